Source: an optimization exercise on an open RTL-to-GDS flow (aim: small area, a short achievable clock period and few clock cycles per item). Production flows keep margins and buffers that such runs may drop. Only simulation tests tie the RTL to the original design; equivalence was not proved. Order is by start time. A run may have started before the one above it ended, and the first run may already hold edits. Some runs may be left out. An edit can pass the tests and still lose a function that they never use.

==> design.v <==
module tbacc_sipround (
    input  wire [63:0] i0,
    input  wire [63:0] i1,
    input  wire [63:0] i2,
    input  wire [63:0] i3,
    output wire [63:0] o0,
    output wire [63:0] o1,
    output wire [63:0] o2,
    output wire [63:0] o3
);
    wire [63:0] a0 = i0 + i1;
    wire [63:0] a1 = {i1[50:0], i1[63:51]} ^ a0;    
    wire [63:0] a0r = {a0[31:0], a0[63:32]};         
    wire [63:0] a2 = i2 + i3;
    wire [63:0] a3 = {i3[47:0], i3[63:48]} ^ a2;    
    wire [63:0] b0 = a0r + a3;
    wire [63:0] b3 = {a3[42:0], a3[63:43]} ^ b0;    
    wire [63:0] b2 = a2 + a1;
    wire [63:0] b1 = {a1[46:0], a1[63:47]} ^ b2;    
    assign o0 = b0;
    assign o1 = b1;
    assign o2 = {b2[31:0], b2[63:32]};               
    assign o3 = b3;
endmodule
module tbacc_sipcore (
    input  wire        clk,
    input  wire [2:0]  op,
    input  wire [63:0] d0,
    input  wire [63:0] d1,
    output wire [63:0] digest
);
    localparam OP_IDLE     = 3'd0;
    localparam OP_CREATE   = 3'd1;
    localparam OP_COMPRESS = 3'd2;
    localparam OP_FROUND1  = 3'd3;
    localparam OP_ROUND    = 3'd4;
    reg  [63:0] v0, v1, v2, v3;
    wire [63:0] r0, r1, r2, r3;
    wire [63:0] in2 = (op == OP_FROUND1)  ? (v2 ^ 64'hff) : v2;
    wire [63:0] in3 = (op == OP_COMPRESS) ? (v3 ^ d0)     : v3;
    tbacc_sipround u_round (
        .i0(v0), .i1(v1), .i2(in2), .i3(in3),
        .o0(r0), .o1(r1), .o2(r2), .o3(r3)
    );
    always @(posedge clk) begin
        case (op)
            OP_CREATE: begin
                v0 <= d0 ^ 64'h736f6d6570736575;
                v1 <= d1 ^ 64'h646f72616e646f6d;
                v2 <= d0 ^ 64'h6c7967656e657261;
                v3 <= d1 ^ 64'h7465646279746573;
            end
            OP_COMPRESS: begin
                v0 <= r0 ^ d0;
                v1 <= r1;
                v2 <= r2;
                v3 <= r3;
            end
            OP_FROUND1, OP_ROUND: begin
                v0 <= r0;
                v1 <= r1;
                v2 <= r2;
                v3 <= r3;
            end
            default: ;
        endcase
    end
    assign digest = v0 ^ v1 ^ v2 ^ v3;
endmodule
module tbacc_tailbuf (
    input  wire [63:0] value,
    input  wire [63:0] word,
    input  wire [3:0]  cnt,
    output wire [63:0] new_value,
    output wire [63:0] chunk,
    output wire        chunk_valid
);
    wire [7:0]   byte_count = value[63:56];
    wire [55:0]  tail       = value[55:0];
    wire [2:0]   c          = value[58:56];
    wire [127:0] ext        = {64'd0, word} << {c, 3'b000};
    wire [63:0]  merged     = {8'd0, tail} | ext[63:0];
    wire [7:0]   new_count  = byte_count + {4'd0, cnt};
    assign chunk_valid = ({1'b0, c} + cnt) >= 4'd8;
    assign chunk       = merged;
    assign new_value   = chunk_valid ? {new_count, ext[119:64]}
                                     : {new_count, merged[55:0]};
endmodule
module tbacc (
    input  wire         clk,
    input  wire         rst,
    input  wire         cmd_valid,
    output wire         cmd_ready,
    input  wire [7:0]   cmd_op,
    input  wire [63:0]  cmd_a,
    input  wire [63:0]  cmd_b,
    output wire         rsp_valid,
    output wire [7:0]   rsp_status,
    output wire [63:0]  rsp_data,
    output wire         mem_req,
    output wire         mem_wide,
    output wire [31:0]  mem_addr,
    input  wire         mem_ack,
    input  wire [63:0]  mem_rdata,
    input  wire         mem_err,
    output wire [63:0]  value_o,
    output wire [15:0]  status_o
);
    localparam OPC_INIT      = 8'h01;
    localparam OPC_COMBINE8  = 8'h10;
    localparam OPC_COMBINE16 = 8'h11;
    localparam OPC_COMBINE32 = 8'h12;
    localparam OPC_COMBINE64 = 8'h13;
    localparam OPC_COMBINEW  = 8'h14;
    localparam OPC_BYTES     = 8'h18;
    localparam OPC_FINALIZE  = 8'h20;
    localparam F_INVALID_STATE = 8'h01;
    localparam F_ILLEGAL       = 8'h03;
    localparam F_MEM           = 8'h04;
    localparam S_IDLE     = 4'd0;
    localparam S_EXEC     = 4'd1;
    localparam S_APPEND   = 4'd2;
    localparam S_COMPRESS = 4'd3;
    localparam S_MEMSEL   = 4'd4;
    localparam S_MEMRD    = 4'd5;
    localparam S_FIN0     = 4'd6;
    localparam S_FIN1     = 4'd7;
    localparam S_FIN2     = 4'd8;
    localparam S_FIN3     = 4'd9;
    localparam S_FINOUT   = 4'd10;
    localparam S_RESP     = 4'd11;
    localparam CORE_IDLE     = 3'd0;
    localparam CORE_CREATE   = 3'd1;
    localparam CORE_COMPRESS = 3'd2;
    localparam CORE_FROUND1  = 3'd3;
    localparam CORE_ROUND    = 3'd4;
    reg [3:0]  state;
    reg [7:0]  op_r;
    reg [63:0] a_r, b_r;
    reg [63:0] value;
    reg [7:0]  fault;
    reg [63:0] pend_word;
    reg [3:0]  pend_cnt;
    reg [63:0] chunk_r;
    reg        in_bytes;     
    reg [32:0] cur;
    reg [31:0] rem;
    reg        wide_r;
    reg [3:0]  grp_left;
    reg [63:0] acc;
    reg [3:0]  acc_cnt;
    reg [7:0]  rsp_status_r;
    reg [63:0] rsp_data_r;
    wire op_reserved = !(op_r == OPC_INIT     || op_r == OPC_COMBINE8  ||
                         op_r == OPC_COMBINE16 || op_r == OPC_COMBINE32 ||
                         op_r == OPC_COMBINE64 || op_r == OPC_COMBINEW  ||
                         op_r == OPC_BYTES     || op_r == OPC_FINALIZE);
    wire is_final  = (value == 64'd1);
    wire [32:0] range_end = {1'b0, a_r[31:0]} + {1'b0, b_r[31:0]};
    wire range_wraps = range_end > 33'h1_0000_0000;
    wire [63:0] tb_new_value;
    wire [63:0] tb_chunk;
    wire        tb_chunk_valid;
    tbacc_tailbuf u_tailbuf (
        .value(value), .word(pend_word), .cnt(pend_cnt),
        .new_value(tb_new_value), .chunk(tb_chunk), .chunk_valid(tb_chunk_valid)
    );
    reg  [2:0]  core_op;
    reg  [63:0] core_d0;
    reg  [63:0] core_d1;
    wire [63:0] core_digest;
    always @(*) begin
        core_op = CORE_IDLE;
        core_d0 = chunk_r;
        core_d1 = b_r;
        case (state)
            S_EXEC:     if (fault == 8'd0 && op_r == OPC_INIT) begin
                            core_op = CORE_CREATE;
                            core_d0 = a_r;
                        end
            S_COMPRESS: core_op = CORE_COMPRESS;
            S_FIN0:     begin
                            core_op = CORE_COMPRESS;
                            core_d0 = value;
                        end
            S_FIN1:     core_op = CORE_FROUND1;
            S_FIN2:     core_op = CORE_ROUND;
            S_FIN3:     core_op = CORE_ROUND;
            default:    ;
        endcase
    end
    tbacc_sipcore u_core (
        .clk(clk), .op(core_op), .d0(core_d0), .d1(core_d1), .digest(core_digest)
    );
    wire [3:0] head_room = 4'd8 - {1'b0, cur[2:0]};
    wire [3:0] rem_small = (rem < 32'd8) ? rem[3:0] : 4'd8;
    wire [3:0] head_cnt  = (head_room < rem_small) ? head_room : rem_small;
    always @(posedge clk) begin
        if (rst) begin
            state        <= S_IDLE;
            value        <= 64'd1;
            fault        <= 8'd0;
            rsp_status_r <= 8'd0;
            rsp_data_r   <= 64'd0;
        end else begin
            case (state)
                S_IDLE: begin
                    if (cmd_valid) begin
                        op_r  <= cmd_op;
                        a_r   <= cmd_a;
                        b_r   <= cmd_b;
                        state <= S_EXEC;
                    end
                end
                S_EXEC: begin
                    rsp_status_r <= 8'd0;
                    rsp_data_r   <= 64'd0;
                    in_bytes     <= 1'b0;
                    if (fault != 8'd0) begin
                        rsp_status_r <= fault;
                        state        <= S_RESP;
                    end else if (op_reserved) begin
                        fault        <= F_ILLEGAL;
                        rsp_status_r <= F_ILLEGAL;
                        state        <= S_RESP;
                    end else if (op_r == OPC_INIT) begin
                        value <= 64'd0;
                        state <= S_RESP;
                    end else if (is_final) begin
                        fault        <= F_INVALID_STATE;
                        rsp_status_r <= F_INVALID_STATE;
                        state        <= S_RESP;
                    end else begin
                        case (op_r)
                            OPC_COMBINE8: begin
                                pend_word <= {56'd0, a_r[7:0]};
                                pend_cnt  <= 4'd1;
                                state     <= S_APPEND;
                            end
                            OPC_COMBINE16: begin
                                pend_word <= {48'd0, a_r[15:0]};
                                pend_cnt  <= 4'd2;
                                state     <= S_APPEND;
                            end
                            OPC_COMBINE32: begin
                                pend_word <= {32'd0, a_r[31:0]};
                                pend_cnt  <= 4'd4;
                                state     <= S_APPEND;
                            end
                            OPC_COMBINE64, OPC_COMBINEW: begin
                                pend_word <= a_r;
                                pend_cnt  <= 4'd8;
                                state     <= S_APPEND;
                            end
                            OPC_BYTES: begin
                                if (range_wraps) begin
                                    fault        <= F_ILLEGAL;
                                    rsp_status_r <= F_ILLEGAL;
                                    state        <= S_RESP;
                                end else begin
                                    in_bytes <= 1'b1;
                                    cur      <= {1'b0, a_r[31:0]};
                                    rem      <= b_r[31:0];
                                    state    <= S_MEMSEL;
                                end
                            end
                            default: state <= S_FIN0;    
                        endcase
                    end
                end
                S_APPEND: begin
                    value   <= tb_new_value;
                    chunk_r <= tb_chunk;
                    if (tb_chunk_valid)
                        state <= S_COMPRESS;
                    else
                        state <= in_bytes ? S_MEMSEL : S_RESP;
                end
                S_COMPRESS: begin
                    state <= in_bytes ? S_MEMSEL : S_RESP;
                end
                S_MEMSEL: begin
                    acc     <= 64'd0;
                    acc_cnt <= 4'd0;
                    if (rem == 32'd0) begin
                        state <= S_RESP;
                    end else if (cur[2:0] == 3'd0 && rem >= 32'd8) begin
                        wide_r   <= 1'b1;
                        grp_left <= 4'd8;
                        state    <= S_MEMRD;
                    end else begin
                        wide_r   <= 1'b0;
                        grp_left <= head_cnt;
                        state    <= S_MEMRD;
                    end
                end
                S_MEMRD: begin
                    if (mem_ack) begin
                        if (mem_err) begin
                            fault        <= F_MEM;
                            rsp_status_r <= F_MEM;
                            state        <= S_RESP;
                        end else if (wide_r) begin
                            pend_word <= mem_rdata;
                            pend_cnt  <= 4'd8;
                            cur       <= cur + 33'd8;
                            rem       <= rem - 32'd8;
                            state     <= S_APPEND;
                        end else begin
                            acc      <= acc | ({56'd0, mem_rdata[7:0]} << {acc_cnt[2:0], 3'b000});
                            acc_cnt  <= acc_cnt + 4'd1;
                            cur      <= cur + 33'd1;
                            rem      <= rem - 32'd1;
                            grp_left <= grp_left - 4'd1;
                            if (grp_left == 4'd1) begin
                                pend_word <= acc | ({56'd0, mem_rdata[7:0]} << {acc_cnt[2:0], 3'b000});
                                pend_cnt  <= acc_cnt + 4'd1;
                                state     <= S_APPEND;
                            end
                        end
                    end
                end
                S_FIN0: state <= S_FIN1;
                S_FIN1: state <= S_FIN2;
                S_FIN2: state <= S_FIN3;
                S_FIN3: state <= S_FINOUT;
                S_FINOUT: begin
                    rsp_data_r <= core_digest;
                    value      <= 64'd1;
                    state      <= S_RESP;
                end
                S_RESP: state <= S_IDLE;
                default: state <= S_IDLE;
            endcase
        end
    end
    assign cmd_ready  = (state == S_IDLE);
    assign rsp_valid  = (state == S_RESP);
    assign rsp_status = rsp_status_r;
    assign rsp_data   = rsp_data_r;
    assign mem_req    = (state == S_MEMRD);
    assign mem_wide   = wide_r;
    assign mem_addr   = cur[31:0];
    assign value_o    = value;
    assign status_o   = {fault, 6'd0, (fault != 8'd0), is_final};
endmodule
==> run.sh <==
#!/bin/bash
# synth_recipe.tcl (not shown) runs the flow's synth.tcl, then flattens the netlist and writes it again
# the make line also repeats each setting of config.mk as NAME=value (left out here)
make -C /OpenROAD-flow-scripts/flow DESIGN_CONFIG=/design/flow/config.mk WORK_HOME=/design/flow/orfs CLKGATE_MAP_FILE= SYNTH_SCRIPT=/design/flow/synth_recipe.tcl finish
==> config.mk <==
export PLATFORM = sky130hd
export DESIGN_NAME = tbacc
export DESIGN_NICKNAME = tbacc
export VERILOG_FILES = /design/flow/design.v
export SDC_FILE = /design/flow/constraint.sdc
export NUM_CORES = 4
export LEC_CHECK = 0
export CAP_MARGIN = 20
export CORE_MARGIN = 2
export CORE_UTILIZATION = 40
export PLACE_DENSITY = 0.6
export SLEW_MARGIN = 20
==> constraint.sdc <==
create_clock -name core_clock -period 12.5 [get_ports {clk}]
set_input_delay 2.5000 -clock core_clock [delete_from_list [all_inputs] [get_ports {clk}]]
set_output_delay 2.5000 -clock core_clock [all_outputs]
set_load 0.01 [all_outputs]
==> results of run 1 <==
registers in the layout (all words and copies together), names as in the netlist, 4 cells and up:
signal      count
u_core.v0      64
u_core.v1      64
a_r            64
pend_word      64
chunk_r        64
u_core.v3      64
value          64
rem            32
pend_cnt        4
op_r            8
cur            32
u_core.v2      64
acc_cnt         4
state           4
acc            64
grp_left        4
rsp_data_r     64
b_r            64
worst max-delay path, delay by kind of cell, from the launching register on:
kind,cells,cell delay (ns)
DFF,1,0.61
xor gates and xnor gates,4,1.95
AOI/OAI and AO/OA,13,4.69
buffers and inverters,2,0.54
and+or+nand+nor,9,2.05
adders and majority gates,2,0.92
layout by cell type, fill, tap and decap left out, types with 35 or more instances in the layout:
master,netlist,final
a21o_1,217,217
a21oi_1,603,601
a221o_1,73,73
a22o_1,77,77
a22oi_1,116,116
a31oi_1,42,42
and3_1,91,89
buf_4,17,112
clkbuf_16,0,98
clkdlybuf4s50_1,0,375
dfxtp_1,138,135
edfxtp_1,662,662
ha_1,301,301
inv_1,130,128
mux2_2,35,35
mux2i_1,88,88
nand2_1,605,605
nand3_1,86,85
nand4_1,89,89
nor2_1,523,517
nor3_1,78,75
o211ai_1,67,67
o21a_1,43,43
o21ai_0,397,395
o21bai_1,61,61
xnor2_1,476,461
xor2_1,326,316
through the flow:
step | worst slack [ns] | cell area, µm² | hold slack, ns | instances | util, %
after floorplan | 3.92 | 58100 | 0.496 | 6278 | -
after global routing | 1.28 | 67500 | 0.526 | 8463 | 46.9
after global placement | 1.41 | 63800 | 0.487 | 8277 | 44.3
final | 1.38 | 67500 | 0.510 | 8473 | 46.9
after CTS | 1.70 | 67400 | 0.509 | 8460 | 46.9
after detailed placement | 1.74 | 63800 | 0.493 | 8277 | 44.4
cells by family after synthesis:
kind of cell | Yosys count
flops | 800
buf+inv | 526
mux | 123
xor+xnor | 820
other cells | 1
simple gates | 1700
compound gates | 1986
fa+ha+maj | 307
final cells by class:
class	count	area, µm²
Antenna cell	11	27.5
Clock buffer	131	2720
Clock inverter	52	876
Fill cell	13734	76300
Inverter	131	492
Multi-Input combinational cell	4952	33700
Sequential cell	800	22700
Tap cell	1903	2380
Timing Repair Buffer	493	4700
per-layer routing:
layer	share of wire, %	GRT usage [%]	vias to the layer above
li1	-	-	23446
met1	38	54.4	27057
met2	43	65.6	3706
met3	9.5	8.97	876
met4	10	35.7	12
met5	0.034	0	-
how the worst max path moves through the flow:
stage / slack, ns / to / startpoint / cells after the start
after floorplan: 3.92 / grp_left[0] / rst / 4
after global placement: 1.41 / u_core.v0[61] / op_r[3] / 32
after detailed placement: 1.74 / u_core.v1[57] / state[0] / 30
after CTS: 1.70 / u_core.v1[57] / state[0] / 30
after global routing: 1.28 / u_core.v0[63] / state[0] / 32
final: 1.38 / u_core.v1[57] / state[0] / 30
==> flow_metrics.py, run 1 <==
metrics = {
    "synth": {
        "synth.top_cell.area_share_pct": 34.3,
        "synth_edf_count": 662,
        "synthAdderAreaFrac_pct": 6.70,
        "ys_seq_area_share_pct": 39.0,
        "ys_warn_count": 2,
        "synth_top_flop_cell": "edfxtp_1",
        "async_flop_share_pct": 0,
        "syn_area_mm2": 0.0580,
        "yosysMostFrequentCell": "edfxtp_1",
        "synth_comb_area_leader": "compound AO/OA/AOI/OAI gates",
        "ys_ff_latch": 800,
        "synth_commonest_cells": "662 x edfxtp_1, 605 x nand2_1, 603 x a21oi_1, 523 x nor2_1, 476 x xnor2_1",
        "avgSynthCellArea_um2": 9.26,
        "syn_inst": 6263,
        "synthMuxAreaShare_pct": 2.20,
        "synth_cell_types": 108,
        "yosys.area.top_type": "edfxtp_1",
        "yosys.area_share.simple_pct": 13.4,
        "synth_compound_area_share_pct": 22.4,
        "synth-xor-area-share_pct": 12.7,
        "synth.area.top_cells": "edfxtp_1 34%, xnor2_1 7.2%, ha_1 6.5%, a21oi_1 5.2%, xor2_1 4.9%",
    },
    "clock_tree": {
        "insertion_delay_ns": 0.78,
        "cts.htree.levels": 3,
        "cts_tree": "done",
        "holdBufCountCts": 0,
        "cts_max_path_buffers": 3,
        "path_clk_slew_ns": 0.07,
        "cts_made_buffers": 97,
        "cts-root-buf": "clkbuf_16",
        "post_cts_buffers": 0,
        "cts_resized": 0,
        "clkSinkCount": 800,
    },
    "setup_path": {
        "reg2regPathDepth": 30,
        "crit_top_cell": "a21oi_1",
        "worstSetupPathType": "flip-flop to flip-flop",
        "critical_path_peak_fanout": 27,
        "slowest_delay_ns": 0.94,
        "r2r_slack_ns": 1.38,
        "end_kind": "flip-flop",
        "slowest_stage": "a2111oi_0",
        "crit_arrival_ns": 11.56,
        "r2r_start": "state[0]",
        "startpoint_type": "flip-flop",
        "r2r_end": "u_core.v1[57]",
        "cp_data_required_time_ns": 12.95,
    },
    "die": {
        "core_mm2": 0.144,
        "die_y_um": 385,
        "num_io_pins": 393,
        "start_util_pct": 40.3,
        "num_rows": 139,
        "die_area_mm2": 0.148,
        "die_w_um": 385,
    },
    "global_route": {
        "antenna_found_initial": 28,
        "grt_max_degree": 133,
        "overflow": 0,
        "grt_usage_pct": 43.7,
        "grt_pass1_wl_um": 442000,
        "grt_pass1_vias": 51389,
    },
    "place": {
        "hpwl_um": 273000,
        "portBuffers": 376,
        "place_congestion": 1.13,
    },
    "timing": {
        "finalHoldViolCount": 0,
        "clock_skew_ns": 0.0609,
        "fin_crit_sh_pct": 88.9,
        "layout_min_cycle_time_ns": 11.12,
        "tightest_slew_ns": 1.31,
        "rsz0062_at_grt": "false",
        "slew_headroom_pct": 11.7,
        "slew_viol_final": 0,
        "achievable-frequency_ghz": 0.0899,
        "fin_setup_tns_ns": 0,
        "setup_viol": 0,
    },
    "job": {
        "maxCapViolCount": 0,
    },
    "routing": {
        "ant_nets": 0,
        "vias": 55097,
        "drt_iter0_drc": 7783,
        "via_per_inst": 6.50,
        "drc": 0,
        "wl_per_cell_um": 39.2,
        "totalWireLength_um": 332000,
        "first_pass_iters": 6,
    },
    "hold_path": {
        "whs_path_depth": 2,
        "hold_class": "flip-flop to flip-flop",
        "min_to": "rsp_data_r[16]",
        "hold_start": "rsp_data_r[16]",
    },
    "outcome": {
        "status": "no timing/DRC/antenna violations",
    },
    "layout": {
        "drive_gt1_share_pct": 6.68,
        "syn2layout_area_growth_pct": 16.4,
        "final_nets": 6987,
    },
}
Testbench counts, summed over its fixed seeds: cycles 28,159, hashes 384.
Power of run 1 is left out: the tool's default activity adds up to more than one toggle a clock period on the data nets, which glitch-free logic cannot reach.
==> inputs of run 2 (changes only) <==
==> design.v (replaced) <==
module tbacc_sipround #(
    parameter R0 = 13,
    parameter R1 = 21
) (
    input  wire [63:0] p,
    input  wire [63:0] q,
    input  wire        sel,
    output wire [63:0] s,
    output wire [63:0] t
);
    wire [63:0] q0 = {q[63-R0:0], q[63:64-R0]};
    wire [63:0] q1 = {q[63-R1:0], q[63:64-R1]};
    assign s = p + q;
    assign t = (sel ? q1 : q0) ^ s;
endmodule
module tbacc_sipcore (
    input  wire        clk,
    input  wire        rst,
    input  wire        init,
    input  wire [63:0] seed0,
    input  wire [63:0] seed1,
    input  wire        chunk_wr,
    input  wire        fin_go,
    input  wire [63:0] m,
    input  wire [63:0] value,
    output wire        m_busy,        
    output wire        m_busy_next,
    output wire        f2,            
    output wire        rl,            
    output wire [63:0] digest_reg
);
    localparam S_IDLE = 4'd0;
    localparam S_C1   = 4'd1;
    localparam S_C2   = 4'd2;
    localparam S_F1   = 4'd8;
    localparam S_F2   = 4'd9;
    localparam S_RL   = 4'd15;
    reg  [3:0]  cs;
    reg         fin_pend;
    reg  [63:0] A, B, C, D;
    wire h1   = (cs == S_C1) || (cs[3] && !cs[0]);
    wire busy = (cs != S_IDLE);
    wire fcmp = (cs == S_F1) || (cs == S_F2);
    wire [63:0] msrc = fcmp ? value : m;
    wire cmp1 = (cs == S_C1) || (cs == S_F1);
    wire cmp2 = (cs == S_C2) || (cs == S_F2);
    wire [63:0] q2 = cmp1 ? (D ^ msrc) : D;
    wire [63:0] s1, t1, s2, t2;
    tbacc_sipround #(.R0(21), .R1(13)) u_p1 (.p(A), .q(B),  .sel(h1), .s(s1), .t(t1));
    tbacc_sipround #(.R0(17), .R1(16)) u_p2 (.p(C), .q(q2), .sel(h1), .s(s2), .t(t2));
    wire [63:0] s1r = {s1[31:0], s1[63:32]};
    wire [63:0] s2r = {s2[31:0], s2[63:32]};
    wire [63:0] dx  = {D[46:0], D[63:47]} ^ {B[42:0], B[63:43]};
    wire [63:0] dig = dx ^ s2 ^ s2r;
    wire fgo = fin_go || fin_pend;
    reg [3:0] cs_n;
    always @(*) begin
        if (init)
            cs_n = S_IDLE;
        else if (chunk_wr)
            cs_n = S_C1;
        else case (cs)
            S_IDLE, S_C2: cs_n = fgo ? S_F1 : S_IDLE;
            S_C1:         cs_n = S_C2;
            S_RL:         cs_n = S_IDLE;
            default:      cs_n = cs + 4'd1;
        endcase
    end
    always @(posedge clk) begin
        if (rst) begin
            cs       <= S_IDLE;
            fin_pend <= 1'b0;
        end else begin
            cs <= cs_n;
            if (init || cs_n == S_F1)
                fin_pend <= 1'b0;
            else if (fin_go)
                fin_pend <= 1'b1;
        end
    end
    always @(posedge clk) begin
        if (init) begin
            A <= seed0 ^ 64'h736f6d6570736575;
            B <= seed1 ^ 64'h646f72616e646f6d;
            C <= seed0 ^ 64'h6c7967656e657261;
            D <= seed1 ^ 64'h7465646279746573;
        end else if (busy) begin
            if (h1) begin
                A <= s1r;
                C <= s2;
            end else begin
                A <= (cs == S_RL) ? dig : (cmp2 ? (s1 ^ msrc) : s1);
                C <= s2r ^ {56'd0, {8{cs == S_F2}}};
            end
            B <= t2;
            D <= t1;
        end
    end
    assign m_busy      = (cs == S_C1);
    assign m_busy_next = (cs_n == S_C1);
    assign f2          = (cs == S_F2);
    assign rl          = (cs == S_RL);
    assign digest_reg  = A;
endmodule
module tbacc_tailbuf (
    input  wire [63:0] value,
    input  wire [63:0] src,
    input  wire [3:0]  n,
    output wire [63:0] new_value,
    output wire [63:0] chunk,
    output wire        chunk_valid
);
    wire [7:0]  bc = value[63:56];
    wire [2:0]  c  = value[58:56];
    wire [63:0] sm;
    genvar j;
    generate
        for (j = 0; j < 8; j = j + 1) begin : g_mask
            assign sm[8*j +: 8] = (n > j) ? src[8*j +: 8] : 8'd0;
        end
    endgenerate
    wire [63:0] r1 = c[0] ? {sm[55:0], sm[63:56]} : sm;
    wire [63:0] r2 = c[1] ? {r1[47:0], r1[63:48]} : r1;
    wire [63:0] rot = c[2] ? {r2[31:0], r2[63:32]} : r2;
    wire [63:0] lo;    
    wire [55:0] hi;    
    generate
        for (j = 0; j < 8; j = j + 1) begin : g_merge
            if (j < 7) begin : g_t
                assign lo[8*j +: 8] = (c > j) ? value[8*j +: 8] : rot[8*j +: 8];
                assign hi[8*j +: 8] = (c > j) ? rot[8*j +: 8] : 8'd0;
            end else begin : g_7
                assign lo[8*j +: 8] = rot[8*j +: 8];
            end
        end
    endgenerate
    assign chunk_valid = ({1'b0, c} + n) >= 4'd8;
    assign chunk       = lo;
    assign new_value   = {bc + {4'd0, n}, chunk_valid ? hi : lo[55:0]};
endmodule
module tbacc (
    input  wire         clk,
    input  wire         rst,
    input  wire         cmd_valid,
    output wire         cmd_ready,
    input  wire [7:0]   cmd_op,
    input  wire [63:0]  cmd_a,
    input  wire [63:0]  cmd_b,
    output wire         rsp_valid,
    output wire [7:0]   rsp_status,
    output wire [63:0]  rsp_data,
    output wire         mem_req,
    output wire         mem_wide,
    output wire [31:0]  mem_addr,
    input  wire         mem_ack,
    input  wire [63:0]  mem_rdata,
    input  wire         mem_err,
    output wire [63:0]  value_o,
    output wire [15:0]  status_o
);
    reg         ready_q;
    reg         vq;                     
    reg         oi, o8, o16, o32, o64, ob, of, orv;    
    reg  [63:0] a_q, b_q;
    reg  [63:0] value;
    reg         fin;                    
    reg  [2:0]  fault;                  
    reg         nz;                     
    reg  [63:0] m;                      
    reg         blk;                    
    reg         rd;                     
    reg         bm;                     
    reg         mreq, mwide;
    reg  [2:0]  gcnt;                   
    reg         gdone;                  
    reg  [3:0]  gn;                     
    reg         errq;                   
    reg         rsp_q, rsp_fin_q;
    wire d_init = (cmd_op == 8'h01);
    wire d_8    = (cmd_op == 8'h10);
    wire d_16   = (cmd_op == 8'h11);
    wire d_32   = (cmd_op == 8'h12);
    wire d_64   = (cmd_op == 8'h13) || (cmd_op == 8'h14);
    wire d_b    = (cmd_op == 8'h18);
    wire d_f    = (cmd_op == 8'h20);
    wire d_rv   = !(d_init || d_8 || d_16 || d_32 || d_64 || d_b || d_f);
    wire [2:0] c = value[58:56];
    wire typed = o8 | o16 | o32 | o64;
    wire [3:0] n_typed = o8 ? 4'd1 : o16 ? 4'd2 : o32 ? 4'd4 : 4'd8;
    wire tchunk = o64 | (o32 & c[2]) | (o16 & c[2] & c[1]) | (o8 & (c == 3'd7));
    wire        m_busy, m_busy_next, core_f2, core_rl;
    wire [63:0] digest_reg;
    wire        chunk_wr;
    wire        init_x, fin_x;
    wire ex      = vq & !blk & !(typed & !nz & !fin & tchunk & m_busy);
    wire [32:0] range_end = {1'b0, a_q[31:0]} + {1'b0, b_q[31:0]};
    wire wraps   = range_end[32] & (range_end[31:0] != 32'd0);
    wire len0    = (b_q[31:0] == 32'd0);
    wire x_ign   = ex & nz;
    wire x_rv    = ex & !nz & orv;
    assign init_x = ex & !nz & oi;
    wire x_nohash = ex & !nz & !orv & !oi & fin;
    wire x_live  = ex & !nz & !orv & !oi & !fin;
    wire x_wrap  = x_live & ob & wraps;
    wire x_bytes = x_live & ob & !wraps & !len0;
    assign fin_x = x_live & of;
    wire x_typed = x_live & typed;
    wire x_simple = ex & !x_bytes & !fin_x;
    wire [63:0] ap_src = bm ? {a_q[63:32], b_q[63:32]} : a_q;
    wire [3:0]  ap_n   = bm ? gn : n_typed;
    wire        ap_en  = x_typed | gdone;
    wire [63:0] ap_value, ap_chunk;
    wire        ap_cv;
    tbacc_tailbuf u_tailbuf (
        .value(value), .src(ap_src), .n(ap_n),
        .new_value(ap_value), .chunk(ap_chunk), .chunk_valid(ap_cv)
    );
    assign chunk_wr = ap_en & ap_cv;
    tbacc_sipcore u_core (
        .clk(clk), .rst(rst), .init(init_x), .seed0(a_q), .seed1(b_q),
        .chunk_wr(chunk_wr), .fin_go(fin_x), .m(m), .value(value),
        .m_busy(m_busy), .m_busy_next(m_busy_next), .f2(core_f2), .rl(core_rl),
        .digest_reg(digest_reg)
    );
    wire        rd_ack  = rd & mem_ack;
    wire [31:0] cur_n   = a_q[31:0] + (mwide ? 32'd8 : 32'd1);
    wire [31:0] rem_n   = b_q[31:0] - (mwide ? 32'd8 : 32'd1);
    wire        more    = (rem_n != 32'd0);
    wire        wide_n  = (cur_n[2:0] == 3'd0) && (rem_n[31:3] != 29'd0);
    wire        gend    = mwide | (cur_n[2:0] == 3'd0) | !more;
    wire        bytes_done = gdone & !rd;
    reg  [63:0] value_n;
    always @(*) begin
        if (init_x)
            value_n = 64'd0;
        else if (ap_en)
            value_n = ap_value;
        else if (core_f2)
            value_n = 64'd1;
        else
            value_n = value;
    end
    reg blk_n, rd_n;
    always @(*) begin
        blk_n = blk;
        if (x_bytes | fin_x) blk_n = 1'b1;
        if (bytes_done | errq | core_rl) blk_n = 1'b0;
        rd_n = rd;
        if (x_bytes) rd_n = 1'b1;
        if (rd_ack & (mem_err | !more)) rd_n = 1'b0;
    end
    wire cap    = cmd_valid & ready_q;
    wire hold_n = cap | (vq & !ex);
    wire [2:0] c_n = value_n[58:56];
    wire n8  = ready_q ? d_8  : o8;
    wire n16 = ready_q ? d_16 : o16;
    wire n32 = ready_q ? d_32 : o32;
    wire n64 = ready_q ? d_64 : o64;
    wire nb  = ready_q ? d_b  : ob;
    wire tchunk_n = n64 | (n32 & c_n[2]) | (n16 & c_n[2] & c_n[1]) | (n8 & (c_n == 3'd7));
    wire ready_n = !rd_n & (!hold_n | (!blk_n & !nb & !(tchunk_n & m_busy_next)));
    always @(posedge clk) begin
        if (rst) begin
            ready_q   <= 1'b1;
            vq        <= 1'b0;
            value     <= 64'd1;
            fin       <= 1'b1;
            fault     <= 3'd0;
            nz        <= 1'b0;
            blk       <= 1'b0;
            rd        <= 1'b0;
            bm        <= 1'b0;
            mreq      <= 1'b0;
            gdone     <= 1'b0;
            errq      <= 1'b0;
            rsp_q     <= 1'b0;
            rsp_fin_q <= 1'b0;
        end else begin
            ready_q <= ready_n;
            vq      <= ready_q ? cmd_valid : (vq & !ex);
            value   <= value_n;
            blk     <= blk_n;
            rd      <= rd_n;
            if (init_x)
                fin <= 1'b0;
            else if (core_f2)
                fin <= 1'b1;
            if (x_rv | x_wrap) begin
                fault <= 3'd3;
                nz    <= 1'b1;
            end else if (x_nohash) begin
                fault <= 3'd1;
                nz    <= 1'b1;
            end else if (errq) begin
                fault <= 3'd4;
                nz    <= 1'b1;
            end
            if (x_bytes)
                bm <= 1'b1;
            else if (bytes_done | errq)
                bm <= 1'b0;
            if (x_bytes) begin
                mreq  <= 1'b1;
                mwide <= (a_q[2:0] == 3'd0) && (b_q[31:3] != 29'd0);
                gcnt  <= 3'd0;
            end else if (rd_ack) begin
                if (mem_err) begin
                    mreq <= 1'b0;
                end else begin
                    mreq  <= more;
                    mwide <= wide_n;
                    gcnt  <= gend ? 3'd0 : gcnt + 3'd1;
                end
            end
            gdone <= rd_ack & !mem_err & gend;
            errq  <= rd_ack & mem_err;
            rsp_q     <= x_simple | bytes_done | errq | core_rl;
            rsp_fin_q <= core_rl;
        end
    end
    always @(posedge clk)
        if (rd_ack)
            gn <= mwide ? 4'd8 : {1'b0, gcnt} + 4'd1;
    always @(posedge clk)
        if (chunk_wr)
            m <= ap_chunk;
    integer i;
    always @(posedge clk) begin
        if (ready_q) begin
            a_q <= cmd_a;
            b_q <= cmd_b;
            oi  <= d_init;
            o8  <= d_8;
            o16 <= d_16;
            o32 <= d_32;
            o64 <= d_64;
            ob  <= d_b;
            of  <= d_f;
            orv <= d_rv;
        end else if (rd_ack & !mem_err) begin
            a_q[31:0] <= cur_n;
            b_q[31:0] <= rem_n;
            if (mwide) begin
                b_q[63:32] <= mem_rdata[31:0];
                a_q[63:32] <= mem_rdata[63:32];
            end else begin
                for (i = 0; i < 4; i = i + 1)
                    if (gcnt == i) b_q[32 + 8*i +: 8] <= mem_rdata[7:0];
                for (i = 0; i < 4; i = i + 1)
                    if (gcnt == i + 4) a_q[32 + 8*i +: 8] <= mem_rdata[7:0];
            end
        end
    end
    assign cmd_ready  = ready_q;
    assign rsp_valid  = rsp_q;
    assign rsp_status = {5'd0, fault};
    assign rsp_data   = digest_reg & {64{rsp_fin_q}};
    assign mem_req    = mreq;
    assign mem_wide   = mwide;
    assign mem_addr   = a_q[31:0];
    assign value_o    = value;
    assign status_o   = {5'd0, fault, 6'd0, nz, fin};
endmodule
==> flow_metrics.py, run 2 <==
metrics = {
    "outcome": {
        "status": "no timing/DRC/antenna violations",
    },
    "routing": {
        "vias": 47769,
        "via_per_inst": 6.61,
        "totalWireLength_um": 282000,
        "drt_iter0_drc": 7731,
        "ant_nets": 0,
        "first_pass_iters": 8,
        "drc": 0,
        "wl_per_cell_um": 39.0,
    },
    "job": {
        "maxCapViolCount": 0,
    },
    "synth": {
        "async_flop_share_pct": 0,
        "ys_ff_latch": 548,
        "ys_seq_area_share_pct": 33.9,
        "syn_inst": 5397,
        "yosysMostFrequentCell": "nor2_1",
        "avgSynthCellArea_um2": 8.52,
        "syn_area_mm2": 0.0460,
        "synth.area.top_cells": "edfxtp_1 30%, xnor2_1 7.4%, mux2i_1 6.0%, a21oi_1 5.5%, ha_1 4.8%",
        "synth_commonest_cells": "568 x nor2_1, 557 x nand2_1, 501 x a21oi_1, 459 x edfxtp_1, 410 x o21ai_0",
        "synth_cell_types": 102,
        "yosys.area.top_type": "edfxtp_1",
        "synth_top_flop_cell": "edfxtp_1",
        "ys_warn_count": 2,
        "synth.top_cell.area_share_pct": 30.0,
        "synth_edf_count": 459,
    },
    "layout": {
        "final_cells": 7227,
        "fillers": 11215,
        "final_cell_mix": "560 x nor2_1, 552 x nand2_1, 499 x a21oi_1",
        "syn2layout_area_growth_pct": 17.3,
        "drive_gt1_share_pct": 7.40,
        "final_common_cell": "nor2_1",
        "final_nets": 6018,
    },
    "setup_path": {
        "worstSetupPathType": "flip-flop to flip-flop",
        "crit_path_cell_trace": "inv_1 > ha_1 > nor2_1 > nor3_2 > buf_12 > mux2i_1 > nor2_1 > xnor2_1 > inv_1 > ha_1 > inv_1 > fa_1 > o211ai_1 > a31o_2 > o311a_1 > nor3_2 > o41ai_1 > a211oi_1 > xor2_1 > xor2_1 > xnor2_1 > a221oi_1",
        "r2r_start": "u_core.cs[0]",
        "reg2regPathDepth": 22,
        "slowest_stage": "o41ai_1",
        "cp_data_required_time_ns": 12.98,
        "startpoint_type": "flip-flop",
        "slowest_delay_ns": 1.02,
        "worst-path-buf-inv": 4,
        "end_kind": "flip-flop",
        "critical_path.top_delay_family": "compound AO/OA/AOI/OAI gates",
        "crit_top_cell": "inv_1",
        "r2r_end": "u_core.A[30]",
        "critical_path_peak_fanout": 64,
        "crit_arrival_ns": 8.94,
        "r2r_slack_ns": 4.04,
    },
    "clock_tree": {
        "cts_tree": "done",
        "cts-root-buf": "clkbuf_16",
        "holdBufCountCts": 0,
        "path_clk_slew_ns": 0.06,
        "post_cts_buffers": 0,
        "cts_resized": 0,
        "cts_made_buffers": 73,
        "cts.htree.levels": 3,
        "clkSinkCount": 548,
        "cts_max_path_buffers": 3,
        "insertion_delay_ns": 0.70,
    },
    "global_route": {
        "grt_pass1_vias": 43701,
        "grt_max_degree": 104,
        "grt_usage_pct": 46.6,
        "antenna_found_initial": 49,
        "overflow": 0,
        "grt_pass1_wl_um": 374000,
    },
    "die": {
        "die_y_um": 343,
        "die_w_um": 343,
        "start_util_pct": 40.3,
        "core_mm2": 0.114,
        "die_area_mm2": 0.118,
        "num_io_pins": 393,
        "num_rows": 124,
    },
    "place": {
        "dp.cells": 7068,
        "hpwl_um": 222000,
        "place_congestion": 1.11,
        "portBuffers": 376,
    },
    "hold_path": {
        "hold_class": "flip-flop to flip-flop",
        "hold_start": "rd",
        "min_to": "rd",
        "whs_path_depth": 2,
    },
    "timing": {
        "achievable-frequency_ghz": 0.118,
        "clock_skew_ns": 0.0360,
        "finalHoldViolCount": 0,
        "layout_min_cycle_time_ns": 8.46,
        "setup_viol": 0,
        "slew_headroom_pct": 10.8,
        "fin_setup_tns_ns": 0,
        "slew_viol_final": 0,
        "tightest_slew_ns": 1.33,
        "fin_crit_sh_pct": 67.7,
        "rsz0062_at_grt": "false",
    },
}
-- run 2: cell types whose count changed after synthesis, sizes merged, moves of 71 or more --
cell	before	now
a21o	217	91
xor2	329	209
xnor2	480	389
a21oi	606	502
ha	301	178
a22oi	116	24
edfxtp	662	459
a22o	77	6
mux2i	88	276
-- run 2: layout make-up --
type	count	area (µm²)	area share, %
timing repair buffer	528	4930	9.14
sequential	548	15600	28.9
clock inverter	43	519	0.963
antenna	29	72.6	0.135
clock buffer	87	1950	3.62
multi-input combinational	4331	28400	52.7
inverter	149	559	1.04
tap	1512	1890	3.51
-- run 2: through the flow --
step | utilization (%) | instance area [µm²] | hold slack, ns | setup WS (ns)
floorplan | - | 46000 | 0.465 | 1.55
global placement | 44.9 | 51300 | 0.488 | 4.33
detailed placement | 45.0 | 51300 | 0.490 | 4.37
CTS | 47.1 | 53800 | 0.499 | 4.32
global route | 47.2 | 53900 | 0.513 | 4.01
finish | 47.2 | 53900 | 0.499 | 4.04
-- run 2: routing by layer --
metal | part of all wire (%) | global-route usage, % | up-vias
met3 | 12 | 13.5 | 943
met1 | 38 | 58.5 | 23195
met2 | 41 | 67.1 | 3633
li1 | - | - | 19958
met5 | 0.092 | 0 | -
met4 | 9.2 | 36.0 | 40
-- run 2: worst max path at each step --
stage / cells past startpoint / from / slack, ns / to
5_1_grt: 22 / u_core.cs[0] / 4.01 / u_core.A[30]
3_3_place_gp: 22 / u_core.cs[0] / 4.33 / u_core.A[30]
2_1_floorplan: 11 / value[57] / 1.55 / u_core.A[0]
6_report: 22 / u_core.cs[0] / 4.04 / u_core.A[30]
3_5_place_dp: 22 / u_core.cs[0] / 4.37 / u_core.A[30]
4_1_cts: 22 / u_core.cs[0] / 4.32 / u_core.A[30]
-- run 2: worst min-delay path, cell delays in order (launching register included) --
cell	delay [ns]
dfxtp_1	0.30
inv_1	0.08
a21oi_1	0.07
-- run 2: cell families after synthesis --
family	Yosys count	share of synthesized area (%)
AOI/OAI and AO/OA	1511	20.3
xor gates and xnor gates	608	11.9
adders and majority gates	182	5.02
buffers and inverters	533	4.84
DFF	548	33.9
muxes	345	7.70
other	1	0.00816
and+or+nand+nor	1669	16.4
Testbench counts for the RTL of run 2, summed over its fixed seeds: cycles 16,824, hashes 384.
Power of run 2 is not shown: the default activity estimate is doubtful for this run.
==> inputs of run 3 (changes only) <==
--- a/design.v
+++ b/design.v
@@ -11,7 +11,32 @@
     wire [63:0] q0 = {q[63-R0:0], q[63:64-R0]};
     wire [63:0] q1 = {q[63-R1:0], q[63:64-R1]};
-    assign s = p + q;
+    tbacc_add64 u_add (.a(p), .b(q), .s(s));
     assign t = (sel ? q1 : q0) ^ s;
 endmodule
+module tbacc_add64 (
+    input  wire [63:0] a,
+    input  wire [63:0] b,
+    output wire [63:0] s
+);
+    reg [63:0] g, p, gg, pp;
+    integer i, j;
+    always @(*) begin
+        g = a & b;
+        p = a ^ b;
+        gg = g;
+        pp = p;
+        for (i = 1; i <= 6; i = i + 1)
+            for (j = (1 << i) - 1; j < 64; j = j + (1 << i)) begin
+                gg[j] = gg[j] | (pp[j] & gg[j - (1 << (i-1))]);
+                pp[j] = pp[j] & pp[j - (1 << (i-1))];
+            end
+        for (i = 6; i > 0; i = i - 1)
+            for (j = (1 << i) + (1 << (i-1)) - 1; j < 64; j = j + (1 << i)) begin
+                gg[j] = gg[j] | (pp[j] & gg[j - (1 << (i-1))]);
+                pp[j] = pp[j] & pp[j - (1 << (i-1))];
+            end
+    end
+    assign s = p ^ {gg[62:0], 1'b0};
+endmodule
 module tbacc_sipcore (
     input  wire        clk,
--- a/config.mk
+++ b/config.mk
@@ -10,3 +10,4 @@
 export CORE_UTILIZATION = 40
 export PLACE_DENSITY = 0.6
+export SETUP_SLACK_MARGIN = 5
 export SLEW_MARGIN = 20
==> flow_metrics.py, run 3 <==
metrics = {
    "routing": {
        "via_per_inst": 6.22,
        "totalWireLength_um": 213000,
        "drc": 0,
        "drt_iter0_drc": 5839,
        "first_pass_iters": 9,
        "ant_nets": 0,
        "wl_per_cell_um": 32.9,
        "vias": 40230,
    },
    "global_route": {
        "antenna_found_initial": 17,
        "grt_pass1_wl_um": 290000,
        "overflow": 0,
        "grt_usage_pct": 37.3,
        "grt_pass1_vias": 37061,
        "grt_max_degree": 171,
    },
    "synth": {
        "ys_ff_latch": 548,
        "synth_top_flop_cell": "edfxtp_1",
        "avgSynthCellArea_um2": 8.99,
        "yosys.area.top_type": "edfxtp_1",
        "synth_cell_types": 91,
        "syn_inst": 4804,
        "async_flop_share_pct": 0,
        "ys_seq_area_share_pct": 36.0,
        "synth.area.top_cells": "edfxtp_1 32%, xnor2_1 7.4%, mux2i_1 5.5%, ha_1 5.0%, a21oi_1 4.8%",
        "synth.top_cell.area_share_pct": 31.9,
        "synth_edf_count": 459,
        "ys_warn_count": 3,
        "synth_commonest_cells": "497 x nor2_1, 467 x nand2_1, 459 x edfxtp_1, 417 x a21oi_1, 390 x o21ai_0",
        "yosysMostFrequentCell": "nor2_1",
        "syn_area_mm2": 0.0432,
    },
    "layout": {
        "syn2layout_area_growth_pct": 16.3,
        "final_common_cell": "nor2_1",
        "final_nets": 5447,
        "final_cell_mix": "496 x nor2_1, 465 x nand2_1, 459 x edfxtp_1",
        "drive_gt1_share_pct": 6.68,
    },
    "timing": {
        "setup_viol": 0,
        "finalHoldViolCount": 0,
        "tightest_slew_ns": 1.14,
        "fin_crit_sh_pct": 60.3,
        "clock_skew_ns": 0.0239,
        "achievable-frequency_ghz": 0.133,
        "slew_viol_final": 0,
        "fin_setup_tns_ns": 0,
        "layout_min_cycle_time_ns": 7.54,
        "slew_headroom_pct": 23.5,
        "rsz0062_at_grt": "true",
    },
    "setup_path": {
        "slowest_delay_ns": 0.81,
        "r2r_slack_ns": 4.96,
        "critical_path_peak_fanout": 14,
        "worstSetupPathType": "flip-flop to flip-flop",
        "reg2regPathDepth": 24,
        "end_kind": "flip-flop",
        "crit_arrival_ns": 8.05,
        "worst-path-buf-inv": 1,
        "cp_data_required_time_ns": 13.01,
        "slowest_stage": "a211oi_1",
        "cp.depth": 24,
        "critical_path.top_delay_family": "compound AO/OA/AOI/OAI gates",
        "crit_path_cell_trace": "inv_2 > ha_4 > nor2_4 > or3_2 > mux2i_1 > nor2_1 > xor2_1 > ha_1 > nand4_1 > nor2_1 > a211oi_1 > o41ai_4 > a31oi_4 > o21a_1 > o21ai_0 > fa_1 > xnor2_2 > xnor2_2 > xnor2_2 > xnor2_1 > nor2_1 > a211oi_1 > a21oi_1 > o21ai_0",
        "startpoint_type": "flip-flop",
    },
    "place": {
        "hpwl_um": 168000,
        "portBuffers": 376,
        "place_congestion": 1.10,
    },
    "die": {
        "die_w_um": 333,
        "die_area_mm2": 0.111,
        "core_mm2": 0.107,
        "num_io_pins": 393,
        "die_y_um": 333,
        "start_util_pct": 40.3,
        "num_rows": 120,
    },
    "job": {
        "maxCapViolCount": 0,
    },
    "clock_tree": {
        "holdBufCountCts": 0,
        "cts-root-buf": "clkbuf_16",
        "cts_max_path_buffers": 3,
        "cts_made_buffers": 69,
        "path_clk_slew_ns": 0.06,
        "clkSinkCount": 548,
        "insertion_delay_ns": 0.68,
        "cts.htree.levels": 3,
        "cts_tree": "done",
    },
    "hold_path": {
        "hold_class": "flip-flop to flip-flop",
        "whs_path_depth": 2,
    },
    "outcome": {
        "status": "no timing/DRC/antenna violations",
    },
}
[run 3: cell count changes after synthesis, sizes merged, moves of 25 or more]
cell | before | now
a211oi | 48 | 74
a21oi | 502 | 417
and3 | 58 | 29
fa | 4 | 66
inv | 148 | 189
mux2i | 276 | 238
nand2 | 557 | 467
nand3 | 101 | 64
nand4 | 63 | 32
nor2 | 568 | 497
o21a | 51 | 23
o21ai | 420 | 391
xnor2 | 389 | 364
[run 3: final timing paths]
path | start | to
min | mreq | mreq
max | u_core.cs[0] | u_core.A[31]
min reg2reg | mreq | mreq
max reg2reg | u_core.cs[0] | u_core.A[31]
[run 3: cells by family (layout without fill, tap and decap cells)]
kind of cell             count (synthesis)  in the layout  synth area share, %
AND/OR/NAND/NOR                       1366           1367                 14.1
adder cells (fa/ha/maj)                240            240                 8.10
other                                    1             20              0.00868
multiplexers                           324            324                 7.94
buffers and inverters                  532            769                 5.32
XOR/XNOR                               556            556                 11.3
AO/OA/AOI/OAI                         1237           1237                 17.2
flip-flops                             548            548                 36.0
[run 3: metal layers]
| metal | global-route usage [%] | part of all wire (%) | up-vias |
|---|---|---|---|
| li1 | - | - | 17406 |
| met1 | 48.7 | 39 | 19561 |
| met2 | 54.0 | 41 | 2707 |
| met3 | 9.93 | 12 | 546 |
| met4 | 24.8 | 7.9 | 10 |
| met5 | 0 | 0.034 | - |
[run 3: cell type report]
class                           count  area [µm²]
Antenna cell                        4        10.0
Clock buffer                       89        1870
Clock inverter                     37         238
Fill cell                       10459       56800
Inverter                          189         709
Multi-Input combinational cell   3740       25600
Sequential cell                   548       15600
Tap cell                         1403        1760
Timing Repair Buffer              454        4400
[run 3: worst min-delay path, cell delays in order, from the launching register on]
cell and delay, ns:
dfxtp_1 0.31, o2bb2ai_1 0.12, a21oi_1 0.06
[run 3: what timing repair did]
action / 4_1_cts / 5_1_grt
endpoints found under the setup margin: 83 / 23
gates cloned: 1 / 1
setup buffers: 3 / 2
gates resized for setup: 15 / 14
pin swaps: 2 / 4
[run 3: metrics by stage]
step / worst slack, ns / utilization [%] / cells / hold WS, ns / area, µm²
finish: 4.96 / 46.9 / 6464 / 0.535 / 50200
global placement: 3.93 / 44.7 / 6327 / 0.515 / 47900
global route: 4.93 / 46.9 / 6460 / 0.566 / 50200
CTS: 5.02 / 46.8 / 6457 / 0.530 / 50100
detailed placement: 3.73 / 44.7 / 6327 / 0.520 / 47900
floorplan: 5.43 / - / 4819 / 0.490 / 43300
Testbench counts for the RTL of run 3, summed over its fixed seeds: cycles 16,824, hashes 384.
Power of run 3 is not shown: the default activity estimate is doubtful for this run.
==> inputs of run 4 (changes only) <==
==> flow/run.sh (new file) <==
#!/bin/bash
set -euo pipefail
MARGIN=$(cat flow/margin.txt)
bash standard.sh SETUP_SLACK_MARGIN=$MARGIN finish > standard.log 2>&1
==> flow/margin.txt (new file) <==
9
==> standard.sh (new file) <==
#!/bin/bash
# synth_recipe.tcl (not shown) runs the flow's synth.tcl, then flattens the netlist and writes it again
# the make line also repeats each setting of config.mk as NAME=value (left out here)
make -C /OpenROAD-flow-scripts/flow DESIGN_CONFIG=/design/flow/config.mk WORK_HOME=/design/flow/orfs CLKGATE_MAP_FILE= SYNTH_SCRIPT=/design/flow/synth_recipe.tcl "${@:-finish}"
--- a/config.mk
+++ b/config.mk
@@ -10,4 +10,3 @@
 export CORE_UTILIZATION = 40
 export PLACE_DENSITY = 0.6
-export SETUP_SLACK_MARGIN = 5
 export SLEW_MARGIN = 20
removed: run.sh
==> flow_metrics.py, run 4 <==
metrics = {
    "clock_tree": {
        "insertion_delay_ns": 0.67,
        "cts_made_buffers": 72,
        "cts_tree": "done",
        "cts-root-buf": "clkbuf_16",
        "holdBufCountCts": 0,
        "clkSinkCount": 548,
        "path_clk_slew_ns": 0.06,
        "cts_max_path_buffers": 3,
        "cts.htree.levels": 3,
    },
    "routing": {
        "first_pass_iters": 8,
        "wl_met1_um": 85600,
        "wl_per_cell_um": 33.9,
        "ant_nets": 0,
        "via_per_inst": 6.32,
        "drt_iter0_drc": 6952,
        "drc": 0,
        "routed-wl-met3_um": 32400,
        "vias": 44128,
        "totalWireLength_um": 236000,
        "highest_layer": "met5",
        "route.met2.wl_um": 96100,
    },
    "layout": {
        "fillers": 9333,
        "drive_gt1_share_pct": 29.6,
        "final_nets": 5957,
        "final_common_cell": "nor2_1",
        "final_cell_mix": "477 x nor2_1, 459 x edfxtp_1, 455 x nand2_1",
        "syn2layout_area_growth_pct": 40.6,
    },
    "die": {
        "num_io_pins": 393,
        "core_mm2": 0.107,
        "die_y_um": 333,
        "die_w_um": 333,
        "start_util_pct": 40.3,
        "num_rows": 120,
        "die_area_mm2": 0.111,
    },
    "synth": {
        "yosysMostFrequentCell": "nor2_1",
        "synth.top_cell.area_share_pct": 31.9,
        "ys_seq_area_share_pct": 36.0,
        "synth_edf_count": 459,
        "synth.area.top_cells": "edfxtp_1 32%, xnor2_1 7.4%, mux2i_1 5.5%, ha_1 5.0%, a21oi_1 4.8%",
        "synth_top_flop_cell": "edfxtp_1",
        "avgSynthCellArea_um2": 8.99,
        "syn_area_mm2": 0.0432,
        "yosys.area.top_type": "edfxtp_1",
        "synth_commonest_cells": "497 x nor2_1, 467 x nand2_1, 459 x edfxtp_1, 417 x a21oi_1, 390 x o21ai_0",
        "syn_inst": 4804,
        "async_flop_share_pct": 0,
        "ys_ff_latch": 548,
        "ys_warn_count": 3,
        "synth_cell_types": 91,
    },
    "setup_path": {
        "slowest_stage": "a221o_1",
        "critical_path_peak_fanout": 8,
        "slowest_delay_ns": 0.41,
        "crit_arrival_ns": 7.22,
        "end_kind": "flip-flop",
        "crit_top_cell": "xnor2_2",
        "r2r_start": "u_core.cs[0]",
        "crit_path_start": "u_core.cs[0]",
        "cp_data_required_time_ns": 13.01,
        "startpoint_type": "flip-flop",
        "worstSetupPathType": "flip-flop to flip-flop",
    },
    "timing": {
        "slew_headroom_pct": 19.3,
        "fin_setup_tns_ns": 0,
        "layout_min_cycle_time_ns": 6.71,
        "slew_viol_final": 0,
        "clock_skew_ns": 0.0382,
        "finalHoldViolCount": 0,
        "fin_crit_sh_pct": 53.7,
        "achievable-frequency_ghz": 0.149,
        "rsz0062_at_grt": "true",
        "tightest_slew_ns": 1.20,
        "setup_viol": 0,
        "holdWs_ns": 0.502,
    },
    "place": {
        "place_congestion": 1.09,
        "portBuffers": 376,
        "hpwl_um": 167000,
    },
    "global_route": {
        "grt_usage_pct": 40.5,
        "grt_pass1_vias": 40965,
        "grt_max_degree": 153,
        "overflow": 0,
        "grt_pass1_wl_um": 315000,
        "antenna_found_initial": 13,
    },
    "hold_path": {
        "hold_class": "flip-flop to flip-flop",
        "hold_start": "value[10]",
    },
    "job": {
        "maxCapViolCount": 0,
    },
    "outcome": {
        "status": "no timing/DRC/antenna violations",
    },
}
==> run 4: final cells by class <==
cell class	count	area, µm²	area share, %
well taps	1403	1760	2.89
flip-flops and latches	548	15800	26.1
clock inverters	29	304	0.501
multi-input cells	3743	29700	48.8
repair buffers	957	10300	17.0
diodes	9	22.5	0.0371
repair inverters	1	7.51	0.0124
clock buffers	100	2100	3.46
inverters	189	737	1.21
==> run 4: critical path, delay by kind of cell, from the launching register on <==
kind / cells / cell delay (ns)
mux: 1 / 0.38
simple gates: 4 / 0.52
fa+ha+maj: 3 / 0.80
compound gates: 14 / 2.89
flops: 1 / 0.38
buf+inv: 5 / 0.64
xor+xnor: 5 / 0.93
==> run 4: stage by stage <==
step	utilization [%]	setup WS, ns	area (µm²)	std cells
after floorplan	-	6.61	44500	4819
after global placement	45.8	4.45	49000	6334
after detailed placement	45.8	4.36	49000	6334
after CTS	54.2	5.86	58100	6831
after global routing	56.7	5.70	60700	6971
final	56.7	5.79	60700	6979
==> run 4: layer usage <==
layer	vias to the layer above	track usage, %
met1	21406	51.2
met4	20	30.2
li1	18466	-
met2	3405	57.9
met5	-	0
met3	831	12.4
==> run 4: cells by family (layout without fill, tap and decap cells) <==
group                    after synthesis  after routing  share of synthesized area [%]
AO/OA/AOI/OAI                       1237           1237                           17.2
XOR/XNOR                             556            556                           11.3
adder cells (fa/ha/maj)              240            240                           8.10
buffers and inverters                532           1276                           5.32
flip-flops                           548            548                           36.0
multiplexers                         324            324                           7.94
other                                  1             25                        0.00868
AND/OR/NAND/NOR                     1366           1370                           14.1
==> run 4: timing repair <==
action                                  in CTS  in global routing
resized for setup                         1615                311
gates cloned                                17                  9
endpoints found under the setup margin    1020                741
pin swaps                                  183                145
setup buffers                              351                130
==> run 4: worst paths after layout <==
kind | cells past startpoint | slack [ns] | endpoint
worst max-delay path | 32 | 5.79 | u_core.A[31]
worst min register to register | 1 | 0.50 | value[10]
worst max register to register | 32 | 5.79 | u_core.A[31]
worst min-delay path | 1 | 0.50 | value[10]
Power of run 4 is not shown: the default activity estimate is doubtful for this run.
==> inputs of run 5 (changes only) <==
--- a/design.v
+++ b/design.v
@@ -5,4 +5,5 @@
     input  wire [63:0] p,
     input  wire [63:0] q,
+    input  wire [63:0] x,
     input  wire        sel,
     output wire [63:0] s,
@@ -12,5 +13,5 @@
     wire [63:0] q1 = {q[63-R1:0], q[63:64-R1]};
     tbacc_add64 u_add (.a(p), .b(q), .s(s));
-    assign t = (sel ? q1 : q0) ^ s;
+    assign t = ((sel ? q1 : q0) ^ x) ^ s;
 endmodule
 module tbacc_add64 (
@@ -48,10 +49,11 @@
     input  wire        fin_go,
     input  wire [63:0] m,
-    input  wire [63:0] value,
+    input  wire [63:0] xin,           
     output wire        m_busy,        
     output wire        m_busy_next,
+    output wire        fin_load,      
     output wire        f2,            
     output wire        rl,            
-    output wire [63:0] digest_reg
+    output wire [63:0] dig
 );
     localparam S_IDLE = 4'd0;
@@ -63,20 +65,18 @@
     reg  [3:0]  cs;
     reg         fin_pend;
+    reg         busy_q, h1_q, cmp2_q, f2_q, rl_q, mb_q;
     reg  [63:0] A, B, C, D;
-    wire h1   = (cs == S_C1) || (cs[3] && !cs[0]);
-    wire busy = (cs != S_IDLE);
-    wire fcmp = (cs == S_F1) || (cs == S_F2);
-    wire [63:0] msrc = fcmp ? value : m;
-    wire cmp1 = (cs == S_C1) || (cs == S_F1);
-    wire cmp2 = (cs == S_C2) || (cs == S_F2);
-    wire [63:0] q2 = cmp1 ? (D ^ msrc) : D;
+    wire        fgo = fin_go || fin_pend;
+    wire        fin_load_i = !init && !chunk_wr && (cs == S_IDLE || cs == S_C2) && fgo;
+    wire        xen = chunk_wr | fin_load_i;
+    wire [63:0] xm  = xin & {64{xen}};
+    wire [63:0] m2 = m & {64{cmp2_q}};
     wire [63:0] s1, t1, s2, t2;
-    tbacc_sipround #(.R0(21), .R1(13)) u_p1 (.p(A), .q(B),  .sel(h1), .s(s1), .t(t1));
-    tbacc_sipround #(.R0(17), .R1(16)) u_p2 (.p(C), .q(q2), .sel(h1), .s(s2), .t(t2));
+    tbacc_sipround #(.R0(21), .R1(13)) u_p1 (.p(A), .q(B), .x(xm),    .sel(h1_q), .s(s1), .t(t1));
+    tbacc_sipround #(.R0(17), .R1(16)) u_p2 (.p(C), .q(D), .x(64'd0), .sel(h1_q), .s(s2), .t(t2));
     wire [63:0] s1r = {s1[31:0], s1[63:32]};
     wire [63:0] s2r = {s2[31:0], s2[63:32]};
     wire [63:0] dx  = {D[46:0], D[63:47]} ^ {B[42:0], B[63:43]};
-    wire [63:0] dig = dx ^ s2 ^ s2r;
-    wire fgo = fin_go || fin_pend;
+    assign dig = dx ^ s2 ^ s2r;
     reg [3:0] cs_n;
     always @(*) begin
@@ -96,4 +96,10 @@
             cs       <= S_IDLE;
             fin_pend <= 1'b0;
+            busy_q   <= 1'b0;
+            h1_q     <= 1'b0;
+            cmp2_q   <= 1'b0;
+            f2_q     <= 1'b0;
+            rl_q     <= 1'b0;
+            mb_q     <= 1'b0;
         end else begin
             cs <= cs_n;
@@ -102,4 +108,10 @@
             else if (fin_go)
                 fin_pend <= 1'b1;
+            busy_q <= (cs_n != S_IDLE);
+            h1_q   <= (cs_n == S_C1) || (cs_n[3] && !cs_n[0]);
+            cmp2_q <= (cs_n == S_C2) || (cs_n == S_F2);
+            f2_q   <= (cs_n == S_F2);
+            rl_q   <= (cs_n == S_RL);
+            mb_q   <= (cs_n == S_C1);
         end
     end
@@ -110,21 +122,23 @@
             C <= seed0 ^ 64'h6c7967656e657261;
             D <= seed1 ^ 64'h7465646279746573;
-        end else if (busy) begin
-            if (h1) begin
+        end else if (busy_q) begin
+            if (h1_q) begin
                 A <= s1r;
                 C <= s2;
             end else begin
-                A <= (cs == S_RL) ? dig : (cmp2 ? (s1 ^ msrc) : s1);
-                C <= s2r ^ {56'd0, {8{cs == S_F2}}};
+                A <= s1 ^ m2;
+                C <= s2r ^ {56'd0, {8{f2_q}}};
             end
             B <= t2;
             D <= t1;
+        end else if (xen) begin
+            D <= D ^ xin;
         end
     end
-    assign m_busy      = (cs == S_C1);
+    assign m_busy      = mb_q;
     assign m_busy_next = (cs_n == S_C1);
-    assign f2          = (cs == S_F2);
-    assign rl          = (cs == S_RL);
-    assign digest_reg  = A;
+    assign fin_load    = fin_load_i;
+    assign f2          = f2_q;
+    assign rl          = rl_q;
 endmodule
 module tbacc_tailbuf (
@@ -201,5 +215,5 @@
     reg  [3:0]  gn;                     
     reg         errq;                   
-    reg         rsp_q, rsp_fin_q;
+    reg         rsp_q;
     wire d_init = (cmd_op == 8'h01);
     wire d_8    = (cmd_op == 8'h10);
@@ -215,5 +229,4 @@
     wire tchunk = o64 | (o32 & c[2]) | (o16 & c[2] & c[1]) | (o8 & (c == 3'd7));
     wire        m_busy, m_busy_next, core_f2, core_rl;
-    wire [63:0] digest_reg;
     wire        chunk_wr;
     wire        init_x, fin_x;
@@ -242,9 +255,12 @@
     );
     assign chunk_wr = ap_en & ap_cv;
+    wire        fin_load;
+    wire [63:0] m_n = chunk_wr ? ap_chunk : value;
+    wire [63:0] dig;
     tbacc_sipcore u_core (
         .clk(clk), .rst(rst), .init(init_x), .seed0(a_q), .seed1(b_q),
-        .chunk_wr(chunk_wr), .fin_go(fin_x), .m(m), .value(value),
-        .m_busy(m_busy), .m_busy_next(m_busy_next), .f2(core_f2), .rl(core_rl),
-        .digest_reg(digest_reg)
+        .chunk_wr(chunk_wr), .fin_go(fin_x), .m(m), .xin(m_n),
+        .m_busy(m_busy), .m_busy_next(m_busy_next), .fin_load(fin_load),
+        .f2(core_f2), .rl(core_rl), .dig(dig)
     );
     wire        rd_ack  = rd & mem_ack;
@@ -277,5 +293,5 @@
     wire cap    = cmd_valid & ready_q;
     wire hold_n = cap | (vq & !ex);
-    wire [2:0] c_n = value_n[58:56];
+    wire [2:0] c_n = c + ap_n[2:0];    
     wire n8  = ready_q ? d_8  : o8;
     wire n16 = ready_q ? d_16 : o16;
@@ -300,5 +316,4 @@
             errq      <= 1'b0;
             rsp_q     <= 1'b0;
-            rsp_fin_q <= 1'b0;
         end else begin
             ready_q <= ready_n;
@@ -341,5 +356,4 @@
             errq  <= rd_ack & mem_err;
             rsp_q     <= x_simple | bytes_done | errq | core_rl;
-            rsp_fin_q <= core_rl;
         end
     end
@@ -348,6 +362,9 @@
             gn <= mwide ? 4'd8 : {1'b0, gcnt} + 4'd1;
     always @(posedge clk)
-        if (chunk_wr)
-            m <= ap_chunk;
+        if (chunk_wr | fin_load)
+            m <= m_n;
+    reg  [63:0] dig_q;
+    always @(posedge clk)
+        dig_q <= dig & {64{core_rl}};
     integer i;
     always @(posedge clk) begin
@@ -380,5 +397,5 @@
     assign rsp_valid  = rsp_q;
     assign rsp_status = {5'd0, fault};
-    assign rsp_data   = digest_reg & {64{rsp_fin_q}};
+    assign rsp_data   = dig_q;
     assign mem_req    = mreq;
     assign mem_wide   = mwide;
==> flow/run.sh (replaced) <==
#!/bin/bash
set -euo pipefail
bash standard.sh SETUP_SLACK_MARGIN=9 "BUFFER_PORTS_ARGS=-buffer_cell sky130_fd_sc_hd__buf_4" finish > standard.log 2>&1
--- a/config.mk
+++ b/config.mk
@@ -11,2 +11,3 @@
 export PLACE_DENSITY = 0.6
 export SLEW_MARGIN = 20
+export TNS_END_PERCENT = 0
removed: flow/margin.txt
==> flow_metrics.py, run 5 <==
metrics = {
    "synth": {
        "ys_ff_latch": 617,
        "ys_warn_count": 3,
        "synth.top_cell.area_share_pct": 30.8,
        "yosysMostFrequentCell": "nand2_1",
        "synth_edf_count": 459,
        "avgSynthCellArea_um2": 9.21,
        "synth_commonest_cells": "498 x nand2_1, 459 x edfxtp_1, 409 x a21oi_1, 399 x nor2_1, 378 x xnor2_1",
        "synth_top_flop_cell": "edfxtp_1",
        "synth.area.top_cells": "edfxtp_1 31%, xnor2_1 7.4%, dfxtp_1 7.1%, mux2i_1 5.9%, ha_1 4.9%",
        "ys_seq_area_share_pct": 37.9,
        "syn_area_mm2": 0.0447,
        "async_flop_share_pct": 0,
        "yosys.area.top_type": "edfxtp_1",
        "syn_inst": 4857,
        "synth_cell_types": 92,
    },
    "outcome": {
        "status": "no timing/DRC/antenna violations",
    },
    "global_route": {
        "grt_max_degree": 106,
        "overflow": 0,
        "grt_pass1_wl_um": 312000,
        "grt_pass1_vias": 38793,
        "antenna_found_initial": 13,
        "grt_usage_pct": 38.6,
    },
    "clock_tree": {
        "path_clk_slew_ns": 0.06,
        "cts_max_path_buffers": 3,
        "clkSinkCount": 617,
        "cts_made_buffers": 76,
        "cts_tree": "done",
        "cts.htree.levels": 3,
        "cts-root-buf": "clkbuf_16",
        "insertion_delay_ns": 0.69,
        "holdBufCountCts": 0,
    },
    "setup_path": {
        "critical_path.top_delay_family": "compound AO/OA/AOI/OAI gates",
        "worst-path-buf-inv": 1,
        "startpoint_type": "flip-flop",
        "cp_data_required_time_ns": 12.90,
        "slowest_stage": "edfxtp_1",
        "critical_path_peak_fanout": 4,
        "r2r_start": "u_core.B[35]",
        "crit_path_cell_trace": "ha_1 > nand2_1 > o21ai_0 > a21oi_1 > a2bb2oi_1 > o21ai_1 > o21ba_4 > nor3_4 > nor3_4 > buf_12 > o2bb2ai_2 > o21a_4 > o21ai_2 > fa_2 > xnor2_4 > nor2_1 > mux2_2 > a21oi_1 > a221oi_1",
        "worstSetupPathType": "flip-flop to flip-flop",
        "slowest_delay_ns": 0.61,
        "end_kind": "flip-flop",
        "crit_path_start": "u_core.B[35]",
        "crit_arrival_ns": 5.21,
    },
    "layout": {
        "fillers": 10753,
        "multi_input_area_mm2": 0.0263,
        "final_common_cell": "buf_4",
        "final_cell_mix": "522 x buf_4, 493 x nand2_1, 459 x edfxtp_1",
        "drive_gt1_share_pct": 16.2,
        "regArea_mm2": 0.0170,
        "syn2layout_area_growth_pct": 17.7,
        "final_nets": 5619,
    },
    "timing": {
        "slew_viol_final": 0,
        "tightest_slew_ns": 1.25,
        "clock_skew_ns": 0.0319,
        "achievable-frequency_ghz": 0.208,
        "fin_setup_tns_ns": 0,
        "slew_headroom_pct": 16.0,
        "rsz0062_at_grt": "true",
        "setup_viol": 0,
        "finalHoldViolCount": 0,
        "fin_crit_sh_pct": 38.5,
        "layout_min_cycle_time_ns": 4.81,
    },
    "routing": {
        "via_per_inst": 6.24,
        "drc": 0,
        "totalWireLength_um": 230000,
        "first_pass_iters": 7,
        "wl_per_cell_um": 34.1,
        "vias": 41981,
        "drt_iter0_drc": 6979,
        "ant_nets": 0,
    },
    "place": {
        "portBuffers": 376,
        "place_congestion": 1.10,
        "hpwl_um": 178000,
    },
    "hold_path": {
        "hold_class": "flip-flop to flip-flop",
        "hold_start": "value[52]",
    },
    "job": {
        "maxCapViolCount": 0,
    },
    "die": {
        "die_area_mm2": 0.115,
        "die_y_um": 338,
        "die_w_um": 338,
        "num_rows": 122,
        "core_mm2": 0.111,
        "start_util_pct": 40.4,
        "num_io_pins": 393,
    },
}
[run 5: metal layers]
metal	wire length [µm]	global-route usage (%)
met1	88200	51.5
met2	92900	54.4
met3	30800	11.1
met4	17700	24.8
met5	141	0
[run 5: worst min-delay path: cells and delay by family, from the launching register on]
family | cells | cell delay, ns
AOI/OAI and AO/OA | 1 | 0.07
DFF | 1 | 0.35
and+or+nand+nor | 1 | 0.07
[run 5: what timing repair did]
action	CTS	global route
pin swaps	16	4
setup buffers	38	16
setup endpoints to repair	977	1053
resized for setup	82	28
hold endpoints to repair	0	0
[run 5: per-stage QoR]
step | cells | hold WS (ns) | cell area (µm²) | worst slack (ns) | util [%]
2_1_floorplan | 4872 | 0.477 | 44900 | 8.35 | -
3_3_place_gp | 6530 | 0.509 | 49100 | 6.33 | 44.3
3_5_place_dp | 6530 | 0.508 | 49100 | 6.30 | 44.3
4_1_cts | 6709 | 0.524 | 52300 | 7.78 | 47.2
5_1_grt | 6725 | 0.562 | 52600 | 7.65 | 47.5
6_report | 6730 | 0.522 | 52600 | 7.69 | 47.5
[run 5: area by class of cell]
class	instances	area share (%)
diodes	5	0.0238
clock buffers	99	4.03
multi-input cells	3714	50.0
inverters	231	1.70
well taps	1488	3.54
clock inverters	42	0.720
flip-flops and latches	617	32.2
repair buffers	534	7.77
[run 5: cells by family after synthesis]
family                     share of synthesized area [%]
xor gates and xnor gates                            12.3
muxes                                               7.49
DFF                                                 37.9
adders and majority gates                           7.82
other                                            0.00838
and+or+nand+nor                                     12.6
AOI/OAI and AO/OA                                   16.9
buffers and inverters                               5.06
[run 5: path summary, 6_finish.rpt]
check	slack, ns	cells past startpoint	to
worst min register to register	0.52	2	value[52]
worst max-delay path	7.69	19	u_core.D[62]
worst max register to register	7.69	19	u_core.D[62]
worst min-delay path	0.52	2	value[52]
Testbench counts for the RTL of run 5, summed over its fixed seeds: cycles 16,824, hashes 384.
Power of run 5 is not shown: the default activity estimate is doubtful for this run.
==> inputs of run 6 (changes only) <==
--- a/design.v
+++ b/design.v
@@ -301,4 +301,8 @@
     wire tchunk_n = n64 | (n32 & c_n[2]) | (n16 & c_n[2] & c_n[1]) | (n8 & (c_n == 3'd7));
     wire ready_n = !rd_n & (!hold_n | (!blk_n & !nb & !(tchunk_n & m_busy_next)));
+    wire fin_n  = init_x ? 1'b0 : (core_f2 ? 1'b1 : fin);
+    wire nz_n   = nz | x_rv | x_wrap | x_nohash | errq;
+    wire early  = cap & d_b & !cmd_a[31] & !cmd_b[31] & (cmd_b[31:0] != 32'd0) &
+                  !nz_n & !fin_n & !blk_n;
     always @(posedge clk) begin
         if (rst) begin
@@ -340,9 +344,14 @@
             else if (bytes_done | errq)
                 bm <= 1'b0;
-            if (x_bytes) begin
+            if (early) begin
+                mreq  <= 1'b1;
+                mwide <= (cmd_a[2:0] == 3'd0) && (cmd_b[31:3] != 29'd0);
+            end else if (x_bytes) begin
                 mreq  <= 1'b1;
                 mwide <= (a_q[2:0] == 3'd0) && (b_q[31:3] != 29'd0);
+            end
+            if (x_bytes)
                 gcnt  <= 3'd0;
-            end else if (rd_ack) begin
+            if (rd_ack) begin
                 if (mem_err) begin
                     mreq <= 1'b0;
==> flow_metrics.py, run 6 <==
metrics = {
    "outcome": {
        "status": "no timing/DRC/antenna violations",
    },
    "setup_path": {
        "cp_data_required_time_ns": 12.91,
        "r2r_start": "u_core.B[6]",
        "worstSetupPathType": "flip-flop to flip-flop",
        "end_kind": "flip-flop",
        "r2r_end": "u_core.D[63]",
        "crit_arrival_ns": 5.30,
        "startpoint_type": "flip-flop",
        "critical_path_peak_fanout": 5,
        "r2r_slack_ns": 7.61,
        "reg2regPathDepth": 21,
    },
    "routing": {
        "wl_per_cell_um": 33.6,
        "ant_nets": 0,
        "vias": 42628,
        "via_per_inst": 6.19,
        "drc": 0,
        "first_pass_iters": 6,
        "totalWireLength_um": 231000,
        "drt_iter0_drc": 6800,
    },
    "die": {
        "num_io_pins": 393,
        "die_w_um": 342,
        "core_mm2": 0.113,
        "die_y_um": 342,
        "start_util_pct": 40.4,
        "die_area_mm2": 0.117,
        "num_rows": 123,
    },
    "synth": {
        "synth.area.top_cells": "edfxtp_1 30%, xnor2_1 7.2%, dfxtp_1 6.9%, mux2i_1 6.1%, a21oi_1 4.9%",
        "ys_seq_area_share_pct": 37.2,
        "ys_ff_latch": 617,
        "yosysMostFrequentCell": "nor2_1",
        "async_flop_share_pct": 0,
        "yosys.area.top_type": "edfxtp_1",
        "synth.top_cell.area_share_pct": 30.2,
        "synth_edf_count": 459,
        "ys_warn_count": 3,
        "avgSynthCellArea_um2": 9.07,
        "synth_top_flop_cell": "edfxtp_1",
        "synth_commonest_cells": "467 x nor2_1, 459 x edfxtp_1, 451 x nand2_1, 445 x a21oi_1",
        "synth_cell_types": 99,
        "syn_inst": 5023,
        "syn_area_mm2": 0.0456,
    },
    "hold_path": {
        "hold_start": "fault[0]",
        "min_to": "fault[0]",
        "whs_path_depth": 2,
        "hold_class": "flip-flop to flip-flop",
    },
    "place": {
        "portBuffers": 376,
        "hpwl_um": 179000,
        "place_congestion": 1.07,
    },
    "timing": {
        "setup_viol": 0,
        "fin_crit_sh_pct": 39.1,
        "fin_setup_tns_ns": 0,
        "clock_skew_ns": 0.0456,
        "tightest_slew_ns": 1.12,
        "slew_viol_final": 0,
        "layout_min_cycle_time_ns": 4.89,
        "holdWs_ns": 0.515,
        "achievable-frequency_ghz": 0.205,
        "rsz0062_at_grt": "true",
        "slew_headroom_pct": 25.3,
        "finalHoldViolCount": 0,
    },
    "clock_tree": {
        "path_clk_slew_ns": 0.06,
        "cts_tree": "done",
        "cts.htree.levels": 3,
        "cts_max_path_buffers": 3,
        "clkSinkCount": 617,
        "cts_made_buffers": 78,
        "cts-root-buf": "clkbuf_16",
        "insertion_delay_ns": 0.69,
    },
    "global_route": {
        "overflow": 0,
        "grt_pass1_vias": 39087,
        "antenna_found_initial": 12,
        "grt_usage_pct": 38.5,
        "grt_max_degree": 170,
        "grt_pass1_wl_um": 313000,
    },
    "layout": {
        "syn2layout_area_growth_pct": 17.1,
        "fillers": 10870,
        "final_cell_mix": "521 x buf_4, 462 x nor2_1, 459 x edfxtp_1",
        "drive_gt1_share_pct": 15.9,
        "final_nets": 5763,
        "final_common_cell": "buf_4",
    },
    "job": {
        "maxCapViolCount": 0,
    },
}
run 6: per-stage QoR:
stage          setup slack, ns  util, %  instance area [µm²]  cells
2_1_floorplan             7.67        -                45700   5038
3_5_place_dp              6.16     44.1                49700   6679
3_3_place_gp              6.17     44.1                49700   6679
4_1_cts                   7.74     47.2                53300   6876
6_report                  7.61     47.3                53400   6887
5_1_grt                   7.48     47.3                53300   6879
run 6: per-layer routing:
metal  routed length, µm  track usage [%]
met1               89100             50.6
met5                 112                0
met2               94500             55.2
met3               28700             11.0
met4               18700             25.0
run 6: layout make-up:
cell class / count / area, µm² / area share [%]
inverter: 244 / 926 / 1.74
timing repair buffer: 532 / 4080 / 7.64
sequential: 617 / 17000 / 31.8
clock inverter: 32 / 363 / 0.680
clock buffer: 109 / 2190 / 4.11
multi-input combinational: 3845 / 26900 / 50.5
tap: 1500 / 1880 / 3.52
antenna: 8 / 20.0 / 0.0375
run 6: kinds of logic (layout without fill, tap and decap cells):
group	after synthesis	in the layout	share of synthesized area, %
DFF	617	617	37.2
xor gates and xnor gates	626	626	12.0
muxes	337	337	7.57
buffers and inverters	576	917	5.30
other	1	24	0.00823
adders and majority gates	240	240	7.68
AOI/OAI and AO/OA	1261	1261	16.6
and+or+nand+nor	1365	1365	13.6
run 6: worst max-delay path: stages, from the launching register on:
cell and delay [ns]:
edfxtp_1 0.48, ha_1 0.27, a21oi_1 0.20, nor2_1 0.06, a211o_1 0.27, a21o_1 0.22
a41o_4 0.31, a22oi_2 0.14, buf_6 0.17, o31ai_4 0.07, a41o_1 0.24, o41a_1 0.36
buf_12 0.16, a31oi_4 0.25, o21a_1 0.26, o21ai_2 0.08, fa_2 0.36, xnor2_2 0.16
xnor2_1 0.16, xnor2_1 0.16, a21oi_1 0.14, o21ai_1 0.07
run 6: timing repair:
item                                    4_1_cts  5_1_grt
pin swaps                                    36       11
hold buffers                                  0        0
setup buffers                                56        2
cloned                                        0        0
gates resized for setup                     103        6
endpoints found under the setup margin     1056     1073
run 6: worst max path at each step:
| stage | from | end | slack [ns] |
|---|---|---|---|
| 2_1_floorplan | value[57] | u_core.A[0] | 7.67 |
| 3_3_place_gp | u_core.B[25] | u_core.D[63] | 6.17 |
| 3_5_place_dp | u_core.B[0] | u_core.D[63] | 6.16 |
| 4_1_cts | u_core.A[9] | u_core.D[63] | 7.74 |
| 5_1_grt | u_core.B[0] | u_core.D[61] | 7.48 |
| 6_report | u_core.B[6] | u_core.D[63] | 7.61 |
Testbench counts for the RTL of run 6, summed over its fixed seeds: cycles 16,276, hashes 384.
Power of run 6 is not shown: the default activity estimate is doubtful for this run.
==> inputs of run 7 (changes only) <==
--- a/config.mk
+++ b/config.mk
@@ -11,3 +11,4 @@
 export PLACE_DENSITY = 0.6
 export SLEW_MARGIN = 20
+export SYNTH_HIERARCHICAL = 1
 export TNS_END_PERCENT = 0
==> flow_metrics.py, run 7 <==
metrics = {
    "outcome": {
        "status": "no timing/DRC/antenna violations",
    },
    "place": {
        "hpwl_um": 193000,
        "portBuffers": 376,
        "place_congestion": 1.07,
        "place_area_mm2": 0.0523,
    },
    "job": {
        "maxCapViolCount": 0,
    },
    "hold_path": {
        "hold_class": "flip-flop to flip-flop",
        "hold_start": "ob",
        "min_to": "ob",
        "whs_path_depth": 2,
    },
    "layout": {
        "syn2layout_area_growth_pct": 22.7,
        "fillers": 11367,
        "final_core_util_pct": 49.4,
        "drive_gt1_share_pct": 22.3,
        "multi_input_area_mm2": 0.0311,
        "final_nets": 6215,
        "final_common_cell": "buf_4",
        "fin_area_mm2": 0.0592,
        "regArea_mm2": 0.0170,
        "final_cell_mix": "656 x buf_4, 527 x nand2_1, 459 x edfxtp_1",
    },
    "synth": {
        "synth.area.top_cells": "edfxtp_1 29%, xnor2_1 7.3%, dfxtp_1 6.6%, mux2i_1 5.5%, xor2_1 5.3%",
        "syn_inst": 5262,
        "avgSynthCellArea_um2": 9.16,
        "yosysMostFrequentCell": "nand2_1",
        "yosys.area.top_type": "edfxtp_1",
        "synth.top_cell.area_share_pct": 28.6,
        "async_flop_share_pct": 0,
        "synth_commonest_cells": "537 x nand2_1, 459 x edfxtp_1, 444 x a21oi_1, 433 x o21ai_0, 403 x xnor2_1",
        "synth_cell_types": 101,
        "ys_seq_area_share_pct": 35.2,
        "ys_warn_count": 9,
        "synth_top_flop_cell": "edfxtp_1",
        "ys_ff_latch": 617,
        "syn_area_mm2": 0.0482,
        "synth_edf_count": 459,
    },
    "routing": {
        "drc": 0,
        "vias": 46675,
        "via_per_inst": 6.26,
        "totalWireLength_um": 262000,
        "ant_nets": 0,
        "drt_iter0_drc": 7015,
        "first_pass_iters": 6,
        "wl_per_cell_um": 35.1,
    },
    "setup_path": {
        "worstSetupPathType": "flip-flop to flip-flop",
        "critical_path.top_delay_family": "compound AO/OA/AOI/OAI gates",
        "slowest_stage": "edfxtp_1",
        "worst-path-buf-inv": 2,
        "crit_arrival_ns": 4.85,
        "r2r_end": "u_core.B[43]",
        "crit_path_cell_trace": "ha_1 > nand2_1 > o21ai_0 > a221oi_2 > o31ai_4 > nor2_4 > o31ai_4 > buf_4 > a21o_1 > a21o_1 > fa_2 > xor2_4 > xor2_2 > xnor2_2 > inv_1 > o21ai_1",
        "crit_path_start": "u_core.D[18]",
        "end_kind": "flip-flop",
        "reg2regPathDepth": 16,
        "cp_data_required_time_ns": 13.01,
        "critical_path_peak_fanout": 4,
        "r2r_start": "u_core.D[18]",
        "slowest_delay_ns": 0.54,
        "r2r_slack_ns": 8.16,
        "startpoint_type": "flip-flop",
    },
    "die": {
        "die_y_um": 351,
        "core_mm2": 0.120,
        "num_rows": 127,
        "num_io_pins": 393,
        "die_w_um": 351,
        "start_util_pct": 40.2,
        "die_area_mm2": 0.123,
    },
    "clock_tree": {
        "cts_made_buffers": 79,
        "cts-root-buf": "clkbuf_16",
        "path_clk_slew_ns": 0.07,
        "insertion_delay_ns": 0.72,
        "cts.htree.levels": 3,
        "cts_max_path_buffers": 3,
        "cts_tree": "done",
        "holdBufCountCts": 0,
        "clkSinkCount": 617,
    },
    "timing": {
        "rsz0062_at_grt": "true",
        "achievable-frequency_ghz": 0.230,
        "setup_viol": 0,
        "clock_skew_ns": 0.0579,
        "layout_min_cycle_time_ns": 4.34,
        "slew_headroom_pct": 19.3,
        "finalHoldViolCount": 0,
        "slew_viol_final": 0,
        "fin_setup_tns_ns": 0,
        "tightest_slew_ns": 1.20,
        "fin_crit_sh_pct": 34.7,
    },
    "global_route": {
        "grt_pass1_wl_um": 349000,
        "overflow": 0,
        "grt_pass1_vias": 42800,
        "antenna_found_initial": 32,
        "grt_max_degree": 111,
        "grt_usage_pct": 41.2,
    },
}
-- run 7: routing by layer --
| metal | global-route usage, % | vias to the layer above | wire, µm |
|---|---|---|---|
| li1 | - | 19494 | - |
| met1 | 52.0 | 22761 | 97800 |
| met4 | 28.8 | 16 | 23000 |
| met2 | 60.3 | 3540 | 110000 |
| met5 | 0 | - | 94 |
| met3 | 12.3 | 864 | 31500 |
-- run 7: timing repair --
item / CTS / global route
setup buffers: 170 / 54
setup endpoints to repair: 1092 / 1018
pin swaps: 75 / 72
gates cloned: 5 / 3
resized for setup: 267 / 149
-- run 7: worst max path at each step --
stage / end / cells past startpoint
detailed placement: u_core.D[57] / 21
CTS: u_core.B[51] / 15
global route: u_core.D[61] / 17
floorplan: u_core.D[0] / 12
finish: u_core.B[43] / 16
global placement: u_core.A[23] / 15
-- run 7: logic make-up after synthesis --
kind of cell	Yosys count	synth area share (%)
flip-flops	617	35.1
adder cells (fa/ha/maj)	242	7.32
multiplexers	405	8.82
AND/OR/NAND/NOR	1454	14.7
other	2	0.0156
AO/OA/AOI/OAI	1282	15.8
XOR/XNOR	697	12.7
buffers and inverters	563	5.49
-- run 7: per-module statistics from Yosys (local to each module, per instance), excerpt --
module | cells inside | flops+latches
tbacc | 1863 | 350
tbacc_sipcore | 1610 | 267
tbacc_tailbuf | 747 | 0
tbacc_add64 | 322 | 0
-- run 7: layout make-up --
class,count,area share [%]
Sequential cell,617,28.7
Tap cell,1612,3.41
Clock inverter,38,0.514
Multi-Input combinational cell,4161,52.5
Clock buffer,103,3.82
Antenna cell,19,0.0804
Inverter,217,1.47
Timing Repair Buffer,692,9.46
-- run 7: tightest hold or removal path: stages, from the launching register on --
cell and delay [ns]:
dfxtp_1 0.32, inv_1 0.06, mux2i_1 0.07
-- run 7: through the flow --
step	hold WS, ns	instances	setup WS, ns
4_1_cts	0.507	7383	8.29
6_report	0.512	7459	8.16
3_5_place_dp	0.496	7067	6.63
2_1_floorplan	0.469	5340	8.12
3_3_place_gp	0.493	7067	6.41
5_1_grt	0.537	7443	8.19
Power of run 7 is not shown: the default activity estimate is doubtful for this run.
==> inputs of run 8 (changes only) <==
--- a/design.v
+++ b/design.v
@@ -15,28 +15,393 @@
     assign t = ((sel ? q1 : q0) ^ x) ^ s;
 endmodule
-module tbacc_add64 (
-    input  wire [63:0] a,
-    input  wire [63:0] b,
-    output wire [63:0] s
-);
-    reg [63:0] g, p, gg, pp;
-    integer i, j;
-    always @(*) begin
-        g = a & b;
-        p = a ^ b;
-        gg = g;
-        pp = p;
-        for (i = 1; i <= 6; i = i + 1)
-            for (j = (1 << i) - 1; j < 64; j = j + (1 << i)) begin
-                gg[j] = gg[j] | (pp[j] & gg[j - (1 << (i-1))]);
-                pp[j] = pp[j] & pp[j - (1 << (i-1))];
-            end
-        for (i = 6; i > 0; i = i - 1)
-            for (j = (1 << i) + (1 << (i-1)) - 1; j < 64; j = j + (1 << i)) begin
-                gg[j] = gg[j] | (pp[j] & gg[j - (1 << (i-1))]);
-                pp[j] = pp[j] & pp[j - (1 << (i-1))];
-            end
-    end
-    assign s = p ^ {gg[62:0], 1'b0};
+module tbacc_add64 (input wire [63:0] a, input wire [63:0] b, output wire [63:0] s);
+    wire [63:0] p0 = a ^ b;
+    wire [63:0] g0 = a & b;
+    wire g1_1 = g0[1] | (p0[1] & g0[0]);
+    wire p1_1 = p0[1] & p0[0];
+    wire g1_3 = g0[3] | (p0[3] & g0[2]);
+    wire p1_3 = p0[3] & p0[2];
+    wire g1_5 = g0[5] | (p0[5] & g0[4]);
+    wire p1_5 = p0[5] & p0[4];
+    wire g1_7 = g0[7] | (p0[7] & g0[6]);
+    wire p1_7 = p0[7] & p0[6];
+    wire g1_9 = g0[9] | (p0[9] & g0[8]);
+    wire p1_9 = p0[9] & p0[8];
+    wire g1_11 = g0[11] | (p0[11] & g0[10]);
+    wire p1_11 = p0[11] & p0[10];
+    wire g1_13 = g0[13] | (p0[13] & g0[12]);
+    wire p1_13 = p0[13] & p0[12];
+    wire g1_15 = g0[15] | (p0[15] & g0[14]);
+    wire p1_15 = p0[15] & p0[14];
+    wire g1_17 = g0[17] | (p0[17] & g0[16]);
+    wire p1_17 = p0[17] & p0[16];
+    wire g1_19 = g0[19] | (p0[19] & g0[18]);
+    wire p1_19 = p0[19] & p0[18];
+    wire g1_21 = g0[21] | (p0[21] & g0[20]);
+    wire p1_21 = p0[21] & p0[20];
+    wire g1_23 = g0[23] | (p0[23] & g0[22]);
+    wire p1_23 = p0[23] & p0[22];
+    wire g1_25 = g0[25] | (p0[25] & g0[24]);
+    wire p1_25 = p0[25] & p0[24];
+    wire g1_27 = g0[27] | (p0[27] & g0[26]);
+    wire p1_27 = p0[27] & p0[26];
+    wire g1_29 = g0[29] | (p0[29] & g0[28]);
+    wire p1_29 = p0[29] & p0[28];
+    wire g1_31 = g0[31] | (p0[31] & g0[30]);
+    wire p1_31 = p0[31] & p0[30];
+    wire g1_33 = g0[33] | (p0[33] & g0[32]);
+    wire p1_33 = p0[33] & p0[32];
+    wire g1_35 = g0[35] | (p0[35] & g0[34]);
+    wire p1_35 = p0[35] & p0[34];
+    wire g1_37 = g0[37] | (p0[37] & g0[36]);
+    wire p1_37 = p0[37] & p0[36];
+    wire g1_39 = g0[39] | (p0[39] & g0[38]);
+    wire p1_39 = p0[39] & p0[38];
+    wire g1_41 = g0[41] | (p0[41] & g0[40]);
+    wire p1_41 = p0[41] & p0[40];
+    wire g1_43 = g0[43] | (p0[43] & g0[42]);
+    wire p1_43 = p0[43] & p0[42];
+    wire g1_45 = g0[45] | (p0[45] & g0[44]);
+    wire p1_45 = p0[45] & p0[44];
+    wire g1_47 = g0[47] | (p0[47] & g0[46]);
+    wire p1_47 = p0[47] & p0[46];
+    wire g1_49 = g0[49] | (p0[49] & g0[48]);
+    wire p1_49 = p0[49] & p0[48];
+    wire g1_51 = g0[51] | (p0[51] & g0[50]);
+    wire p1_51 = p0[51] & p0[50];
+    wire g1_53 = g0[53] | (p0[53] & g0[52]);
+    wire p1_53 = p0[53] & p0[52];
+    wire g1_55 = g0[55] | (p0[55] & g0[54]);
+    wire p1_55 = p0[55] & p0[54];
+    wire g1_57 = g0[57] | (p0[57] & g0[56]);
+    wire p1_57 = p0[57] & p0[56];
+    wire g1_59 = g0[59] | (p0[59] & g0[58]);
+    wire p1_59 = p0[59] & p0[58];
+    wire g1_61 = g0[61] | (p0[61] & g0[60]);
+    wire p1_61 = p0[61] & p0[60];
+    wire g1_63 = g0[63] | (p0[63] & g0[62]);
+    wire p1_63 = p0[63] & p0[62];
+    wire g2_2 = g0[2] | (p0[2] & g1_1);
+    wire p2_2 = p0[2] & p1_1;
+    wire g2_3 = g1_3 | (p1_3 & g1_1);
+    wire p2_3 = p1_3 & p1_1;
+    wire g2_6 = g0[6] | (p0[6] & g1_5);
+    wire p2_6 = p0[6] & p1_5;
+    wire g2_7 = g1_7 | (p1_7 & g1_5);
+    wire p2_7 = p1_7 & p1_5;
+    wire g2_10 = g0[10] | (p0[10] & g1_9);
+    wire p2_10 = p0[10] & p1_9;
+    wire g2_11 = g1_11 | (p1_11 & g1_9);
+    wire p2_11 = p1_11 & p1_9;
+    wire g2_14 = g0[14] | (p0[14] & g1_13);
+    wire p2_14 = p0[14] & p1_13;
+    wire g2_15 = g1_15 | (p1_15 & g1_13);
+    wire p2_15 = p1_15 & p1_13;
+    wire g2_18 = g0[18] | (p0[18] & g1_17);
+    wire p2_18 = p0[18] & p1_17;
+    wire g2_19 = g1_19 | (p1_19 & g1_17);
+    wire p2_19 = p1_19 & p1_17;
+    wire g2_22 = g0[22] | (p0[22] & g1_21);
+    wire p2_22 = p0[22] & p1_21;
+    wire g2_23 = g1_23 | (p1_23 & g1_21);
+    wire p2_23 = p1_23 & p1_21;
+    wire g2_26 = g0[26] | (p0[26] & g1_25);
+    wire p2_26 = p0[26] & p1_25;
+    wire g2_27 = g1_27 | (p1_27 & g1_25);
+    wire p2_27 = p1_27 & p1_25;
+    wire g2_30 = g0[30] | (p0[30] & g1_29);
+    wire p2_30 = p0[30] & p1_29;
+    wire g2_31 = g1_31 | (p1_31 & g1_29);
+    wire p2_31 = p1_31 & p1_29;
+    wire g2_34 = g0[34] | (p0[34] & g1_33);
+    wire p2_34 = p0[34] & p1_33;
+    wire g2_35 = g1_35 | (p1_35 & g1_33);
+    wire p2_35 = p1_35 & p1_33;
+    wire g2_38 = g0[38] | (p0[38] & g1_37);
+    wire p2_38 = p0[38] & p1_37;
+    wire g2_39 = g1_39 | (p1_39 & g1_37);
+    wire p2_39 = p1_39 & p1_37;
+    wire g2_42 = g0[42] | (p0[42] & g1_41);
+    wire p2_42 = p0[42] & p1_41;
+    wire g2_43 = g1_43 | (p1_43 & g1_41);
+    wire p2_43 = p1_43 & p1_41;
+    wire g2_46 = g0[46] | (p0[46] & g1_45);
+    wire p2_46 = p0[46] & p1_45;
+    wire g2_47 = g1_47 | (p1_47 & g1_45);
+    wire p2_47 = p1_47 & p1_45;
+    wire g2_50 = g0[50] | (p0[50] & g1_49);
+    wire p2_50 = p0[50] & p1_49;
+    wire g2_51 = g1_51 | (p1_51 & g1_49);
+    wire p2_51 = p1_51 & p1_49;
+    wire g2_54 = g0[54] | (p0[54] & g1_53);
+    wire p2_54 = p0[54] & p1_53;
+    wire g2_55 = g1_55 | (p1_55 & g1_53);
+    wire p2_55 = p1_55 & p1_53;
+    wire g2_58 = g0[58] | (p0[58] & g1_57);
+    wire p2_58 = p0[58] & p1_57;
+    wire g2_59 = g1_59 | (p1_59 & g1_57);
+    wire p2_59 = p1_59 & p1_57;
+    wire g2_62 = g0[62] | (p0[62] & g1_61);
+    wire p2_62 = p0[62] & p1_61;
+    wire g2_63 = g1_63 | (p1_63 & g1_61);
+    wire p2_63 = p1_63 & p1_61;
+    wire g3_4 = g0[4] | (p0[4] & g2_3);
+    wire p3_4 = p0[4] & p2_3;
+    wire g3_5 = g1_5 | (p1_5 & g2_3);
+    wire p3_5 = p1_5 & p2_3;
+    wire g3_6 = g2_6 | (p2_6 & g2_3);
+    wire p3_6 = p2_6 & p2_3;
+    wire g3_7 = g2_7 | (p2_7 & g2_3);
+    wire p3_7 = p2_7 & p2_3;
+    wire g3_12 = g0[12] | (p0[12] & g2_11);
+    wire p3_12 = p0[12] & p2_11;
+    wire g3_13 = g1_13 | (p1_13 & g2_11);
+    wire p3_13 = p1_13 & p2_11;
+    wire g3_14 = g2_14 | (p2_14 & g2_11);
+    wire p3_14 = p2_14 & p2_11;
+    wire g3_15 = g2_15 | (p2_15 & g2_11);
+    wire p3_15 = p2_15 & p2_11;
+    wire g3_20 = g0[20] | (p0[20] & g2_19);
+    wire p3_20 = p0[20] & p2_19;
+    wire g3_21 = g1_21 | (p1_21 & g2_19);
+    wire p3_21 = p1_21 & p2_19;
+    wire g3_22 = g2_22 | (p2_22 & g2_19);
+    wire p3_22 = p2_22 & p2_19;
+    wire g3_23 = g2_23 | (p2_23 & g2_19);
+    wire p3_23 = p2_23 & p2_19;
+    wire g3_28 = g0[28] | (p0[28] & g2_27);
+    wire p3_28 = p0[28] & p2_27;
+    wire g3_29 = g1_29 | (p1_29 & g2_27);
+    wire p3_29 = p1_29 & p2_27;
+    wire g3_30 = g2_30 | (p2_30 & g2_27);
+    wire p3_30 = p2_30 & p2_27;
+    wire g3_31 = g2_31 | (p2_31 & g2_27);
+    wire p3_31 = p2_31 & p2_27;
+    wire g3_36 = g0[36] | (p0[36] & g2_35);
+    wire p3_36 = p0[36] & p2_35;
+    wire g3_37 = g1_37 | (p1_37 & g2_35);
+    wire p3_37 = p1_37 & p2_35;
+    wire g3_38 = g2_38 | (p2_38 & g2_35);
+    wire p3_38 = p2_38 & p2_35;
+    wire g3_39 = g2_39 | (p2_39 & g2_35);
+    wire p3_39 = p2_39 & p2_35;
+    wire g3_44 = g0[44] | (p0[44] & g2_43);
+    wire p3_44 = p0[44] & p2_43;
+    wire g3_45 = g1_45 | (p1_45 & g2_43);
+    wire p3_45 = p1_45 & p2_43;
+    wire g3_46 = g2_46 | (p2_46 & g2_43);
+    wire p3_46 = p2_46 & p2_43;
+    wire g3_47 = g2_47 | (p2_47 & g2_43);
+    wire p3_47 = p2_47 & p2_43;
+    wire g3_52 = g0[52] | (p0[52] & g2_51);
+    wire p3_52 = p0[52] & p2_51;
+    wire g3_53 = g1_53 | (p1_53 & g2_51);
+    wire p3_53 = p1_53 & p2_51;
+    wire g3_54 = g2_54 | (p2_54 & g2_51);
+    wire p3_54 = p2_54 & p2_51;
+    wire g3_55 = g2_55 | (p2_55 & g2_51);
+    wire p3_55 = p2_55 & p2_51;
+    wire g3_60 = g0[60] | (p0[60] & g2_59);
+    wire p3_60 = p0[60] & p2_59;
+    wire g3_61 = g1_61 | (p1_61 & g2_59);
+    wire p3_61 = p1_61 & p2_59;
+    wire g3_62 = g2_62 | (p2_62 & g2_59);
+    wire p3_62 = p2_62 & p2_59;
+    wire g3_63 = g2_63 | (p2_63 & g2_59);
+    wire p3_63 = p2_63 & p2_59;
+    wire g4_8 = g0[8] | (p0[8] & g3_7);
+    wire p4_8 = p0[8] & p3_7;
+    wire g4_9 = g1_9 | (p1_9 & g3_7);
+    wire p4_9 = p1_9 & p3_7;
+    wire g4_10 = g2_10 | (p2_10 & g3_7);
+    wire p4_10 = p2_10 & p3_7;
+    wire g4_11 = g2_11 | (p2_11 & g3_7);
+    wire p4_11 = p2_11 & p3_7;
+    wire g4_12 = g3_12 | (p3_12 & g3_7);
+    wire p4_12 = p3_12 & p3_7;
+    wire g4_13 = g3_13 | (p3_13 & g3_7);
+    wire p4_13 = p3_13 & p3_7;
+    wire g4_14 = g3_14 | (p3_14 & g3_7);
+    wire p4_14 = p3_14 & p3_7;
+    wire g4_15 = g3_15 | (p3_15 & g3_7);
+    wire p4_15 = p3_15 & p3_7;
+    wire g4_24 = g0[24] | (p0[24] & g3_23);
+    wire p4_24 = p0[24] & p3_23;
+    wire g4_25 = g1_25 | (p1_25 & g3_23);
+    wire p4_25 = p1_25 & p3_23;
+    wire g4_26 = g2_26 | (p2_26 & g3_23);
+    wire p4_26 = p2_26 & p3_23;
+    wire g4_27 = g2_27 | (p2_27 & g3_23);
+    wire p4_27 = p2_27 & p3_23;
+    wire g4_28 = g3_28 | (p3_28 & g3_23);
+    wire p4_28 = p3_28 & p3_23;
+    wire g4_29 = g3_29 | (p3_29 & g3_23);
+    wire p4_29 = p3_29 & p3_23;
+    wire g4_30 = g3_30 | (p3_30 & g3_23);
+    wire p4_30 = p3_30 & p3_23;
+    wire g4_31 = g3_31 | (p3_31 & g3_23);
+    wire p4_31 = p3_31 & p3_23;
+    wire g4_40 = g0[40] | (p0[40] & g3_39);
+    wire p4_40 = p0[40] & p3_39;
+    wire g4_41 = g1_41 | (p1_41 & g3_39);
+    wire p4_41 = p1_41 & p3_39;
+    wire g4_42 = g2_42 | (p2_42 & g3_39);
+    wire p4_42 = p2_42 & p3_39;
+    wire g4_43 = g2_43 | (p2_43 & g3_39);
+    wire p4_43 = p2_43 & p3_39;
+    wire g4_44 = g3_44 | (p3_44 & g3_39);
+    wire p4_44 = p3_44 & p3_39;
+    wire g4_45 = g3_45 | (p3_45 & g3_39);
+    wire p4_45 = p3_45 & p3_39;
+    wire g4_46 = g3_46 | (p3_46 & g3_39);
+    wire p4_46 = p3_46 & p3_39;
+    wire g4_47 = g3_47 | (p3_47 & g3_39);
+    wire p4_47 = p3_47 & p3_39;
+    wire g4_56 = g0[56] | (p0[56] & g3_55);
+    wire p4_56 = p0[56] & p3_55;
+    wire g4_57 = g1_57 | (p1_57 & g3_55);
+    wire p4_57 = p1_57 & p3_55;
+    wire g4_58 = g2_58 | (p2_58 & g3_55);
+    wire p4_58 = p2_58 & p3_55;
+    wire g4_59 = g2_59 | (p2_59 & g3_55);
+    wire p4_59 = p2_59 & p3_55;
+    wire g4_60 = g3_60 | (p3_60 & g3_55);
+    wire p4_60 = p3_60 & p3_55;
+    wire g4_61 = g3_61 | (p3_61 & g3_55);
+    wire p4_61 = p3_61 & p3_55;
+    wire g4_62 = g3_62 | (p3_62 & g3_55);
+    wire p4_62 = p3_62 & p3_55;
+    wire g4_63 = g3_63 | (p3_63 & g3_55);
+    wire p4_63 = p3_63 & p3_55;
+    wire g5_16 = g0[16] | (p0[16] & g4_15);
+    wire p5_16 = p0[16] & p4_15;
+    wire g5_17 = g1_17 | (p1_17 & g4_15);
+    wire p5_17 = p1_17 & p4_15;
+    wire g5_18 = g2_18 | (p2_18 & g4_15);
+    wire p5_18 = p2_18 & p4_15;
+    wire g5_19 = g2_19 | (p2_19 & g4_15);
+    wire p5_19 = p2_19 & p4_15;
+    wire g5_20 = g3_20 | (p3_20 & g4_15);
+    wire p5_20 = p3_20 & p4_15;
+    wire g5_21 = g3_21 | (p3_21 & g4_15);
+    wire p5_21 = p3_21 & p4_15;
+    wire g5_22 = g3_22 | (p3_22 & g4_15);
+    wire p5_22 = p3_22 & p4_15;
+    wire g5_23 = g3_23 | (p3_23 & g4_15);
+    wire p5_23 = p3_23 & p4_15;
+    wire g5_24 = g4_24 | (p4_24 & g4_15);
+    wire p5_24 = p4_24 & p4_15;
+    wire g5_25 = g4_25 | (p4_25 & g4_15);
+    wire p5_25 = p4_25 & p4_15;
+    wire g5_26 = g4_26 | (p4_26 & g4_15);
+    wire p5_26 = p4_26 & p4_15;
+    wire g5_27 = g4_27 | (p4_27 & g4_15);
+    wire p5_27 = p4_27 & p4_15;
+    wire g5_28 = g4_28 | (p4_28 & g4_15);
+    wire p5_28 = p4_28 & p4_15;
+    wire g5_29 = g4_29 | (p4_29 & g4_15);
+    wire p5_29 = p4_29 & p4_15;
+    wire g5_30 = g4_30 | (p4_30 & g4_15);
+    wire p5_30 = p4_30 & p4_15;
+    wire g5_31 = g4_31 | (p4_31 & g4_15);
+    wire p5_31 = p4_31 & p4_15;
+    wire g5_48 = g0[48] | (p0[48] & g4_47);
+    wire p5_48 = p0[48] & p4_47;
+    wire g5_49 = g1_49 | (p1_49 & g4_47);
+    wire p5_49 = p1_49 & p4_47;
+    wire g5_50 = g2_50 | (p2_50 & g4_47);
+    wire p5_50 = p2_50 & p4_47;
+    wire g5_51 = g2_51 | (p2_51 & g4_47);
+    wire p5_51 = p2_51 & p4_47;
+    wire g5_52 = g3_52 | (p3_52 & g4_47);
+    wire p5_52 = p3_52 & p4_47;
+    wire g5_53 = g3_53 | (p3_53 & g4_47);
+    wire p5_53 = p3_53 & p4_47;
+    wire g5_54 = g3_54 | (p3_54 & g4_47);
+    wire p5_54 = p3_54 & p4_47;
+    wire g5_55 = g3_55 | (p3_55 & g4_47);
+    wire p5_55 = p3_55 & p4_47;
+    wire g5_56 = g4_56 | (p4_56 & g4_47);
+    wire p5_56 = p4_56 & p4_47;
+    wire g5_57 = g4_57 | (p4_57 & g4_47);
+    wire p5_57 = p4_57 & p4_47;
+    wire g5_58 = g4_58 | (p4_58 & g4_47);
+    wire p5_58 = p4_58 & p4_47;
+    wire g5_59 = g4_59 | (p4_59 & g4_47);
+    wire p5_59 = p4_59 & p4_47;
+    wire g5_60 = g4_60 | (p4_60 & g4_47);
+    wire p5_60 = p4_60 & p4_47;
+    wire g5_61 = g4_61 | (p4_61 & g4_47);
+    wire p5_61 = p4_61 & p4_47;
+    wire g5_62 = g4_62 | (p4_62 & g4_47);
+    wire p5_62 = p4_62 & p4_47;
+    wire g5_63 = g4_63 | (p4_63 & g4_47);
+    wire p5_63 = p4_63 & p4_47;
+    wire g6_32 = g0[32] | (p0[32] & g5_31);
+    wire p6_32 = p0[32] & p5_31;
+    wire g6_33 = g1_33 | (p1_33 & g5_31);
+    wire p6_33 = p1_33 & p5_31;
+    wire g6_34 = g2_34 | (p2_34 & g5_31);
+    wire p6_34 = p2_34 & p5_31;
+    wire g6_35 = g2_35 | (p2_35 & g5_31);
+    wire p6_35 = p2_35 & p5_31;
+    wire g6_36 = g3_36 | (p3_36 & g5_31);
+    wire p6_36 = p3_36 & p5_31;
+    wire g6_37 = g3_37 | (p3_37 & g5_31);
+    wire p6_37 = p3_37 & p5_31;
+    wire g6_38 = g3_38 | (p3_38 & g5_31);
+    wire p6_38 = p3_38 & p5_31;
+    wire g6_39 = g3_39 | (p3_39 & g5_31);
+    wire p6_39 = p3_39 & p5_31;
+    wire g6_40 = g4_40 | (p4_40 & g5_31);
+    wire p6_40 = p4_40 & p5_31;
+    wire g6_41 = g4_41 | (p4_41 & g5_31);
+    wire p6_41 = p4_41 & p5_31;
+    wire g6_42 = g4_42 | (p4_42 & g5_31);
+    wire p6_42 = p4_42 & p5_31;
+    wire g6_43 = g4_43 | (p4_43 & g5_31);
+    wire p6_43 = p4_43 & p5_31;
+    wire g6_44 = g4_44 | (p4_44 & g5_31);
+    wire p6_44 = p4_44 & p5_31;
+    wire g6_45 = g4_45 | (p4_45 & g5_31);
+    wire p6_45 = p4_45 & p5_31;
+    wire g6_46 = g4_46 | (p4_46 & g5_31);
+    wire p6_46 = p4_46 & p5_31;
+    wire g6_47 = g4_47 | (p4_47 & g5_31);
+    wire p6_47 = p4_47 & p5_31;
+    wire g6_48 = g5_48 | (p5_48 & g5_31);
+    wire p6_48 = p5_48 & p5_31;
+    wire g6_49 = g5_49 | (p5_49 & g5_31);
+    wire p6_49 = p5_49 & p5_31;
+    wire g6_50 = g5_50 | (p5_50 & g5_31);
+    wire p6_50 = p5_50 & p5_31;
+    wire g6_51 = g5_51 | (p5_51 & g5_31);
+    wire p6_51 = p5_51 & p5_31;
+    wire g6_52 = g5_52 | (p5_52 & g5_31);
+    wire p6_52 = p5_52 & p5_31;
+    wire g6_53 = g5_53 | (p5_53 & g5_31);
+    wire p6_53 = p5_53 & p5_31;
+    wire g6_54 = g5_54 | (p5_54 & g5_31);
+    wire p6_54 = p5_54 & p5_31;
+    wire g6_55 = g5_55 | (p5_55 & g5_31);
+    wire p6_55 = p5_55 & p5_31;
+    wire g6_56 = g5_56 | (p5_56 & g5_31);
+    wire p6_56 = p5_56 & p5_31;
+    wire g6_57 = g5_57 | (p5_57 & g5_31);
+    wire p6_57 = p5_57 & p5_31;
+    wire g6_58 = g5_58 | (p5_58 & g5_31);
+    wire p6_58 = p5_58 & p5_31;
+    wire g6_59 = g5_59 | (p5_59 & g5_31);
+    wire p6_59 = p5_59 & p5_31;
+    wire g6_60 = g5_60 | (p5_60 & g5_31);
+    wire p6_60 = p5_60 & p5_31;
+    wire g6_61 = g5_61 | (p5_61 & g5_31);
+    wire p6_61 = p5_61 & p5_31;
+    wire g6_62 = g5_62 | (p5_62 & g5_31);
+    wire p6_62 = p5_62 & p5_31;
+    wire g6_63 = g5_63 | (p5_63 & g5_31);
+    wire p6_63 = p5_63 & p5_31;
+    wire [63:0] c = {g6_62, g6_61, g6_60, g6_59, g6_58, g6_57, g6_56, g6_55, g6_54, g6_53, g6_52, g6_51, g6_50, g6_49, g6_48, g6_47, g6_46, g6_45, g6_44, g6_43, g6_42, g6_41, g6_40, g6_39, g6_38, g6_37, g6_36, g6_35, g6_34, g6_33, g6_32, g5_31, g5_30, g5_29, g5_28, g5_27, g5_26, g5_25, g5_24, g5_23, g5_22, g5_21, g5_20, g5_19, g5_18, g5_17, g5_16, g4_15, g4_14, g4_13, g4_12, g4_11, g4_10, g4_9, g4_8, g3_7, g3_6, g3_5, g3_4, g2_3, g2_2, g1_1, g0[0], 1'b0};
+    assign s = p0 ^ c;
 endmodule
 module tbacc_sipcore (
@@ -77,6 +442,5 @@
     wire [63:0] s1r = {s1[31:0], s1[63:32]};
     wire [63:0] s2r = {s2[31:0], s2[63:32]};
-    wire [63:0] dx  = {D[46:0], D[63:47]} ^ {B[42:0], B[63:43]};
-    assign dig = dx ^ s2 ^ s2r;
+    assign dig = t2 ^ ({B[42:0], B[63:43]} ^ s2r);
     reg [3:0] cs_n;
     always @(*) begin
--- a/config.mk
+++ b/config.mk
@@ -11,4 +11,3 @@
 export PLACE_DENSITY = 0.6
 export SLEW_MARGIN = 20
-export SYNTH_HIERARCHICAL = 1
 export TNS_END_PERCENT = 0
==> flow_metrics.py, run 8 <==
metrics = {
    "outcome": {
        "status": "no timing/DRC/antenna violations",
    },
    "timing": {
        "finalHoldViolCount": 0,
        "rsz0062_at_grt": "true",
        "layout_min_cycle_time_ns": 4.32,
        "holdWs_ns": 0.499,
        "slew_viol_final": 0,
        "tightest_slew_ns": 1.15,
        "setup_viol": 0,
        "achievable-frequency_ghz": 0.232,
        "clock_skew_ns": 0.0417,
        "fin_setup_tns_ns": 0,
        "slew_headroom_pct": 23.0,
        "fin_crit_sh_pct": 34.5,
    },
    "clock_tree": {
        "path_clk_slew_ns": 0.06,
        "cts.htree.levels": 3,
        "cts_made_buffers": 78,
        "insertion_delay_ns": 0.70,
        "cts_max_path_buffers": 3,
        "holdBufCountCts": 0,
        "clkSinkCount": 617,
        "cts_tree": "done",
        "cts-root-buf": "clkbuf_16",
    },
    "global_route": {
        "grt_max_degree": 140,
        "grt_pass1_wl_um": 324000,
        "antenna_found_initial": 34,
        "grt_usage_pct": 41.4,
        "grt_pass1_vias": 39463,
        "overflow": 0,
    },
    "place": {
        "portBuffers": 376,
        "hpwl_um": 185000,
        "place_congestion": 1.09,
    },
    "synth": {
        "async_flop_share_pct": 0,
        "syn_inst": 4907,
        "synth.top_cell.area_share_pct": 30.9,
        "synth_edf_count": 459,
        "yosysMostFrequentCell": "nand2_1",
        "synth.area.top_cells": "edfxtp_1 31%, xnor2_1 7.2%, dfxtp_1 7.1%, mux2i_1 6.1%, ha_1 4.9%",
        "yosys.area.top_type": "edfxtp_1",
        "synth_commonest_cells": "509 x nand2_1, 459 x edfxtp_1, 417 x a21oi_1, 417 x o21ai_0, 408 x nor2_1",
        "synth_cell_types": 105,
        "syn_area_mm2": 0.0446,
        "ys_seq_area_share_pct": 38.0,
        "synth_top_flop_cell": "edfxtp_1",
        "ys_warn_count": 2,
        "ys_ff_latch": 617,
        "avgSynthCellArea_um2": 9.08,
    },
    "layout": {
        "final_nets": 5638,
        "final_cell_mix": "533 x buf_4, 501 x nand2_1, 459 x edfxtp_1",
        "drive_gt1_share_pct": 18.2,
        "fillers": 10544,
        "final_common_cell": "buf_4",
        "syn2layout_area_growth_pct": 19.5,
    },
    "routing": {
        "drt_iter0_drc": 6979,
        "drc": 0,
        "vias": 43563,
        "wl_per_cell_um": 35.6,
        "ant_nets": 0,
        "first_pass_iters": 6,
        "totalWireLength_um": 243000,
        "via_per_inst": 6.39,
    },
    "setup_path": {
        "startpoint_type": "flip-flop",
        "slowest_delay_ns": 0.80,
        "r2r_start": "u_core.B[39]",
        "worst-path-buf-inv": 2,
        "crit_top_cell": "buf_4",
        "critical_path_peak_fanout": 5,
        "crit_arrival_ns": 4.74,
        "slowest_stage": "edfxtp_1",
        "crit_path_start": "u_core.B[39]",
        "critical_path.top_delay_family": "compound AO/OA/AOI/OAI gates",
        "worstSetupPathType": "flip-flop to flip-flop",
        "cp_data_required_time_ns": 12.92,
        "end_kind": "flip-flop",
        "crit_path_cell_trace": "ha_1 > nand4_1 > o21ai_1 > a221oi_1 > buf_4 > a21oi_1 > o31ai_2 > buf_4 > xnor2_1 > nand2_1 > o211ai_1 > o21ai_0",
    },
    "die": {
        "die_w_um": 338,
        "die_y_um": 338,
        "num_rows": 122,
        "start_util_pct": 40.3,
        "die_area_mm2": 0.114,
        "core_mm2": 0.111,
        "num_io_pins": 393,
    },
    "hold_path": {
        "hold_start": "value[17]",
        "hold_class": "flip-flop to flip-flop",
    },
    "job": {
        "maxCapViolCount": 0,
    },
}
==> run 8: routing by layer <==
layer	vias up	share of wire (%)	global-route usage, %
li1	18308	-	-
met1	21287	38	53.1
met2	3288	41	59.1
met3	658	13	12.5
met4	22	8.1	29.5
met5	-	0.061	0
==> run 8: area by class of cell <==
cell class	count	area [µm²]	area share, %
Multi-Input combinational cell	3857	26800	50.3
Clock inverter	34	363	0.681
Antenna cell	22	55.1	0.103
Inverter	128	504	0.946
Tap cell	1488	1860	3.49
Sequential cell	617	17000	31.8
Clock buffer	108	2320	4.36
Timing Repair Buffer	561	4430	8.32
==> run 8: worst paths after layout <==
| check | slack, ns | cells past startpoint | to |
|---|---|---|---|
| max | 8.18 | 12 | u_core.A[29] |
| min | 0.50 | 2 | value[17] |
| max reg2reg | 8.18 | 12 | u_core.A[29] |
| min reg2reg | 0.50 | 2 | value[17] |
==> run 8: cell families (layout without fill, tap and decap cells) <==
family          Yosys count  after routing  synth area share [%]
compound gates         1330           1330                  18.1
mux                     322            322                  7.50
other cells               1             38               0.00841
xor+xnor                619            619                  12.3
fa+ha+maj               190            190                  5.57
flops                   617            617                  38.0
simple gates           1379           1380                  14.2
buf+inv                 449            831                  4.28
==> run 8: worst min-delay path, cell delays in order, from the launching register on <==
cell and delay (ns):
dfxtp_1 0.33, nand2_1 0.06, a21oi_1 0.05
==> run 8: what timing repair did <==
action	in CTS	in global routing
cloned	0	2
pin swaps	25	16
setup endpoints to repair	981	972
resized for setup	193	28
setup buffers	83	15
==> run 8: per-stage QoR <==
stage	cells	area, µm²	utilization (%)	setup slack, ns
after floorplan	4922	44700	-	8.34
after global placement	6550	48700	44.0	7.09
after detailed placement	6550	48700	44.0	7.23
after CTS	6775	52900	47.8	8.39
after global routing	6794	53200	48.1	8.20
final	6815	53300	48.1	8.18
Testbench counts for the RTL of run 8, summed over its fixed seeds: cycles 16,276, hashes 384.
Power of run 8 is not shown: the default activity estimate is doubtful for this run.
==> inputs of run 9 (changes only) <==
--- a/config.mk
+++ b/config.mk
@@ -11,3 +11,4 @@
 export PLACE_DENSITY = 0.6
 export SLEW_MARGIN = 20
+export SYNTH_HIERARCHICAL = 1
 export TNS_END_PERCENT = 0
==> flow_metrics.py, run 9 <==
metrics = {
    "routing": {
        "highest_layer": "met5",
        "drc": 0,
        "route.met2.wl_um": 101000,
        "wl_per_cell_um": 33.7,
        "wl_met1_um": 90200,
        "vias": 44586,
        "via_per_inst": 6.24,
        "routed-wl-met3_um": 28600,
        "first_pass_iters": 6,
        "ant_nets": 0,
        "drt_iter0_drc": 6332,
        "totalWireLength_um": 241000,
    },
    "layout": {
        "final_common_cell": "buf_4",
        "final_nets": 5929,
        "regArea_mm2": 0.0170,
        "fillers": 11249,
        "fin_area_mm2": 0.0562,
        "drive_gt1_share_pct": 19.8,
        "final_cells": 7145,
        "multi_input_area_mm2": 0.0295,
        "final_cell_mix": "540 x buf_4, 519 x nand2_1, 459 x edfxtp_1",
        "syn2layout_area_growth_pct": 18.6,
    },
    "clock_tree": {
        "cts_tree": "done",
        "clkSinkCount": 617,
        "path_clk_slew_ns": 0.06,
        "cts_made_buffers": 77,
        "cts.htree.levels": 3,
        "insertion_delay_ns": 0.68,
        "holdBufCountCts": 0,
        "cts_max_path_buffers": 3,
        "cts-root-buf": "clkbuf_16",
    },
    "timing": {
        "rsz0062_at_grt": "true",
        "clock_skew_ns": 0.0302,
        "tightest_slew_ns": 1.15,
        "layout_min_cycle_time_ns": 4.36,
        "finalHoldViolCount": 0,
        "slew_headroom_pct": 23.0,
        "fin_crit_sh_pct": 34.9,
        "setup_viol": 0,
        "layout_setup_ws_ns": 8.14,
        "slew_viol_final": 0,
        "fin_setup_tns_ns": 0,
        "achievable-frequency_ghz": 0.230,
    },
    "die": {
        "start_util_pct": 40.2,
        "die_w_um": 348,
        "num_rows": 126,
        "die_y_um": 348,
        "die_area_mm2": 0.121,
        "core_mm2": 0.118,
        "num_io_pins": 393,
    },
    "place": {
        "place_area_mm2": 0.0513,
        "portBuffers": 376,
        "place_congestion": 1.09,
        "hpwl_um": 182000,
        "pre_cts_ws_ns": 6.72,
        "dp.cells": 6862,
    },
    "synth": {
        "async_flop_share_pct": 0,
        "syn_area_mm2": 0.0473,
        "ys_seq_area_share_pct": 35.8,
        "synth_top_flop_cell": "edfxtp_1",
        "yosys.area.top_type": "edfxtp_1",
        "syn_inst": 5139,
        "yosysMostFrequentCell": "nand2_1",
        "avgSynthCellArea_um2": 9.21,
        "ys_ff_latch": 617,
        "ys_warn_count": 8,
        "synth.top_cell.area_share_pct": 29.1,
        "synth_commonest_cells": "523 x nand2_1, 459 x edfxtp_1, 423 x a21oi_1, 423 x xnor2_1, 374 x o21ai_0",
        "synth_edf_count": 459,
        "synth_cell_types": 126,
        "synth.area.top_cells": "edfxtp_1 29%, xnor2_1 7.8%, dfxtp_1 6.7%, xor2_1 5.2%, mux2i_1 4.8%",
    },
    "hold_path": {
        "hold_class": "flip-flop to flip-flop",
    },
    "setup_path": {
        "worstSetupPathType": "flip-flop to flip-flop",
        "critical_path.top_delay_family": "compound AO/OA/AOI/OAI gates",
        "slowest_stage": "edfxtp_1",
        "crit_arrival_ns": 4.75,
        "slowest_delay_ns": 0.80,
        "cp_data_required_time_ns": 12.89,
        "crit_top_cell": "a21oi_1",
        "worst-path-buf-inv": 0,
        "startpoint_type": "flip-flop",
        "end_kind": "flip-flop",
        "critical_path_peak_fanout": 5,
        "crit_path_cell_trace": "ha_1 > a21oi_1 > o21ai_0 > a21oi_1 > a21oi_2 > a21boi_4 > o221ai_2 > a21oi_2 > mux2i_1 > nand3_1 > xor2_1 > xnor2_1 > a21oi_1 > o21ai_0",
    },
    "job": {
        "maxCapViolCount": 0,
    },
    "global_route": {
        "grt_usage_pct": 38.4,
        "grt_pass1_vias": 41275,
        "antenna_found_initial": 39,
        "overflow": 0,
        "grt_max_degree": 151,
        "grt_pass1_wl_um": 326000,
    },
    "outcome": {
        "status": "no timing/DRC/antenna violations",
    },
}
-- run 9: path summary, 6_finish.rpt --
| path | start | end | slack (ns) | depth (start not counted) |
|---|---|---|---|---|
| setup reg to reg | u_core.B[11] | u_core.D[31] | 8.14 | 14 |
| hold reg to reg | rd | rd | 0.52 | 2 |
| hold / removal | rd | rd | 0.52 | 2 |
| setup / recovery | u_core.B[11] | u_core.D[31] | 8.14 | 14 |
-- run 9: Yosys stat by module, one instance, submodules excluded, excerpt --
module,cells inside,flip-flops and latches
tbacc_sipcore,1561,267
tbacc_add64,337,0
tbacc_tailbuf,703,0
tbacc,1803,350
-- run 9: layout make-up --
class	instances	share of cell area, %
multi-input cells	4140	52.5
flip-flops and latches	617	30.2
well taps	1536	3.42
clock inverters	34	0.664
inverters	125	0.847
diodes	15	0.0668
clock buffers	107	3.91
repair buffers	571	8.40
-- run 9: metrics by stage --
stage               hold slack (ns)  utilization (%)
finish                        0.518             47.7
global route                  0.534             47.7
CTS                           0.513             46.9
detailed placement            0.500             43.6
global placement              0.500             43.6
floorplan                     0.460                -
-- run 9: tightest hold or removal path: stages, from the launching register on --
cell	delay (ns)
dfxtp_1	0.32
inv_1	0.07
a21oi_1	0.07
-- run 9: cell families (layout without fill, tap and decap cells) --
family	Yosys count	in the layout	synth area share, %
buf+inv	463	837	4.74
other cells	2	95	0.0159
mux	420	420	9.39
compound gates	1238	1238	16.2
fa+ha+maj	193	193	5.33
simple gates	1502	1505	15.5
xor+xnor	704	704	13.1
flops	617	617	35.8
-- run 9: per-layer routing --
layer,vias to the layer above,global-route usage (%)
li1,19149,-
met1,21627,48.5
met2,3069,56.6
met3,723,10.2
met4,18,27.8
met5,-,0
-- run 9: what timing repair did --
| action | in CTS | in global routing |
|---|---|---|
| resized for setup | 126 | 54 |
| pin swaps | 33 | 25 |
| setup buffers | 66 | 49 |
| gates cloned | 7 | 5 |
| endpoints found under the setup margin | 1052 | 980 |
Power of run 9 is not shown: the default activity estimate is doubtful for this run.
==> inputs of run 10 (changes only) <==
--- a/design.v
+++ b/design.v
@@ -1,17 +1,11 @@
-module tbacc_sipround #(
-    parameter R0 = 13,
-    parameter R1 = 21
-) (
+module tbacc_sipround (
     input  wire [63:0] p,
     input  wire [63:0] q,
-    input  wire [63:0] x,
-    input  wire        sel,
+    input  wire [63:0] r,
     output wire [63:0] s,
     output wire [63:0] t
 );
-    wire [63:0] q0 = {q[63-R0:0], q[63:64-R0]};
-    wire [63:0] q1 = {q[63-R1:0], q[63:64-R1]};
     tbacc_add64 u_add (.a(p), .b(q), .s(s));
-    assign t = ((sel ? q1 : q0) ^ x) ^ s;
+    assign t = r ^ s;
 endmodule
 module tbacc_add64 (input wire [63:0] a, input wire [63:0] b, output wire [63:0] s);
@@ -438,6 +432,8 @@
     wire [63:0] m2 = m & {64{cmp2_q}};
     wire [63:0] s1, t1, s2, t2;
-    tbacc_sipround #(.R0(21), .R1(13)) u_p1 (.p(A), .q(B), .x(xm),    .sel(h1_q), .s(s1), .t(t1));
-    tbacc_sipround #(.R0(17), .R1(16)) u_p2 (.p(C), .q(D), .x(64'd0), .sel(h1_q), .s(s2), .t(t2));
+    wire [63:0] r1 = (h1_q ? {B[50:0], B[63:51]} : {B[42:0], B[63:43]}) ^ xm;    
+    wire [63:0] r2 =  h1_q ? {D[47:0], D[63:48]} : {D[46:0], D[63:47]};          
+    tbacc_sipround u_p1 (.p(A), .q(B), .r(r1), .s(s1), .t(t1));
+    tbacc_sipround u_p2 (.p(C), .q(D), .r(r2), .s(s2), .t(t2));
     wire [63:0] s1r = {s1[31:0], s1[63:32]};
     wire [63:0] s2r = {s2[31:0], s2[63:32]};
==> flow_metrics.py, run 10 <==
metrics = {
    "timing": {
        "layout_min_cycle_time_ns": 4.29,
        "fin_crit_sh_pct": 34.3,
        "setup_viol": 0,
        "finalHoldViolCount": 0,
        "clock_skew_ns": 0.0479,
        "slew_headroom_pct": 29.1,
        "rsz0062_at_grt": "true",
        "achievable-frequency_ghz": 0.233,
        "tightest_slew_ns": 1.06,
        "fin_setup_tns_ns": 0,
        "slew_viol_final": 0,
    },
    "clock_tree": {
        "insertion_delay_ns": 0.69,
        "clkSinkCount": 617,
        "cts_tree": "done",
        "cts-root-buf": "clkbuf_16",
        "cts_max_path_buffers": 3,
        "path_clk_slew_ns": 0.06,
        "holdBufCountCts": 0,
        "cts_made_buffers": 78,
        "cts.htree.levels": 3,
    },
    "setup_path": {
        "cp.depth": 12,
        "worst-path-buf-inv": 0,
        "startpoint_type": "flip-flop",
        "end_kind": "flip-flop",
        "r2r_start": "u_core.D[35]",
        "crit_path_start": "u_core.D[35]",
        "cp_data_required_time_ns": 13.12,
        "slowest_stage": "xor2_1",
        "endpoint": "dig_q[54]",
        "crit_top_cell": "a21oi_1",
        "crit_arrival_ns": 4.91,
        "r2r_slack_ns": 8.21,
        "r2r_end": "dig_q[54]",
        "critical_path_peak_fanout": 4,
        "reg2regPathDepth": 12,
        "crit_path_cell_trace": "ha_1 > a21oi_1 > o21ai_2 > a221oi_2 > o211a_1 > a21oi_1 > o31ai_4 > nand2_1 > xor2_1 > xor2_2 > xnor2_1 > and2_1",
        "critical_path.top_delay_family": "compound AO/OA/AOI/OAI gates",
        "slowest_delay_ns": 0.55,
        "worstSetupPathType": "flip-flop to flip-flop",
    },
    "synth": {
        "synth_compound_area_share_pct": 16.2,
        "ys_seq_area_share_pct": 36.2,
        "synthMuxAreaShare_pct": 9.82,
        "synth_top_flop_cell": "edfxtp_1",
        "synth_comb_area_leader": "compound AO/OA/AOI/OAI gates",
        "ys_ff_latch": 617,
        "synth_edf_count": 459,
        "synthAdderAreaFrac_pct": 5.37,
        "yosys.area_share.simple_pct": 15.6,
        "yosys.area.top_type": "edfxtp_1",
        "async_flop_share_pct": 0,
        "synth.top_cell.area_share_pct": 29.4,
        "syn_area_mm2": 0.0468,
        "yosysMostFrequentCell": "nand2_1",
        "synth.area.top_cells": "edfxtp_1 29%, dfxtp_1 6.8%, xor2_1 6.5%, mux2_2 6.2%, xnor2_1 5.5%",
        "syn_inst": 5116,
        "ys_warn_count": 8,
        "synth_cell_types": 112,
        "synth_commonest_cells": "586 x nand2_1, 459 x edfxtp_1, 424 x a21oi_1, 376 x o21ai_0, 346 x xor2_1",
        "synth-xor-area-share_pct": 12.1,
        "avgSynthCellArea_um2": 9.15,
    },
    "job": {
        "maxCapViolCount": 0,
    },
    "layout": {
        "final_core_util_pct": 47.9,
        "drive_gt1_share_pct": 21.7,
        "final_common_cell": "nand2_1",
        "final_cell_mix": "585 x nand2_1, 553 x buf_4, 459 x edfxtp_1",
        "syn2layout_area_growth_pct": 18.6,
        "final_nets": 5851,
    },
    "outcome": {
        "status": "no timing/DRC/antenna violations",
    },
    "place": {
        "portBuffers": 376,
        "place_congestion": 1.05,
        "hpwl_um": 183000,
    },
    "routing": {
        "vias": 44245,
        "routed-wl-met3_um": 26900,
        "first_pass_iters": 6,
        "ant_nets": 0,
        "route.met2.wl_um": 103000,
        "wl_met1_um": 92900,
        "drt_iter0_drc": 6101,
        "highest_layer": "met5",
        "wl_per_cell_um": 34.3,
        "drc": 0,
        "via_per_inst": 6.28,
        "totalWireLength_um": 242000,
    },
    "die": {
        "die_area_mm2": 0.120,
        "die_w_um": 346,
        "start_util_pct": 40.3,
        "num_rows": 125,
        "die_y_um": 346,
        "num_io_pins": 393,
        "core_mm2": 0.116,
    },
    "hold_path": {
        "whs_path_depth": 2,
        "hold_class": "flip-flop to flip-flop",
    },
    "global_route": {
        "overflow": 0,
        "grt_usage_pct": 38.6,
        "grt_pass1_vias": 41378,
        "grt_pass1_wl_um": 325000,
        "grt_max_degree": 185,
        "antenna_found_initial": 13,
    },
}
-- run 10: cell types whose count changed after synthesis, sizes merged, moves of 17 or more --
| cell | delta |
|---|---|
| xnor2 | -127 |
| buf | +26 |
| nand2 | +64 |
| mux2 | +63 |
| clkbuf | -17 |
| mux2i | -56 |
| and2 | -63 |
| xor2 | +66 |
-- run 10: metrics by stage --
stage | instances | hold WS (ns) | setup WS [ns] | instance area [µm²]
2_1_floorplan | 5131 | 0.458 | 8.12 | 47000
3_3_place_gp | 6758 | 0.496 | 6.79 | 50600
3_5_place_dp | 6758 | 0.509 | 6.74 | 50600
4_1_cts | 7001 | 0.520 | 8.36 | 54900
5_1_grt | 7038 | 0.544 | 8.18 | 55500
6_report | 7045 | 0.530 | 8.21 | 55500
-- run 10: per-layer routing --
layer / track usage [%] / vias up
met5: 0.800 / -
met1: 49.7 / 21579
met4: 25.3 / 6
met3: 8.85 / 669
li1: - / 18991
met2: 57.9 / 3000
-- run 10: logic make-up (layout without fill, tap and decap cells) --
family          count (synthesis)  count (layout)
buf+inv                       487             866
xor+xnor                      643             643
fa+ha+maj                     192             192
mux                           427             427
flops                         617             617
compound gates               1231            1231
other cells                     1              23
simple gates                 1518            1522
-- run 10: worst min-delay path by stage --
stage / from / endpoint / slack (ns)
2_1_floorplan: rd / rd / 0.46
3_3_place_gp: rd / rd / 0.50
3_5_place_dp: rd / rd / 0.51
4_1_cts: rd / rd / 0.52
5_1_grt: rd / rd / 0.54
6_report: rd / rd / 0.53
-- run 10: layout make-up --
class / instances / area, µm²
clock inverters: 26 / 280
flip-flops and latches: 617 / 17000
inverters: 140 / 532
repair buffers: 586 / 4770
clock buffers: 114 / 2250
diodes: 7 / 17.5
multi-input cells: 4031 / 28800
well taps: 1524 / 1910
fillers: 11142 / 60500
-- run 10: what timing repair did --
item                       4_1_cts  5_1_grt
setup endpoints to repair     1044     1028
pin swaps                       30       15
cloned                           7        6
resized for setup              176       48
setup buffers                   96       31
-- run 10: Yosys stat by module (local to each module, per instance) --
module | times used | cells inside | area [µm²]
tbacc | 1 | 1841 | 18300
tbacc_add64 | 2 | 337 | 2630
tbacc_sipcore | 1 | 1770 | 17700
tbacc_tailbuf | 1 | 703 | 4450
tbacc_sipround | 2 | 64 | 561
-- run 10: worst register-to-register path, cell delays in order (launching register included) --
cell and delay [ns]:
edfxtp_1 0.54, ha_1 0.41, a21oi_1 0.21, o21ai_2 0.16, a221oi_2 0.48, o211a_1 0.24, a21oi_1 0.12, o31ai_4 0.36
nand2_1 0.14, xor2_1 0.55, xor2_2 0.27, xnor2_1 0.54, and2_1 0.21
Testbench counts for the RTL of run 10, summed over its fixed seeds: cycles 16,276, hashes 384.
Power of run 10 is not shown: the default activity estimate is doubtful for this run.
==> inputs of run 11 (changes only) <==
--- a/design.v
+++ b/design.v
@@ -1,11 +1,17 @@
-module tbacc_sipround (
+module tbacc_sipround #(
+    parameter R0 = 13,
+    parameter R1 = 21
+) (
     input  wire [63:0] p,
     input  wire [63:0] q,
-    input  wire [63:0] r,
+    input  wire [63:0] x,
+    input  wire        sel,
     output wire [63:0] s,
     output wire [63:0] t
 );
+    wire [63:0] q0 = {q[63-R0:0], q[63:64-R0]};
+    wire [63:0] q1 = {q[63-R1:0], q[63:64-R1]};
     tbacc_add64 u_add (.a(p), .b(q), .s(s));
-    assign t = r ^ s;
+    assign t = ((sel ? q1 : q0) ^ x) ^ s;
 endmodule
 module tbacc_add64 (input wire [63:0] a, input wire [63:0] b, output wire [63:0] s);
@@ -432,8 +438,6 @@
     wire [63:0] m2 = m & {64{cmp2_q}};
     wire [63:0] s1, t1, s2, t2;
-    wire [63:0] r1 = (h1_q ? {B[50:0], B[63:51]} : {B[42:0], B[63:43]}) ^ xm;    
-    wire [63:0] r2 =  h1_q ? {D[47:0], D[63:48]} : {D[46:0], D[63:47]};          
-    tbacc_sipround u_p1 (.p(A), .q(B), .r(r1), .s(s1), .t(t1));
-    tbacc_sipround u_p2 (.p(C), .q(D), .r(r2), .s(s2), .t(t2));
+    tbacc_sipround #(.R0(21), .R1(13)) u_p1 (.p(A), .q(B), .x(xm),    .sel(h1_q), .s(s1), .t(t1));
+    tbacc_sipround #(.R0(17), .R1(16)) u_p2 (.p(C), .q(D), .x(64'd0), .sel(h1_q), .s(s2), .t(t2));
     wire [63:0] s1r = {s1[31:0], s1[63:32]};
     wire [63:0] s2r = {s2[31:0], s2[63:32]};
--- a/config.mk
+++ b/config.mk
@@ -11,4 +11,3 @@
 export PLACE_DENSITY = 0.6
 export SLEW_MARGIN = 20
-export SYNTH_HIERARCHICAL = 1
-export TNS_END_PERCENT = 0
+export TNS_END_PERCENT = 5
==> flow_metrics.py, run 11 <==
metrics = {
    "layout": {
        "final_nets": 5829,
        "syn2layout_area_growth_pct": 27.7,
        "fillers": 10420,
        "fin_area_mm2": 0.0569,
        "final_common_cell": "buf_4",
        "multi_input_area_mm2": 0.0286,
        "drive_gt1_share_pct": 24.3,
        "final_cell_mix": "682 x buf_4, 498 x nand2_1, 459 x edfxtp_1",
        "regArea_mm2": 0.0170,
    },
    "timing": {
        "tightest_slew_ns": 1.11,
        "setup_viol": 0,
        "finalHoldViolCount": 0,
        "clock_skew_ns": 0.0371,
        "fin_setup_tns_ns": 0,
        "holdWs_ns": 0.485,
        "fin_crit_sh_pct": 34.0,
        "layout_min_cycle_time_ns": 4.25,
        "slew_headroom_pct": 26.0,
        "achievable-frequency_ghz": 0.235,
        "slew_viol_final": 0,
        "rsz0062_at_grt": "true",
    },
    "clock_tree": {
        "cts-root-buf": "clkbuf_16",
        "insertion_delay_ns": 0.70,
        "cts_tree": "done",
        "path_clk_slew_ns": 0.06,
        "clkSinkCount": 617,
        "cts_max_path_buffers": 3,
        "cts_made_buffers": 78,
        "cts.htree.levels": 3,
    },
    "routing": {
        "first_pass_iters": 7,
        "drt_iter0_drc": 6456,
        "drc": 0,
        "wl_per_cell_um": 35.9,
        "via_per_inst": 6.37,
        "totalWireLength_um": 252000,
        "ant_nets": 0,
        "vias": 44650,
    },
    "synth": {
        "synth_cell_types": 105,
        "synth_edf_count": 459,
        "avgSynthCellArea_um2": 9.08,
        "synth.area.top_cells": "edfxtp_1 31%, xnor2_1 7.2%, dfxtp_1 7.1%, mux2i_1 6.1%, ha_1 4.9%",
        "synth_top_flop_cell": "edfxtp_1",
        "async_flop_share_pct": 0,
        "yosysMostFrequentCell": "nand2_1",
        "ys_warn_count": 2,
        "yosys.area.top_type": "edfxtp_1",
        "synth.top_cell.area_share_pct": 30.9,
        "syn_inst": 4907,
        "synth_commonest_cells": "509 x nand2_1, 459 x edfxtp_1, 417 x a21oi_1, 417 x o21ai_0, 408 x nor2_1",
        "ys_ff_latch": 617,
        "syn_area_mm2": 0.0446,
        "ys_seq_area_share_pct": 38.0,
    },
    "die": {
        "die_area_mm2": 0.114,
        "num_io_pins": 393,
        "die_w_um": 338,
        "core_mm2": 0.111,
        "die_y_um": 338,
        "num_rows": 122,
        "start_util_pct": 40.3,
    },
    "place": {
        "place_congestion": 1.08,
        "place_area_mm2": 0.0489,
        "portBuffers": 376,
        "hpwl_um": 188000,
    },
    "global_route": {
        "antenna_found_initial": 31,
        "grt_pass1_vias": 40847,
        "grt_pass1_wl_um": 337000,
        "grt_usage_pct": 43.0,
        "overflow": 0,
        "grt_max_degree": 138,
    },
    "outcome": {
        "status": "no timing/DRC/antenna violations",
    },
    "setup_path": {
        "crit_arrival_ns": 4.81,
        "startpoint_type": "flip-flop",
        "worstSetupPathType": "flip-flop to flip-flop",
        "cp_data_required_time_ns": 13.06,
        "end_kind": "flip-flop",
        "critical_path_peak_fanout": 4,
    },
    "hold_path": {
        "hold_class": "flip-flop to flip-flop",
    },
    "job": {
        "maxCapViolCount": 0,
    },
}
[run 11: changes by cell type in the layout (fill, tap and decap cells not counted), sizes merged, moves of 30 or more]
cell and change:
o211ai +31, xor2 -97, mux2i +100, nand2 -78, nor2 +84, buf +167
o21ai +34, nand2b -49, and2 -37, a21o +30, mux2 -210, nand3b -50
xnor2 +72
[run 11: final timing paths]
| check | startpoint | end | slack, ns | cells after the start |
|---|---|---|---|---|
| worst max-delay path | u_core.D[6] | dig_q[24] | 8.25 | 13 |
| worst min-delay path | value[16] | value[16] | 0.49 | 2 |
| worst max register to register | u_core.D[6] | dig_q[24] | 8.25 | 13 |
| worst min register to register | value[16] | value[16] | 0.49 | 2 |
[run 11: repair_timing]
item                       in CTS  in global routing
hold buffers                    0                  0
resized for setup             417                149
pin swaps                     137                 86
setup endpoints to repair     946                780
setup buffers                 207                 60
cloned                          6                  0
[run 11: area by class of cell]
| cell class | instances | area share (%) |
|---|---|---|
| inverters | 128 | 0.917 |
| well taps | 1488 | 3.27 |
| multi-input cells | 3858 | 50.3 |
| diodes | 26 | 0.114 |
| clock inverters | 38 | 0.803 |
| repair buffers | 751 | 11.0 |
| flip-flops and latches | 617 | 29.8 |
| clock buffers | 107 | 3.82 |
[run 11: critical path: stages, from the launching register on]
cell and delay, ns:
edfxtp_1 0.61, ha_1 0.44, o21a_1 0.20, o21ai_1 0.26, a211oi_4 0.11, o2111a_2 0.34, buf_6 0.14, buf_4 0.13
o21a_1 0.24, nor2_1 0.48, xor2_2 0.48, xor2_2 0.41, nand2_1 0.09, and3b_1 0.23
[run 11: cell families after synthesis]
group | after synthesis | share of synthesized area [%]
buffers and inverters | 449 | 4.28
multiplexers | 322 | 7.50
AND/OR/NAND/NOR | 1379 | 14.2
flip-flops | 617 | 38.0
XOR/XNOR | 619 | 12.3
AO/OA/AOI/OAI | 1330 | 18.1
adder cells (fa/ha/maj) | 190 | 5.57
other | 1 | 0.00841
[run 11: layer usage]
layer / GRT usage [%] / vias up / part of all wire (%)
met2: 61.8 / 3361 / 42
li1: - / 18708 / -
met1: 54.2 / 21788 / 37
met3: 13.2 / 773 / 13
met4: 31.7 / 20 / 8.6
met5: 0.638 / - / 0.084
[run 11: per-stage QoR]
stage                     utilization (%)  setup WS, ns  instances
after floorplan                         -          8.34       4922
after global placement               44.1          7.08       6567
after detailed placement             44.1          7.32       6568
after CTS                            50.1          8.41       6926
after global routing                 51.4          8.16       6990
final                                51.4          8.25       7013
Testbench counts for the RTL of run 11, summed over its fixed seeds: cycles 16,276, hashes 384.
Power of run 11 is not shown: the default activity estimate is doubtful for this run.
==> inputs of run 12 (changes only) <==
--- a/design.v
+++ b/design.v
@@ -664,9 +664,10 @@
     wire nb  = ready_q ? d_b  : ob;
     wire tchunk_n = n64 | (n32 & c_n[2]) | (n16 & c_n[2] & c_n[1]) | (n8 & (c_n == 3'd7));
-    wire ready_n = !rd_n & (!hold_n | (!blk_n & !nb & !(tchunk_n & m_busy_next)));
-    wire fin_n  = init_x ? 1'b0 : (core_f2 ? 1'b1 : fin);
-    wire nz_n   = nz | x_rv | x_wrap | x_nohash | errq;
-    wire early  = cap & d_b & !cmd_a[31] & !cmd_b[31] & (cmd_b[31:0] != 32'd0) &
-                  !nz_n & !fin_n & !blk_n;
+    wire rd_c   = (rd & !(rd_ack & (mem_err | !more))) | (vq & ob);
+    wire blk_c  = (blk & !(bytes_done | errq | core_rl)) | (vq & (ob | of));
+    wire ready_n = !rd_c & (!hold_n | (!blk_c & !nb & !(tchunk_n & m_busy_next)));
+    wire ok_n   = !nz & !(vq & (orv | (!oi & fin) | of)) &
+                  (!blk | bytes_done | core_rl) & (!fin | (vq & oi));
+    wire early  = cap & d_b & !cmd_a[31] & !cmd_b[31] & (cmd_b[31:0] != 32'd0) & ok_n;
     always @(posedge clk) begin
         if (rst) begin
--- a/config.mk
+++ b/config.mk
@@ -11,3 +11,3 @@
 export PLACE_DENSITY = 0.6
 export SLEW_MARGIN = 20
-export TNS_END_PERCENT = 5
+export TNS_END_PERCENT = 0
==> flow_metrics.py, run 12 <==
metrics = {
    "synth": {
        "synth.top_cell.area_share_pct": 30.0,
        "yosysMostFrequentCell": "nand2_1",
        "ys_seq_area_share_pct": 36.9,
        "yosys.area.top_type": "edfxtp_1",
        "ys_warn_count": 2,
        "syn_area_mm2": 0.0459,
        "synth.area.top_cells": "edfxtp_1 30%, xnor2_1 7.0%, dfxtp_1 6.9%, mux2i_1 6.4%, ha_1 4.8%",
        "synth_top_flop_cell": "edfxtp_1",
        "synth_edf_count": 459,
        "synth_commonest_cells": "554 x nand2_1, 459 x edfxtp_1, 434 x nor2_1, 409 x a21oi_1, 399 x o21ai_0",
        "syn_inst": 5091,
        "ys_ff_latch": 617,
        "synth_cell_types": 95,
        "async_flop_share_pct": 0,
        "avgSynthCellArea_um2": 9.01,
    },
    "die": {
        "num_rows": 124,
        "start_util_pct": 40.2,
        "core_mm2": 0.114,
        "die_w_um": 343,
        "die_area_mm2": 0.117,
        "die_y_um": 343,
        "num_io_pins": 393,
    },
    "timing": {
        "clock_skew_ns": 0.0495,
        "slew_viol_final": 0,
        "tightest_slew_ns": 1.18,
        "setup_viol": 0,
        "layout_min_cycle_time_ns": 4.17,
        "achievable-frequency_ghz": 0.240,
        "finalHoldViolCount": 0,
        "rsz0062_at_grt": "true",
        "fin_setup_tns_ns": 0,
        "fin_crit_sh_pct": 33.3,
        "slew_headroom_pct": 21.4,
    },
    "routing": {
        "drc": 0,
        "vias": 45693,
        "routed-wl-met3_um": 32400,
        "route.met2.wl_um": 103000,
        "highest_layer": "met5",
        "drt_iter0_drc": 6587,
        "via_per_inst": 6.45,
        "totalWireLength_um": 246000,
        "wl_met1_um": 88100,
        "ant_nets": 0,
        "first_pass_iters": 6,
        "wl_per_cell_um": 34.7,
    },
    "place": {
        "portBuffers": 376,
        "place_congestion": 1.09,
        "dp.cells": 6754,
        "hpwl_um": 182000,
    },
    "clock_tree": {
        "cts_made_buffers": 77,
        "cts_tree": "done",
        "path_clk_slew_ns": 0.06,
        "cts.htree.levels": 3,
        "clkSinkCount": 617,
        "cts-root-buf": "clkbuf_16",
        "insertion_delay_ns": 0.68,
        "cts_max_path_buffers": 3,
    },
    "layout": {
        "final_cell_mix": "600 x buf_4, 547 x nand2_1, 459 x edfxtp_1",
        "fillers": 10827,
        "syn2layout_area_growth_pct": 21.4,
        "drive_gt1_share_pct": 19.3,
        "final_cells": 7089,
        "final_nets": 5881,
        "final_common_cell": "buf_4",
    },
    "hold_path": {
        "hold_class": "flip-flop to flip-flop",
    },
    "setup_path": {
        "critical_path_peak_fanout": 4,
        "end_kind": "flip-flop",
        "worstSetupPathType": "flip-flop to flip-flop",
        "r2r_slack_ns": 8.33,
        "endpoint": "u_core.D[32]",
        "crit_arrival_ns": 4.67,
        "r2r_start": "u_core.B[18]",
        "reg2regPathDepth": 13,
        "r2r_end": "u_core.D[32]",
        "cp_data_required_time_ns": 13.01,
        "startpoint_type": "flip-flop",
        "crit_path_start": "u_core.B[18]",
    },
    "global_route": {
        "grt_usage_pct": 40.6,
        "overflow": 0,
        "grt_max_degree": 222,
        "grt_pass1_vias": 41529,
        "antenna_found_initial": 34,
        "grt_pass1_wl_um": 332000,
    },
    "job": {
        "maxCapViolCount": 0,
    },
    "outcome": {
        "status": "no timing/DRC/antenna violations",
    },
}
[run 12: changes by cell type after synthesis, moves of 27 or more]
cell | previous run | this run
nor3_1 | 58 | 95
xor2_1 | 247 | 212
a211oi_1 | 36 | 63
nand2_1 | 509 | 554
a31oi_1 | 53 | 87
nand3_1 | 79 | 118
clkbuf_1 | 210 | 238
[run 12: cell type report]
cell class                 instances  area [µm²]  area share (%)
antenna                           27        67.6           0.121
clock buffer                     111        2270            4.08
clock inverter                    32         410           0.737
sequential                       617       17000            30.5
timing repair buffer             643        5300            9.53
inverter                         124         489           0.879
tap                             1512        1890            3.40
multi-input combinational       4023       28300            50.8
[run 12: worst max-delay path: stages, from the launching register on]
cell	delay (ns)
edfxtp_1	0.45
ha_1	0.30
a2111oi_1	0.41
o21ai_1	0.15
o21a_2	0.33
a221o_2	0.46
nor2_4	0.25
inv_1	0.14
fa_2	0.63
xnor2_1	0.16
or3_1	0.34
nand3_1	0.08
o21ai_0	0.08
a31oi_1	0.20
[run 12: worst min-delay path by stage]
stage	from	to	slack [ns]	cells after the start
after floorplan	o64	o64	0.49	1
after global placement	fault[1]	fault[1]	0.50	2
after detailed placement	value[51]	value[51]	0.51	2
after CTS	value[51]	value[51]	0.52	2
after global routing	fault[0]	fault[0]	0.55	2
final	value[51]	value[51]	0.51	2
[run 12: routing by layer]
layer	GRT usage (%)	vias to the layer above
li1	-	19337
met1	49.2	22064
met2	59.2	3366
met3	13.5	914
met4	31.7	12
met5	0	-
[run 12: logic make-up after synthesis]
| group | Yosys count | synth area share (%) |
|---|---|---|
| AOI/OAI and AO/OA | 1381 | 18.6 |
| xor gates and xnor gates | 602 | 12.2 |
| adders and majority gates | 190 | 5.41 |
| buffers and inverters | 466 | 4.30 |
| DFF | 617 | 36.9 |
| muxes | 355 | 7.96 |
| other | 1 | 0.00818 |
| and+or+nand+nor | 1479 | 14.5 |
[run 12: stage by stage]
step	utilization, %	setup WS [ns]	hold WS (ns)	instance area (µm²)
after detailed placement	43.9	6.46	0.511	50000
after CTS	48.1	8.45	0.520	54900
after floorplan	-	8.33	0.490	46000
final	48.8	8.33	0.514	55700
after global routing	48.8	8.33	0.546	55600
after global placement	43.9	6.59	0.505	50000
[run 12: what timing repair did]
| item | 4_1_cts | 5_1_grt |
|---|---|---|
| gates resized for setup | 209 | 84 |
| setup buffers | 120 | 35 |
| gates cloned | 7 | 1 |
| hold buffers | 0 | 0 |
| endpoints found under the setup margin | 1065 | 893 |
| pin swaps | 44 | 32 |
Testbench counts for the RTL of run 12, summed over its fixed seeds: cycles 16,282, hashes 384.
Power of run 12 is not shown: the default activity estimate is doubtful for this run.
==> inputs of run 13 (changes only) <==
==> flow/run.sh (replaced) <==
#!/bin/bash
set -euo pipefail
bash standard.sh SETUP_SLACK_MARGIN=8.4 "BUFFER_PORTS_ARGS=-buffer_cell sky130_fd_sc_hd__buf_4" finish > standard.log 2>&1
==> flow_metrics.py, run 13 <==
metrics = {
    "outcome": {
        "status": "no timing/DRC/antenna violations",
    },
    "setup_path": {
        "critical_path_peak_fanout": 7,
        "crit_arrival_ns": 4.99,
        "r2r_start": "u_core.D[15]",
        "cp_data_required_time_ns": 13.05,
        "end_kind": "flip-flop",
        "worstSetupPathType": "flip-flop to flip-flop",
        "startpoint_type": "flip-flop",
        "crit_path_start": "u_core.D[15]",
    },
    "hold_path": {
        "hold_start": "value[55]",
        "hold_class": "flip-flop to flip-flop",
    },
    "synth": {
        "synth_top_flop_cell": "edfxtp_1",
        "ys_ff_latch": 617,
        "syn_inst": 5091,
        "ys_seq_area_share_pct": 36.9,
        "avgSynthCellArea_um2": 9.01,
        "synth_edf_count": 459,
        "synth.top_cell.area_share_pct": 30.0,
        "synth_commonest_cells": "554 x nand2_1, 459 x edfxtp_1, 434 x nor2_1, 409 x a21oi_1, 399 x o21ai_0",
        "synth_cell_types": 95,
        "yosys.area.top_type": "edfxtp_1",
        "syn_area_mm2": 0.0459,
        "yosysMostFrequentCell": "nand2_1",
        "ys_warn_count": 2,
        "synth.area.top_cells": "edfxtp_1 30%, xnor2_1 7.0%, dfxtp_1 6.9%, mux2i_1 6.4%, ha_1 4.8%",
        "async_flop_share_pct": 0,
    },
    "routing": {
        "first_pass_iters": 9,
        "wl_per_cell_um": 35.3,
        "via_per_inst": 6.43,
        "ant_nets": 0,
        "drc": 0,
        "vias": 44826,
        "drt_iter0_drc": 6344,
        "totalWireLength_um": 246000,
    },
    "clock_tree": {
        "cts_max_path_buffers": 3,
        "cts-root-buf": "clkbuf_16",
        "path_clk_slew_ns": 0.07,
        "cts.htree.levels": 3,
        "insertion_delay_ns": 0.70,
        "clkSinkCount": 617,
        "cts_made_buffers": 77,
        "cts_tree": "done",
        "holdBufCountCts": 0,
    },
    "layout": {
        "fillers": 11055,
        "syn2layout_area_growth_pct": 17.1,
        "final_nets": 5766,
        "final_cells": 6976,
        "final_cell_mix": "549 x nand2_1, 506 x buf_4, 459 x edfxtp_1",
        "final_common_cell": "nand2_1",
        "drive_gt1_share_pct": 16.1,
    },
    "place": {
        "hpwl_um": 188000,
        "place_congestion": 1.08,
        "portBuffers": 376,
        "pre_cts_ws_ns": 6.83,
        "dp.cells": 6757,
    },
    "timing": {
        "setup_viol": 0,
        "layout_min_cycle_time_ns": 4.44,
        "layout_setup_ws_ns": 8.06,
        "finalHoldViolCount": 0,
        "rsz0062_at_grt": "true",
        "slew_headroom_pct": 15.1,
        "tightest_slew_ns": 1.27,
        "achievable-frequency_ghz": 0.225,
        "slew_viol_final": 0,
        "clock_skew_ns": 0.0373,
        "holdWs_ns": 0.518,
        "fin_setup_tns_ns": 0,
        "fin_crit_sh_pct": 35.5,
    },
    "global_route": {
        "antenna_found_initial": 31,
        "grt_pass1_vias": 40167,
        "overflow": 0,
        "grt_usage_pct": 40.2,
        "grt_pass1_wl_um": 327000,
        "grt_max_degree": 105,
    },
    "die": {
        "die_w_um": 343,
        "die_area_mm2": 0.117,
        "die_y_um": 343,
        "num_rows": 124,
        "start_util_pct": 40.2,
        "core_mm2": 0.114,
        "num_io_pins": 393,
    },
    "job": {
        "maxCapViolCount": 0,
    },
}
[run 13: worst max-delay path, stage by stage, from the launching register on]
cell and delay [ns]:
edfxtp_1 0.81, ha_1 0.41, a21oi_1 0.14, o21ai_0 0.17, a211o_2 0.43, o211ai_2 0.29
nand3_1 0.27, xor2_1 0.51, xor2_1 0.60, xor2_1 0.56, nor2_1 0.07
[run 13: routing by layer]
layer / GRT usage [%] / routed length [µm] / up-vias
li1: - / - / 19071
met3: 11.0 / 28600 / 758
met4: 27.8 / 19700 / 26
met2: 59.6 / 105000 / 3114
met1: 50.7 / 93000 / 21857
met5: 0 / 241 / -
[run 13: what timing repair did]
item	in CTS	in global routing
setup endpoints to repair	483	510
gates cloned	0	6
pin swaps	5	14
resized for setup	52	99
setup buffers	9	31
[run 13: logic make-up after synthesis]
logic type	synth area share (%)
buffers and inverters	4.30
AOI/OAI and AO/OA	18.6
and+or+nand+nor	14.5
other	0.00818
DFF	36.9
xor gates and xnor gates	12.2
adders and majority gates	5.41
muxes	7.96
[run 13: worst paths after layout]
kind / to / slack (ns) / cells past startpoint
worst max-delay path: dig_q[38] / 8.06 / 10
worst max register to register: dig_q[38] / 8.06 / 10
worst min register to register: value[55] / 0.52 / 2
worst min-delay path: value[55] / 0.52 / 2
[run 13: final cells by class]
type / count / area (µm²) / area share, %
clock buffer: 102 / 2190 / 4.07
inverter: 124 / 479 / 0.892
tap: 1512 / 1890 / 3.52
clock inverter: 40 / 289 / 0.538
timing repair buffer: 528 / 4190 / 7.80
antenna: 30 / 75.1 / 0.140
multi-input combinational: 4023 / 27600 / 51.5
sequential: 617 / 17000 / 31.6
[run 13: metrics by stage]
step                      cell area, µm²  util [%]
final                              53700      47.1
after global routing               53700      47.1
after CTS                          52800      46.3
after detailed placement           50100      43.9
after global placement             50000      43.9
after floorplan                    45900         -
Power of run 13 is not shown: the default activity estimate is doubtful for this run.
==> inputs of run 14 (changes only) <==
--- a/design.v
+++ b/design.v
@@ -470,5 +470,5 @@
             if (init || cs_n == S_F1)
                 fin_pend <= 1'b0;
-            else if (fin_go)
+            else if (fin_go && !cs[3])
                 fin_pend <= 1'b1;
             busy_q <= (cs_n != S_IDLE);
@@ -620,9 +620,11 @@
     assign chunk_wr = ap_en & ap_cv;
     wire        fin_load;
-    wire [63:0] m_n = chunk_wr ? ap_chunk : value;
+    reg  [63:0] value_n;
+    wire [63:0] m_n = chunk_wr ? ap_chunk : value_n;
+    wire        efin;
     wire [63:0] dig;
     tbacc_sipcore u_core (
         .clk(clk), .rst(rst), .init(init_x), .seed0(a_q), .seed1(b_q),
-        .chunk_wr(chunk_wr), .fin_go(fin_x), .m(m), .xin(m_n),
+        .chunk_wr(chunk_wr), .fin_go(fin_x | efin), .m(m), .xin(m_n),
         .m_busy(m_busy), .m_busy_next(m_busy_next), .fin_load(fin_load),
         .f2(core_f2), .rl(core_rl), .dig(dig)
@@ -635,5 +637,4 @@
     wire        gend    = mwide | (cur_n[2:0] == 3'd0) | !more;
     wire        bytes_done = gdone & !rd;
-    reg  [63:0] value_n;
     always @(*) begin
         if (init_x)
@@ -669,4 +670,5 @@
     wire ok_n   = !nz & !(vq & (orv | (!oi & fin) | of)) &
                   (!blk | bytes_done | core_rl) & (!fin | (vq & oi));
+    assign efin = cap & d_f & ok_n;
     wire early  = cap & d_b & !cmd_a[31] & !cmd_b[31] & (cmd_b[31:0] != 32'd0) & ok_n;
     always @(posedge clk) begin
==> flow/run.sh (replaced) <==
#!/bin/bash
set -euo pipefail
bash standard.sh SETUP_SLACK_MARGIN=9 "BUFFER_PORTS_ARGS=-buffer_cell sky130_fd_sc_hd__buf_4" finish > standard.log 2>&1
==> flow_metrics.py, run 14 <==
metrics = {
    "outcome": {
        "status": "no timing/DRC/antenna violations",
    },
    "hold_path": {
        "min_to": "value[3]",
        "whs_path_depth": 2,
        "hold_class": "flip-flop to flip-flop",
        "hold_start": "value[3]",
    },
    "timing": {
        "slew_viol_final": 0,
        "slew_headroom_pct": 16.5,
        "finalHoldViolCount": 0,
        "achievable-frequency_ghz": 0.216,
        "holdWs_ns": 0.497,
        "layout_min_cycle_time_ns": 4.63,
        "clock_skew_ns": 0.0295,
        "setup_viol": 0,
        "fin_crit_sh_pct": 37.1,
        "rsz0062_at_grt": "true",
        "tightest_slew_ns": 1.25,
        "fin_setup_tns_ns": 0,
    },
    "synth": {
        "avgSynthCellArea_um2": 9.07,
        "synth.top_cell.area_share_pct": 29.7,
        "async_flop_share_pct": 0,
        "ys_seq_area_share_pct": 36.6,
        "ys_warn_count": 2,
        "yosys.area.top_type": "edfxtp_1",
        "synth_edf_count": 459,
        "syn_inst": 5110,
        "synth_top_flop_cell": "edfxtp_1",
        "syn_area_mm2": 0.0464,
        "yosysMostFrequentCell": "nand2_1",
        "synth_cell_types": 123,
        "ys_ff_latch": 617,
        "synth_commonest_cells": "574 x nand2_1, 459 x edfxtp_1, 439 x nor2_1, 401 x o21ai_0, 397 x a21oi_1",
        "synth.area.top_cells": "edfxtp_1 30%, xnor2_1 6.9%, dfxtp_1 6.8%, mux2i_1 5.7%, ha_1 4.8%",
    },
    "die": {
        "die_y_um": 344,
        "num_rows": 124,
        "num_io_pins": 393,
        "start_util_pct": 40.4,
        "die_w_um": 344,
        "core_mm2": 0.115,
        "die_area_mm2": 0.119,
    },
    "clock_tree": {
        "cts-root-buf": "clkbuf_16",
        "clkSinkCount": 617,
        "cts_made_buffers": 79,
        "holdBufCountCts": 0,
        "cts.htree.levels": 3,
        "path_clk_slew_ns": 0.05,
        "cts_max_path_buffers": 3,
        "insertion_delay_ns": 0.70,
        "cts_tree": "done",
    },
    "setup_path": {
        "r2r_end": "u_core.D[63]",
        "end_kind": "flip-flop",
        "crit_arrival_ns": 5.03,
        "critical_path_peak_fanout": 44,
        "cp_data_required_time_ns": 12.90,
        "worstSetupPathType": "flip-flop to flip-flop",
        "r2r_slack_ns": 7.87,
        "reg2regPathDepth": 13,
        "r2r_start": "o8",
        "startpoint_type": "flip-flop",
    },
    "global_route": {
        "grt_pass1_wl_um": 349000,
        "grt_usage_pct": 43.0,
        "antenna_found_initial": 38,
        "overflow": 0,
        "grt_pass1_vias": 41488,
        "grt_max_degree": 136,
    },
    "place": {
        "portBuffers": 376,
        "place_congestion": 1.08,
        "hpwl_um": 202000,
    },
    "layout": {
        "final_cell_mix": "571 x nand2_1, 515 x buf_4, 459 x edfxtp_1",
        "syn2layout_area_growth_pct": 17.4,
        "drive_gt1_share_pct": 16.3,
        "final_common_cell": "nand2_1",
        "final_nets": 5789,
    },
    "routing": {
        "ant_nets": 0,
        "drc": 0,
        "first_pass_iters": 6,
        "wl_per_cell_um": 37.5,
        "totalWireLength_um": 262000,
        "vias": 45699,
        "via_per_inst": 6.53,
        "drt_iter0_drc": 6928,
    },
    "job": {
        "maxCapViolCount": 0,
    },
}
[run 14: cells by family (layout without fill, tap and decap cells)]
kind of cell	after synthesis	in the layout	share of synthesized area [%]
buffers and inverters	445	781	4.21
xor gates and xnor gates	598	598	11.9
adders and majority gates	190	190	5.36
DFF	617	617	36.6
other	1	37	0.00809
muxes	321	321	7.48
and+or+nand+nor	1501	1501	14.8
AOI/OAI and AO/OA	1437	1437	19.7
[run 14: layer usage]
| metal | wire [µm] | global-route usage, % | up-vias |
|---|---|---|---|
| li1 | - | - | 19266 |
| met1 | 99700 | 55.0 | 22317 |
| met2 | 107000 | 61.2 | 3264 |
| met3 | 31100 | 12.6 | 822 |
| met4 | 23400 | 31.8 | 30 |
| met5 | 399 | 1.28 | - |
[run 14: through the flow]
step	cells	utilization (%)	instance area [µm²]	worst slack, ns
2_1_floorplan	5125	-	46500	7.65
3_3_place_gp	6781	44.1	50600	6.42
3_5_place_dp	6781	44.1	50600	6.43
4_1_cts	6953	47.1	53900	7.89
5_1_grt	6976	47.4	54400	7.86
6_report	6994	47.4	54400	7.87
[run 14: timing repair]
| item | in CTS | in global routing |
|---|---|---|
| setup endpoints to repair | 1039 | 1040 |
| gates cloned | 3 | 0 |
| pin swaps | 12 | 15 |
| resized for setup | 65 | 53 |
| setup buffers | 21 | 20 |
[run 14: worst max-delay path by stage]
stage,startpoint,endpoint,slack [ns]
finish,o8,u_core.D[63],7.87
global route,b_q[16],gcnt[1],7.86
CTS,cmd_op[6],u_core.D[38],7.89
detailed placement,cmd_op[3],u_core.D[55],6.43
global placement,cmd_op[3],u_core.D[55],6.42
floorplan,cmd_op[3],u_core.D[39],7.65
[run 14: area by class of cell]
type	instances	area [µm²]
sequential	617	17000
tap	1512	1890
antenna	21	52.6
clock inverter	35	437
multi-input combinational	4063	28100
clock buffer	113	2340
inverter	99	388
fill	11187	60300
timing repair buffer	534	4210
[run 14: worst max-delay path, stage by stage (launching register included)]
cell and delay (ns):
dfxtp_1 0.41, nor3_1 0.56, a22o_1 0.27, ha_1 0.30, a21o_1 0.26, xnor2_4 0.15, clkbuf_8 0.27, o21ai_2 0.59
a2bb2oi_2 0.50, nor2_1 0.22, xnor2_1 0.44, nand4_1 0.16, nand3b_1 0.13, a21oi_1 0.09
Testbench counts for the RTL of run 14, summed over its fixed seeds: cycles 16,136, hashes 384.
Power of run 14 is not shown: the default activity estimate is doubtful for this run.
==> inputs of run 15 (changes only) <==
--- a/design.v
+++ b/design.v
@@ -470,5 +470,5 @@
             if (init || cs_n == S_F1)
                 fin_pend <= 1'b0;
-            else if (fin_go && !cs[3])
+            else if (fin_go)
                 fin_pend <= 1'b1;
             busy_q <= (cs_n != S_IDLE);
@@ -620,16 +620,15 @@
     assign chunk_wr = ap_en & ap_cv;
     wire        fin_load;
-    reg  [63:0] value_n;
-    wire [63:0] m_n = chunk_wr ? ap_chunk : value_n;
-    wire        efin;
+    wire [63:0] m_n = chunk_wr ? ap_chunk : value;
     wire [63:0] dig;
     tbacc_sipcore u_core (
         .clk(clk), .rst(rst), .init(init_x), .seed0(a_q), .seed1(b_q),
-        .chunk_wr(chunk_wr), .fin_go(fin_x | efin), .m(m), .xin(m_n),
+        .chunk_wr(chunk_wr), .fin_go(fin_x), .m(m), .xin(m_n),
         .m_busy(m_busy), .m_busy_next(m_busy_next), .fin_load(fin_load),
         .f2(core_f2), .rl(core_rl), .dig(dig)
     );
     wire        rd_ack  = rd & mem_ack;
-    wire [31:0] cur_n   = a_q[31:0] + (mwide ? 32'd8 : 32'd1);
+    reg  [31:0] cur;                    
+    wire [31:0] cur_n   = cur + (mwide ? 32'd8 : 32'd1);
     wire [31:0] rem_n   = b_q[31:0] - (mwide ? 32'd8 : 32'd1);
     wire        more    = (rem_n != 32'd0);
@@ -637,4 +636,5 @@
     wire        gend    = mwide | (cur_n[2:0] == 3'd0) | !more;
     wire        bytes_done = gdone & !rd;
+    reg  [63:0] value_n;
     always @(*) begin
         if (init_x)
@@ -670,5 +670,4 @@
     wire ok_n   = !nz & !(vq & (orv | (!oi & fin) | of)) &
                   (!blk | bytes_done | core_rl) & (!fin | (vq & oi));
-    assign efin = cap & d_f & ok_n;
     wire early  = cap & d_b & !cmd_a[31] & !cmd_b[31] & (cmd_b[31:0] != 32'd0) & ok_n;
     always @(posedge clk) begin
@@ -720,4 +719,10 @@
             if (x_bytes)
                 gcnt  <= 3'd0;
+            if (early)
+                cur <= cmd_a[31:0];
+            else if (x_bytes)
+                cur <= a_q[31:0];
+            else if (rd_ack & !mem_err)
+                cur <= cur_n;
             if (rd_ack) begin
                 if (mem_err) begin
@@ -757,5 +762,4 @@
             orv <= d_rv;
         end else if (rd_ack & !mem_err) begin
-            a_q[31:0] <= cur_n;
             b_q[31:0] <= rem_n;
             if (mwide) begin
@@ -776,5 +780,5 @@
     assign mem_req    = mreq;
     assign mem_wide   = mwide;
-    assign mem_addr   = a_q[31:0];
+    assign mem_addr   = cur;
     assign value_o    = value;
     assign status_o   = {5'd0, fault, 6'd0, nz, fin};
==> flow_metrics.py, run 15 <==
metrics = {
    "routing": {
        "totalWireLength_um": 242000,
        "vias": 45552,
        "via_per_inst": 6.42,
        "drc": 0,
        "ant_nets": 0,
        "first_pass_iters": 8,
        "drt_iter0_drc": 6941,
        "wl_per_cell_um": 34.2,
    },
    "clock_tree": {
        "holdBufCountCts": 0,
        "cts.htree.levels": 3,
        "cts_tree": "done",
        "clkSinkCount": 649,
        "path_clk_slew_ns": 0.06,
        "insertion_delay_ns": 0.71,
        "cts-root-buf": "clkbuf_16",
        "cts_made_buffers": 80,
        "cts_max_path_buffers": 3,
    },
    "timing": {
        "fin_setup_tns_ns": 0,
        "fin_crit_sh_pct": 34.3,
        "holdWs_ns": 0.503,
        "slew_headroom_pct": 16.8,
        "layout_min_cycle_time_ns": 4.29,
        "clock_skew_ns": 0.0564,
        "tightest_slew_ns": 1.25,
        "finalHoldViolCount": 0,
        "setup_viol": 0,
        "slew_viol_final": 0,
        "rsz0062_at_grt": "true",
        "achievable-frequency_ghz": 0.233,
    },
    "outcome": {
        "status": "no timing/DRC/antenna violations",
    },
    "hold_path": {
        "hold_start": "value[50]",
        "hold_class": "flip-flop to flip-flop",
        "whs_path_depth": 2,
    },
    "synth": {
        "ys_warn_count": 2,
        "synth_cell_types": 128,
        "yosys.area.top_type": "edfxtp_1",
        "ys_seq_area_share_pct": 37.7,
        "synth_top_flop_cell": "edfxtp_1",
        "yosysMostFrequentCell": "nand2_1",
        "syn_inst": 5083,
        "avgSynthCellArea_um2": 9.33,
        "async_flop_share_pct": 0,
        "synth_commonest_cells": "527 x nand2_1, 491 x edfxtp_1, 416 x nor2_1, 395 x a21oi_1, 386 x xnor2_1",
        "synth.top_cell.area_share_pct": 31.1,
        "ys_ff_latch": 649,
        "synth_edf_count": 491,
        "synth.area.top_cells": "edfxtp_1 31%, xnor2_1 7.1%, mux2i_1 6.9%, dfxtp_1 6.7%, ha_1 4.6%",
        "syn_area_mm2": 0.0474,
    },
    "global_route": {
        "met3_usage_pct": 11.9,
        "grtUsageMet1_pct": 47.9,
        "antenna_found_initial": 22,
        "overflow": 0,
        "grt_pass1_wl_um": 329000,
        "grt_usage_pct": 38.6,
        "grt_max_degree": 115,
        "grt_pass1_vias": 41929,
        "grtUsageMet2_pct": 56.2,
        "top_usage_layer": "met2",
    },
    "die": {
        "num_rows": 126,
        "num_io_pins": 393,
        "die_w_um": 348,
        "die_y_um": 348,
        "die_area_mm2": 0.121,
        "core_mm2": 0.118,
        "start_util_pct": 40.2,
    },
    "setup_path": {
        "crit_path_start": "vq",
        "end_kind": "flip-flop",
        "startpoint_type": "flip-flop",
        "cp_data_required_time_ns": 12.93,
        "r2r_start": "vq",
        "reg2regPathDepth": 8,
        "crit_arrival_ns": 4.72,
        "worstSetupPathType": "flip-flop to flip-flop",
        "critical_path_peak_fanout": 91,
    },
    "place": {
        "dp.cells": 6791,
        "place_area_mm2": 0.0516,
        "hpwl_um": 180000,
        "place_congestion": 1.09,
        "portBuffers": 376,
    },
    "layout": {
        "final_cell_mix": "560 x buf_4, 522 x nand2_1, 491 x edfxtp_1",
        "drive_gt1_share_pct": 18.7,
        "fin_area_mm2": 0.0569,
        "final_common_cell": "buf_4",
        "final_cells": 7092,
        "syn2layout_area_growth_pct": 20.0,
        "final_nets": 5866,
    },
    "job": {
        "maxCapViolCount": 0,
    },
}
==> run 15: path summary, 6_finish.rpt <==
path                  endpoint  slack [ns]
setup / recovery  u_core.D[37]        8.21
hold / removal       value[50]        0.50
setup reg to reg  u_core.D[37]        8.21
hold reg to reg      value[50]        0.50
==> run 15: cells by family after synthesis <==
kind of cell,count (synthesis),share of synthesized area (%)
AO/OA/AOI/OAI,1349,17.9
XOR/XNOR,603,11.9
adder cells (fa/ha/maj),191,5.25
buffers and inverters,440,3.99
flip-flops,649,37.7
multiplexers,399,9.08
other,1,0.00790
AND/OR/NAND/NOR,1451,14.1
==> run 15: layout make-up <==
type | instances | area, µm²
clock buffers | 113 | 2300
diodes | 19 | 47.5
repair buffers | 595 | 4940
inverters | 130 | 500
multi-input cells | 4015 | 28900
clock inverters | 35 | 342
flip-flops and latches | 649 | 17900
well taps | 1536 | 1920
fillers | 11188 | 61000
==> run 15: critical path, cell delays in order (launching register included) <==
cell     delay [ns]
dfxtp_1        0.43
nor3b_1        1.02
o311a_4        0.58
nor2_2         0.05
buf_4          0.27
inv_8          0.52
buf_6          0.52
o22ai_1        0.17
or3_1          0.32
==> run 15: metrics by stage <==
stage	util (%)	worst slack, ns
final	48.3	8.21
after global routing	48.2	8.25
after CTS	48.0	8.47
after detailed placement	43.8	6.58
after global placement	43.8	6.70
after floorplan	-	8.03
==> run 15: per-layer routing <==
layer  share of wire, %  wire length (µm)  vias up
li1                   -                 -    19346
met1                 37             89100    21890
met3                 13             30700      845
met2                 42            101000     3459
met4                8.9             21700       12
met5              0.029                70        -
==> run 15: timing repair <==
item	CTS	global route
setup buffers	114	5
endpoints found under the setup margin	1078	967
gates cloned	14	1
pin swaps	44	6
resized for setup	227	29
Testbench counts for the RTL of run 15, summed over its fixed seeds: cycles 16,282, hashes 384.
Power of run 15 is not shown: the default activity estimate is doubtful for this run.
==> inputs of run 16 (changes only) <==
==> flow/run.sh (replaced) <==
#!/bin/bash
set -euo pipefail
bash standard.sh SETUP_SLACK_MARGIN=10 "BUFFER_PORTS_ARGS=-buffer_cell sky130_fd_sc_hd__buf_4" finish > standard.log 2>&1
==> flow_metrics.py, run 16 <==
metrics = {
    "routing": {
        "vias": 45552,
        "totalWireLength_um": 242000,
        "drc": 0,
        "wl_per_cell_um": 34.2,
        "ant_nets": 0,
        "drt_iter0_drc": 6941,
        "first_pass_iters": 8,
        "via_per_inst": 6.42,
    },
    "synth": {
        "ys_seq_area_share_pct": 37.7,
        "synth_cell_types": 128,
        "avgSynthCellArea_um2": 9.33,
        "yosysMostFrequentCell": "nand2_1",
        "async_flop_share_pct": 0,
        "ys_warn_count": 2,
        "syn_inst": 5083,
        "synth_edf_count": 491,
        "synth_commonest_cells": "527 x nand2_1, 491 x edfxtp_1, 416 x nor2_1, 395 x a21oi_1, 386 x xnor2_1",
        "syn_area_mm2": 0.0474,
        "ys_ff_latch": 649,
        "yosys.area.top_type": "edfxtp_1",
        "synth.area.top_cells": "edfxtp_1 31%, xnor2_1 7.1%, mux2i_1 6.9%, dfxtp_1 6.7%, ha_1 4.6%",
        "synth_top_flop_cell": "edfxtp_1",
        "synth.top_cell.area_share_pct": 31.1,
    },
    "clock_tree": {
        "insertion_delay_ns": 0.71,
        "cts-root-buf": "clkbuf_16",
        "cts_max_path_buffers": 3,
        "cts.htree.levels": 3,
        "clkSinkCount": 649,
        "cts_made_buffers": 80,
        "cts_tree": "done",
        "path_clk_slew_ns": 0.06,
    },
    "setup_path": {
        "startpoint_type": "flip-flop",
        "end_kind": "flip-flop",
        "cp_data_required_time_ns": 12.93,
        "r2r_start": "vq",
        "critical_path_peak_fanout": 91,
        "crit_path_start": "vq",
        "crit_arrival_ns": 4.72,
        "worstSetupPathType": "flip-flop to flip-flop",
    },
    "timing": {
        "rsz0062_at_grt": "true",
        "tightest_slew_ns": 1.25,
        "finalHoldViolCount": 0,
        "fin_crit_sh_pct": 34.3,
        "clock_skew_ns": 0.0564,
        "setup_viol": 0,
        "slew_headroom_pct": 16.8,
        "fin_setup_tns_ns": 0,
        "layout_min_cycle_time_ns": 4.29,
        "achievable-frequency_ghz": 0.233,
        "slew_viol_final": 0,
    },
    "die": {
        "num_rows": 126,
        "die_y_um": 348,
        "die_w_um": 348,
        "die_area_mm2": 0.121,
        "num_io_pins": 393,
        "start_util_pct": 40.2,
        "core_mm2": 0.118,
    },
    "layout": {
        "syn2layout_area_growth_pct": 20.0,
        "final_common_cell": "buf_4",
        "drive_gt1_share_pct": 18.7,
        "final_nets": 5866,
        "final_cell_mix": "560 x buf_4, 522 x nand2_1, 491 x edfxtp_1",
    },
    "global_route": {
        "met3_usage_pct": 11.9,
        "overflow": 0,
        "grtUsageMet2_pct": 56.2,
        "grtUsageMet1_pct": 47.9,
        "top_usage_layer": "met2",
        "grt_max_degree": 115,
        "grt_usage_pct": 38.6,
        "antenna_found_initial": 22,
        "grt_pass1_vias": 41929,
        "grt_pass1_wl_um": 329000,
    },
    "outcome": {
        "status": "no timing/DRC/antenna violations",
    },
    "job": {
        "maxCapViolCount": 0,
    },
    "place": {
        "hpwl_um": 180000,
        "place_congestion": 1.09,
        "portBuffers": 376,
    },
    "hold_path": {
        "hold_class": "flip-flop to flip-flop",
        "hold_start": "value[50]",
    },
}
## run 16: cell counts after synthesis
Identical to the previous run, type by type.
## run 16: worst paths after layout
kind / to / slack [ns] / cells after the start
worst max-delay path: u_core.D[37] / 8.21 / 8
worst min-delay path: value[50] / 0.50 / 2
worst max register to register: u_core.D[37] / 8.21 / 8
worst min register to register: value[50] / 0.50 / 2
## run 16: layout make-up
| cell class | count | area (µm²) |
|---|---|---|
| clock inverter | 35 | 342 |
| sequential | 649 | 17900 |
| tap | 1536 | 1920 |
| inverter | 130 | 500 |
| multi-input combinational | 4015 | 28900 |
| fill | 11188 | 61000 |
| timing repair buffer | 595 | 4940 |
| clock buffer | 113 | 2300 |
| antenna | 19 | 47.5 |
## run 16: routing by layer
metal / vias to the layer above / wire, µm
li1: 19346 / -
met1: 21890 / 89100
met2: 3459 / 101000
met3: 845 / 30700
met4: 12 / 21700
met5: - / 70
## run 16: what timing repair did
item,in CTS,in global routing
hold buffers,0,0
pin swaps,44,6
setup endpoints to repair,1254,1245
gates cloned,14,1
setup buffers,114,5
gates resized for setup,227,29
## run 16: worst max-delay path, cell delays in order (launching register included)
cell	delay, ns
dfxtp_1	0.43
nor3b_1	1.02
o311a_4	0.58
nor2_2	0.05
buf_4	0.27
inv_8	0.52
buf_6	0.52
o22ai_1	0.17
or3_1	0.32
## run 16: through the flow
stage	setup WS, ns	util (%)	hold slack [ns]	instance area (µm²)	instances
final	8.21	48.3	0.503	56900	7092
after global routing	8.25	48.2	0.528	56900	7076
after floorplan	8.03	-	0.477	47600	5098
after detailed placement	6.58	43.8	0.489	51600	6791
after global placement	6.70	43.8	0.485	51600	6790
after CTS	8.47	48.0	0.506	56700	7067
## run 16: cell families after synthesis
| logic type | count (synthesis) | synth area share (%) |
|---|---|---|
| and+or+nand+nor | 1451 | 14.1 |
| AOI/OAI and AO/OA | 1349 | 17.9 |
| DFF | 649 | 37.7 |
| xor gates and xnor gates | 603 | 11.9 |
| buffers and inverters | 440 | 3.99 |
| muxes | 399 | 9.08 |
| adders and majority gates | 191 | 5.25 |
| other | 1 | 0.00790 |
Power of run 16 is not shown: the default activity estimate is doubtful for this run.
==> inputs of run 17 (changes only) <==
--- a/design.v
+++ b/design.v
@@ -629,6 +629,5 @@
     );
     wire        rd_ack  = rd & mem_ack;
-    reg  [31:0] cur;                    
-    wire [31:0] cur_n   = cur + (mwide ? 32'd8 : 32'd1);
+    wire [31:0] cur_n   = a_q[31:0] + (mwide ? 32'd8 : 32'd1);
     wire [31:0] rem_n   = b_q[31:0] - (mwide ? 32'd8 : 32'd1);
     wire        more    = (rem_n != 32'd0);
@@ -719,10 +718,4 @@
             if (x_bytes)
                 gcnt  <= 3'd0;
-            if (early)
-                cur <= cmd_a[31:0];
-            else if (x_bytes)
-                cur <= a_q[31:0];
-            else if (rd_ack & !mem_err)
-                cur <= cur_n;
             if (rd_ack) begin
                 if (mem_err) begin
@@ -762,4 +755,5 @@
             orv <= d_rv;
         end else if (rd_ack & !mem_err) begin
+            a_q[31:0] <= cur_n;
             b_q[31:0] <= rem_n;
             if (mwide) begin
@@ -780,5 +774,5 @@
     assign mem_req    = mreq;
     assign mem_wide   = mwide;
-    assign mem_addr   = cur;
+    assign mem_addr   = a_q[31:0];
     assign value_o    = value;
     assign status_o   = {5'd0, fault, 6'd0, nz, fin};
==> flow/run.sh (replaced) <==
#!/bin/bash
set -euo pipefail
bash standard.sh SETUP_SLACK_MARGIN=8.4 "BUFFER_PORTS_ARGS=-buffer_cell sky130_fd_sc_hd__buf_4" finish > standard.log 2>&1
--- a/config.mk
+++ b/config.mk
@@ -11,3 +11,3 @@
 export PLACE_DENSITY = 0.6
 export SLEW_MARGIN = 20
-export TNS_END_PERCENT = 0
+export TNS_END_PERCENT = 100
==> flow_metrics.py, run 17 <==
metrics = {
    "synth": {
        "synth_commonest_cells": "554 x nand2_1, 459 x edfxtp_1, 434 x nor2_1, 409 x a21oi_1, 399 x o21ai_0",
        "synth_edf_count": 459,
        "syn_area_mm2": 0.0459,
        "synth_top_flop_cell": "edfxtp_1",
        "ys_warn_count": 2,
        "ys_seq_area_share_pct": 36.9,
        "yosysMostFrequentCell": "nand2_1",
        "synth.top_cell.area_share_pct": 30.0,
        "async_flop_share_pct": 0,
        "synth.area.top_cells": "edfxtp_1 30%, xnor2_1 7.0%, dfxtp_1 6.9%, mux2i_1 6.4%, ha_1 4.8%",
        "ys_ff_latch": 617,
        "yosys.area.top_type": "edfxtp_1",
        "syn_inst": 5091,
        "synth_cell_types": 95,
        "avgSynthCellArea_um2": 9.01,
    },
    "die": {
        "num_rows": 124,
        "start_util_pct": 40.2,
        "core_mm2": 0.114,
        "die_area_mm2": 0.117,
        "die_y_um": 343,
        "num_io_pins": 393,
        "die_w_um": 343,
    },
    "layout": {
        "final_cell_mix": "600 x buf_4, 547 x nand2_1, 459 x edfxtp_1",
        "drive_gt1_share_pct": 19.0,
        "final_common_cell": "buf_4",
        "regArea_mm2": 0.0170,
        "fillers": 10930,
        "multi_input_area_mm2": 0.0282,
        "syn2layout_area_growth_pct": 20.4,
        "fin_area_mm2": 0.0552,
        "final_nets": 5868,
    },
    "routing": {
        "vias": 45407,
        "totalWireLength_um": 245000,
        "drc": 0,
        "via_per_inst": 6.43,
        "wl_per_cell_um": 34.7,
        "ant_nets": 0,
        "drt_iter0_drc": 6646,
        "first_pass_iters": 6,
    },
    "timing": {
        "tightest_slew_ns": 1.20,
        "clock_skew_ns": 0.0360,
        "finalHoldViolCount": 0,
        "slew_headroom_pct": 19.9,
        "rsz0062_at_grt": "true",
        "achievable-frequency_ghz": 0.235,
        "setup_viol": 0,
        "slew_viol_final": 0,
        "fin_setup_tns_ns": 0,
        "fin_crit_sh_pct": 34.0,
        "layout_min_cycle_time_ns": 4.25,
    },
    "global_route": {
        "grt_max_degree": 113,
        "overflow": 0,
        "grt_pass1_wl_um": 329000,
        "grt_usage_pct": 40.2,
        "antenna_found_initial": 23,
        "grt_pass1_vias": 41003,
    },
    "job": {
        "maxCapViolCount": 0,
    },
    "setup_path": {
        "crit_path_cell_trace": "ha_1 > a21oi_1 > nand2_1 > a211oi_1 > o2bb2ai_2 > nand2_1 > nand4_1 > nand2_1 > xor2_2 > xnor2_2 > nor2_1 > nor3b_1",
        "startpoint_type": "flip-flop",
        "critical_path_peak_fanout": 5,
        "worstSetupPathType": "flip-flop to flip-flop",
        "critical_path.top_delay_family": "simple AND/OR/NAND/NOR gates",
        "worst-path-buf-inv": 0,
        "crit_top_cell": "nand2_1",
        "cp_data_required_time_ns": 13.02,
        "slowest_stage": "edfxtp_1",
        "crit_arrival_ns": 4.77,
        "slowest_delay_ns": 0.61,
        "end_kind": "flip-flop",
    },
    "clock_tree": {
        "cts_tree": "done",
        "cts_max_path_buffers": 3,
        "path_clk_slew_ns": 0.06,
        "holdBufCountCts": 0,
        "cts.htree.levels": 3,
        "cts_made_buffers": 77,
        "clkSinkCount": 617,
        "cts-root-buf": "clkbuf_16",
        "insertion_delay_ns": 0.69,
    },
    "hold_path": {
        "hold_class": "flip-flop to flip-flop",
    },
    "outcome": {
        "status": "no timing/DRC/antenna violations",
    },
    "place": {
        "place_area_mm2": 0.0501,
        "portBuffers": 376,
        "hpwl_um": 184000,
        "place_congestion": 1.10,
    },
}
==> run 17: changes by cell type after synthesis, moves of 22 or more <==
cell and delta:
buf_4 +28, edfxtp_1 -32, clkbuf_1 +39, mux2i_1 -33
a31oi_1 +34, o21ai_0 +45, buf_2 -23, nand2_1 +27
and2_1 -32, o21ai_1 -49, xor2_1 +25, nand3_1 +22
xnor2_1 -22
==> run 17: kinds of logic (layout without fill, tap and decap cells) <==
logic type	Yosys count	after routing	share of synthesized area [%]
compound gates	1381	1381	18.6
xor+xnor	602	602	12.2
fa+ha+maj	190	190	5.41
buf+inv	466	895	4.30
flops	617	617	36.9
mux	355	355	7.96
other cells	1	32	0.00818
simple gates	1479	1479	14.5
==> run 17: final timing paths <==
| kind | endpoint | slack (ns) | start | cells after the start |
|---|---|---|---|---|
| min | value[53] | 0.52 | value[53] | 2 |
| max reg2reg | dig_q[56] | 8.25 | u_core.D[39] | 12 |
| max | dig_q[56] | 8.25 | u_core.D[39] | 12 |
| min reg2reg | value[53] | 0.52 | value[53] | 2 |
==> run 17: final cells by class <==
cell class                 instances  share of cell area, %
antenna                           16                 0.0725
clock buffer                     116                   4.13
clock inverter                    25                  0.548
inverter                         124                  0.872
multi-input combinational       4023                   51.1
sequential                       617                   30.7
tap                             1512                   3.43
timing repair buffer             630                   9.10
==> run 17: stage by stage <==
| stage | utilization, % | worst slack, ns | hold slack, ns | std cells |
|---|---|---|---|---|
| 5_1_grt | 48.4 | 8.28 | 0.544 | 7048 |
| 4_1_cts | 47.5 | 8.38 | 0.527 | 6988 |
| 2_1_floorplan | - | 8.33 | 0.490 | 5106 |
| 3_3_place_gp | 44.0 | 6.72 | 0.507 | 6764 |
| 3_5_place_dp | 44.0 | 6.66 | 0.510 | 6764 |
| 6_report | 48.4 | 8.25 | 0.518 | 7063 |
==> run 17: layer usage <==
layer,vias up,routed length [µm],global-route usage (%)
li1,19284,-,-
met1,21860,89500,50.4
met2,3461,103000,59.4
met3,792,30600,11.1
met4,10,21900,29.1
met5,-,80,0
==> run 17: tightest hold or removal path: stages, from the launching register on <==
cell,delay [ns]
dfxtp_1,0.34
nand3_1,0.07
a21oi_1,0.06
==> run 17: repair_timing <==
action,4_1_cts,5_1_grt
endpoints found under the setup margin,505,180
pin swaps,36,49
setup buffers,81,55
gates resized for setup,160,115
gates cloned,2,3
Testbench counts for the RTL of run 17, summed over its fixed seeds: cycles 16,282, hashes 384.
Power of run 17 is not shown: the default activity estimate is doubtful for this run.
==> inputs of run 18 (changes only) <==
==> flow/run.sh (replaced) <==
#!/bin/bash
set -euo pipefail
bash standard.sh SETUP_SLACK_MARGIN=9 "BUFFER_PORTS_ARGS=-buffer_cell sky130_fd_sc_hd__buf_4" finish > standard.log 2>&1
--- a/config.mk
+++ b/config.mk
@@ -9,5 +9,6 @@
 export CORE_MARGIN = 2
 export CORE_UTILIZATION = 40
+export GPL_TIMING_DRIVEN = 0
 export PLACE_DENSITY = 0.6
 export SLEW_MARGIN = 20
-export TNS_END_PERCENT = 100
+export TNS_END_PERCENT = 0
==> flow_metrics.py, run 18 <==
metrics = {
    "die": {
        "die_y_um": 343,
        "core_mm2": 0.114,
        "die_w_um": 343,
        "die_area_mm2": 0.117,
        "num_io_pins": 393,
        "start_util_pct": 40.2,
        "num_rows": 124,
    },
    "timing": {
        "fin_crit_sh_pct": 36.1,
        "fin_setup_tns_ns": 0,
        "setup_viol": 0,
        "achievable-frequency_ghz": 0.222,
        "layout_min_cycle_time_ns": 4.51,
        "clock_skew_ns": 0.0485,
        "slew_headroom_pct": 5.69,
        "finalHoldViolCount": 0,
        "slew_viol_final": 0,
        "tightest_slew_ns": 1.41,
        "rsz0062_at_grt": "true",
    },
    "setup_path": {
        "cp_data_required_time_ns": 12.92,
        "crit_arrival_ns": 4.93,
        "startpoint_type": "flip-flop",
        "r2r_start": "u_core.h1_q",
        "reg2regPathDepth": 8,
        "r2r_end": "u_core.A[35]",
        "r2r_slack_ns": 7.99,
        "end_kind": "flip-flop",
        "worstSetupPathType": "flip-flop to flip-flop",
        "critical_path_peak_fanout": 10,
    },
    "routing": {
        "drc": 0,
        "via_per_inst": 6.95,
        "totalWireLength_um": 322000,
        "vias": 51282,
        "drt_iter0_drc": 8800,
        "ant_nets": 0,
        "first_pass_iters": 7,
        "wl_per_cell_um": 43.6,
    },
    "hold_path": {
        "whs_path_depth": 2,
        "hold_class": "flip-flop to flip-flop",
        "min_to": "value[54]",
        "hold_start": "value[54]",
    },
    "global_route": {
        "overflow": 0,
        "met3_usage_pct": 23.1,
        "top_usage_layer": "met2",
        "grt_pass1_wl_um": 415000,
        "grt_pass1_vias": 45481,
        "grtUsageMet1_pct": 62.3,
        "grt_max_degree": 129,
        "grt_usage_pct": 53.2,
        "grtUsageMet2_pct": 73.4,
        "antenna_found_initial": 72,
    },
    "clock_tree": {
        "cts_max_path_buffers": 3,
        "cts_tree": "done",
        "holdBufCountCts": 0,
        "insertion_delay_ns": 0.72,
        "cts_made_buffers": 78,
        "path_clk_slew_ns": 0.06,
        "cts.htree.levels": 3,
        "cts-root-buf": "clkbuf_16",
        "clkSinkCount": 617,
    },
    "layout": {
        "syn2layout_area_growth_pct": 24.4,
        "final_nets": 6145,
        "final_common_cell": "buf_4",
        "drive_gt1_share_pct": 20.3,
        "fillers": 10939,
        "final_cell_mix": "588 x buf_4, 544 x nand2_1, 459 x edfxtp_1",
        "regArea_mm2": 0.0170,
        "multi_input_area_mm2": 0.0285,
    },
    "place": {
        "portBuffers": 376,
        "hpwl_um": 243000,
        "place_congestion": 1.11,
    },
    "synth": {
        "avgSynthCellArea_um2": 9.01,
        "yosysMostFrequentCell": "nand2_1",
        "synth.top_cell.area_share_pct": 30.0,
        "ys_seq_area_share_pct": 36.9,
        "ys_warn_count": 2,
        "synth_cell_types": 95,
        "synth.area.top_cells": "edfxtp_1 30%, xnor2_1 7.0%, dfxtp_1 6.9%, mux2i_1 6.4%, ha_1 4.8%",
        "synth_top_flop_cell": "edfxtp_1",
        "synth_commonest_cells": "554 x nand2_1, 459 x edfxtp_1, 434 x nor2_1, 409 x a21oi_1, 399 x o21ai_0",
        "yosys.area.top_type": "edfxtp_1",
        "async_flop_share_pct": 0,
        "ys_ff_latch": 617,
        "syn_inst": 5091,
        "synth_edf_count": 459,
        "syn_area_mm2": 0.0459,
    },
    "outcome": {
        "status": "no timing/DRC/antenna violations",
    },
    "job": {
        "maxCapViolCount": 0,
    },
}
## run 18: cell counts after synthesis
No cell type changed its count.
## run 18: critical path, cell delays in order, from the launching register on
cell,delay [ns]
dfxtp_1,0.53
clkbuf_2,0.60
clkbuf_2,0.43
buf_16,0.22
clkdlybuf4s15_2,0.60
clkbuf_1,0.53
clkbuf_2,0.71
a21oi_1,0.14
o21ai_1,0.43
## run 18: repair_timing
item	in CTS	in global routing
gates resized for setup	311	87
gates cloned	3	1
setup buffers	133	38
endpoints found under the setup margin	1105	1081
pin swaps	42	33
## run 18: per-layer routing
| layer | part of all wire, % | vias to the layer above |
|---|---|---|
| li1 | - | 19909 |
| met1 | 35 | 24750 |
| met2 | 39 | 5122 |
| met3 | 15 | 1481 |
| met4 | 11 | 20 |
| met5 | 0.043 | - |
## run 18: stage by stage
| step | instance area [µm²] | hold slack, ns | worst slack [ns] | instances | util, % |
|---|---|---|---|---|---|
| floorplan | 46000 | 0.490 | 8.33 | 5106 | - |
| global placement | 50700 | 0.497 | 4.66 | 6994 | 44.5 |
| detailed placement | 51000 | 0.503 | 5.13 | 7005 | 44.7 |
| CTS | 56300 | 0.514 | 8.24 | 7287 | 49.3 |
| global route | 57000 | 0.541 | 8.16 | 7334 | 50.0 |
| finish | 57100 | 0.517 | 7.99 | 7380 | 50.1 |
## run 18: cell type report
type	count	area share, %
antenna	52	0.228
buffer	342	3.23
clock buffer	112	3.97
clock inverter	34	0.688
inverter	124	0.872
multi-input combinational	4024	49.9
sequential	617	29.7
tap	1512	3.31
timing repair buffer	563	8.08
## run 18: kinds of logic after synthesis
family / Yosys count / share of synthesized area, %
buf+inv: 466 / 4.30
flops: 617 / 36.9
mux: 355 / 7.96
simple gates: 1479 / 14.5
xor+xnor: 602 / 12.2
other cells: 1 / 0.00818
compound gates: 1381 / 18.6
fa+ha+maj: 190 / 5.41
## run 18: worst max path at each step
stage	cells after the start	start	end	slack, ns
after CTS	14	u_core.B[0]	u_core.D[55]	8.24
after detailed placement	15	bm	u_core.D[12]	5.13
after floorplan	4	mem_ack	a_q[0]	8.33
final	8	u_core.h1_q	u_core.A[35]	7.99
after global placement	12	bm	u_core.D[49]	4.66
after global routing	12	a_q[17]	u_core.D[49]	8.16
Power of run 18 is not shown: the default activity estimate is doubtful for this run.
==> inputs of run 19 (changes only) <==
--- a/design.v
+++ b/design.v
@@ -579,5 +579,5 @@
     reg  [3:0]  gn;                     
     reg         errq;                   
-    reg         rsp_q;
+    reg         rsp_q, rsp_fin_q;
     wire d_init = (cmd_op == 8'h01);
     wire d_8    = (cmd_op == 8'h10);
@@ -629,5 +629,6 @@
     );
     wire        rd_ack  = rd & mem_ack;
-    wire [31:0] cur_n   = a_q[31:0] + (mwide ? 32'd8 : 32'd1);
+    reg  [31:0] cur;                    
+    wire [31:0] cur_n   = cur + (mwide ? 32'd8 : 32'd1);
     wire [31:0] rem_n   = b_q[31:0] - (mwide ? 32'd8 : 32'd1);
     wire        more    = (rem_n != 32'd0);
@@ -685,4 +686,5 @@
             errq      <= 1'b0;
             rsp_q     <= 1'b0;
+            rsp_fin_q <= 1'b0;
         end else begin
             ready_q <= ready_n;
@@ -718,4 +720,10 @@
             if (x_bytes)
                 gcnt  <= 3'd0;
+            if (early)
+                cur <= cmd_a[31:0];
+            else if (x_bytes)
+                cur <= a_q[31:0];
+            else if (rd_ack & !mem_err)
+                cur <= cur_n;
             if (rd_ack) begin
                 if (mem_err) begin
@@ -730,4 +738,5 @@
             errq  <= rd_ack & mem_err;
             rsp_q     <= x_simple | bytes_done | errq | core_rl;
+            rsp_fin_q <= core_rl;
         end
     end
@@ -738,7 +747,6 @@
         if (chunk_wr | fin_load)
             m <= m_n;
-    reg  [63:0] dig_q;
-    always @(posedge clk)
-        dig_q <= dig & {64{core_rl}};
+        else if (core_rl)
+            m <= dig;
     integer i;
     always @(posedge clk) begin
@@ -755,5 +763,4 @@
             orv <= d_rv;
         end else if (rd_ack & !mem_err) begin
-            a_q[31:0] <= cur_n;
             b_q[31:0] <= rem_n;
             if (mwide) begin
@@ -771,8 +778,8 @@
     assign rsp_valid  = rsp_q;
     assign rsp_status = {5'd0, fault};
-    assign rsp_data   = dig_q;
+    assign rsp_data   = m & {64{rsp_fin_q}};
     assign mem_req    = mreq;
     assign mem_wide   = mwide;
-    assign mem_addr   = a_q[31:0];
+    assign mem_addr   = cur;
     assign value_o    = value;
     assign status_o   = {5'd0, fault, 6'd0, nz, fin};
--- a/config.mk
+++ b/config.mk
@@ -9,5 +9,4 @@
 export CORE_MARGIN = 2
 export CORE_UTILIZATION = 40
-export GPL_TIMING_DRIVEN = 0
 export PLACE_DENSITY = 0.6
 export SLEW_MARGIN = 20
==> flow_metrics.py, run 19 <==
metrics = {
    "die": {
        "die_w_um": 345,
        "die_y_um": 345,
        "num_rows": 125,
        "num_io_pins": 393,
        "core_mm2": 0.116,
        "die_area_mm2": 0.119,
        "start_util_pct": 40.2,
    },
    "clock_tree": {
        "insertion_delay_ns": 0.70,
        "cts_tree": "done",
        "cts.htree.levels": 3,
        "cts-root-buf": "clkbuf_16",
        "clkSinkCount": 586,
        "cts_made_buffers": 75,
        "cts_max_path_buffers": 3,
        "path_clk_slew_ns": 0.06,
    },
    "synth": {
        "synth_commonest_cells": "502 x nand2_1, 491 x edfxtp_1, 438 x nor2_1, 437 x a21oi_1",
        "syn_area_mm2": 0.0465,
        "syn_inst": 5185,
        "ys_warn_count": 2,
        "synth_top_flop_cell": "edfxtp_1",
        "synth.area.top_cells": "edfxtp_1 32%, xnor2_1 7.2%, mux2i_1 6.2%, ha_1 4.7%, a21oi_1 4.7%",
        "ys_seq_area_share_pct": 35.8,
        "ys_ff_latch": 586,
        "async_flop_share_pct": 0,
        "synth.top_cell.area_share_pct": 31.7,
        "yosys.area.top_type": "edfxtp_1",
        "avgSynthCellArea_um2": 8.98,
        "yosysMostFrequentCell": "nand2_1",
        "synth_cell_types": 98,
        "synth_edf_count": 491,
    },
    "layout": {
        "final_cell_mix": "578 x buf_4, 493 x nand2_1, 491 x edfxtp_1",
        "final_nets": 5956,
        "syn2layout_area_growth_pct": 20.2,
        "final_common_cell": "buf_4",
        "drive_gt1_share_pct": 18.3,
    },
    "setup_path": {
        "crit_arrival_ns": 5.08,
        "r2r_start": "u_core.D[0]",
        "worstSetupPathType": "flip-flop to flip-flop",
        "cp_data_required_time_ns": 12.93,
        "end_kind": "flip-flop",
        "crit_path_start": "u_core.D[0]",
        "startpoint_type": "flip-flop",
        "reg2regPathDepth": 13,
        "critical_path_peak_fanout": 5,
    },
    "routing": {
        "wl_per_cell_um": 38.5,
        "first_pass_iters": 8,
        "drc": 0,
        "vias": 47221,
        "totalWireLength_um": 276000,
        "drt_iter0_drc": 7420,
        "ant_nets": 0,
        "via_per_inst": 6.58,
    },
    "hold_path": {
        "hold_class": "flip-flop to flip-flop",
        "whs_path_depth": 2,
        "hold_start": "rd",
    },
    "timing": {
        "slew_headroom_pct": 10.9,
        "setup_viol": 0,
        "layout_min_cycle_time_ns": 4.66,
        "rsz0062_at_grt": "true",
        "slew_viol_final": 0,
        "tightest_slew_ns": 1.32,
        "fin_setup_tns_ns": 0,
        "fin_crit_sh_pct": 37.3,
        "achievable-frequency_ghz": 0.215,
        "finalHoldViolCount": 0,
        "clock_skew_ns": 0.0331,
    },
    "place": {
        "portBuffers": 376,
        "place_congestion": 1.11,
        "hpwl_um": 209000,
    },
    "job": {
        "maxCapViolCount": 0,
    },
    "global_route": {
        "overflow": 0,
        "antenna_found_initial": 37,
        "grt_max_degree": 166,
        "grt_usage_pct": 44.8,
        "grt_pass1_wl_um": 370000,
        "grt_pass1_vias": 43244,
    },
    "outcome": {
        "status": "no timing/DRC/antenna violations",
    },
}
run 19: layout make-up:
type,instances,area [µm²]
fill,11103,59800
clock buffer,101,2050
multi-input combinational,4173,29600
clock inverter,34,324
inverter,117,454
antenna,28,70.1
sequential,586,16700
timing repair buffer,608,4870
tap,1524,1910
run 19: kinds of logic (layout without fill, tap and decap cells):
group	Yosys count	count (layout)	share of synthesized area (%)
buffers and inverters	444	860	3.86
xor gates and xnor gates	627	627	12.2
AOI/OAI and AO/OA	1469	1470	19.7
other	1	44	0.00806
DFF	586	586	35.8
adders and majority gates	191	191	5.35
muxes	339	339	7.62
and+or+nand+nor	1528	1530	15.6
run 19: path summary, 6_finish.rpt:
kind,slack [ns],endpoint
setup / recovery,7.84,m[18]
hold reg to reg,0.50,rd
setup reg to reg,7.84,m[18]
hold / removal,0.50,rd
run 19: metal layers:
layer	vias to the layer above	GRT usage (%)	share of wire, %
li1	19767	-	-
met1	23141	57.0	38
met2	3476	63.4	41
met3	823	14.1	12
met4	14	33.1	8.8
met5	-	0.240	0.044
run 19: what timing repair did:
item | 4_1_cts | 5_1_grt
pin swaps | 38 | 9
setup endpoints to repair | 902 | 918
hold buffers | 0 | 0
gates resized for setup | 202 | 34
gates cloned | 6 | 0
setup buffers | 83 | 13
run 19: stage by stage:
step,area (µm²),cells,util (%),setup slack (ns),hold slack (ns)
finish,55900,7171,48.3,7.84,0.499
global route,55900,7144,48.3,7.89,0.529
CTS,55600,7129,48.0,8.04,0.498
detailed placement,51400,6905,44.4,6.29,0.488
global placement,51300,6903,44.3,6.02,0.484
floorplan,46800,5200,-,7.83,0.460
run 19: critical path, stage by stage (launching register included):
cell and delay, ns:
edfxtp_1 0.45, ha_1 0.26, fa_1 0.46, a211oi_1 0.27, o21ai_1 0.27, o311ai_2 0.35
nand2_1 0.30, a21o_1 0.27, a21o_1 0.23, xor2_2 0.24, xnor2_1 0.73, xnor2_1 0.19
xnor2_1 0.17, a21o_1 0.19
Testbench counts for the RTL of run 19, summed over its fixed seeds: cycles 16,282, hashes 384.
Power of run 19 is not shown: the default activity estimate is doubtful for this run.
==> inputs of run 20 (changes only) <==
==> design.v: back to that of run 8 <==
--- a/config.mk
+++ b/config.mk
@@ -9,5 +9,5 @@
 export CORE_MARGIN = 2
 export CORE_UTILIZATION = 40
-export PLACE_DENSITY = 0.6
+export PLACE_DENSITY = 0.7
 export SLEW_MARGIN = 20
 export TNS_END_PERCENT = 0
==> flow_metrics.py, run 20 <==
metrics = {
    "synth": {
        "avgSynthCellArea_um2": 9.08,
        "ys_ff_latch": 617,
        "syn_area_mm2": 0.0446,
        "synth_top_flop_cell": "edfxtp_1",
        "ys_seq_area_share_pct": 38.0,
        "yosysMostFrequentCell": "nand2_1",
        "synth.top_cell.area_share_pct": 30.9,
        "synth_edf_count": 459,
        "synth_cell_types": 105,
        "async_flop_share_pct": 0,
        "synth.area.top_cells": "edfxtp_1 31%, xnor2_1 7.2%, dfxtp_1 7.1%, mux2i_1 6.1%, ha_1 4.9%",
        "ys_warn_count": 2,
        "synth_commonest_cells": "509 x nand2_1, 459 x edfxtp_1, 417 x a21oi_1, 417 x o21ai_0, 408 x nor2_1",
        "syn_inst": 4907,
        "yosys.area.top_type": "edfxtp_1",
    },
    "timing": {
        "achievable-frequency_ghz": 0.232,
        "fin_crit_sh_pct": 34.4,
        "rsz0062_at_grt": "true",
        "layout_min_cycle_time_ns": 4.30,
        "fin_setup_tns_ns": 0,
        "slew_viol_final": 0,
        "slew_headroom_pct": 23.6,
        "tightest_slew_ns": 1.11,
        "holdWs_ns": 0.503,
        "clock_skew_ns": 0.0379,
        "setup_viol": 0,
        "finalHoldViolCount": 0,
    },
    "global_route": {
        "overflow": 0,
        "grt_max_degree": 183,
        "grt_pass1_wl_um": 327000,
        "grt_pass1_vias": 39898,
        "antenna_found_initial": 30,
        "grt_usage_pct": 41.8,
    },
    "routing": {
        "vias": 43238,
        "via_per_inst": 6.36,
        "drc": 0,
        "ant_nets": 0,
        "wl_per_cell_um": 35.8,
        "totalWireLength_um": 243000,
        "first_pass_iters": 6,
        "drt_iter0_drc": 6932,
    },
    "clock_tree": {
        "insertion_delay_ns": 0.69,
        "cts_made_buffers": 78,
        "path_clk_slew_ns": 0.06,
        "cts_tree": "done",
        "cts-root-buf": "clkbuf_16",
        "cts.htree.levels": 3,
        "clkSinkCount": 617,
        "holdBufCountCts": 0,
        "cts_max_path_buffers": 3,
    },
    "setup_path": {
        "crit_arrival_ns": 4.71,
        "critical_path_peak_fanout": 4,
        "crit_path_start": "u_core.B[40]",
        "reg2regPathDepth": 15,
        "r2r_slack_ns": 8.20,
        "end_kind": "flip-flop",
        "r2r_end": "u_core.A[58]",
        "worstSetupPathType": "flip-flop to flip-flop",
        "r2r_start": "u_core.B[40]",
        "endpoint": "u_core.A[58]",
        "cp_data_required_time_ns": 12.91,
        "startpoint_type": "flip-flop",
    },
    "die": {
        "die_w_um": 338,
        "core_mm2": 0.111,
        "start_util_pct": 40.3,
        "num_io_pins": 393,
        "num_rows": 122,
        "die_area_mm2": 0.114,
        "die_y_um": 338,
    },
    "layout": {
        "fin_area_mm2": 0.0534,
        "drive_gt1_share_pct": 18.4,
        "final_cell_mix": "529 x buf_4, 502 x nand2_1, 459 x edfxtp_1",
        "final_common_cell": "buf_4",
        "final_nets": 5631,
        "syn2layout_area_growth_pct": 19.9,
    },
    "outcome": {
        "status": "no timing/DRC/antenna violations",
    },
    "hold_path": {
        "hold_class": "flip-flop to flip-flop",
    },
    "job": {
        "maxCapViolCount": 0,
    },
    "place": {
        "portBuffers": 376,
        "place_congestion": 1.12,
        "hpwl_um": 187000,
        "place_area_mm2": 0.0488,
    },
}
[run 20: worst min path at each step]
| stage | from | to | slack [ns] | depth (start not counted) |
|---|---|---|---|---|
| detailed placement | value[22] | value[22] | 0.48 | 2 |
| floorplan | value[16] | value[16] | 0.49 | 2 |
| finish | value[19] | value[19] | 0.50 | 2 |
| global placement | value[22] | value[22] | 0.47 | 2 |
| global route | fault[0] | fault[0] | 0.53 | 2 |
| CTS | value[19] | value[19] | 0.50 | 2 |
[run 20: cell type report]
cell class                 count  area, µm²
clock buffer                 111       2310
sequential                   617      17000
clock inverter                32        338
fill                       10471      57200
inverter                     128        504
multi-input combinational   3856      27000
antenna                       13       32.5
timing repair inverter         1       8.76
timing repair buffer         554       4390
tap                         1488       1860
[run 20: timing repair]
| item | CTS | global route |
|---|---|---|
| gates resized for setup | 208 | 32 |
| gates cloned | 2 | 0 |
| pin swaps | 36 | 11 |
| endpoints found under the setup margin | 934 | 908 |
| setup buffers | 74 | 6 |
[run 20: stage by stage]
stage | worst slack [ns] | utilization (%) | std cells
after global placement | 7.23 | 44.1 | 6561
after detailed placement | 7.24 | 44.1 | 6562
after floorplan | 8.34 | - | 4922
final | 8.20 | 48.3 | 6800
after CTS | 8.37 | 48.1 | 6781
after global routing | 8.13 | 48.3 | 6791
[run 20: per-layer routing]
| metal | vias to the layer above | routed length (µm) | track usage [%] |
|---|---|---|---|
| met1 | 21013 | 90500 | 53.0 |
| li1 | 18272 | - | - |
| met4 | 18 | 22000 | 31.0 |
| met2 | 3184 | 99700 | 59.7 |
| met5 | - | 112 | 0 |
| met3 | 751 | 31100 | 12.6 |
[run 20: logic make-up (layout without fill, tap and decap cells)]
family	Yosys count	count (layout)	synth area share (%)
flops	617	617	38.0
mux	322	322	7.50
compound gates	1330	1330	18.1
buf+inv	449	826	4.28
other cells	1	29	0.00841
fa+ha+maj	190	190	5.57
xor+xnor	619	619	12.3
simple gates	1379	1379	14.2
[run 20: worst max-delay path: stages, from the launching register on]
cell,delay [ns]
edfxtp_1,0.71
ha_1,0.39
a21oi_1,0.21
o22ai_1,0.10
nor2_1,0.31
o21ai_0,0.21
a221oi_2,0.44
buf_4,0.23
a21boi_1,0.13
o31a_1,0.32
o21ai_0,0.16
nand2b_1,0.11
xnor2_2,0.33
buf_4,0.18
xnor2_1,0.11
a21oi_1,0.08
Testbench counts for the RTL of run 20, summed over its fixed seeds: cycles 16,276, hashes 384.
Power of run 20 is not shown: the default activity estimate is doubtful for this run.
==> inputs of run 21 (changes only) <==
--- a/design.v
+++ b/design.v
@@ -664,9 +664,10 @@
     wire nb  = ready_q ? d_b  : ob;
     wire tchunk_n = n64 | (n32 & c_n[2]) | (n16 & c_n[2] & c_n[1]) | (n8 & (c_n == 3'd7));
-    wire ready_n = !rd_n & (!hold_n | (!blk_n & !nb & !(tchunk_n & m_busy_next)));
-    wire fin_n  = init_x ? 1'b0 : (core_f2 ? 1'b1 : fin);
-    wire nz_n   = nz | x_rv | x_wrap | x_nohash | errq;
-    wire early  = cap & d_b & !cmd_a[31] & !cmd_b[31] & (cmd_b[31:0] != 32'd0) &
-                  !nz_n & !fin_n & !blk_n;
+    wire rd_c   = (rd & !(rd_ack & (mem_err | !more))) | (vq & ob);
+    wire blk_c  = (blk & !(bytes_done | errq | core_rl)) | (vq & (ob | of));
+    wire ready_n = !rd_c & (!hold_n | (!blk_c & !nb & !(tchunk_n & m_busy_next)));
+    wire ok_n   = !nz & !(vq & (orv | (!oi & fin) | of)) &
+                  (!blk | bytes_done | core_rl) & (!fin | (vq & oi));
+    wire early  = cap & d_b & !cmd_a[31] & !cmd_b[31] & (cmd_b[31:0] != 32'd0) & ok_n;
     always @(posedge clk) begin
         if (rst) begin
==> flow_metrics.py, run 21 <==
metrics = {
    "routing": {
        "wl_per_cell_um": 34.7,
        "ant_nets": 0,
        "drt_iter0_drc": 7014,
        "drc": 0,
        "vias": 46035,
        "first_pass_iters": 6,
        "via_per_inst": 6.52,
        "totalWireLength_um": 245000,
    },
    "setup_path": {
        "cp_data_required_time_ns": 13.04,
        "worstSetupPathType": "flip-flop to flip-flop",
        "startpoint_type": "flip-flop",
        "reg2regPathDepth": 11,
        "end_kind": "flip-flop",
        "critical_path_peak_fanout": 7,
        "crit_arrival_ns": 4.79,
    },
    "synth": {
        "avgSynthCellArea_um2": 9.01,
        "syn_area_mm2": 0.0459,
        "ys_warn_count": 2,
        "ys_ff_latch": 617,
        "synth_edf_count": 459,
        "synth.area.top_cells": "edfxtp_1 30%, xnor2_1 7.0%, dfxtp_1 6.9%, mux2i_1 6.4%, ha_1 4.8%",
        "synth_cell_types": 95,
        "ys_seq_area_share_pct": 36.9,
        "async_flop_share_pct": 0,
        "syn_inst": 5091,
        "synth_top_flop_cell": "edfxtp_1",
        "yosysMostFrequentCell": "nand2_1",
        "synth.top_cell.area_share_pct": 30.0,
        "yosys.area.top_type": "edfxtp_1",
        "synth_commonest_cells": "554 x nand2_1, 459 x edfxtp_1, 434 x nor2_1, 409 x a21oi_1, 399 x o21ai_0",
    },
    "place": {
        "place_congestion": 1.10,
        "hpwl_um": 182000,
        "portBuffers": 376,
    },
    "global_route": {
        "antenna_found_initial": 32,
        "grt_pass1_wl_um": 331000,
        "grt_usage_pct": 40.4,
        "overflow": 0,
        "grt_pass1_vias": 41665,
        "grt_max_degree": 146,
    },
    "hold_path": {
        "hold_class": "flip-flop to flip-flop",
        "whs_path_depth": 2,
    },
    "clock_tree": {
        "cts-root-buf": "clkbuf_16",
        "path_clk_slew_ns": 0.06,
        "cts_max_path_buffers": 3,
        "cts_tree": "done",
        "insertion_delay_ns": 0.69,
        "cts.htree.levels": 3,
        "clkSinkCount": 617,
        "cts_made_buffers": 74,
    },
    "die": {
        "die_y_um": 343,
        "num_rows": 124,
        "die_w_um": 343,
        "core_mm2": 0.114,
        "start_util_pct": 40.2,
        "die_area_mm2": 0.117,
        "num_io_pins": 393,
    },
    "timing": {
        "slew_headroom_pct": 20.5,
        "tightest_slew_ns": 1.19,
        "fin_setup_tns_ns": 0,
        "setup_viol": 0,
        "fin_crit_sh_pct": 34.0,
        "rsz0062_at_grt": "true",
        "clock_skew_ns": 0.0486,
        "layout_min_cycle_time_ns": 4.24,
        "finalHoldViolCount": 0,
        "holdWs_ns": 0.515,
        "achievable-frequency_ghz": 0.236,
        "slew_viol_final": 0,
    },
    "job": {
        "maxCapViolCount": 0,
    },
    "layout": {
        "syn2layout_area_growth_pct": 20.3,
        "final_cell_mix": "581 x buf_4, 547 x nand2_1, 459 x edfxtp_1",
        "fillers": 10738,
        "final_nets": 5860,
        "drive_gt1_share_pct": 18.8,
        "final_common_cell": "buf_4",
    },
    "outcome": {
        "status": "no timing/DRC/antenna violations",
    },
}
run 21: per-layer routing:
layer / vias up / global-route usage, % / routed length (µm)
met5: - / 0 / 195
met4: 30 / 31.0 / 22900
met3: 947 / 13.5 / 33000
met2: 3621 / 59.2 / 102000
met1: 22163 / 48.8 / 86800
li1: 19274 / - / -
run 21: cell families (layout without fill, tap and decap cells):
logic type	count (synthesis)	in the layout	synth area share, %
AOI/OAI and AO/OA	1381	1381	18.6
xor gates and xnor gates	602	602	12.2
adders and majority gates	190	190	5.41
buffers and inverters	466	885	4.30
DFF	617	617	36.9
muxes	355	355	7.96
other	1	40	0.00818
and+or+nand+nor	1479	1479	14.5
run 21: worst max-delay path: stages (launching register included):
cell	delay, ns
edfxtp_1	0.60
ha_2	0.42
a21oi_1	0.16
o21a_1	0.23
o22ai_1	0.13
a211o_2	0.43
o211ai_2	0.29
nand3_1	0.34
xor2_2	0.48
xor2_2	0.36
xor2_1	0.56
nor2_1	0.08
run 21: repair_timing:
item / 4_1_cts / 5_1_grt
resized for setup: 248 / 37
endpoints found under the setup margin: 1036 / 913
setup buffers: 124 / 24
pin swaps: 44 / 19
hold buffers: 0 / 0
cloned: 8 / 1
run 21: layout make-up:
type	count	area, µm²	area share [%]
antenna	24	60.1	0.109
clock buffer	94	2070	3.76
clock inverter	42	353	0.639
inverter	124	498	0.902
multi-input combinational	4023	28200	51.0
sequential	617	17000	30.7
tap	1512	1890	3.43
timing repair buffer	625	5180	9.38
run 21: worst paths after layout:
| check | to | slack [ns] | startpoint |
|---|---|---|---|
| max reg2reg | dig_q[38] | 8.26 | u_core.D[17] |
| max | dig_q[38] | 8.26 | u_core.D[17] |
| min reg2reg | value[51] | 0.52 | value[51] |
| min | value[51] | 0.52 | value[51] |
run 21: per-stage QoR:
stage	setup WS (ns)	area, µm²	cells	util (%)
2_1_floorplan	8.33	46000	5106	-
3_3_place_gp	6.83	50000	6742	43.8
3_5_place_dp	6.77	50000	6743	43.8
4_1_cts	8.52	54700	7011	48.0
5_1_grt	8.27	55100	7037	48.3
6_report	8.26	55200	7061	48.4
Testbench counts for the RTL of run 21, summed over its fixed seeds: cycles 16,282, hashes 384.
Power of run 21 is not shown: the default activity estimate is doubtful for this run.
==> inputs of run 22 (changes only) <==
--- a/design.v
+++ b/design.v
@@ -664,10 +664,9 @@
     wire nb  = ready_q ? d_b  : ob;
     wire tchunk_n = n64 | (n32 & c_n[2]) | (n16 & c_n[2] & c_n[1]) | (n8 & (c_n == 3'd7));
-    wire rd_c   = (rd & !(rd_ack & (mem_err | !more))) | (vq & ob);
-    wire blk_c  = (blk & !(bytes_done | errq | core_rl)) | (vq & (ob | of));
-    wire ready_n = !rd_c & (!hold_n | (!blk_c & !nb & !(tchunk_n & m_busy_next)));
-    wire ok_n   = !nz & !(vq & (orv | (!oi & fin) | of)) &
-                  (!blk | bytes_done | core_rl) & (!fin | (vq & oi));
-    wire early  = cap & d_b & !cmd_a[31] & !cmd_b[31] & (cmd_b[31:0] != 32'd0) & ok_n;
+    wire ready_n = !rd_n & (!hold_n | (!blk_n & !nb & !(tchunk_n & m_busy_next)));
+    wire fin_n  = init_x ? 1'b0 : (core_f2 ? 1'b1 : fin);
+    wire nz_n   = nz | x_rv | x_wrap | x_nohash | errq;
+    wire early  = cap & d_b & !cmd_a[31] & !cmd_b[31] & (cmd_b[31:0] != 32'd0) &
+                  !nz_n & !fin_n & !blk_n;
     always @(posedge clk) begin
         if (rst) begin
==> flow/run.sh (replaced) <==
#!/bin/bash
set -euo pipefail
bash standard.sh SETUP_SLACK_MARGIN=9.5 "BUFFER_PORTS_ARGS=-buffer_cell sky130_fd_sc_hd__buf_4" finish > standard.log 2>&1
--- a/config.mk
+++ b/config.mk
@@ -9,5 +9,5 @@
 export CORE_MARGIN = 2
 export CORE_UTILIZATION = 40
-export PLACE_DENSITY = 0.7
+export PLACE_DENSITY = 0.6
 export SLEW_MARGIN = 20
 export TNS_END_PERCENT = 0
==> flow_metrics.py, run 22 <==
metrics = {
    "layout": {
        "syn2layout_area_growth_pct": 19.5,
        "final_cell_mix": "533 x buf_4, 501 x nand2_1, 459 x edfxtp_1",
        "drive_gt1_share_pct": 18.2,
        "final_nets": 5638,
        "final_common_cell": "buf_4",
    },
    "synth": {
        "async_flop_share_pct": 0,
        "yosysMostFrequentCell": "nand2_1",
        "synth_commonest_cells": "509 x nand2_1, 459 x edfxtp_1, 417 x a21oi_1, 417 x o21ai_0, 408 x nor2_1",
        "synth_top_flop_cell": "edfxtp_1",
        "synth_cell_types": 105,
        "synth.top_cell.area_share_pct": 30.9,
        "synth.area.top_cells": "edfxtp_1 31%, xnor2_1 7.2%, dfxtp_1 7.1%, mux2i_1 6.1%, ha_1 4.9%",
        "syn_area_mm2": 0.0446,
        "syn_inst": 4907,
        "synth_edf_count": 459,
        "ys_seq_area_share_pct": 38.0,
        "avgSynthCellArea_um2": 9.08,
        "ys_ff_latch": 617,
        "ys_warn_count": 2,
        "yosys.area.top_type": "edfxtp_1",
    },
    "clock_tree": {
        "clkSinkCount": 617,
        "cts_tree": "done",
        "cts_max_path_buffers": 3,
        "cts-root-buf": "clkbuf_16",
        "insertion_delay_ns": 0.70,
        "holdBufCountCts": 0,
        "cts_made_buffers": 78,
        "cts.htree.levels": 3,
        "path_clk_slew_ns": 0.06,
    },
    "setup_path": {
        "crit_path_cell_trace": "ha_1 > nand4_1 > o21ai_1 > a221oi_1 > buf_4 > a21oi_1 > o31ai_2 > buf_4 > xnor2_1 > nand2_1 > o211ai_1 > o21ai_0",
        "crit_path_start": "u_core.B[39]",
        "cp_data_required_time_ns": 12.92,
        "slowest_delay_ns": 0.80,
        "critical_path_peak_fanout": 5,
        "r2r_start": "u_core.B[39]",
        "end_kind": "flip-flop",
        "worstSetupPathType": "flip-flop to flip-flop",
        "crit_top_cell": "buf_4",
        "slowest_stage": "edfxtp_1",
        "startpoint_type": "flip-flop",
        "crit_arrival_ns": 4.74,
    },
    "die": {
        "die_area_mm2": 0.114,
        "num_io_pins": 393,
        "start_util_pct": 40.3,
        "die_w_um": 338,
        "num_rows": 122,
        "core_mm2": 0.111,
        "die_y_um": 338,
    },
    "timing": {
        "rsz0062_at_grt": "true",
        "finalHoldViolCount": 0,
        "layout_min_cycle_time_ns": 4.32,
        "slew_viol_final": 0,
        "fin_crit_sh_pct": 34.5,
        "fin_setup_tns_ns": 0,
        "setup_viol": 0,
        "tightest_slew_ns": 1.15,
        "clock_skew_ns": 0.0417,
        "achievable-frequency_ghz": 0.232,
        "slew_headroom_pct": 23.0,
    },
    "hold_path": {
        "hold_class": "flip-flop to flip-flop",
        "hold_start": "value[17]",
    },
    "routing": {
        "drc": 0,
        "vias": 43563,
        "totalWireLength_um": 243000,
        "drt_iter0_drc": 6979,
        "wl_per_cell_um": 35.6,
        "via_per_inst": 6.39,
        "first_pass_iters": 6,
        "ant_nets": 0,
    },
    "global_route": {
        "grt_pass1_vias": 39463,
        "grt_usage_pct": 41.4,
        "antenna_found_initial": 34,
        "overflow": 0,
        "grt_max_degree": 140,
        "grt_pass1_wl_um": 324000,
    },
    "place": {
        "place_congestion": 1.09,
        "portBuffers": 376,
        "hpwl_um": 185000,
    },
    "outcome": {
        "status": "no timing/DRC/antenna violations",
    },
    "job": {
        "maxCapViolCount": 0,
    },
}
-- run 22: cell count changes in the layout (fill, tap and decap cells not counted), sizes merged, moves of 20 or more --
cell	delta
o21ai	+22
xnor3	-20
nor2	-25
nor3	-37
buf	-57
nand2	-45
mux2i	-23
and2	+28
a31oi	-34
xor2	+35
nand3	-40
a211oi	-25
-- run 22: routing by layer --
layer  vias to the layer above  track usage (%)  wire, µm
li1                      18308                -         -
met1                     21287             53.1     91500
met2                      3288             59.1    100000
met3                       658             12.5     31100
met4                        22             29.5     19700
met5                         -                0       149
-- run 22: cell type report --
class                      count  area (µm²)
clock buffer                 108        2320
multi-input combinational   3857       26800
tap                         1488        1860
antenna                       22        55.1
fill                       10544       57400
inverter                     128         504
sequential                   617       17000
clock inverter                34         363
timing repair buffer         561        4430
-- run 22: worst paths after layout --
path                  end  slack [ns]  cells after the start
max reg2reg  u_core.A[29]        8.18                     12
min             value[17]        0.50                      2
min reg2reg     value[17]        0.50                      2
max          u_core.A[29]        8.18                     12
-- run 22: cells by family (layout without fill, tap and decap cells) --
kind of cell | after synthesis | after routing | synth area share, %
compound gates | 1330 | 1330 | 18.1
xor+xnor | 619 | 619 | 12.3
fa+ha+maj | 190 | 190 | 5.57
buf+inv | 449 | 831 | 4.28
flops | 617 | 617 | 38.0
mux | 322 | 322 | 7.50
other cells | 1 | 38 | 0.00841
simple gates | 1379 | 1380 | 14.2
-- run 22: stage by stage --
stage | hold slack, ns | setup WS (ns) | util [%] | cells | instance area, µm²
floorplan | 0.488 | 8.34 | - | 4922 | 44700
global placement | 0.482 | 7.09 | 44.0 | 6550 | 48700
detailed placement | 0.482 | 7.23 | 44.0 | 6550 | 48700
CTS | 0.491 | 8.39 | 47.8 | 6775 | 52900
global route | 0.517 | 8.20 | 48.1 | 6794 | 53200
finish | 0.499 | 8.18 | 48.1 | 6815 | 53300
-- run 22: timing repair --
item                                     CTS  global route
setup buffers                             83            15
cloned                                     0             2
gates resized for setup                  193            28
endpoints found under the hold margin      0             0
pin swaps                                 25            16
endpoints found under the setup margin  1142          1147
-- run 22: worst max-delay path: cells and delay by family (launching register included) --
kind            cells  cell delay [ns]
buf+inv             2             0.34
flops               1             0.80
compound gates      6             1.26
simple gates        2             0.49
fa+ha+maj           1             0.58
xor+xnor            1             0.58
Testbench counts for the RTL of run 22, summed over its fixed seeds: cycles 16,276, hashes 384.
Power of run 22 is not shown: the default activity estimate is doubtful for this run.
==> inputs of run 23 (changes only) <==
==> flow/run.sh (replaced) <==
#!/bin/bash
set -euo pipefail
bash standard.sh SETUP_SLACK_MARGIN=9 "BUFFER_PORTS_ARGS=-buffer_cell sky130_fd_sc_hd__buf_4" finish > standard.log 2>&1
--- a/config.mk
+++ b/config.mk
@@ -8,6 +8,6 @@
 export CAP_MARGIN = 20
 export CORE_MARGIN = 2
-export CORE_UTILIZATION = 40
-export PLACE_DENSITY = 0.6
+export CORE_UTILIZATION = 45
+export PLACE_DENSITY = 0.65
 export SLEW_MARGIN = 20
 export TNS_END_PERCENT = 0
==> flow_metrics.py, run 23 <==
metrics = {
    "outcome": {
        "status": "no timing/DRC/antenna violations",
    },
    "setup_path": {
        "crit_arrival_ns": 4.73,
        "critical_path.top_delay_family": "compound AO/OA/AOI/OAI gates",
        "crit_path_cell_trace": "buf_8 > or4b_2 > a32oi_1 > or2_2 > a31oi_1 > a21oi_1 > mux2i_1 > a21oi_1 > nand2_1 > xnor2_1 > xnor2_1 > a21oi_1",
        "end_kind": "flip-flop",
        "worstSetupPathType": "flip-flop to flip-flop",
        "r2r_start": "bm",
        "startpoint_type": "flip-flop",
        "crit_top_cell": "a21oi_1",
        "worst-path-buf-inv": 1,
        "slowest_delay_ns": 0.76,
        "reg2regPathDepth": 12,
        "r2r_slack_ns": 8.17,
        "r2r_end": "u_core.D[63]",
        "slowest_stage": "a21oi_1",
        "critical_path_peak_fanout": 49,
        "cp_data_required_time_ns": 12.90,
    },
    "timing": {
        "fin_setup_tns_ns": 0,
        "setup_viol": 0,
        "slew_headroom_pct": 22.4,
        "layout_setup_ws_ns": 8.17,
        "achievable-frequency_ghz": 0.231,
        "fin_crit_sh_pct": 34.6,
        "rsz0062_at_grt": "true",
        "layout_min_cycle_time_ns": 4.33,
        "clock_skew_ns": 0.0374,
        "finalHoldViolCount": 0,
        "tightest_slew_ns": 1.16,
        "slew_viol_final": 0,
    },
    "die": {
        "start_util_pct": 45.4,
        "die_w_um": 319,
        "die_area_mm2": 0.102,
        "die_y_um": 319,
        "num_io_pins": 393,
        "num_rows": 115,
        "core_mm2": 0.0983,
    },
    "place": {
        "hpwl_um": 181000,
        "pre_cts_ws_ns": 6.97,
        "portBuffers": 376,
        "place_area_mm2": 0.0485,
        "place_congestion": 1.09,
    },
    "synth": {
        "ys_warn_count": 2,
        "synth_edf_count": 459,
        "syn_inst": 4907,
        "ys_seq_area_share_pct": 38.0,
        "synth.area.top_cells": "edfxtp_1 31%, xnor2_1 7.2%, dfxtp_1 7.1%, mux2i_1 6.1%, ha_1 4.9%",
        "synth_top_flop_cell": "edfxtp_1",
        "async_flop_share_pct": 0,
        "yosys.area.top_type": "edfxtp_1",
        "avgSynthCellArea_um2": 9.08,
        "syn_area_mm2": 0.0446,
        "yosysMostFrequentCell": "nand2_1",
        "synth.top_cell.area_share_pct": 30.9,
        "synth_commonest_cells": "509 x nand2_1, 459 x edfxtp_1, 417 x a21oi_1, 417 x o21ai_0, 408 x nor2_1",
        "ys_ff_latch": 617,
        "synth_cell_types": 105,
    },
    "layout": {
        "syn2layout_area_growth_pct": 18.9,
        "final_nets": 5624,
        "final_cell_mix": "521 x buf_4, 502 x nand2_1, 459 x edfxtp_1",
        "final_core_util_pct": 53.9,
        "fin_area_mm2": 0.0530,
        "fillers": 9111,
        "final_common_cell": "buf_4",
        "drive_gt1_share_pct": 17.8,
    },
    "routing": {
        "totalWireLength_um": 236000,
        "via_per_inst": 6.56,
        "ant_nets": 0,
        "drc": 0,
        "drt_iter0_drc": 7007,
        "vias": 43306,
        "first_pass_iters": 6,
        "wl_per_cell_um": 35.8,
    },
    "clock_tree": {
        "cts.htree.levels": 3,
        "cts_max_path_buffers": 3,
        "clkSinkCount": 617,
        "insertion_delay_ns": 0.69,
        "cts_tree": "done",
        "path_clk_slew_ns": 0.06,
        "cts_made_buffers": 77,
        "cts-root-buf": "clkbuf_16",
        "holdBufCountCts": 0,
    },
    "global_route": {
        "grt_pass1_vias": 39367,
        "grt_usage_pct": 45.1,
        "grt_max_degree": 159,
        "antenna_found_initial": 25,
        "grt_pass1_wl_um": 319000,
        "overflow": 0,
    },
    "hold_path": {
        "whs_path_depth": 2,
        "hold_class": "flip-flop to flip-flop",
        "min_to": "value[24]",
        "hold_start": "value[24]",
    },
    "job": {
        "maxCapViolCount": 0,
    },
}
-- run 23: cell counts after synthesis --
Identical to the previous run, type by type.
-- run 23: tightest hold or removal path: cells and delay by family, from the launching register on --
kind               cells  cell delay, ns
AOI/OAI and AO/OA      1            0.05
DFF                    1            0.33
and+or+nand+nor        1            0.06
-- run 23: cell families after synthesis --
group,Yosys count,share of synthesized area [%]
AO/OA/AOI/OAI,1330,18.1
XOR/XNOR,619,12.3
adder cells (fa/ha/maj),190,5.57
buffers and inverters,449,4.28
flip-flops,617,38.0
multiplexers,322,7.50
other,1,0.00841
AND/OR/NAND/NOR,1379,14.2
-- run 23: through the flow --
| stage | hold slack (ns) | std cells |
|---|---|---|
| 2_1_floorplan | 0.488 | 4922 |
| 3_3_place_gp | 0.473 | 6355 |
| 3_5_place_dp | 0.484 | 6355 |
| 4_1_cts | 0.493 | 6569 |
| 5_1_grt | 0.521 | 6582 |
| 6_report | 0.494 | 6602 |
-- run 23: timing repair --
item,CTS,global route
gates resized for setup,227,12
endpoints found under the setup margin,918,940
pin swaps,30,6
setup buffers,66,9
cloned,5,0
-- run 23: how the worst max path moves through the flow --
stage | from | to | cells past startpoint
after floorplan | mem_ack | a_q[0] | 4
after global placement | bm | u_core.D[18] | 15
after detailed placement | bm | u_core.D[16] | 15
after CTS | a_q[0] | mwide | 16
after global routing | a_q[0] | ready_q | 16
final | bm | u_core.D[63] | 12
-- run 23: layer usage --
layer	share of wire, %	vias up	track usage (%)	routed length (µm)
met4	8.6	30	32.5	20400
met1	37	20953	57.7	86500
met3	13	714	13.3	31600
met2	41	3298	64.9	97300
li1	-	18311	-	-
met5	0.082	-	0	194
-- run 23: final cells by class --
cell class	instances	area, µm²	area share (%)
tap	1287	1610	3.04
sequential	617	17000	32.0
timing repair buffer	548	4400	8.30
inverter	128	522	0.984
clock buffer	111	2230	4.21
antenna	22	55.1	0.104
clock inverter	32	279	0.526
multi-input combinational	3857	27000	50.8
Power of run 23 is not shown: the default activity estimate is doubtful for this run.
==> inputs of run 24 (changes only) <==
==> flow/run.sh (replaced) <==
#!/bin/bash
set -euo pipefail
bash standard.sh SETUP_SLACK_MARGIN=9 "BUFFER_PORTS_ARGS=-buffer_cell sky130_fd_sc_hd__buf_2" finish > standard.log 2>&1
--- a/config.mk
+++ b/config.mk
@@ -8,6 +8,6 @@
 export CAP_MARGIN = 20
 export CORE_MARGIN = 2
-export CORE_UTILIZATION = 45
-export PLACE_DENSITY = 0.65
+export CORE_UTILIZATION = 40
+export PLACE_DENSITY = 0.6
 export SLEW_MARGIN = 20
 export TNS_END_PERCENT = 0
==> flow_metrics.py, run 24 <==
metrics = {
    "outcome": {
        "status": "no timing/DRC/antenna violations",
    },
    "timing": {
        "clock_skew_ns": 0.0469,
        "layout_min_cycle_time_ns": 4.40,
        "fin_crit_sh_pct": 35.2,
        "achievable-frequency_ghz": 0.227,
        "slew_headroom_pct": 18.8,
        "fin_setup_tns_ns": 0,
        "tightest_slew_ns": 1.22,
        "rsz0062_at_grt": "true",
        "finalHoldViolCount": 0,
        "setup_viol": 0,
        "slew_viol_final": 0,
    },
    "clock_tree": {
        "clkSinkCount": 617,
        "path_clk_slew_ns": 0.06,
        "cts_made_buffers": 76,
        "cts.htree.levels": 3,
        "cts-root-buf": "clkbuf_16",
        "insertion_delay_ns": 0.69,
        "cts_max_path_buffers": 3,
        "cts_tree": "done",
    },
    "layout": {
        "syn2layout_area_growth_pct": 17.1,
        "multi_input_area_mm2": 0.0269,
        "regArea_mm2": 0.0170,
        "final_nets": 5619,
        "fillers": 10649,
        "final_cell_mix": "501 x nand2_1, 459 x edfxtp_1, 404 x a21oi_1",
        "final_common_cell": "nand2_1",
        "drive_gt1_share_pct": 18.0,
    },
    "die": {
        "die_area_mm2": 0.114,
        "die_w_um": 338,
        "core_mm2": 0.111,
        "num_rows": 122,
        "num_io_pins": 393,
        "start_util_pct": 40.3,
        "die_y_um": 338,
    },
    "place": {
        "portBuffers": 376,
        "place_congestion": 1.13,
        "hpwl_um": 178000,
    },
    "hold_path": {
        "hold_class": "flip-flop to flip-flop",
    },
    "routing": {
        "vias": 43257,
        "wl_per_cell_um": 34.3,
        "drc": 0,
        "via_per_inst": 6.37,
        "ant_nets": 0,
        "totalWireLength_um": 233000,
        "drt_iter0_drc": 6386,
        "first_pass_iters": 9,
    },
    "setup_path": {
        "worst-path-buf-inv": 2,
        "crit_arrival_ns": 4.97,
        "crit_path_cell_trace": "ha_2 > fa_2 > a21oi_4 > nand4b_1 > buf_12 > a211oi_4 > o2111a_2 > o31a_1 > buf_4 > nor2_1 > xnor2_1 > xnor2_1 > xnor2_1 > and2_1",
        "critical_path.top_delay_family": "compound AO/OA/AOI/OAI gates",
        "slowest_delay_ns": 0.64,
        "cp_data_required_time_ns": 13.06,
        "end_kind": "flip-flop",
        "startpoint_type": "flip-flop",
        "slowest_stage": "nor2_1",
        "r2r_slack_ns": 8.10,
        "crit_top_cell": "xnor2_1",
        "worstSetupPathType": "flip-flop to flip-flop",
        "critical_path_peak_fanout": 5,
    },
    "global_route": {
        "antenna_found_initial": 25,
        "grt_max_degree": 162,
        "grt_pass1_wl_um": 312000,
        "overflow": 0,
        "grt_usage_pct": 39.6,
        "grt_pass1_vias": 38889,
    },
    "synth": {
        "synth_cell_types": 105,
        "syn_area_mm2": 0.0446,
        "synth_commonest_cells": "509 x nand2_1, 459 x edfxtp_1, 417 x a21oi_1, 417 x o21ai_0, 408 x nor2_1",
        "yosys.area.top_type": "edfxtp_1",
        "synth.top_cell.area_share_pct": 30.9,
        "syn_inst": 4907,
        "async_flop_share_pct": 0,
        "synth.area.top_cells": "edfxtp_1 31%, xnor2_1 7.2%, dfxtp_1 7.1%, mux2i_1 6.1%, ha_1 4.9%",
        "ys_warn_count": 2,
        "synth_top_flop_cell": "edfxtp_1",
        "avgSynthCellArea_um2": 9.08,
        "ys_ff_latch": 617,
        "yosysMostFrequentCell": "nand2_1",
        "ys_seq_area_share_pct": 38.0,
        "synth_edf_count": 459,
    },
    "job": {
        "maxCapViolCount": 0,
    },
}
==> run 24: cell types whose count changed in the layout (fill, tap and decap cells not counted), sizes merged <==
cell,delta
bufbuf,-4
inv,+4
clkdlybuf4s18,+1
bufinv,+3
clkinv,-6
buf,-3
diode,-4
nor2,+1
clkinvlp,-1
clkbuf,-4
==> run 24: cell type report <==
cell class / count / share of cell area (%)
Timing Repair Buffer: 543 / 6.34
Sequential cell: 617 / 32.5
Antenna cell: 18 / 0.0863
Tap cell: 1488 / 3.57
Inverter: 128 / 1.00
Clock buffer: 106 / 4.17
Multi-Input combinational cell: 3858 / 51.6
Clock inverter: 32 / 0.707
==> run 24: routing by layer <==
layer  GRT usage (%)  vias to the layer above  routed length, µm
li1                -                    18305                  -
met1            50.4                    20967              86700
met4            25.9                       16              18100
met5               0                        -                 92
met2            57.5                     3257              96900
met3            12.6                      712              30700
==> run 24: tightest hold or removal path, delay by kind of cell, from the launching register on <==
kind | cells | cell delay (ns)
AOI/OAI and AO/OA | 1 | 0.05
DFF | 1 | 0.33
and+or+nand+nor | 1 | 0.06
==> run 24: worst paths after layout <==
kind / startpoint / endpoint / cells after the start
worst min register to register: value[31] / value[31] / 2
worst max-delay path: u_core.D[0] / dig_q[25] / 14
worst min-delay path: value[31] / value[31] / 2
worst max register to register: u_core.D[0] / dig_q[25] / 14
==> run 24: cell families after synthesis <==
kind of cell	synth area share, %
compound gates	18.1
fa+ha+maj	5.57
mux	7.50
xor+xnor	12.3
buf+inv	4.28
other cells	0.00841
simple gates	14.2
flops	38.0
==> run 24: timing repair <==
action / in CTS / in global routing
hold buffers: 0 / 0
setup buffers: 57 / 18
pin swaps: 27 / 12
resized for setup: 157 / 61
endpoints found under the setup margin: 851 / 854
cloned: 2 / 2
==> run 24: stage by stage <==
step | hold WS [ns] | worst slack (ns) | instances | util [%] | cell area [µm²]
2_1_floorplan | 0.488 | 8.34 | 4922 | - | 44700
3_3_place_gp | 0.470 | 7.27 | 6553 | 43.1 | 47700
3_5_place_dp | 0.478 | 7.28 | 6555 | 43.2 | 47800
4_1_cts | 0.490 | 8.29 | 6752 | 46.6 | 51600
5_1_grt | 0.524 | 8.12 | 6773 | 47.1 | 52100
6_report | 0.484 | 8.10 | 6790 | 47.1 | 52200
Power of run 24 is not shown: the default activity estimate is doubtful for this run.
==> inputs of run 25 (changes only) <==
==> flow/run.sh (replaced) <==
#!/bin/bash
set -euo pipefail
bash standard.sh SETUP_SLACK_MARGIN=9 "BUFFER_PORTS_ARGS=-buffer_cell sky130_fd_sc_hd__buf_1" finish > standard.log 2>&1
==> flow_metrics.py, run 25 <==
metrics = {
    "clock_tree": {
        "cts.htree.levels": 3,
        "holdBufCountCts": 0,
        "cts_max_path_buffers": 3,
        "cts_made_buffers": 76,
        "cts-root-buf": "clkbuf_16",
        "clkSinkCount": 617,
        "insertion_delay_ns": 0.69,
        "cts_tree": "done",
        "path_clk_slew_ns": 0.07,
    },
    "place": {
        "pre_cts_ws_ns": 6.96,
        "place_congestion": 1.10,
        "portBuffers": 376,
        "hpwl_um": 179000,
    },
    "routing": {
        "totalWireLength_um": 236000,
        "drc": 0,
        "wl_per_cell_um": 34.8,
        "vias": 43266,
        "first_pass_iters": 8,
        "via_per_inst": 6.38,
        "drt_iter0_drc": 7082,
        "ant_nets": 0,
    },
    "die": {
        "num_rows": 122,
        "die_w_um": 338,
        "die_y_um": 338,
        "core_mm2": 0.111,
        "num_io_pins": 393,
        "start_util_pct": 40.3,
        "die_area_mm2": 0.114,
    },
    "synth": {
        "yosys.area.top_type": "edfxtp_1",
        "synth_edf_count": 459,
        "syn_area_mm2": 0.0446,
        "syn_inst": 4907,
        "async_flop_share_pct": 0,
        "synth.top_cell.area_share_pct": 30.9,
        "synth_top_flop_cell": "edfxtp_1",
        "synth_cell_types": 105,
        "ys_warn_count": 2,
        "ys_ff_latch": 617,
        "synth_commonest_cells": "509 x nand2_1, 459 x edfxtp_1, 417 x a21oi_1, 417 x o21ai_0, 408 x nor2_1",
        "ys_seq_area_share_pct": 38.0,
        "synth.area.top_cells": "edfxtp_1 31%, xnor2_1 7.2%, dfxtp_1 7.1%, mux2i_1 6.1%, ha_1 4.9%",
        "avgSynthCellArea_um2": 9.08,
        "yosysMostFrequentCell": "nand2_1",
    },
    "setup_path": {
        "r2r_start": "bm",
        "critical_path_peak_fanout": 46,
        "crit_path_start": "bm",
        "startpoint_type": "flip-flop",
        "cp_data_required_time_ns": 12.91,
        "end_kind": "flip-flop",
        "crit_arrival_ns": 4.77,
        "r2r_slack_ns": 8.14,
        "worstSetupPathType": "flip-flop to flip-flop",
    },
    "timing": {
        "layout_min_cycle_time_ns": 4.36,
        "achievable-frequency_ghz": 0.230,
        "finalHoldViolCount": 0,
        "fin_setup_tns_ns": 0,
        "slew_viol_final": 0,
        "clock_skew_ns": 0.0368,
        "tightest_slew_ns": 1.20,
        "fin_crit_sh_pct": 34.9,
        "layout_setup_ws_ns": 8.14,
        "rsz0062_at_grt": "true",
        "slew_headroom_pct": 19.4,
        "setup_viol": 0,
    },
    "hold_path": {
        "hold_start": "value[63]",
        "hold_class": "flip-flop to flip-flop",
    },
    "global_route": {
        "grt_max_degree": 94,
        "grt_pass1_wl_um": 318000,
        "grt_usage_pct": 40.3,
        "antenna_found_initial": 29,
        "overflow": 0,
        "grt_pass1_vias": 39231,
    },
    "layout": {
        "syn2layout_area_growth_pct": 15.6,
        "final_core_util_pct": 46.6,
        "final_common_cell": "nand2_1",
        "fillers": 10715,
        "regArea_mm2": 0.0170,
        "multi_input_area_mm2": 0.0268,
        "final_nets": 5604,
        "final_cell_mix": "501 x nand2_1, 459 x edfxtp_1, 404 x o21ai_0",
        "drive_gt1_share_pct": 10.1,
    },
    "outcome": {
        "status": "no timing/DRC/antenna violations",
    },
    "job": {
        "maxCapViolCount": 0,
    },
}
## run 25: final timing paths
path                                      to  cells past startpoint
worst max-delay path            u_core.D[46]                     12
worst min-delay path               value[63]                      1
worst max register to register  u_core.D[46]                     12
worst min register to register     value[63]                      1
## run 25: per-layer routing
metal	wire, µm	GRT usage [%]	vias to the layer above	share of wire, %
met5	124	0	-	0.053
met4	19900	29.3	18	8.5
met3	31600	13.3	744	13
met2	96300	57.2	3312	41
met1	87800	51.1	20930	37
li1	-	-	18262	-
## run 25: what timing repair did
action                                   CTS  global route
setup buffers                             53            15
endpoints found under the setup margin  1004          1011
cloned                                     3             0
gates resized for setup                  147            47
pin swaps                                 19            20
## run 25: kinds of logic (layout without fill, tap and decap cells)
family / after synthesis / after routing / share of synthesized area (%)
fa+ha+maj: 190 / 190 / 5.57
flops: 617 / 617 / 38.0
mux: 322 / 322 / 7.50
compound gates: 1330 / 1330 / 18.1
xor+xnor: 619 / 619 / 12.3
other cells: 1 / 34 / 0.00841
buf+inv: 449 / 798 / 4.28
simple gates: 1379 / 1380 / 14.2
## run 25: area by class of cell
class | count | area share [%]
antenna | 18 | 0.0874
clock buffer | 109 | 4.35
clock inverter | 32 | 0.702
inverter | 128 | 1.00
multi-input combinational | 3857 | 52.0
sequential | 617 | 32.9
tap | 1488 | 3.61
timing repair buffer | 528 | 5.32
timing repair inverter | 1 | 0.0316
## run 25: critical path, cell delays in order (launching register included)
cell and delay [ns]:
dfxtp_2 0.38, buf_12 0.28, or4b_1 0.66, o21ai_1 0.35, nor2_1 0.20, mux2i_1 0.49
o21ai_0 0.14, mux2_2 0.30, mux2i_2 0.63, nor2_1 0.11, xor2_1 0.28, xnor2_1 0.16
o21ai_0 0.09
## run 25: through the flow
| step | std cells | instance area [µm²] | hold WS (ns) |
|---|---|---|---|
| floorplan | 4922 | 44700 | 0.488 |
| global placement | 6548 | 47200 | 0.485 |
| detailed placement | 6548 | 47200 | 0.495 |
| CTS | 6745 | 51100 | 0.505 |
| global route | 6760 | 51500 | 0.528 |
| finish | 6778 | 51500 | 0.499 |
Power of run 25 is not shown: the default activity estimate is doubtful for this run.
==> inputs of run 26 (changes only) <==
==> flow/run.sh (replaced) <==
#!/bin/bash
set -euo pipefail
bash standard.sh SETUP_SLACK_MARGIN=9 "BUFFER_PORTS_ARGS=-buffer_cell sky130_fd_sc_hd__buf_2" finish > standard.log 2>&1
--- a/config.mk
+++ b/config.mk
@@ -8,6 +8,6 @@
 export CAP_MARGIN = 20
 export CORE_MARGIN = 2
-export CORE_UTILIZATION = 40
-export PLACE_DENSITY = 0.6
+export CORE_UTILIZATION = 45
+export PLACE_DENSITY = 0.65
 export SLEW_MARGIN = 20
 export TNS_END_PERCENT = 0
==> flow_metrics.py, run 26 <==
metrics = {
    "synth": {
        "ys_ff_latch": 617,
        "synth.area.top_cells": "edfxtp_1 31%, xnor2_1 7.2%, dfxtp_1 7.1%, mux2i_1 6.1%, ha_1 4.9%",
        "ys_seq_area_share_pct": 38.0,
        "yosys.area.top_type": "edfxtp_1",
        "synth_edf_count": 459,
        "synth.top_cell.area_share_pct": 30.9,
        "syn_inst": 4907,
        "syn_area_mm2": 0.0446,
        "yosysMostFrequentCell": "nand2_1",
        "synth_top_flop_cell": "edfxtp_1",
        "synth_commonest_cells": "509 x nand2_1, 459 x edfxtp_1, 417 x a21oi_1, 417 x o21ai_0, 408 x nor2_1",
        "async_flop_share_pct": 0,
        "synth_cell_types": 105,
        "ys_warn_count": 2,
        "avgSynthCellArea_um2": 9.08,
    },
    "die": {
        "core_mm2": 0.0983,
        "num_io_pins": 393,
        "die_area_mm2": 0.102,
        "start_util_pct": 45.4,
        "die_w_um": 319,
        "num_rows": 115,
        "die_y_um": 319,
    },
    "setup_path": {
        "crit_arrival_ns": 5.02,
        "worstSetupPathType": "flip-flop to flip-flop",
        "reg2regPathDepth": 11,
        "critical_path_peak_fanout": 6,
        "slowest_stage": "xnor2_1",
        "cp.depth": 11,
        "startpoint_type": "flip-flop",
        "r2r_start": "u_core.D[5]",
        "cp_data_required_time_ns": 13.03,
        "critical_path.top_delay_family": "compound AO/OA/AOI/OAI gates",
        "slowest_delay_ns": 0.76,
        "r2r_end": "dig_q[60]",
        "crit_path_start": "u_core.D[5]",
        "endpoint": "dig_q[60]",
        "end_kind": "flip-flop",
        "worst-path-buf-inv": 0,
        "r2r_slack_ns": 8.01,
        "crit_path_cell_trace": "ha_2 > nand4b_1 > a211oi_2 > o2111a_2 > o2111ai_2 > a21oi_2 > nor2_1 > xnor2_2 > xnor2_1 > xnor2_2 > nor2_1",
    },
    "timing": {
        "clock_skew_ns": 0.0492,
        "achievable-frequency_ghz": 0.223,
        "slew_headroom_pct": 20.1,
        "layout_min_cycle_time_ns": 4.49,
        "tightest_slew_ns": 1.19,
        "slew_viol_final": 0,
        "layout_setup_ws_ns": 8.01,
        "rsz0062_at_grt": "true",
        "finalHoldViolCount": 0,
        "fin_setup_tns_ns": 0,
        "fin_crit_sh_pct": 35.9,
        "setup_viol": 0,
    },
    "place": {
        "pre_cts_ws_ns": 7.08,
        "hpwl_um": 177000,
        "portBuffers": 376,
        "place_congestion": 1.10,
    },
    "routing": {
        "drc": 0,
        "drt_iter0_drc": 7354,
        "first_pass_iters": 8,
        "wl_per_cell_um": 35.1,
        "vias": 43292,
        "totalWireLength_um": 231000,
        "via_per_inst": 6.59,
        "ant_nets": 0,
    },
    "clock_tree": {
        "cts_max_path_buffers": 3,
        "clkSinkCount": 617,
        "cts_made_buffers": 76,
        "cts-root-buf": "clkbuf_16",
        "path_clk_slew_ns": 0.05,
        "cts_tree": "done",
        "insertion_delay_ns": 0.69,
        "cts.htree.levels": 3,
    },
    "layout": {
        "final_common_cell": "nand2_1",
        "final_cell_mix": "501 x nand2_1, 459 x edfxtp_1, 408 x a21oi_1",
        "syn2layout_area_growth_pct": 15.9,
        "drive_gt1_share_pct": 17.2,
        "final_nets": 5599,
        "fillers": 9164,
    },
    "global_route": {
        "grt_usage_pct": 44.1,
        "grt_pass1_vias": 39279,
        "grt_max_degree": 172,
        "overflow": 0,
        "antenna_found_initial": 23,
        "grt_pass1_wl_um": 313000,
    },
    "outcome": {
        "status": "no timing/DRC/antenna violations",
    },
    "hold_path": {
        "hold_class": "flip-flop to flip-flop",
        "hold_start": "value[24]",
    },
    "job": {
        "maxCapViolCount": 0,
    },
}
-- run 26: cell counts after synthesis --
No cell type changed its count.
-- run 26: what timing repair did --
item                                   CTS  global route
pin swaps                               31             4
resized for setup                      181            10
setup endpoints to repair              987          1011
hold buffers                             0             0
setup buffers                           56             3
endpoints found under the hold margin    0             0
cloned                                   2             0
-- run 26: how the worst min path moves through the flow --
stage	to	slack (ns)	cells past startpoint
2_1_floorplan	value[16]	0.49	2
3_3_place_gp	value[26]	0.48	2
3_5_place_dp	value[26]	0.49	2
4_1_cts	value[24]	0.49	2
5_1_grt	value[19]	0.52	2
6_report	value[24]	0.49	2
-- run 26: cells by family after synthesis --
kind of cell               count (synthesis)  share of synthesized area, %
AOI/OAI and AO/OA                       1330                          18.1
xor gates and xnor gates                 619                          12.3
adders and majority gates                190                          5.57
buffers and inverters                    449                          4.28
DFF                                      617                          38.0
muxes                                    322                          7.50
other                                      1                       0.00841
and+or+nand+nor                         1379                          14.2
-- run 26: metal layers --
layer,global-route usage [%],up-vias,wire (µm)
li1,-,18237,-
met1,56.3,20876,84400
met2,63.5,3431,95500
met3,13.4,728,31800
met4,31.1,20,19200
met5,0,-,126
-- run 26: cell type report --
class / count / area (µm²) / share of cell area (%)
clock buffers: 104 / 2170 / 4.20
diodes: 20 / 50.0 / 0.0969
clock inverters: 35 / 362 / 0.700
inverters: 128 / 527 / 1.02
well taps: 1287 / 1610 / 3.12
multi-input cells: 3857 / 26800 / 51.9
repair buffers: 524 / 3180 / 6.16
flip-flops and latches: 617 / 17000 / 32.8
-- run 26: stage by stage --
stage	std cells	instance area, µm²	utilization, %	hold slack (ns)
floorplan	4922	44700	-	0.488
global placement	6351	47500	48.4	0.483
detailed placement	6352	47500	48.4	0.486
CTS	6549	51500	52.4	0.494
global route	6555	51600	52.5	0.522
finish	6572	51700	52.6	0.492
-- run 26: worst min-delay path, cell delays in order, from the launching register on --
cell,delay [ns]
dfxtp_1,0.33
nand2_1,0.06
a21oi_1,0.05
Power of run 26 is not shown: the default activity estimate is doubtful for this run.
==> inputs of run 27 (changes only) <==
==> flow/run.sh (replaced) <==
#!/bin/bash
set -euo pipefail
bash standard.sh SETUP_SLACK_MARGIN=9 "BUFFER_PORTS_ARGS=-buffer_cell sky130_fd_sc_hd__buf_1" finish > standard.log 2>&1
==> flow_metrics.py, run 27 <==
metrics = {
    "setup_path": {
        "r2r_end": "u_core.A[46]",
        "cp_data_required_time_ns": 12.90,
        "crit_arrival_ns": 4.87,
        "critical_path_peak_fanout": 5,
        "r2r_slack_ns": 8.04,
        "end_kind": "flip-flop",
        "worstSetupPathType": "flip-flop to flip-flop",
        "reg2regPathDepth": 14,
        "r2r_start": "u_core.B[17]",
        "crit_path_start": "u_core.B[17]",
        "endpoint": "u_core.A[46]",
        "startpoint_type": "flip-flop",
    },
    "routing": {
        "drt_iter0_drc": 6881,
        "vias": 43573,
        "first_pass_iters": 8,
        "totalWireLength_um": 231000,
        "ant_nets": 0,
        "wl_per_cell_um": 35.0,
        "drc": 0,
        "via_per_inst": 6.62,
    },
    "clock_tree": {
        "cts-root-buf": "clkbuf_16",
        "clkSinkCount": 617,
        "cts_max_path_buffers": 3,
        "insertion_delay_ns": 0.70,
        "path_clk_slew_ns": 0.07,
        "cts_tree": "done",
        "cts.htree.levels": 3,
        "cts_made_buffers": 76,
    },
    "timing": {
        "achievable-frequency_ghz": 0.224,
        "fin_crit_sh_pct": 35.7,
        "tightest_slew_ns": 1.06,
        "fin_setup_tns_ns": 0,
        "layout_setup_ws_ns": 8.04,
        "layout_min_cycle_time_ns": 4.46,
        "finalHoldViolCount": 0,
        "slew_viol_final": 0,
        "setup_viol": 0,
        "rsz0062_at_grt": "true",
        "clock_skew_ns": 0.0366,
        "slew_headroom_pct": 27.3,
    },
    "synth": {
        "synth_top_flop_cell": "edfxtp_1",
        "avgSynthCellArea_um2": 9.08,
        "synth_commonest_cells": "509 x nand2_1, 459 x edfxtp_1, 417 x a21oi_1, 417 x o21ai_0, 408 x nor2_1",
        "ys_warn_count": 2,
        "async_flop_share_pct": 0,
        "synth.area.top_cells": "edfxtp_1 31%, xnor2_1 7.2%, dfxtp_1 7.1%, mux2i_1 6.1%, ha_1 4.9%",
        "synth_edf_count": 459,
        "syn_inst": 4907,
        "yosys.area.top_type": "edfxtp_1",
        "yosysMostFrequentCell": "nand2_1",
        "syn_area_mm2": 0.0446,
        "ys_seq_area_share_pct": 38.0,
        "synth_cell_types": 105,
        "synth.top_cell.area_share_pct": 30.9,
        "ys_ff_latch": 617,
    },
    "hold_path": {
        "hold_class": "flip-flop to flip-flop",
    },
    "die": {
        "die_w_um": 319,
        "num_io_pins": 393,
        "start_util_pct": 45.4,
        "num_rows": 115,
        "die_area_mm2": 0.102,
        "core_mm2": 0.0983,
        "die_y_um": 319,
    },
    "global_route": {
        "top_usage_layer": "met2",
        "overflow": 0,
        "grt_max_degree": 109,
        "grt_usage_pct": 44.0,
        "grt_pass1_wl_um": 313000,
        "met3_usage_pct": 14.3,
        "grtUsageMet2_pct": 62.5,
        "grtUsageMet1_pct": 55.2,
        "antenna_found_initial": 22,
        "grt_pass1_vias": 39626,
    },
    "outcome": {
        "status": "no timing/DRC/antenna violations",
    },
    "place": {
        "pre_cts_ws_ns": 7.21,
        "hpwl_um": 175000,
        "place_congestion": 1.14,
        "portBuffers": 376,
    },
    "job": {
        "maxCapViolCount": 0,
    },
    "layout": {
        "final_common_cell": "nand2_1",
        "regArea_mm2": 0.0170,
        "fillers": 9209,
        "drive_gt1_share_pct": 10.2,
        "final_nets": 5602,
        "multi_input_area_mm2": 0.0269,
        "final_cell_mix": "501 x nand2_1, 459 x edfxtp_1, 409 x a21oi_1",
        "syn2layout_area_growth_pct": 15.0,
    },
}
run 27: cell families after synthesis:
| family | synth area share (%) |
|---|---|
| adders and majority gates | 5.57 |
| and+or+nand+nor | 14.2 |
| AOI/OAI and AO/OA | 18.1 |
| muxes | 7.50 |
| DFF | 38.0 |
| buffers and inverters | 4.28 |
| other | 0.00841 |
| xor gates and xnor gates | 12.3 |
run 27: layout make-up:
class / instances / share of cell area, %
timing repair inverter: 2 / 0.0342
multi-input combinational: 3856 / 52.4
antenna: 28 / 0.137
tap: 1287 / 3.14
inverter: 128 / 0.983
clock inverter: 36 / 0.669
sequential: 617 / 33.1
timing repair buffer: 526 / 5.32
clock buffer: 103 / 4.24
run 27: critical path: stages, from the launching register on:
cell and delay, ns:
edfxtp_1 0.67, ha_1 0.50, a21oi_1 0.13, o21ai_2 0.45
a22oi_1 0.21, o221ai_1 0.36, o211ai_1 0.13, buf_4 0.18
o21ba_2 0.25, o21ai_0 0.27, a21oi_1 0.13, xor2_1 0.45
xor2_1 0.13, o211ai_1 0.17, o21ai_0 0.10
run 27: what timing repair did:
action | CTS | global route
setup endpoints to repair | 1069 | 1014
setup buffers | 66 | 7
hold buffers | 0 | 0
pin swaps | 40 | 3
resized for setup | 189 | 12
gates cloned | 4 | 0
hold endpoints to repair | 0 | 0
run 27: layer usage:
| metal | part of all wire (%) | vias up |
|---|---|---|
| met1 | 36 | 21039 |
| met2 | 41 | 3471 |
| li1 | - | 18286 |
| met3 | 14 | 763 |
| met4 | 9.1 | 14 |
| met5 | 0.098 | - |
run 27: how the worst min path moves through the flow:
| stage | slack [ns] | cells after the start | startpoint | endpoint |
|---|---|---|---|---|
| finish | 0.49 | 2 | value[26] | value[26] |
| global placement | 0.48 | 2 | value[18] | value[18] |
| CTS | 0.50 | 2 | value[26] | value[26] |
| detailed placement | 0.48 | 2 | value[18] | value[18] |
| global route | 0.53 | 2 | value[26] | value[26] |
| floorplan | 0.49 | 2 | value[16] | value[16] |
run 27: metrics by stage:
stage | cells | instance area (µm²) | hold WS, ns | util (%)
2_1_floorplan | 4922 | 44700 | 0.488 | -
6_report | 6583 | 51300 | 0.491 | 52.2
3_5_place_dp | 6339 | 46900 | 0.484 | 47.7
5_1_grt | 6558 | 51200 | 0.531 | 52.1
4_1_cts | 6548 | 51100 | 0.498 | 52.0
3_3_place_gp | 6339 | 46900 | 0.476 | 47.7
Power of run 27 is not shown: the default activity estimate is doubtful for this run.
==> inputs of run 28 (changes only) <==
--- a/design.v
+++ b/design.v
@@ -664,9 +664,10 @@
     wire nb  = ready_q ? d_b  : ob;
     wire tchunk_n = n64 | (n32 & c_n[2]) | (n16 & c_n[2] & c_n[1]) | (n8 & (c_n == 3'd7));
-    wire ready_n = !rd_n & (!hold_n | (!blk_n & !nb & !(tchunk_n & m_busy_next)));
-    wire fin_n  = init_x ? 1'b0 : (core_f2 ? 1'b1 : fin);
-    wire nz_n   = nz | x_rv | x_wrap | x_nohash | errq;
-    wire early  = cap & d_b & !cmd_a[31] & !cmd_b[31] & (cmd_b[31:0] != 32'd0) &
-                  !nz_n & !fin_n & !blk_n;
+    wire rd_c   = (rd & !(rd_ack & (mem_err | !more))) | (vq & ob);
+    wire blk_c  = (blk & !(bytes_done | errq | core_rl)) | (vq & (ob | of));
+    wire ready_n = !rd_c & (!hold_n | (!blk_c & !nb & !(tchunk_n & m_busy_next)));
+    wire ok_n   = !nz & !(vq & (orv | (!oi & fin) | of)) &
+                  (!blk | bytes_done | core_rl) & (!fin | (vq & oi));
+    wire early  = cap & d_b & !cmd_a[31] & !cmd_b[31] & (cmd_b[31:0] != 32'd0) & ok_n;
     always @(posedge clk) begin
         if (rst) begin
--- a/config.mk
+++ b/config.mk
@@ -8,6 +8,6 @@
 export CAP_MARGIN = 20
 export CORE_MARGIN = 2
-export CORE_UTILIZATION = 45
-export PLACE_DENSITY = 0.65
+export CORE_UTILIZATION = 40
+export PLACE_DENSITY = 0.6
 export SLEW_MARGIN = 20
 export TNS_END_PERCENT = 0
==> flow_metrics.py, run 28 <==
metrics = {
    "global_route": {
        "grt_pass1_vias": 41133,
        "grt_usage_pct": 39.9,
        "overflow": 0,
        "grt_max_degree": 133,
        "grt_pass1_wl_um": 326000,
        "antenna_found_initial": 27,
    },
    "setup_path": {
        "crit_path_cell_trace": "buf_6 > mux2_2 > o21ai_0 > o21ai_0 > mux2_2 > mux2i_1 > o21ai_0 > nand2_1 > xnor2_1 > xnor2_1 > a21oi_1 > nor2_1",
        "slowest_delay_ns": 0.73,
        "crit_path_start": "bm",
        "worst-path-buf-inv": 1,
        "r2r_start": "bm",
        "crit_top_cell": "o21ai_0",
        "end_kind": "flip-flop",
        "startpoint_type": "flip-flop",
        "critical_path.top_delay_family": "compound AO/OA/AOI/OAI gates",
        "worstSetupPathType": "flip-flop to flip-flop",
        "critical_path_peak_fanout": 33,
        "slowest_stage": "o21ai_0",
        "cp_data_required_time_ns": 12.91,
        "crit_arrival_ns": 4.61,
    },
    "synth": {
        "yosys.area_share.simple_pct": 14.5,
        "synth_compound_area_share_pct": 18.6,
        "yosysMostFrequentCell": "nand2_1",
        "ys_seq_area_share_pct": 36.9,
        "synth_edf_count": 459,
        "synth_top_flop_cell": "edfxtp_1",
        "ys_ff_latch": 617,
        "ys_warn_count": 2,
        "synth.top_cell.area_share_pct": 30.0,
        "syn_inst": 5091,
        "async_flop_share_pct": 0,
        "yosys.area.top_type": "edfxtp_1",
        "synth-xor-area-share_pct": 12.2,
        "synth_commonest_cells": "554 x nand2_1, 459 x edfxtp_1, 434 x nor2_1, 409 x a21oi_1, 399 x o21ai_0",
        "avgSynthCellArea_um2": 9.01,
        "synth_cell_types": 95,
        "synth_comb_area_leader": "compound AO/OA/AOI/OAI gates",
        "synthMuxAreaShare_pct": 7.96,
        "syn_area_mm2": 0.0459,
        "synthAdderAreaFrac_pct": 5.41,
        "synth.area.top_cells": "edfxtp_1 30%, xnor2_1 7.0%, dfxtp_1 6.9%, mux2i_1 6.4%, ha_1 4.8%",
    },
    "routing": {
        "first_pass_iters": 8,
        "wl_per_cell_um": 34.3,
        "totalWireLength_um": 242000,
        "drc": 0,
        "drt_iter0_drc": 7033,
        "ant_nets": 0,
        "vias": 45368,
        "via_per_inst": 6.44,
    },
    "timing": {
        "holdWs_ns": 0.517,
        "rsz0062_at_grt": "true",
        "fin_setup_tns_ns": 0,
        "layout_setup_ws_ns": 8.30,
        "tightest_slew_ns": 1.29,
        "layout_min_cycle_time_ns": 4.20,
        "slew_headroom_pct": 13.9,
        "clock_skew_ns": 0.0339,
        "setup_viol": 0,
        "achievable-frequency_ghz": 0.238,
        "slew_viol_final": 0,
        "fin_crit_sh_pct": 33.6,
        "finalHoldViolCount": 0,
    },
    "die": {
        "die_area_mm2": 0.117,
        "core_mm2": 0.114,
        "start_util_pct": 40.2,
        "die_y_um": 343,
        "num_io_pins": 393,
        "num_rows": 124,
        "die_w_um": 343,
    },
    "clock_tree": {
        "holdBufCountCts": 0,
        "cts_max_path_buffers": 3,
        "path_clk_slew_ns": 0.06,
        "cts_tree": "done",
        "insertion_delay_ns": 0.70,
        "cts.htree.levels": 3,
        "cts-root-buf": "clkbuf_16",
        "clkSinkCount": 617,
        "cts_made_buffers": 76,
    },
    "layout": {
        "fin_area_mm2": 0.0539,
        "syn2layout_area_growth_pct": 17.4,
        "drive_gt1_share_pct": 11.9,
        "final_nets": 5849,
        "fillers": 10910,
        "final_cell_mix": "548 x nand2_1, 459 x edfxtp_1, 422 x nor2_1",
        "final_common_cell": "nand2_1",
    },
    "job": {
        "maxCapViolCount": 0,
    },
    "place": {
        "hpwl_um": 180000,
        "portBuffers": 376,
        "pre_cts_ws_ns": 6.30,
        "place_area_mm2": 0.0486,
        "place_congestion": 1.07,
    },
    "hold_path": {
        "hold_start": "fault[1]",
        "hold_class": "flip-flop to flip-flop",
    },
    "outcome": {
        "status": "no timing/DRC/antenna violations",
    },
}
[run 28: changes by cell type in the layout (fill, tap and decap cells not counted), moves of 19 or more]
cell      before  now
nand2_1      501  548
nand3_1       79  116
a21oi_1      409  380
xor2_1       230  194
nor3_1        57   89
a31oi_1       48   81
mux2i_1      246  284
xnor3_1        2   21
buf_4        131  192
nor2_1       399  422
and2_1        45   21
a211oi_1      33   56
[run 28: final cells by class]
class	instances	area (µm²)	share of cell area, %
diodes	20	50.0	0.0929
clock inverters	41	428	0.795
multi-input cells	4023	28200	52.4
well taps	1512	1890	3.51
inverters	124	503	0.934
clock buffers	100	2170	4.03
repair buffers	612	3610	6.70
flip-flops and latches	617	17000	31.5
[run 28: timing repair]
item                        CTS  global route
setup endpoints to repair  1082           825
gates resized for setup     200            74
gates cloned                  5             1
setup buffers               105            29
pin swaps                    38            33
[run 28: cells by family after synthesis]
kind of cell               after synthesis
and+or+nand+nor                       1479
AOI/OAI and AO/OA                     1381
DFF                                    617
xor gates and xnor gates               602
buffers and inverters                  466
muxes                                  355
adders and majority gates              190
other                                    1
[run 28: metal layers]
metal  up-vias  GRT usage, %  wire, µm
met5         -             0        50
met4         6          31.3     23300
met3       860          12.2     30700
met2      3344          57.3     99400
met1     21929          49.7     88400
li1      19229             -         -
[run 28: worst reg2reg max path, delay by kind of cell (launching register included)]
family / cells / cell delay (ns)
buf+inv: 1 / 0.44
simple gates: 2 / 0.20
mux: 3 / 0.72
compound gates: 4 / 1.78
xor+xnor: 2 / 0.31
flops: 1 / 0.47
[run 28: worst paths after layout]
check            endpoint  slack [ns]  depth (start not counted)
max          u_core.D[31]        8.30                         12
min              fault[1]        0.52                          2
min reg2reg      fault[1]        0.52                          2
max reg2reg  u_core.D[31]        8.30                         12
[run 28: metrics by stage]
stage / utilization (%) / std cells
after CTS: 46.6 / 6998
after floorplan: - / 5106
after detailed placement: 42.6 / 6747
after global routing: 47.2 / 7033
after global placement: 42.6 / 6746
final: 47.2 / 7049
Testbench counts for the RTL of run 28, summed over its fixed seeds: cycles 16,282, hashes 384.
Power of run 28 is not shown: the default activity estimate is doubtful for this run.
==> inputs of run 29 (changes only) <==
--- a/config.mk
+++ b/config.mk
@@ -8,6 +8,6 @@
 export CAP_MARGIN = 20
 export CORE_MARGIN = 2
-export CORE_UTILIZATION = 40
-export PLACE_DENSITY = 0.6
+export CORE_UTILIZATION = 45
+export PLACE_DENSITY = 0.65
 export SLEW_MARGIN = 20
 export TNS_END_PERCENT = 0
==> flow_metrics.py, run 29 <==
metrics = {
    "setup_path": {
        "critical_path_peak_fanout": 5,
        "r2r_start": "u_core.B[32]",
        "worstSetupPathType": "flip-flop to flip-flop",
        "crit_path_start": "u_core.B[32]",
        "crit_arrival_ns": 4.52,
        "end_kind": "flip-flop",
        "cp_data_required_time_ns": 12.89,
        "startpoint_type": "flip-flop",
    },
    "hold_path": {
        "hold_start": "value[51]",
        "hold_class": "flip-flop to flip-flop",
    },
    "synth": {
        "synth.top_cell.area_share_pct": 30.0,
        "async_flop_share_pct": 0,
        "syn_area_mm2": 0.0459,
        "ys_warn_count": 2,
        "syn_inst": 5091,
        "synth_top_flop_cell": "edfxtp_1",
        "synth_commonest_cells": "554 x nand2_1, 459 x edfxtp_1, 434 x nor2_1, 409 x a21oi_1, 399 x o21ai_0",
        "synth_edf_count": 459,
        "ys_ff_latch": 617,
        "ys_seq_area_share_pct": 36.9,
        "avgSynthCellArea_um2": 9.01,
        "yosysMostFrequentCell": "nand2_1",
        "synth.area.top_cells": "edfxtp_1 30%, xnor2_1 7.0%, dfxtp_1 6.9%, mux2i_1 6.4%, ha_1 4.8%",
        "synth_cell_types": 95,
        "yosys.area.top_type": "edfxtp_1",
    },
    "global_route": {
        "grt_max_degree": 134,
        "overflow": 0,
        "antenna_found_initial": 45,
        "grt_pass1_wl_um": 327000,
        "grt_usage_pct": 45.3,
        "grt_pass1_vias": 40925,
    },
    "timing": {
        "fin_setup_tns_ns": 0,
        "slew_viol_final": 0,
        "layout_min_cycle_time_ns": 4.13,
        "finalHoldViolCount": 0,
        "achievable-frequency_ghz": 0.242,
        "clock_skew_ns": 0.0430,
        "fin_crit_sh_pct": 33.0,
        "rsz0062_at_grt": "true",
        "slew_headroom_pct": 17.8,
        "tightest_slew_ns": 1.23,
        "setup_viol": 0,
    },
    "clock_tree": {
        "cts.htree.levels": 3,
        "cts_max_path_buffers": 3,
        "path_clk_slew_ns": 0.06,
        "cts-root-buf": "clkbuf_16",
        "holdBufCountCts": 0,
        "clkSinkCount": 617,
        "cts_tree": "done",
        "insertion_delay_ns": 0.69,
        "cts_made_buffers": 76,
    },
    "layout": {
        "drive_gt1_share_pct": 12.6,
        "final_common_cell": "nand2_1",
        "final_cell_mix": "548 x nand2_1, 459 x edfxtp_1, 426 x nor2_1",
        "final_core_util_pct": 53.2,
        "final_nets": 5884,
        "syn2layout_area_growth_pct": 17.6,
        "final_cells": 6947,
    },
    "die": {
        "die_y_um": 323,
        "start_util_pct": 45.2,
        "core_mm2": 0.101,
        "die_w_um": 323,
        "num_rows": 117,
        "num_io_pins": 393,
        "die_area_mm2": 0.104,
    },
    "routing": {
        "drt_iter0_drc": 7627,
        "drc": 0,
        "ant_nets": 0,
        "vias": 46125,
        "first_pass_iters": 8,
        "via_per_inst": 6.64,
        "totalWireLength_um": 244000,
        "wl_per_cell_um": 35.1,
    },
    "place": {
        "dp.cells": 6616,
        "place_congestion": 1.10,
        "portBuffers": 376,
        "hpwl_um": 179000,
    },
    "outcome": {
        "status": "no timing/DRC/antenna violations",
    },
    "job": {
        "maxCapViolCount": 0,
    },
}
[run 29: per-layer routing]
layer  share of wire, %  GRT usage [%]
met4                 10           38.6
met5              0.084         0.0463
met1                 35           55.1
met2                 41           63.9
met3                 14           15.7
[run 29: stage by stage]
step,instance area [µm²],worst slack (ns),hold slack [ns]
after floorplan,46000,8.33,0.490
after global placement,48500,6.96,0.501
after detailed placement,48500,6.85,0.501
after CTS,53200,8.47,0.514
after global routing,53900,8.33,0.544
final,53900,8.37,0.521
[run 29: timing repair]
item / in CTS / in global routing
hold endpoints to repair: 0 / 0
endpoints found under the setup margin: 1039 / 916
gates resized for setup: 225 / 82
pin swaps: 38 / 33
cloned: 9 / 3
setup buffers: 112 / 39
[run 29: area by class of cell]
type,instances,area (µm²)
Multi-Input combinational cell,4024,28300
Clock buffer,103,2200
Clock inverter,39,251
Sequential cell,617,17000
Antenna cell,26,65.1
Inverter,124,505
Tap cell,1368,1710
Fill cell,9517,47500
Timing Repair Buffer,646,3990
[run 29: cells by family after synthesis]
logic type	synth area share, %
xor+xnor	12.2
flops	36.9
fa+ha+maj	5.41
buf+inv	4.30
other cells	0.00818
mux	7.96
compound gates	18.6
simple gates	14.5
[run 29: critical path: stages (launching register included)]
cell,delay (ns)
edfxtp_1,0.75
ha_1,0.38
a21o_1,0.19
a21o_1,0.19
a21oi_1,0.27
o21a_1,0.32
a2bb2oi_2,0.30
nand2_4,0.14
buf_4,0.18
a31oi_1,0.20
xnor2_1,0.18
a21oi_1,0.56
o21ai_0,0.15
[run 29: path summary, 6_finish.rpt]
kind,endpoint,slack (ns),depth (start not counted)
max reg2reg,u_core.A[18],8.37,12
min reg2reg,value[51],0.52,2
min,value[51],0.52,2
max,u_core.A[18],8.37,12
Power of run 29 is not shown: the default activity estimate is doubtful for this run.

-- what the ideal ports hide --
In the flow no input, the clock included, has a driving cell. The finished layouts below were timed again as built, in two steps.
Step 1: set_driving_cell puts a clkbuf_16 on clk and a buf_2 on each other input, an assumption about the parent block.
Step 2 also shifts input and output timing later by t, the mid clock arrival at the registers, as if the neighbouring blocks saw the same clock.
a / b / c = no drivers / after step 1 / after step 2; a / b = the first two.
run	t (ns)	slack for setup (ns)	worst hold slack (ns)	latest minus earliest clock arrival (ns)	worst data-port slew with drivers (ns)
run 1	0.833	1.382 / 1.382 / 1.382	0.510 / 0.510 / 0.510	0.063 / 0.063	0.07
run 2	0.764	4.044 / 4.044 / 4.044	0.499 / 0.499 / 0.499	0.036 / 0.036	0.15
run 3	0.746	4.962 / 4.962 / 4.962	0.535 / 0.535 / 0.535	0.024 / 0.024	0.09
run 4	0.736	5.788 / 5.788 / 5.788	0.502 / 0.502 / 0.502	0.039 / 0.039	0.09
run 5	0.752	7.690 / 7.690 / 7.690	0.522 / 0.522 / 0.522	0.033 / 0.033	0.11
run 6	0.745	7.611 / 7.611 / 7.260	0.515 / 0.515 / 0.515	0.046 / 0.046	0.09
run 7	0.767	8.161 / 8.161 / 7.665	0.512 / 0.512 / 0.512	0.062 / 0.062	0.09
run 8	0.761	8.184 / 8.184 / 7.911	0.499 / 0.499 / 0.499	0.042 / 0.042	0.06
run 9	0.752	8.143 / 8.143 / 7.845	0.518 / 0.518 / 0.518	0.034 / 0.033	0.07
run 10	0.749	8.209 / 8.209 / 7.689	0.530 / 0.530 / 0.530	0.048 / 0.048	0.10
run 11	0.758	8.246 / 8.246 / 7.733	0.485 / 0.485 / 0.485	0.037 / 0.037	0.06
run 12	0.735	8.334 / 8.299 / 7.819	0.514 / 0.514 / 0.514	0.050 / 0.050	0.09
run 13	0.759	8.064 / 8.064 / 7.733	0.518 / 0.518 / 0.518	0.038 / 0.038	0.09
run 14	0.764	7.865 / 7.865 / 7.201	0.497 / 0.497 / 0.497	0.031 / 0.031	0.11
run 15	0.770	8.212 / 8.212 / 7.683	0.503 / 0.503 / 0.503	0.056 / 0.057	0.07
run 16	0.770	8.212 / 8.212 / 7.683	0.503 / 0.503 / 0.503	0.056 / 0.057	0.07
run 17	0.752	8.252 / 8.252 / 7.796	0.518 / 0.518 / 0.518	0.036 / 0.037	0.09
run 18	0.784	7.993 / 7.993 / 7.468	0.517 / 0.517 / 0.517	0.048 / 0.049	0.07
run 19	0.760	7.842 / 7.842 / 7.259	0.499 / 0.499 / 0.499	0.034 / 0.035	0.13
run 20	0.751	8.197 / 8.197 / 7.995	0.503 / 0.503 / 0.503	0.038 / 0.038	0.06
run 21	0.744	8.255 / 8.255 / 7.948	0.515 / 0.515 / 0.515	0.052 / 0.052	0.10
run 22	0.761	8.184 / 8.184 / 7.911	0.499 / 0.499 / 0.499	0.042 / 0.042	0.06
run 23	0.744	8.171 / 8.171 / 7.977	0.494 / 0.494 / 0.494	0.037 / 0.037	0.07
run 24	0.746	8.099 / 8.099 / 7.886	0.484 / 0.484 / 0.484	0.048 / 0.048	0.06
run 25	0.757	8.143 / 8.143 / 7.919	0.499 / 0.499 / 0.499	0.040 / 0.040	0.06
run 26	0.746	8.011 / 8.011 / 7.911	0.492 / 0.492 / 0.492	0.049 / 0.050	0.06
run 27	0.756	8.036 / 8.036 / 7.880	0.491 / 0.491 / 0.491	0.038 / 0.037	0.04
run 28	0.768	8.305 / 8.272 / 7.860	0.517 / 0.517 / 0.517	0.034 / 0.034	0.10
run 29	0.742	8.369 / 8.369 / 7.846	0.521 / 0.521 / 0.521	0.043 / 0.043	0.09
After both steps every run listed still meets setup and hold. The setup slack of run 14, which loses most, moves by 0.000 ns with the drivers and by -0.664 ns with both steps.
